From an optimization exercise on the open Yosys and OpenROAD flow, aimed at small area; shortcuts taken in it are not production practice. RTL that was checked went through simulation tests only; none was proved equivalent to the original. The runs stand in the order in which they began. Some may have run side by side, so a run need not build on the results above it, and the first need not be the original design. Some runs may be left out. An edit can pass the tests and still lose a function that they never use. The RTL of runs 2 and 3 was laid out without a check of its function. Power and IR drop assume default switching activity.

**flow/config.mk**
```make
export PLATFORM = sky130hd
export DESIGN_NAME = mos_core
export DESIGN_NICKNAME = mos_core
export VERILOG_FILES = /design/flow/design.v
export SDC_FILE = /design/flow/constraint.sdc
export NUM_CORES = 4
export LEC_CHECK = 0
export CAP_MARGIN = 20
export CORE_MARGIN = 2
export CORE_UTILIZATION = 22
export SLEW_MARGIN = 20
```
**flow/constraint.sdc**
```tcl
create_clock -name core_clock -period 10.0 [get_ports {clk}]
set_input_delay 2.0000 -clock core_clock [delete_from_list [all_inputs] [get_ports {clk}]]
set_output_delay 2.0000 -clock core_clock [all_outputs]
set_load 0.01 [all_outputs]
```
**flow/design.v**
```verilog
module mos_core (
  input  wire        clk,
  input  wire        rst,         
  input  wire        cmd_valid,
  input  wire [1:0]  cmd_port,    
  input  wire [31:0] cmd_word,
  input  wire        tmr_clk_i,   
  output reg         res_valid,
  output wire [31:0] res_word,
  output wire        rb_ne_o,
  output wire        rb_nf_o,
  output wire        svc_pend_o,
  output wire        task_due_o
);
  localparam [3:0] RC_OK = 4'h0, RC_FULL = 4'h1, RC_EMPTY = 4'h2, RC_TABLE_FULL = 4'h3,
                   RC_INVALID_HANDLE = 4'h4, RC_INVALID_PORT = 4'h5,
                   RC_INVALID_SERVICE = 4'h6, RC_ALREADY_REGISTERED = 4'h7,
                   RC_INVALID_LEN = 4'h8, RC_INVALID_INDEX = 4'h9, RC_NONE = 4'hA,
                   RC_SEQ_ERROR = 4'hB, RC_ILLEGAL = 4'hC;
  localparam [2:0] ST_HEADER = 3'd0, ST_LENGTH = 3'd1, ST_PORT = 3'd2, ST_DATA = 3'd3,
                   ST_CHECKSUM = 3'd4, ST_BAD = 3'd5, ST_PQUERY = 3'd6, ST_SQUERY = 3'd7;
  localparam [3:0] FS_OK = 4'd0, FS_BUSY = 4'd1, FS_HEADER_ERR = 4'd2, FS_SIZE_ERR = 4'd3,
                   FS_PARAM_ERR = 4'd4, FS_PORT_ERR = 4'd5, FS_SERVICE_ERR = 4'd6,
                   FS_CHECKSUM_ERR = 4'd7, FS_UNKNOWN = 4'hF;
  function [7:0] crc8_step(input [7:0] c, input [7:0] b);
    integer n;
    reg [7:0] x;
    begin
      x = c ^ b;
      for (n = 0; n < 8; n = n + 1)
        x = x[7] ? ((x << 1) ^ 8'h9B) : (x << 1);
      crc8_step = x;
    end
  endfunction
  reg [3:0]  rb_head, rb_tail;
  reg [7:0][7:0] rb_mem;
  reg [3:0]  svc_reg, svc_pend, svc_wr, svc_rdef;
  reg [3:0][2:0] svc_plen;
  reg [3:0][7:0] svc_resp;
  reg [3:0][6:0][7:0] svc_param;
  reg [2:0]  svc_ssp;
  reg [2:0]  fv_st;
  reg [1:0]  fv_qport, fv_pidx;
  reg [2:0]  fv_lm1, fv_cnt;        
  reg [7:0]  fv_crc;
  reg [3:0]  fv_fs;
  reg [6:0][7:0] fv_fbuf;
  reg [3:0]  sch_occ;
  reg [3:0][11:0] sch_delay;
  reg [3:0][11:0] sch_period;
  reg [3:0][7:0] sch_run;
  reg [2:0]  sch_sp;
  reg        sch_inflight;
  reg [1:0]  sch_ifslot;
  reg        tmr_en;
  reg [15:0] tmr_reload, tmr_count;
  reg [3:0]  res_rc;
  reg [15:0] res_data;
  assign res_word = {4'h0, res_rc, 8'h00, res_data};
  wire [3:0] rb_count = rb_head - rb_tail;
  wire       rb_empty = (rb_head == rb_tail);
  wire       rb_full  = (rb_head[2:0] == rb_tail[2:0]) && (rb_head[3] != rb_tail[3]);
  wire [3:0] sch_due;
  wire [3:0][2:0] plen_g;           
  genvar gi;
  generate
    for (gi = 0; gi < 4; gi = gi + 1) begin : g_flags
      assign sch_due[gi] = sch_occ[gi] && (sch_run[gi] != 8'd0);
      assign plen_g[gi]  = svc_reg[gi] ? svc_plen[gi] : 3'd0;
    end
  endgenerate
  assign rb_ne_o    = !rb_empty;
  assign rb_nf_o    = !rb_full;
  assign svc_pend_o = |svc_pend;
  assign task_due_o = |sch_due;
  wire [3:0]  unit = cmd_word[31:28];
  wire [3:0]  op   = cmd_word[27:24];
  wire [7:0]  a    = cmd_word[23:16];
  wire [15:0] d    = cmd_word[15:0];
  wire [7:0]  b    = cmd_word[7:0];
  wire a_z   = (a == 8'h00);
  wire dh_z  = (d[15:8] == 8'h00);
  wire dl_z  = (d[7:0] == 8'h00);
  wire d_z   = dh_z && dl_z;
  wire p_host = (cmd_port == 2'd0);
  wire p_tp   = (cmd_port == 2'd1);
  wire p_prod = (cmd_port == 2'd2);
  wire p_cons = (cmd_port == 2'd3);
  wire a_is_port = (a[7:2] == 6'b000100);
  wire [1:0] ai  = a[1:0];
  wire b_is_port = (b[7:2] == 6'b000100);
  wire [1:0] bi  = b[1:0];
  wire a_hnd     = (a[7:2] == 6'd0);       
  wire u0 = cmd_valid && unit == 4'h0;
  wire u1 = cmd_valid && unit == 4'h1;
  wire u2 = cmd_valid && unit == 4'h2;
  wire u3 = cmd_valid && unit == 4'h3;
  wire u4 = cmd_valid && unit == 4'h4;
  wire rb_push = u0 && a_z && op == 4'h0 && p_prod;
  wire rb_pop  = u0 && a_z && op == 4'h1 && d_z && p_cons;
  wire rb_len  = u0 && a_z && op == 4'h2 && d_z && cmd_port[1];
  wire fv_ok   = u1 && a_z && dh_z && p_tp;
  wire fv_rx   = fv_ok && op == 4'h0;
  wire fv_tx   = fv_ok && op == 4'h1 && dl_z;
  wire fv_xfer = fv_ok && op == 4'h2 && dl_z;
  wire sv_ok   = u2 && p_host && !op[3];
  wire sv_dlo  = sv_ok && dh_z;                          
  wire sv_dz   = sv_ok && d_z;                           
  wire sv_reg  = sv_dlo && op[2:0] == 3'd0;
  wire sv_del  = sv_dz  && op[2:0] == 3'd1;
  wire sv_isr  = sv_dz  && op[2:0] == 3'd2;
  wire sv_plen = sv_dz  && op[2:0] == 3'd3;
  wire sv_next = sv_dz  && op[2:0] == 3'd4 && a_z;
  wire sv_rdp  = sv_dlo && op[2:0] == 3'd5;
  wire sv_done = sv_dlo && op[2:0] == 3'd6;
  wire sv_resp = sv_dz  && op[2:0] == 3'd7;
  wire sv_port = sv_reg | sv_del | sv_isr | sv_plen | sv_rdp | sv_done | sv_resp;
  wire sc_ok   = u3 && p_host;
  wire sc_add  = sc_ok && op == 4'h0;
  wire sc_del  = sc_ok && op == 4'h1 && d_z;
  wire sc_next = sc_ok && op == 4'h2 && d_z && a_z;
  wire sc_done = sc_ok && op == 4'h3 && d_z;
  wire sc_rd   = sc_ok && op == 4'h4 && d[15:2] == 14'h0;
  wire cs_ok   = u4 && p_host;
  wire cs_rd   = cs_ok && op == 4'h0 && d_z;
  wire cs_wr   = cs_ok && op == 4'h1;
  wire cs_w30  = cs_wr && a == 8'h30;
  wire cs_w31  = cs_wr && a == 8'h31;
  wire rb_push_do = rb_push && !rb_full;
  wire rb_pop_do  = rb_pop && !rb_empty;
  wire [2:0] sv_plen_a = plen_g[ai];
  wire [7:0] sv_resp_a = svc_rdef[ai] ? 8'hFF : svc_resp[ai];
  wire sv_reg_do  = sv_reg && a_is_port && !svc_reg[ai] && d[7:3] == 5'd0;
  wire sv_del_do  = sv_del && a_is_port;
  wire sv_done_do = sv_done && a_is_port && svc_pend[ai];
  reg        sv_found;
  reg [1:0]  sv_sel;
  integer j;
  always @* begin
    sv_found = 1'b0;
    sv_sel   = 2'd0;
    for (j = 3; j >= 0; j = j - 1)
      if (j >= svc_ssp && svc_pend[j]) begin
        sv_found = 1'b1;
        sv_sel   = j[1:0];
      end
  end
  wire [7:0] crc_in  = crc8_step(fv_crc, b);
  wire       st_hdr  = (fv_st == ST_HEADER) || fv_st[2:1] == 2'b11;
  wire       b_regp  = b_is_port && svc_reg[bi];
  wire       pidx_ok = svc_reg[fv_pidx] && (svc_plen[fv_pidx] == fv_lm1);
  wire       commit  = fv_rx && fv_st == ST_CHECKSUM && b == fv_crc && pidx_ok &&
                       !svc_pend[fv_pidx];
  reg [2:0] fv_st_n;
  reg [3:0] fv_fs_n;
  reg       fv_fs_we;
  always @* begin
    fv_st_n  = fv_st;
    fv_fs_n  = FS_OK;
    fv_fs_we = 1'b0;
    if (fv_rx) begin
      if (st_hdr) begin
        if (b == 8'hA5)      fv_st_n = ST_LENGTH;
        else if (b == 8'hA6) fv_st_n = ST_SQUERY;
        else if (b_regp)     fv_st_n = ST_PQUERY;
        else begin fv_st_n = ST_BAD; fv_fs_n = FS_HEADER_ERR; fv_fs_we = 1'b1; end
      end else case (fv_st)
        ST_LENGTH: begin
          if (b == 8'd0 || b > 8'd8) begin fv_st_n = ST_BAD; fv_fs_n = FS_SIZE_ERR; fv_fs_we = 1'b1; end
          else fv_st_n = ST_PORT;
        end
        ST_PORT: begin
          fv_fs_we = 1'b1;
          fv_st_n  = ST_BAD;
          if (!b_is_port)                         fv_fs_n = FS_PORT_ERR;
          else if (!svc_reg[bi])                  fv_fs_n = FS_SERVICE_ERR;
          else if (svc_plen[bi] != fv_lm1)        fv_fs_n = FS_PARAM_ERR;
          else begin
            fv_fs_we = 1'b0;
            fv_st_n  = (fv_lm1 == 3'd0) ? ST_CHECKSUM : ST_DATA;
          end
        end
        ST_DATA: begin
          if (fv_cnt + 3'd1 == fv_lm1) fv_st_n = ST_CHECKSUM;
        end
        ST_CHECKSUM: begin
          fv_fs_we = 1'b1;
          fv_st_n  = ST_BAD;
          if (b != fv_crc)                              fv_fs_n = FS_CHECKSUM_ERR;
          else if (!svc_reg[fv_pidx])                   fv_fs_n = FS_SERVICE_ERR;
          else if (svc_plen[fv_pidx] != fv_lm1)         fv_fs_n = FS_PARAM_ERR;
          else if (svc_pend[fv_pidx]) begin             fv_fs_n = FS_BUSY; fv_st_n = ST_HEADER; end
          else begin                                    fv_fs_n = FS_OK;   fv_st_n = ST_HEADER; end
        end
        default: ;
      endcase
    end else if (fv_xfer) begin
      if (fv_st == ST_BAD) fv_st_n = ST_HEADER;
      else if (!st_hdr) begin fv_st_n = ST_HEADER; fv_fs_n = FS_SIZE_ERR; fv_fs_we = 1'b1; end
    end
  end
  reg        sc_free;
  reg [1:0]  sc_fsel;
  reg        sc_found;
  reg [1:0]  sc_sel;
  always @* begin
    sc_free = 1'b0;
    sc_fsel = 2'd0;
    sc_found = 1'b0;
    sc_sel   = 2'd0;
    for (j = 3; j >= 0; j = j - 1) begin
      if (!sch_occ[j]) begin
        sc_free = 1'b1;
        sc_fsel = j[1:0];
      end
      if (j >= sch_sp && sch_due[j]) begin
        sc_found = 1'b1;
        sc_sel   = j[1:0];
      end
    end
  end
  wire sc_add_do  = sc_add && !sch_inflight && sc_free;
  wire sc_del_do  = sc_del && !sch_inflight && a_hnd;
  wire sc_next_do = sc_next && !sch_inflight && sc_found;
  wire sc_next_no = sc_next && !sch_inflight && !sc_found;
  wire sc_done_do = sc_done && a_hnd && sch_inflight && sch_ifslot == a[1:0];
  wire        en_c     = cs_w30 ? d[0] : tmr_en;
  wire [15:0] reload_c = cs_w31 ? d : tmr_reload;
  wire [15:0] count_c  = (cs_w30 && !tmr_en && d[0]) ? tmr_reload : tmr_count;
  wire        tmr_ev   = tmr_clk_i && en_c;
  wire        tick     = tmr_ev && (count_c == 16'd0);
  wire [11:0] add_p  = cmd_word[11:0];
  wire [11:0] add_d  = cmd_word[23:12];
  wire        add_dz = (add_d == 12'd0);
  wire [11:0] add_pm = (add_p == 12'd0) ? 12'd0 : add_p - 12'd1;
  wire [11:0] add_w  = add_dz ? add_pm : add_d - 12'd1;      
  wire        add_w0 = (add_w == 12'd0);
  wire        add_inc = tick && add_w0;
  wire [11:0] add_delay = !tick ? add_w : add_w0 ? add_pm : add_w - 12'd1;
  wire [7:0]  add_run   = {6'd0, add_dz & add_inc, add_dz ^ add_inc};
  reg [3:0]  rc;
  reg [15:0] data;
  always @* begin
    rc   = RC_ILLEGAL;
    data = 16'h0000;
    if (rb_push)      rc = rb_full ? RC_FULL : RC_OK;
    else if (rb_pop)  begin rc = rb_empty ? RC_EMPTY : RC_OK; data = {8'h00, rb_mem[rb_tail[2:0]]}; end
    else if (rb_len)  begin rc = RC_OK; data = {12'h000, rb_count}; end
    else if (fv_rx || fv_xfer) rc = RC_OK;
    else if (fv_tx) begin
      rc = RC_OK;
      case (fv_st)
        ST_PQUERY: data = {8'h00, svc_rdef[fv_qport] ? 8'hFF : svc_resp[fv_qport]};
        ST_SQUERY: data = {8'h00, {4{fv_fs[3]}}, fv_fs};
        default:   data = 16'h00FF;
      endcase
    end
    else if (sv_next) begin
      rc = sv_found ? RC_OK : RC_NONE;
      data = {12'h001, 2'b00, sv_sel};
    end
    else if (sv_port) begin
      if (!a_is_port) rc = RC_INVALID_PORT;
      else begin
        rc = RC_OK;
        if (sv_reg) begin
          if (svc_reg[ai]) rc = RC_ALREADY_REGISTERED;
          else if (d[7:3] != 5'd0) rc = RC_INVALID_LEN;
        end else if (sv_isr)  data = {15'h0, svc_reg[ai]};
        else if (sv_plen)     data = {13'h0, sv_plen_a};
        else if (sv_rdp) begin
          if (!svc_reg[ai]) rc = RC_INVALID_SERVICE;
          else if (d[7:3] != 5'd0 || d[2:0] >= svc_plen[ai]) rc = RC_INVALID_INDEX;
          data = {8'h00, svc_wr[ai] ? svc_param[ai][d[2:0]] : 8'h00};
        end else if (sv_done) begin
          if (!svc_pend[ai]) rc = RC_SEQ_ERROR;
        end else if (sv_resp) data = {8'h00, sv_resp_a};
      end
    end
    else if (sc_add) begin
      rc = sch_inflight ? RC_SEQ_ERROR : !sc_free ? RC_TABLE_FULL : RC_OK;
      data = {14'h0, sc_fsel};
    end
    else if (sc_del)  rc = sch_inflight ? RC_SEQ_ERROR : !a_hnd ? RC_INVALID_HANDLE : RC_OK;
    else if (sc_next) begin
      rc = sch_inflight ? RC_SEQ_ERROR : !sc_found ? RC_NONE : RC_OK;
      data = {14'h0, sc_sel};
    end
    else if (sc_done) rc = !a_hnd ? RC_INVALID_HANDLE :
                           (!sch_inflight || sch_ifslot != a[1:0]) ? RC_SEQ_ERROR : RC_OK;
    else if (sc_rd) begin
      rc = a_hnd ? RC_OK : RC_INVALID_HANDLE;
      if (sch_occ[a[1:0]])
        case (d[1:0])
          2'd0: data = {4'h0, sch_delay[a[1:0]]};
          2'd1: data = {4'h0, sch_period[a[1:0]]};
          2'd2: data = {8'h00, sch_run[a[1:0]]};
          default: data = 16'h0001;
        endcase
    end
    else if (cs_rd) begin
      rc = RC_OK;
      case (a)
        8'h00: data = 16'h0461;
        8'h01: data = 16'h0410;
        8'h02: data = 16'hA508;
        8'h03: data = 16'h00A6;
        8'h10: data = 16'h0003;
        8'h20: data = {14'h0, rb_full, rb_empty};
        8'h30: data = {15'h0, tmr_en};
        8'h31: data = tmr_reload;
        8'h32: data = tmr_count;
        8'h40: data = {3'b000, fv_qport, fv_st, {4{fv_fs[3]}}, fv_fs};
        8'h41: data = {12'h0, svc_reg};
        8'h42: data = {12'h0, svc_pend};
        8'h43: data = {13'h0, svc_ssp};
        8'h50: data = {12'h0, sch_occ};
        8'h51: data = {12'h0, sch_due};
        8'h52: data = {6'h0, sch_inflight, 2'b00, sch_ifslot, 2'b00, sch_sp};
        default: rc = RC_ILLEGAL;
      endcase
    end
    else if (cs_w30 || cs_w31) rc = RC_OK;
  end
  integer k;
  always @(posedge clk) begin
    res_valid <= cmd_valid && !rst;
    res_rc    <= rc;
    res_data  <= (rc == RC_OK) ? data : 16'h0000;
  end
  always @(posedge clk) begin
    if (rst) begin
      rb_head <= 4'd0;
      rb_tail <= 4'd0;
    end else begin
      if (rb_push_do) rb_head <= rb_head + 4'd1;
      if (rb_pop_do)  rb_tail <= rb_tail + 4'd1;
    end
    for (k = 0; k < 8; k = k + 1)
      if (rb_push && !rb_full && rb_head[2:0] == k) rb_mem[k] <= b;
  end
  always @(posedge clk) begin
    if (rst) begin
      svc_reg  <= 4'd0;
      svc_pend <= 4'd0;
      svc_rdef <= 4'hF;
      svc_ssp  <= 3'd0;
    end else begin
      if (sv_next) svc_ssp <= sv_found ? {1'b0, sv_sel} + 3'd1 : 3'd0;
      for (k = 0; k < 4; k = k + 1) begin
        if (sv_reg_do && ai == k) begin
          svc_reg[k]  <= 1'b1;
          svc_pend[k] <= 1'b0;
          svc_rdef[k] <= 1'b1;
        end
        if (sv_del_do && ai == k) begin
          svc_reg[k]  <= 1'b0;
          svc_pend[k] <= 1'b0;
        end
        if (sv_done_do && ai == k) begin
          svc_pend[k] <= 1'b0;
          svc_rdef[k] <= 1'b0;
        end
        if (commit && fv_pidx == k)
          svc_pend[k] <= 1'b1;
      end
    end
    for (k = 0; k < 4; k = k + 1) begin
      if (sv_reg_do && ai == k) begin
        svc_plen[k] <= d[2:0];
        svc_wr[k]   <= 1'b0;
      end
      if (sv_done_do && ai == k)
        svc_resp[k] <= b;
      if (commit && fv_pidx == k) begin
        svc_wr[k] <= 1'b1;
        for (j = 0; j < 7; j = j + 1)
          svc_param[k][j] <= fv_fbuf[j];
      end
    end
  end
  always @(posedge clk) begin
    if (rst) begin
      fv_st    <= ST_HEADER;
      fv_qport <= 2'd0;
      fv_fs    <= FS_UNKNOWN;
    end else begin
      fv_st <= fv_st_n;
      if (fv_fs_we) fv_fs <= fv_fs_n;
      if (fv_rx && st_hdr && b != 8'hA5 && b != 8'hA6 && b_regp)
        fv_qport <= bi;
    end
    if (fv_rx) begin
      if (st_hdr)                  fv_crc <= 8'h4E;           
      else if (fv_st != ST_CHECKSUM) fv_crc <= crc_in;
      if (fv_st == ST_LENGTH) fv_lm1 <= b[2:0] - 3'd1;
      if (fv_st == ST_PORT) begin
        fv_pidx <= bi;
        fv_cnt  <= 3'd0;
      end
      if (fv_st == ST_DATA) begin
        fv_cnt <= fv_cnt + 3'd1;
        for (k = 0; k < 7; k = k + 1)
          if (fv_cnt == k) fv_fbuf[k] <= b;
      end
    end
  end
  always @(posedge clk) begin
    if (rst) begin
      sch_occ      <= 4'd0;
      sch_sp       <= 3'd0;
      sch_inflight <= 1'b0;
      sch_ifslot   <= 2'd0;
    end else begin
      if (sc_next_no) sch_sp <= 3'd0;
      if (sc_next_do) begin
        sch_sp       <= {1'b0, sc_sel} + 3'd1;
        sch_inflight <= 1'b1;
        sch_ifslot   <= sc_sel;
      end
      if (sc_done_do) sch_inflight <= 1'b0;
      for (k = 0; k < 4; k = k + 1) begin
        if (sc_add_do && sc_fsel == k) sch_occ[k] <= 1'b1;
        if (sc_del_do && a[1:0] == k)  sch_occ[k] <= 1'b0;
        if (sc_done_do && a[1:0] == k && sch_period[k] == 12'd0) sch_occ[k] <= 1'b0;
      end
    end
    for (k = 0; k < 4; k = k + 1) begin
      if (sc_add_do && sc_fsel == k) begin
        sch_period[k] <= add_p;
        sch_delay[k]  <= add_delay;
        sch_run[k]    <= add_run;
      end else begin
        if (tick && sch_occ[k])
          sch_delay[k] <= (sch_delay[k] != 12'd0) ? sch_delay[k] - 12'd1 :
                          (sch_period[k] != 12'd0) ? sch_period[k] - 12'd1 : 12'd0;
        if (tick && sch_occ[k] && sch_delay[k] == 12'd0) begin
          if (!(sc_next_do && sc_sel == k) && sch_run[k] != 8'd255)
            sch_run[k] <= sch_run[k] + 8'd1;
        end else if (sc_next_do && sc_sel == k)
          sch_run[k] <= sch_run[k] - 8'd1;
      end
    end
  end
  always @(posedge clk) begin
    if (rst) begin
      tmr_en     <= 1'b0;
      tmr_reload <= 16'd0;
      tmr_count  <= 16'd0;
    end else begin
      tmr_en     <= en_c;
      tmr_reload <= reload_c;
      if (tmr_ev) tmr_count <= tick ? reload_c : count_c - 16'd1;
      else        tmr_count <= count_c;
    end
  end
endmodule
```
**flow/run.sh**
```bash
#!/bin/bash
# synth_recipe.tcl (not shown) runs the flow's synth.tcl, then flattens the netlist and writes it again
# the make line also repeats each setting of config.mk as NAME=value (left out here)
make -C /OpenROAD-flow-scripts/flow DESIGN_CONFIG=/design/flow/config.mk WORK_HOME=/design/flow/orfs CLKGATE_MAP_FILE= SYNTH_SCRIPT=/design/flow/synth_recipe.tcl finish
```
==> metrics.md, run 1 <==
| Metric | Value |
|---|---|
| Status | finished clean |
| Latest clock arrival within the worst-skew pair | 0.65 ns |
| Largest stage delay, worst path | 0.81 ns |
| Highest net fanout along the worst path | 18 |
| Critical Path Most Common Cell | a21o_1 |
| Seq cells post-synth | 632 |
| Setup bufs post-CTS | 0 |
| Area contributors post-synth | edfxtp_1 (46%), mux4_2 (9.3%), dfxtp_1 (7.4%), nor2_1 (2.9%), ha_1 (2.8%) |
| MaxCap Viol Count | 0 |
| # fillers | 15790 |
| Tmin final | 8.305 ns |
| Post-synth EDFFs | 508 |
| Clock Sinks | 632 |
| Num CTS Buffers | 71 |
| Boundary pin count | 75 |
| Worst Path Buf+Inv | 2 |
| Clock input transition at the sequential cells of the worst setup and hold paths | 0.07 ns |
| P_leak | 12.77 nW |
| CP Launch Type | input pin |
| Syn Std Cell Area | 33510 µm² |
| Slew HR | 18.94% |
| Post-placement cell count | 4891 |
| TritonCTS clock tree | done |
| Final WS setup | 1.695 ns |
| Area of the multi-input gates | 14950 µm² |
| Syn Inst Count | 2883 |
| Root Buffer | clkbuf_16 |
| IO Port Bufs | 62 |
| Gr usage total | 13.56% |
| Final instance area | 39190 µm² |
| Global route overflow | 0 |
| Initial drt markers | 2886 |
| Initial antenna violation count | 4 |
| Mapped Avg Cell Area | 11.62 µm² |
| Synth cell count leaders | edfxtp_1 (508), nor2_1 (256), nand2_1 (232) |
| Seq/Total Area, Yosys | 52.93% |
| Synth warnings | 1 |
| Die width | 394.3 µm |
| FF+latch area | 17740 µm² |
| CP max-delay cell | or4b_1 |
| Num rows | 143 |
| Via count | 25000 |
| Multiplexer share of the synthesized area | 11.93% |
| GP Congestion | 0.9630 |
| DIE AREA | 155500 µm² |
| Compound-Gate Fraction of Synth Area | 11.70% |
| Worst min-delay path class | register to register |
| Post_cts resized | 0 |
| Share of cells above drive strength 1 | 13.60% |
| Crit. End Element | register |
| Vias per inst | 4.973 |
| Area post-placement | 36640 µm² |
| H-tree depth | 3 |
| XOR/XNOR Fraction of Synth Area | 3.476% |
| Final hold violation count | 0 |
| Adder-Cell Fraction of Synth Area | 3.121% |
| VDD IR max | 0.1087 mV |
| Final ANT Viol Nets | 0 |
| PwrDens | 154.1 nW/µm² |
| Setup TNS | 0 ns |
| Setup violators final | 0 |
| Detailed-route DRC error count | 0 |
| Die Y-Extent | 394.3 µm |
| First-pass GRT wire length | 161000 µm |
| Top flop regs | svc_param x224, rb_mem x64, fv_fbuf x56 |
| Fraction of registers with async set/reset | 0% |
| Most flops, register | svc_param |
| Worst path cell trace | clkdlybuf4s50_1, or4b_1, or4_1, nor2_2, mux2i_1, ha_1, nor3b_1, nand3_1, nor2_1, o211a_1, buf_4, nand3_1, ha_1, a21o_1, a21o_1, a21o_1, a21oi_1, o21ai_0, mux2i_1, xnor2_1, and2_1 |
| Place WS | 1.187 ns |
| Worst EP arrival | 8.85 ns |
| CP delay by family, top | simple AND/OR/NAND/NOR gates |
| Simple logic cell fraction of the synthesized area | 13.85% |
| Synth Flop Type | edfxtp_1 |
| Period utilisation layout | 83.05% |
| Count leader, synth | edfxtp_1 |
| Hold-fix buffer count after cts | 0 |
| RSZ-0062 raised after global routing | no |
| Clock skew | 0.03854 ns |
| WP data required | 10.55 ns |
| CP Class | input pin to register |
| Fin nets | 3053 |
| Drt wl/cell | 21.59 µm |
| Post-layout util | 25.86% |
| Largest net degree at the start of global routing | 76 |
| Slew Viols, Final | 0 |
| Main combinational cell family by area after synthesis | simple AND/OR/NAND/NOR gates |
| P&R area growth vs syn | 16.93% |
| Slew @ Worst Pin | 1.211 ns |
| CTS max path bufs | 3 |
| Vias in the first global route | 24040 |
| Drt pass-1 iters | 6 |
| Final WL | 108600 µm |
| Fmax | 120.4 MHz |
| Initial core utilization | 22.11% |
| Post-synthesis cell type count | 92 |
| Half-perimeter wire length after placement | 76830 µm |
| Share of the synthesized area in the top cell type | 45.52% |
| Leading area contributor after synthesis | edfxtp_1 |
| Max FFs per register | 224 |
| Non-Filler Instances | 5028 |
| Core area | 151500 µm² |
-- cells in the final DEF (no fill, tap or decap), types with 25 or more instances in the layout --
cell and count:
xnor2_1 82, a21oi_1 172, inv_1 73, a211oi_1 30, xor2_1 48, a21o_1 26, ha_1 72, a31oi_1 25
mux2i_1 81, nor3_1 76, nor4_1 33, clkbuf_16 72, or3_1 35, nor2_1 254, o211ai_1 25, nand3_1 85
nand2_1 232, buf_4 77, mux4_2 138, dfxtp_1 124, o21ai_0 160, clkdlybuf4s50_1 51, edfxtp_1 508, nand4_1 29
-- path summary, 6_finish.rpt --
check,start,endpoint,slack [ns],cells after the start
hold / removal,svc_wr[0],svc_wr[0],0.46,1
setup reg to reg,tmr_en,sch_run[31],4.44,19
hold reg to reg,svc_wr[0],svc_wr[0],0.46,1
setup / recovery,cmd_word[27],sch_run[31],1.69,21
-- power breakdown --
part,internal (mW),switching (mW),total (mW),leakage [nW]
clock network,1.64,1.14,2.79,1.22
registers,2.82,0.000125,2.82,5.56
logic,0.163,0.273,0.436,5.99
-- worst reg2reg max path: stages (launching register included) --
cell and delay (ns):
dfxtp_1 0.36, or3_1 0.47, nor2_2 0.55, mux2i_1 0.48
ha_1 0.28, nor3b_1 0.27, nand3_1 0.11, nor2_1 0.11
o211a_1 0.46, buf_4 0.34, nand3_1 0.30, ha_1 0.38
a21o_1 0.17, a21o_1 0.19, a21o_1 0.17, a21oi_1 0.20
o21ai_0 0.16, mux2i_1 0.16, xnor2_1 0.13, and2_1 0.16
-- final cells by class --
class	count	share of cell area (%)
Clock inverter	45	1.549
Inverter	80	0.7663
Antenna cell	5	0.03193
Timing Repair Buffer	138	2.906
Sequential cell	632	45.26
Tap cell	2030	6.482
Multi-Input combinational cell	2012	38.14
Clock buffer	86	4.860
-- stage by stage --
stage | hold WS, ns | power [mW]
2_1_floorplan | 0.4218 | 3.129
3_3_place_gp | 0.4324 | 3.300
3_5_place_dp | 0.4437 | 3.303
4_1_cts | 0.4576 | 6.080
5_1_grt | 0.4870 | 6.211
6_report | 0.4575 | 6.039
-- kinds of logic after synthesis --
group	Yosys count
buf+inv	250
mux	226
other cells	1
flops	632
fa+ha+maj	80
compound gates	622
simple gates	939
xor+xnor	133
-- routing by layer --
metal / share of wire [%] / global-route usage, % / vias to the layer above
met5: 0 / 0 / -
met4: 3.7 / 5.166 / 0
met3: 9.1 / 2.853 / 203
met2: 45 / 21.00 / 1197
met1: 42 / 18.51 / 12460
li1: - / - / 11140
==> run 2, diff against run 1 <==
--- a/flow/design.v
+++ b/flow/design.v
@@ -129,7 +129,8 @@
   wire rb_push_do = rb_push && !rb_full;
   wire rb_pop_do  = rb_pop && !rb_empty;
   wire [2:0] sv_plen_a = plen_g[ai];
-  wire [7:0] sv_resp_a = svc_rdef[ai] ? 8'hFF : svc_resp[ai];
+  wire [1:0] resp_idx  = unit[0] ? fv_qport : ai;
+  wire [7:0] resp_sel  = svc_rdef[resp_idx] ? 8'hFF : svc_resp[resp_idx];
   wire sv_reg_do  = sv_reg && a_is_port && !svc_reg[ai] && d[7:3] == 5'd0;
   wire sv_del_do  = sv_del && a_is_port;
   wire sv_done_do = sv_done && a_is_port && svc_pend[ai];
@@ -226,107 +227,131 @@
   wire sc_done_do = sc_done && a_hnd && sch_inflight && sch_ifslot == a[1:0];
   wire        en_c     = cs_w30 ? d[0] : tmr_en;
   wire [15:0] reload_c = cs_w31 ? d : tmr_reload;
-  wire [15:0] count_c  = (cs_w30 && !tmr_en && d[0]) ? tmr_reload : tmr_count;
+  wire        en_load  = cs_w30 && !tmr_en && d[0];
+  wire [15:0] count_c  = en_load ? tmr_reload : tmr_count;
   wire        tmr_ev   = tmr_clk_i && en_c;
   wire        tick     = tmr_ev && (count_c == 16'd0);
   wire [11:0] add_p  = cmd_word[11:0];
   wire [11:0] add_d  = cmd_word[23:12];
   wire        add_dz = (add_d == 12'd0);
-  wire [11:0] add_pm = (add_p == 12'd0) ? 12'd0 : add_p - 12'd1;
-  wire [11:0] add_w  = add_dz ? add_pm : add_d - 12'd1;      
-  wire        add_w0 = (add_w == 12'd0);
+  wire [11:0] add_pmx = (add_p == 12'd0) ? 12'd1 : add_p;     
+  wire [11:0] add_x   = add_dz ? add_pmx : add_d;
+  wire [11:0] add_w   = add_x - 12'd1;                       
+  wire        add_w0  = (add_x == 12'd1);
   wire        add_inc = tick && add_w0;
-  wire [11:0] add_delay = !tick ? add_w : add_w0 ? add_pm : add_w - 12'd1;
-  wire [7:0]  add_run   = {6'd0, add_dz & add_inc, add_dz ^ add_inc};
-  reg [3:0]  rc;
-  reg [15:0] data;
+  wire [11:0] add_s   = !tick ? add_x : add_w0 ? add_pmx : add_w;
+  wire [7:0]  add_run = {6'd0, add_dz & add_inc, add_dz ^ add_inc};
+  function [7:0] updn8(input [7:0] x, input dn);
+    integer n;
+    reg t;
+    begin
+      t = 1'b1;
+      for (n = 0; n < 8; n = n + 1) begin
+        updn8[n] = x[n] ^ t;
+        t = t & (x[n] ^ dn);
+      end
+    end
+  endfunction
+  wire [3:0]       slot_add, slot_dnz, slot_inc, slot_dec;
+  wire [3:0][11:0] slot_s;
+  generate
+    for (gi = 0; gi < 4; gi = gi + 1) begin : g_slot
+      assign slot_add[gi] = sc_add_do && sc_fsel == gi;
+      assign slot_dnz[gi] = (sch_delay[gi] != 12'd0);
+      assign slot_inc[gi] = tick && sch_occ[gi] && !slot_dnz[gi];
+      assign slot_dec[gi] = sc_next_do && sc_sel == gi;
+      assign slot_s[gi]   = slot_add[gi] ? add_s : slot_dnz[gi] ? sch_delay[gi] : sch_period[gi];
+    end
+  endgenerate
+  wire sv_rdp_bad = !svc_reg[ai] || d[7:3] != 5'd0 || d[2:0] >= svc_plen[ai];
+  reg [3:0] rc;
   always @* begin
-    rc   = RC_ILLEGAL;
-    data = 16'h0000;
-    if (rb_push)      rc = rb_full ? RC_FULL : RC_OK;
-    else if (rb_pop)  begin rc = rb_empty ? RC_EMPTY : RC_OK; data = {8'h00, rb_mem[rb_tail[2:0]]}; end
-    else if (rb_len)  begin rc = RC_OK; data = {12'h000, rb_count}; end
-    else if (fv_rx || fv_xfer) rc = RC_OK;
-    else if (fv_tx) begin
-      rc = RC_OK;
-      case (fv_st)
-        ST_PQUERY: data = {8'h00, svc_rdef[fv_qport] ? 8'hFF : svc_resp[fv_qport]};
-        ST_SQUERY: data = {8'h00, {4{fv_fs[3]}}, fv_fs};
-        default:   data = 16'h00FF;
-      endcase
-    end
-    else if (sv_next) begin
-      rc = sv_found ? RC_OK : RC_NONE;
-      data = {12'h001, 2'b00, sv_sel};
-    end
+    rc = RC_ILLEGAL;
+    if (rb_push)                   rc = rb_full ? RC_FULL : RC_OK;
+    else if (rb_pop)               rc = rb_empty ? RC_EMPTY : RC_OK;
+    else if (rb_len || fv_ok && (fv_rx || fv_tx || fv_xfer)) rc = RC_OK;
+    else if (sv_next)              rc = sv_found ? RC_OK : RC_NONE;
     else if (sv_port) begin
-      if (!a_is_port) rc = RC_INVALID_PORT;
-      else begin
-        rc = RC_OK;
-        if (sv_reg) begin
-          if (svc_reg[ai]) rc = RC_ALREADY_REGISTERED;
-          else if (d[7:3] != 5'd0) rc = RC_INVALID_LEN;
-        end else if (sv_isr)  data = {15'h0, svc_reg[ai]};
-        else if (sv_plen)     data = {13'h0, sv_plen_a};
-        else if (sv_rdp) begin
-          if (!svc_reg[ai]) rc = RC_INVALID_SERVICE;
-          else if (d[7:3] != 5'd0 || d[2:0] >= svc_plen[ai]) rc = RC_INVALID_INDEX;
-          data = {8'h00, svc_wr[ai] ? svc_param[ai][d[2:0]] : 8'h00};
-        end else if (sv_done) begin
-          if (!svc_pend[ai]) rc = RC_SEQ_ERROR;
-        end else if (sv_resp) data = {8'h00, sv_resp_a};
-      end
-    end
-    else if (sc_add) begin
-      rc = sch_inflight ? RC_SEQ_ERROR : !sc_free ? RC_TABLE_FULL : RC_OK;
-      data = {14'h0, sc_fsel};
+      if (!a_is_port)                               rc = RC_INVALID_PORT;
+      else if (sv_reg && svc_reg[ai])               rc = RC_ALREADY_REGISTERED;
+      else if (sv_reg && d[7:3] != 5'd0)            rc = RC_INVALID_LEN;
+      else if (sv_rdp && !svc_reg[ai])              rc = RC_INVALID_SERVICE;
+      else if (sv_rdp && sv_rdp_bad)                rc = RC_INVALID_INDEX;
+      else if (sv_done && !svc_pend[ai])            rc = RC_SEQ_ERROR;
+      else                                          rc = RC_OK;
     end
+    else if (sc_add)  rc = sch_inflight ? RC_SEQ_ERROR : !sc_free ? RC_TABLE_FULL : RC_OK;
     else if (sc_del)  rc = sch_inflight ? RC_SEQ_ERROR : !a_hnd ? RC_INVALID_HANDLE : RC_OK;
-    else if (sc_next) begin
-      rc = sch_inflight ? RC_SEQ_ERROR : !sc_found ? RC_NONE : RC_OK;
-      data = {14'h0, sc_sel};
-    end
+    else if (sc_next) rc = sch_inflight ? RC_SEQ_ERROR : !sc_found ? RC_NONE : RC_OK;
     else if (sc_done) rc = !a_hnd ? RC_INVALID_HANDLE :
                            (!sch_inflight || sch_ifslot != a[1:0]) ? RC_SEQ_ERROR : RC_OK;
-    else if (sc_rd) begin
-      rc = a_hnd ? RC_OK : RC_INVALID_HANDLE;
-      if (sch_occ[a[1:0]])
-        case (d[1:0])
-          2'd0: data = {4'h0, sch_delay[a[1:0]]};
-          2'd1: data = {4'h0, sch_period[a[1:0]]};
-          2'd2: data = {8'h00, sch_run[a[1:0]]};
-          default: data = 16'h0001;
-        endcase
-    end
-    else if (cs_rd) begin
-      rc = RC_OK;
-      case (a)
-        8'h00: data = 16'h0461;
-        8'h01: data = 16'h0410;
-        8'h02: data = 16'hA508;
-        8'h03: data = 16'h00A6;
-        8'h10: data = 16'h0003;
-        8'h20: data = {14'h0, rb_full, rb_empty};
-        8'h30: data = {15'h0, tmr_en};
-        8'h31: data = tmr_reload;
-        8'h32: data = tmr_count;
-        8'h40: data = {3'b000, fv_qport, fv_st, {4{fv_fs[3]}}, fv_fs};
-        8'h41: data = {12'h0, svc_reg};
-        8'h42: data = {12'h0, svc_pend};
-        8'h43: data = {13'h0, svc_ssp};
-        8'h50: data = {12'h0, sch_occ};
-        8'h51: data = {12'h0, sch_due};
-        8'h52: data = {6'h0, sch_inflight, 2'b00, sch_ifslot, 2'b00, sch_sp};
-        default: rc = RC_ILLEGAL;
+    else if (sc_rd)   rc = a_hnd ? RC_OK : RC_INVALID_HANDLE;
+    else if (cs_rd && cs_rd_ok) rc = RC_OK;
+    else if (cs_w30 || cs_w31)  rc = RC_OK;
+  end
+  reg        cs_rd_ok;
+  reg [15:0] cs_data;
+  always @* begin
+    cs_rd_ok = 1'b1;
+    cs_data  = 16'h0000;
+    case (a)
+      8'h00: cs_data = 16'h0461;
+      8'h01: cs_data = 16'h0410;
+      8'h02: cs_data = 16'hA508;
+      8'h03: cs_data = 16'h00A6;
+      8'h10: cs_data = 16'h0003;
+      8'h20: cs_data = {14'h0, rb_full, rb_empty};
+      8'h30: cs_data = {15'h0, tmr_en};
+      8'h31: cs_data = tmr_reload;
+      8'h32: cs_data = tmr_count;
+      8'h40: cs_data = {3'b000, fv_qport, fv_st, {4{fv_fs[3]}}, fv_fs};
+      8'h41: cs_data = {12'h0, svc_reg};
+      8'h42: cs_data = {12'h0, svc_pend};
+      8'h43: cs_data = {13'h0, svc_ssp};
+      8'h50: cs_data = {12'h0, sch_occ};
+      8'h51: cs_data = {12'h0, sch_due};
+      8'h52: cs_data = {6'h0, sch_inflight, 2'b00, sch_ifslot, 2'b00, sch_sp};
+      default: cs_rd_ok = 1'b0;
+    endcase
+  end
+  reg [7:0] tx_data;
+  always @* begin
+    case (fv_st)
+      ST_PQUERY: tx_data = resp_sel;
+      ST_SQUERY: tx_data = {{4{fv_fs[3]}}, fv_fs};
+      default:   tx_data = 8'hFF;
+    endcase
+  end
+  reg [15:0] sc_data;
+  always @* begin
+    sc_data = 16'h0000;
+    if (sch_occ[a[1:0]])
+      case (d[1:0])
+        2'd0: sc_data = {4'h0, sch_delay[a[1:0]]};
+        2'd1: sc_data = {4'h0, sch_period[a[1:0]]};
+        2'd2: sc_data = {8'h00, sch_run[a[1:0]]};
+        default: sc_data = 16'h0001;
       endcase
-    end
-    else if (cs_w30 || cs_w31) rc = RC_OK;
   end
+  wire sv_okp = sv_port && a_is_port;
+  wire [15:0] data =
+      ({16{rb_pop && !rb_empty}}           & {8'h00, rb_mem[rb_tail[2:0]]})
+    | ({16{rb_len}}                        & {12'h000, rb_count})
+    | ({16{fv_tx}}                         & {8'h00, tx_data})
+    | ({16{sv_next && sv_found}}           & {12'h001, 2'b00, sv_sel})
+    | ({16{sv_okp && sv_isr}}              & {15'h0, svc_reg[ai]})
+    | ({16{sv_okp && sv_plen}}             & {13'h0, sv_plen_a})
+    | ({16{sv_okp && sv_resp}}             & {8'h00, resp_sel})
+    | ({16{sv_okp && sv_rdp && !sv_rdp_bad && svc_wr[ai]}} & {8'h00, svc_param[ai][d[2:0]]})
+    | ({16{sc_add && !sch_inflight}}       & {14'h0, sc_fsel})
+    | ({16{sc_next && !sch_inflight}}      & {14'h0, sc_sel})
+    | ({16{sc_rd && a_hnd}}                & sc_data)
+    | ({16{cs_rd}}                         & cs_data);
   integer k;
   always @(posedge clk) begin
     res_valid <= cmd_valid && !rst;
     res_rc    <= rc;
-    res_data  <= (rc == RC_OK) ? data : 16'h0000;
+    res_data  <= data;
   end
   always @(posedge clk) begin
     if (rst) begin
@@ -426,20 +451,14 @@
       end
     end
     for (k = 0; k < 4; k = k + 1) begin
-      if (sc_add_do && sc_fsel == k) begin
+      if (sc_add_do && sc_fsel == k)
         sch_period[k] <= add_p;
-        sch_delay[k]  <= add_delay;
-        sch_run[k]    <= add_run;
-      end else begin
-        if (tick && sch_occ[k])
-          sch_delay[k] <= (sch_delay[k] != 12'd0) ? sch_delay[k] - 12'd1 :
-                          (sch_period[k] != 12'd0) ? sch_period[k] - 12'd1 : 12'd0;
-        if (tick && sch_occ[k] && sch_delay[k] == 12'd0) begin
-          if (!(sc_next_do && sc_sel == k) && sch_run[k] != 8'd255)
-            sch_run[k] <= sch_run[k] + 8'd1;
-        end else if (sc_next_do && sc_sel == k)
-          sch_run[k] <= sch_run[k] - 8'd1;
-      end
+      if (slot_add[k] || (tick && sch_occ[k] && (slot_dnz[k] || sch_period[k] != 12'd0)))
+        sch_delay[k] <= slot_s[k] - 12'd1;
+      if (slot_add[k])
+        sch_run[k] <= add_run;
+      else if (slot_inc[k] ? (!slot_dec[k] && sch_run[k] != 8'd255) : slot_dec[k])
+        sch_run[k] <= updn8(sch_run[k], slot_dec[k]);
     end
   end
   always @(posedge clk) begin
@@ -449,9 +468,9 @@
       tmr_count  <= 16'd0;
     end else begin
       tmr_en     <= en_c;
-      tmr_reload <= reload_c;
+      if (cs_w31) tmr_reload <= d;
       if (tmr_ev) tmr_count <= tick ? reload_c : count_c - 16'd1;
-      else        tmr_count <= count_c;
+      else if (en_load) tmr_count <= tmr_reload;
     end
   end
 endmodule
--- a/flow/config.mk
+++ b/flow/config.mk
@@ -7,5 +7,7 @@
 export LEC_CHECK = 0
 export CAP_MARGIN = 20
 export CORE_MARGIN = 2
-export CORE_UTILIZATION = 22
+export CORE_UTILIZATION = 50
+export CTS_CLUSTER_DIAMETER = 100
+export CTS_CLUSTER_SIZE = 30
 export SLEW_MARGIN = 20
==> run 2 against run 1 <==
Worst setup slack gained 0.24 ns. Synthesized cell count down 6.8%. Via count decreased by 5.9%. Largest cell class unchanged.
==> metrics.md, run 2 <==
| Metric | Value |
|---|---|
| DIE AREA | 66300 µm² (was 155500 µm²) |
| Initial antenna violation count | 4 (unchanged) |
| VDD IR max | 0.1768 mV (was 0.1087 mV) |
| Syn Inst Count | 2686 (was 2883) |
| Gr usage total | 30.19% (was 13.56%) |
| Slew @ Worst Pin | 1.175 ns (was 1.211 ns) |
| Root Buffer | clkbuf_16 (unchanged) |
| Period utilisation layout | 80.65% (was 83.05%) |
| Global route overflow | 0 (unchanged) |
| Highest net fanout along the worst path | 15 (was 18) |
| Worst Reg-to-Reg Cells | 16 (was 19) |
| TritonCTS clock tree | done (unchanged) |
| Clock Sinks | 632 (unchanged) |
| Clock skew | 0.04159 ns (was 0.03854 ns) |
| Crit. End Element | register (unchanged) |
| Via count | 23520 (was 25000) |
| Setup bufs post-CTS | 0 (unchanged) |
| Largest net degree at the start of global routing | 76 (unchanged) |
| Final hold violation count | 0 (unchanged) |
| Core area | 63310 µm² (was 151500 µm²) |
| Diode count | 0 (was 5) |
| Final WL | 101400 µm (was 108600 µm) |
| Slew HR | 20.95% (was 18.94%) |
| Detailed-route DRC error count | 0 (unchanged) |
| Seq cells post-synth | 632 (unchanged) |
| Final ANT Viol Nets | 0 (unchanged) |
| MaxCap Viol Count | 0 (unchanged) |
| Count leader, synth | edfxtp_1 (unchanged) |
| Sw power | 1.133 mW (was 1.418 mW) |
| CTS max path bufs | 3 (unchanged) |
| Initial drt markers | 2867 (was 2886) |
| Slew Viols, Final | 0 (unchanged) |
| Vias per inst | 6.616 (was 4.973) |
| Status | finished clean (unchanged) |
| Leading area contributor after synthesis | edfxtp_1 (unchanged) |
| Clock input transition at the sequential cells of the worst setup and hold paths | 0.11 ns (was 0.07 ns) |
| Setup TNS | 0 ns (unchanged) |
| Area of the multi-input gates | 13600 µm² (was 14950 µm²) |
| Post-synth EDFFs | 508 (unchanged) |
| Syn Std Cell Area | 32130 µm² (was 33510 µm²) |
| RSZ-0062 raised after global routing | no (unchanged) |
| CP Launch Type | input pin (unchanged) |
| H-tree depth | 1 (was 3) |
| P_leak | 11.25 nW (was 12.77 nW) |
| Area contributors post-synth | edfxtp_1 (47%), mux4_2 (9.0%), dfxtp_1 (7.7%), a21oi_1 (2.8%), mux2i_1 (2.8%) (was edfxtp_1 (46%), mux4_2 (9.3%), dfxtp_1 (7.4%), nor2_1 (2.9%), ha_1 (2.8%)) |
| Fraction of registers with async set/reset | 0% (unchanged) |
| Fmax | 124.0 MHz (was 120.4 MHz) |
| First-pass GRT wire length | 149500 µm (was 161000 µm) |
| IO Port Bufs | 62 (unchanged) |
| WP data required | 10.42 ns (was 10.55 ns) |
| # fillers | 5362 (was 15790) |
| Worst min-delay path class | register to register (unchanged) |
| Half-perimeter wire length after placement | 71950 µm (was 76830 µm) |
| Synth warnings | 1 (unchanged) |
| Mapped Avg Cell Area | 11.96 µm² (was 11.62 µm²) |
| R2r endpoint | sch_delay[11] (was sch_run[31]) |
| FF+latch area | 17740 µm² (unchanged) |
| Boundary pin count | 75 (unchanged) |
| Max FFs per register | 224 (unchanged) |
| Power Internal | 3.598 mW (was 4.621 mW) |
| Commonest cells after routing, fill and taps aside | edfxtp_1 (508), nor2_1 (231), nand2_1 (204) (was edfxtp_1 (508), nor2_1 (254), nand2_1 (232)) |
| Final instance area | 34660 µm² (was 39190 µm²) |
| Die Y-Extent | 257.5 µm (was 394.3 µm) |
| PwrDens | 136.5 nW/µm² (was 154.1 nW/µm²) |
| Reg2reg setup slack | 4.46 ns (was 4.44 ns) |
| Num rows | 92 (was 143) |
| GP Congestion | 0.9864 (was 0.9630) |
| Most flops, register | svc_param (unchanged) |
| Latest clock arrival within the worst-skew pair | 0.66 ns (was 0.65 ns) |
| Hold-fix buffer count after cts | 0 (unchanged) |
| Critical Path Source | cmd_word[26] (was cmd_word[27]) |
| Vias in the first global route | 22790 (was 24040) |
| Drt pass-1 iters | 8 (was 6) |
| Die width | 257.5 µm (was 394.3 µm) |
| Comb power frac | 8.7% (was 7.2%) |
| Sw Share | 23.95% (was 23.48%) |
| P&R area growth vs syn | 7.870% (was 16.93%) |
| Fin nets | 2773 (was 3053) |
| Post-synthesis cell type count | 102 (was 92) |
| Seq/Total Area, Yosys | 55.20% (was 52.93%) |
| Worst setup path endpoint | sch_delay[11] (was sch_run[31]) |
| Share of the synthesized area in the top cell type | 47.48% (was 45.52%) |
| Share of cells above drive strength 1 | 11.22% (was 13.60%) |
| Tmin final | 8.065 ns (was 8.305 ns) |
| Synth Flop Type | edfxtp_1 (unchanged) |
| Setup violators final | 0 (unchanged) |
| Num CTS Buffers | 29 (was 71) |
| Commonest non-fill, non-tap cell in the layout | edfxtp_1 (unchanged) |
| Part of the power in registers | 59.4% (was 46.6%) |
| Clk pwr share | 31.8% (was 46.2%) |
| Post_cts resized | 0 (unchanged) |
| Drt wl/cell | 28.53 µm (was 21.59 µm) |
| Initial core utilization | 50.75% (was 22.11%) |
| Top flop regs | svc_param x224, rb_mem x64, fv_fbuf x56 (unchanged) |
| Worst EP arrival | 8.48 ns (was 8.85 ns) |
| Post-layout util | 54.74% (was 25.86%) |
| R2R Path Start | tmr_en (unchanged) |
| Synth cell count leaders | edfxtp_1 (508), nor2_1 (233), nand2_1 (204) (was edfxtp_1 (508), nor2_1 (256), nand2_1 (232)) |
| Area post-placement | 33640 µm² (was 36640 µm²) |
| CP Class | input pin to register (unchanged) |
==> run 2: cell types whose count changed in the layout (fill, tap and decap cells not counted), sizes merged, moves of 12 or more <==
cell / previous run / this run
nor2: 256 / 237
nand2: 233 / 204
o21ai: 166 / 132
clkinv: 30 / 7
a31oi: 25 / 8
ha: 74 / 47
a221oi: 8 / 20
and3: 23 / 36
xor2: 49 / 36
a21oi: 172 / 184
or4: 23 / 11
a21o: 26 / 13
clkbuf: 86 / 42
buf: 87 / 63
==> run 2: layer usage <==
| layer | share of wire, % | GRT usage (%) | vias up |
|---|---|---|---|
| met3 | 7.6 | 4.039 | 247 |
| met1 | 41 | 41.64 | 11830 |
| met5 | 0.022 | 0 | - |
| met4 | 5.5 | 14.37 | 4 |
| li1 | - | - | 10250 |
| met2 | 46 | 47.52 | 1192 |
==> run 2: kinds of logic (layout without fill, tap and decap cells) <==
logic type	after synthesis	in the layout	synth area share [%]
xor gates and xnor gates	114	114	3.108
DFF	632	632	55.20
adders and majority gates	50	50	1.986
AOI/OAI and AO/OA	553	553	11.04
other	1	12	0.01167
and+or+nand+nor	889	889	13.91
buffers and inverters	228	240	2.932
muxes	219	219	11.81
==> run 2: cell type report <==
type                            instances  share of cell area (%)
Clock inverter                         12                  0.5596
Sequential cell                       632                   51.18
Timing Repair Buffer                  117                   2.874
Inverter                               69                  0.7473
Tap cell                              846                   3.054
Multi-Input combinational cell       1837                   39.23
Clock buffer                           42                   2.357
==> run 2: through the flow <==
| stage | std cells | power, mW | setup WS [ns] | hold WS [ns] |
|---|---|---|---|---|
| final | 3555 | 4.732 | 1.936 | 0.4858 |
| after global routing | 3555 | 4.869 | 1.319 | 0.5062 |
| after floorplan | 2697 | 3.113 | 1.491 | 0.4419 |
| after CTS | 3555 | 4.766 | 2.021 | 0.4854 |
| after detailed placement | 3501 | 3.284 | 1.361 | 0.4694 |
| after global placement | 3501 | 3.282 | 1.711 | 0.4577 |
==> run 2: worst min-delay path by stage <==
stage          cells after the start   endpoint  slack [ns]       from
6_report                           2  svc_wr[0]        0.49  svc_wr[0]
3_3_place_gp                       2  svc_wr[2]        0.46  svc_wr[2]
5_1_grt                            2  svc_wr[0]        0.51  svc_wr[0]
3_5_place_dp                       2  svc_wr[3]        0.47  svc_wr[3]
2_1_floorplan                      2  svc_wr[2]        0.44  svc_wr[2]
4_1_cts                            2  svc_wr[3]        0.49  svc_wr[3]
==> run 2: power by group through the flow <==
stage | Sequential (mW) | Clock (mW) | Combinational [mW]
4_1_cts | 2.81 | 1.54 | 0.414
3_5_place_dp | 2.87 | 0 | 0.413
3_3_place_gp | 2.87 | 0 | 0.410
5_1_grt | 2.81 | 1.62 | 0.433
6_report | 2.81 | 1.51 | 0.414
2_1_floorplan | 2.87 | 0 | 0.241
==> run 2: worst max-delay path: stages <==
cell	delay, ns
clkdlybuf4s50_1	0.66
nor4b_2	0.52
nand4_1	0.57
nor3_2	0.49
mux2i_1	0.40
ha_1	0.24
nor4b_1	0.52
nand4_1	0.34
o41ai_4	0.28
buf_4	0.20
and2_1	0.53
o21ai_0	0.25
and2_1	0.29
o41ai_2	0.43
and3_1	0.27
and2_1	0.22
nand3_1	0.11
xnor2_1	0.14
==> run 3, diff against run 2 <==
--- a/flow/config.mk
+++ b/flow/config.mk
@@ -8,6 +8,6 @@
 export CAP_MARGIN = 20
 export CORE_MARGIN = 2
 export CORE_UTILIZATION = 50
-export CTS_CLUSTER_DIAMETER = 100
-export CTS_CLUSTER_SIZE = 30
+export CTS_BUF_LIST = sky130_fd_sc_hd__clkbuf_8
+export CTS_CLUSTER_SIZE = 40
 export SLEW_MARGIN = 20
==> run 3 against run 2 <==
Sequential power is essentially flat. Combinational power barely moved. Non-clock buffer count unchanged. Utilization rose by 1.8 points. Worst hold slack lost 0.0069 ns. Final cell count up 3.8%. Cell area grew 3.2%. Sequential share of layout area down 1.6 points. Flip-flop and latch count is the same. Global-route usage rose by 0.82 points. First-iteration DRC count fell by 6.5%. Synthesized area unchanged. Largest cell class unchanged.
==> metrics.md, run 3 <==
| Metric | Value |
|---|---|
| Synth warnings | 1 (unchanged) |
| Core area | 63310 µm² (unchanged) |
| Die Y-Extent | 257.5 µm (unchanged) |
| Final instance area | 35770 µm² (was 34660 µm²) |
| Highest net fanout along the worst path | 15 (unchanged) |
| Clock Sinks | 632 (unchanged) |
| Tmin final | 8.090 ns (was 8.065 ns) |
| Worst hold path depth | 2 (unchanged) |
| P&R area growth vs syn | 11.33% (was 7.870%) |
| GP Congestion | 0.9864 (unchanged) |
| Met3 GRT Util | 6.097% (was 4.039%) |
| Setup violators final | 0 (unchanged) |
| First-pass GRT wire length | 152700 µm (was 149500 µm) |
| Worst min-delay path class | register to register (unchanged) |
| Period utilisation layout | 80.90% (was 80.65%) |
| DIE AREA | 66300 µm² (unchanged) |
| CP Depth | 18 (unchanged) |
| Reg2reg setup slack | 4.34 ns (was 4.46 ns) |
| Count leader, synth | edfxtp_1 (unchanged) |
| Worst path cell trace | clkdlybuf4s50_1, nor4b_2, nand4_1, nor3_2, mux2i_1, ha_1, nor4b_1, nand4_1, o41ai_4, buf_4, and2_1, o21ai_0, and2_1, o41ai_2, and3_1, and2_1, nand3_1, xnor2_1 (unchanged) |
| Leading area contributor after synthesis | edfxtp_1 (unchanged) |
| Global route overflow | 0 (unchanged) |
| Hold WS | 0.4789 ns (was 0.4858 ns) |
| Final WL | 103300 µm (was 101400 µm) |
| Area contributors post-synth | edfxtp_1 (47%), mux4_2 (9.0%), dfxtp_1 (7.7%), a21oi_1 (2.8%), mux2i_1 (2.8%) (unchanged) |
| Vias in the first global route | 23410 (was 22790) |
| Clock skew | 0.02228 ns (was 0.04159 ns) |
| Latest clock arrival within the worst-skew pair | 0.73 ns (was 0.66 ns) |
| Post-synth EDFFs | 508 (unchanged) |
| RSZ-0062 raised after global routing | no (unchanged) |
| IO Port Bufs | 62 (unchanged) |
| Top flop regs | svc_param x224, rb_mem x64, fv_fbuf x56 (unchanged) |
| Half-perimeter wire length after placement | 71950 µm (unchanged) |
| Post_cts resized | 0 (unchanged) |
| Fmax | 123.6 MHz (was 124.0 MHz) |
| Area post-placement | 33640 µm² (unchanged) |
| Slew Viols, Final | 0 (unchanged) |
| Commonest cells after routing, fill and taps aside | edfxtp_1 (508), nor2_1 (231), nand2_1 (204) (unchanged) |
| Hold-fix buffer count after cts | 0 (unchanged) |
| VDD IR max | 0.1132 mV (was 0.1768 mV) |
| Via count | 23950 (was 23520) |
| PwrDens | 155.0 nW/µm² (was 136.5 nW/µm²) |
| Seq/Total Area, Yosys | 55.20% (unchanged) |
| Share of the synthesized area in the top cell type | 47.48% (unchanged) |
| Initial drt markers | 2682 (was 2867) |
| Largest stage delay, worst path | 0.67 ns (was 0.66 ns) |
| Share of cells above drive strength 1 | 14.08% (was 11.22%) |
| Boundary pin count | 75 (unchanged) |
| Initial core utilization | 50.75% (unchanged) |
| Slew @ Worst Pin | 1.192 ns (was 1.175 ns) |
| Commonest non-fill, non-tap cell in the layout | edfxtp_1 (unchanged) |
| Root Buffer | clkbuf_8 (was clkbuf_16) |
| Largest net degree at the start of global routing | 76 (unchanged) |
| Fraction of registers with async set/reset | 0% (unchanged) |
| Worst Reg-to-Reg Cells | 16 (unchanged) |
| CP max-delay cell | clkdlybuf4s50_1 (unchanged) |
| CP delay by family, top | simple AND/OR/NAND/NOR gates (unchanged) |
| Syn Inst Count | 2686 (unchanged) |
| Setup TNS | 0 ns (unchanged) |
| M2 GR Usage | 47.83% (was 47.52%) |
| Gr usage total | 31.00% (was 30.19%) |
| Grt met1 use | 41.50% (was 41.64%) |
| Worst EP arrival | 8.56 ns (was 8.48 ns) |
| Num CTS Buffers | 104 (was 29) |
| Seq cells post-synth | 632 (unchanged) |
| Most flops, register | svc_param (unchanged) |
| TritonCTS clock tree | done (unchanged) |
| Post-synthesis cell type count | 102 (unchanged) |
| Status | finished clean (unchanged) |
| # fillers | 5275 (was 5362) |
| Max FFs per register | 224 (unchanged) |
| Setup bufs post-CTS | 0 (unchanged) |
| Synth cell count leaders | edfxtp_1 (508), nor2_1 (233), nand2_1 (204) (unchanged) |
| Vias per inst | 6.488 (was 6.616) |
| CP Launch Type | input pin (unchanged) |
| Post-placement cell count | 3501 (unchanged) |
| CP Class | input pin to register (unchanged) |
| Fin nets | 2848 (was 2773) |
| Final ANT Viol Nets | 0 (unchanged) |
| H-tree depth | 3 (was 1) |
| Num rows | 92 (unchanged) |
| Most Used Layer, Global Route | met2 (unchanged) |
| Non-Filler Instances | 3691 (was 3555) |
| Final hold violation count | 0 (unchanged) |
| Drt wl/cell | 28.00 µm (was 28.53 µm) |
| Clock input transition at the sequential cells of the worst setup and hold paths | 0.07 ns (was 0.11 ns) |
| Worst Path Buf+Inv | 2 (unchanged) |
| Initial antenna violation count | 5 (was 4) |
| MaxCap Viol Count | 0 (unchanged) |
| Synth Flop Type | edfxtp_1 (unchanged) |
| Syn Std Cell Area | 32130 µm² (unchanged) |
| Crit. End Element | register (unchanged) |
| Detailed-route DRC error count | 0 (unchanged) |
| P_leak | 11.95 nW (was 11.25 nW) |
| Drt pass-1 iters | 9 (was 8) |
| WP data required | 10.47 ns (was 10.42 ns) |
| Slew HR | 19.48% (was 20.95%) |
| Mapped Avg Cell Area | 11.96 µm² (unchanged) |
| Die width | 257.5 µm (unchanged) |
| CTS max path bufs | 3 (unchanged) |
| Critical Path Most Common Cell | and2_1 (unchanged) |
## run 3: cell count changes in the layout (fill, tap and decap cells not counted), moves of 2 or more
cell,delta
clkbuf_8,+114
clkbuf_16,-31
inv_1,+29
clkinv_1,+18
clkbuf_1,-11
clkinv_2,+10
bufinv_16,+6
diode_2,+4
clkinv_4,-3
inv_12,+3
clkinv_16,-2
clkinvlp_4,+2
inv_6,-2
## run 3: worst min-delay path, delay by kind of cell, from the launching register on
family | cells | cell delay (ns)
flops | 1 | 0.32
compound gates | 1 | 0.07
buf+inv | 1 | 0.04
## run 3: worst paths after layout
check | startpoint | to
setup / recovery | cmd_word[26] | sch_delay[11]
setup reg to reg | tmr_en | sch_delay[11]
hold / removal | svc_wr[3] | svc_wr[3]
hold reg to reg | svc_wr[3] | svc_wr[3]
## run 3: area by class of cell
type | count | area (µm²) | share of cell area, %
Sequential cell | 632 | 17740 | 49.59
Multi-Input combinational cell | 1837 | 13590 | 38.00
Clock buffer | 114 | 1569 | 4.386
Tap cell | 846 | 1059 | 2.959
Timing Repair Buffer | 117 | 996.0 | 2.784
Clock inverter | 72 | 549.3 | 1.536
Inverter | 69 | 259.0 | 0.7241
Antenna cell | 4 | 10.01 | 0.02798
## run 3: logic make-up (layout without fill, tap and decap cells)
family	after synthesis	in the layout	synth area share (%)
simple gates	889	889	13.91
fa+ha+maj	50	50	1.986
flops	632	632	55.20
buf+inv	228	372	2.932
compound gates	553	553	11.04
other cells	1	16	0.01167
xor+xnor	114	114	3.108
mux	219	219	11.81
## run 3: metal layers
layer,part of all wire (%),vias to the layer above
met4,5.8,2
met3,8.4,304
li1,-,10460
met2,46,1279
met1,40,11900
met5,0.014,-
## run 3: where the power goes
part	switching (mW)	internal (mW)	leakage, nW
Sequential	0.0000937	2.82	5.58
Combinational	0.261	0.153	5.19
Clock	1.07	1.24	1.19
Total	1.33	4.21	12.0
## run 3: stage by stage
| stage | setup WS, ns | power, mW | utilization [%] |
|---|---|---|---|
| 2_1_floorplan | 1.491 | 3.113 | - |
| 3_3_place_gp | 1.711 | 3.282 | 53.11 |
| 3_5_place_dp | 1.361 | 3.284 | 53.14 |
| 4_1_cts | 2.081 | 5.588 | 56.48 |
| 5_1_grt | 1.387 | 5.714 | 56.49 |
| 6_report | 1.910 | 5.546 | 56.50 |
==> run 4, diff against run 3 <==
--- a/flow/design.v
+++ b/flow/design.v
@@ -34,7 +34,7 @@
   endfunction
   reg [3:0]  rb_head, rb_tail;
   reg [7:0][7:0] rb_mem;
-  reg [3:0]  svc_reg, svc_pend, svc_wr, svc_rdef;
+  reg [3:0]  svc_reg, svc_pend, svc_wr;
   reg [3:0][2:0] svc_plen;
   reg [3:0][7:0] svc_resp;
   reg [3:0][6:0][7:0] svc_param;
@@ -130,7 +130,7 @@
   wire rb_pop_do  = rb_pop && !rb_empty;
   wire [2:0] sv_plen_a = plen_g[ai];
   wire [1:0] resp_idx  = unit[0] ? fv_qport : ai;
-  wire [7:0] resp_sel  = svc_rdef[resp_idx] ? 8'hFF : svc_resp[resp_idx];
+  wire [7:0] resp_sel  = svc_resp[resp_idx];
   wire sv_reg_do  = sv_reg && a_is_port && !svc_reg[ai] && d[7:3] == 5'd0;
   wire sv_del_do  = sv_del && a_is_port;
   wire sv_done_do = sv_done && a_is_port && svc_pend[ai];
@@ -236,11 +236,33 @@
   wire        add_dz = (add_d == 12'd0);
   wire [11:0] add_pmx = (add_p == 12'd0) ? 12'd1 : add_p;     
   wire [11:0] add_x   = add_dz ? add_pmx : add_d;
-  wire [11:0] add_w   = add_x - 12'd1;                       
+  wire [11:0] add_w   = dec12(add_x);                       
   wire        add_w0  = (add_x == 12'd1);
   wire        add_inc = tick && add_w0;
   wire [11:0] add_s   = !tick ? add_x : add_w0 ? add_pmx : add_w;
   wire [7:0]  add_run = {6'd0, add_dz & add_inc, add_dz ^ add_inc};
+  function [11:0] dec12(input [11:0] x);
+    integer n;
+    reg z;
+    begin
+      z = 1'b1;                      
+      for (n = 0; n < 12; n = n + 1) begin
+        dec12[n] = x[n] ^ z;
+        z = z & !x[n];
+      end
+    end
+  endfunction
+  function [15:0] dec16(input [15:0] x);
+    integer n;
+    reg z;
+    begin
+      z = 1'b1;
+      for (n = 0; n < 16; n = n + 1) begin
+        dec16[n] = x[n] ^ z;
+        z = z & !x[n];
+      end
+    end
+  endfunction
   function [7:0] updn8(input [7:0] x, input dn);
     integer n;
     reg t;
@@ -334,6 +356,7 @@
       endcase
   end
   wire sv_okp = sv_port && a_is_port;
+  wire [6:0][7:0] par_pb = svc_param[ai];
   wire [15:0] data =
       ({16{rb_pop && !rb_empty}}           & {8'h00, rb_mem[rb_tail[2:0]]})
     | ({16{rb_len}}                        & {12'h000, rb_count})
@@ -342,7 +365,7 @@
     | ({16{sv_okp && sv_isr}}              & {15'h0, svc_reg[ai]})
     | ({16{sv_okp && sv_plen}}             & {13'h0, sv_plen_a})
     | ({16{sv_okp && sv_resp}}             & {8'h00, resp_sel})
-    | ({16{sv_okp && sv_rdp && !sv_rdp_bad && svc_wr[ai]}} & {8'h00, svc_param[ai][d[2:0]]})
+    | ({16{sv_okp && sv_rdp && !sv_rdp_bad && svc_wr[ai]}} & {8'h00, par_pb[d[2:0]]})
     | ({16{sc_add && !sch_inflight}}       & {14'h0, sc_fsel})
     | ({16{sc_next && !sch_inflight}}      & {14'h0, sc_sel})
     | ({16{sc_rd && a_hnd}}                & sc_data)
@@ -368,7 +391,6 @@
     if (rst) begin
       svc_reg  <= 4'd0;
       svc_pend <= 4'd0;
-      svc_rdef <= 4'hF;
       svc_ssp  <= 3'd0;
     end else begin
       if (sv_next) svc_ssp <= sv_found ? {1'b0, sv_sel} + 3'd1 : 3'd0;
@@ -376,7 +398,6 @@
         if (sv_reg_do && ai == k) begin
           svc_reg[k]  <= 1'b1;
           svc_pend[k] <= 1'b0;
-          svc_rdef[k] <= 1'b1;
         end
         if (sv_del_do && ai == k) begin
           svc_reg[k]  <= 1'b0;
@@ -384,7 +405,6 @@
         end
         if (sv_done_do && ai == k) begin
           svc_pend[k] <= 1'b0;
-          svc_rdef[k] <= 1'b0;
         end
         if (commit && fv_pidx == k)
           svc_pend[k] <= 1'b1;
@@ -395,8 +415,8 @@
         svc_plen[k] <= d[2:0];
         svc_wr[k]   <= 1'b0;
       end
-      if (sv_done_do && ai == k)
-        svc_resp[k] <= b;
+      if (rst || (sv_reg_do || sv_done_do) && ai == k)
+        svc_resp[k] <= (rst || sv_reg) ? 8'hFF : b;
       if (commit && fv_pidx == k) begin
         svc_wr[k] <= 1'b1;
         for (j = 0; j < 7; j = j + 1)
@@ -454,7 +474,7 @@
       if (sc_add_do && sc_fsel == k)
         sch_period[k] <= add_p;
       if (slot_add[k] || (tick && sch_occ[k] && (slot_dnz[k] || sch_period[k] != 12'd0)))
-        sch_delay[k] <= slot_s[k] - 12'd1;
+        sch_delay[k] <= dec12(slot_s[k]);
       if (slot_add[k])
         sch_run[k] <= add_run;
       else if (slot_inc[k] ? (!slot_dec[k] && sch_run[k] != 8'd255) : slot_dec[k])
@@ -469,7 +489,7 @@
     end else begin
       tmr_en     <= en_c;
       if (cs_w31) tmr_reload <= d;
-      if (tmr_ev) tmr_count <= tick ? reload_c : count_c - 16'd1;
+      if (tmr_ev) tmr_count <= tick ? reload_c : dec16(count_c);
       else if (en_load) tmr_count <= tmr_reload;
     end
   end
--- a/flow/config.mk
+++ b/flow/config.mk
@@ -8,6 +8,6 @@
 export CAP_MARGIN = 20
 export CORE_MARGIN = 2
 export CORE_UTILIZATION = 50
-export CTS_BUF_LIST = sky130_fd_sc_hd__clkbuf_8
-export CTS_CLUSTER_SIZE = 40
+export CTS_CLUSTER_DIAMETER = 100
+export CTS_CLUSTER_SIZE = 30
 export SLEW_MARGIN = 20
==> run 4 against run 3 <==
Power shrank 18%. Clock-buffer cell count is 72 lower. Clock skew rose by 0.021 ns. Sequential share of layout area is 3.3 points higher. Final cell count decreased by 12%. Clock power shrank 37%. Routed wire length is 9.8% lower. Global-route usage down 1.8 points. First-iteration DRC count decreased by 16%. Cell area shrank 6.7%. Sequential power is essentially flat. Worst hold slack worse by 0.0070 ns. Highest routed layer unchanged.
==> metrics.md, run 4 <==
| Metric | Value |
|---|---|
| Post-placement cell count | 3184 (was 3501) |
| CP max-delay cell | nor4b_1 (was clkdlybuf4s50_1) |
| FF+latch area | 17660 µm² (was 17740 µm²) |
| P_leak | 11.17 nW (was 11.95 nW) |
| Share of the synthesized area in the top cell type | 49.36% (was 47.48%) |
| Hold-fix buffer count after cts | 0 (unchanged) |
| CP delay by family, top | adder cells (was simple AND/OR/NAND/NOR gates) |
| Clock Sinks | 628 (was 632) |
| Non-Filler Instances | 3237 (was 3691) |
| Critical Path Most Common Cell | ha_1 (was and2_1) |
| Fin nets | 2559 (was 2848) |
| Num rows | 91 (was 92) |
| Diode count | 0 (was 4) |
| Highest net fanout along the worst path | 16 (was 15) |
| TritonCTS clock tree | done (unchanged) |
| Post-synthesis cell type count | 92 (was 102) |
| Synth warnings | 1 (unchanged) |
| MaxCap Viol Count | 0 (unchanged) |
| H-tree depth | 1 (was 3) |
| Setup bufs post-CTS | 0 (unchanged) |
| Worst Path Buf+Inv | 2 (unchanged) |
| Area contributors post-synth | edfxtp_1 (49%), mux4_2 (10%), dfxtp_1 (7.8%), ha_1 (3.8%), mux2i_1 (2.6%) (was edfxtp_1 (47%), mux4_2 (9.0%), dfxtp_1 (7.7%), a21oi_1 (2.8%), mux2i_1 (2.8%)) |
| Vias per inst | 6.542 (was 6.488) |
| Clock skew | 0.04361 ns (was 0.02228 ns) |
| Tmin final | 8.431 ns (was 8.090 ns) |
| Post-synth EDFFs | 508 (unchanged) |
| Commonest non-fill, non-tap cell in the layout | edfxtp_1 (unchanged) |
| Latest clock arrival within the worst-skew pair | 0.65 ns (was 0.73 ns) |
| Seq/Total Area, Yosys | 57.14% (was 55.20%) |
| Period utilisation layout | 84.31% (was 80.90%) |
| Fmax | 118.6 MHz (was 123.6 MHz) |
| DIE AREA | 63810 µm² (was 66300 µm²) |
| WP data required | 10.40 ns (was 10.47 ns) |
| Final ANT Viol Nets | 0 (unchanged) |
| Detailed-route DRC error count | 0 (unchanged) |
| Slew Viols, Final | 0 (unchanged) |
| Worst min-delay path class | register to register (unchanged) |
| Synth cell count leaders | edfxtp_1 (508), nand2_1 (215), a21oi_1 (144) (was edfxtp_1 (508), nor2_1 (233), nand2_1 (204)) |
| Most flops, register | svc_param (unchanged) |
| Gr usage total | 29.24% (was 31.00%) |
| Initial antenna violation count | 3 (was 5) |
| Final WL | 93180 µm (was 103300 µm) |
| Drt pass-1 iters | 7 (was 9) |
| Final hold violation count | 0 (unchanged) |
| Setup TNS | 0 ns (unchanged) |
| Num CTS Buffers | 28 (was 104) |
| Die Y-Extent | 252.6 µm (was 257.5 µm) |
| Commonest cells after routing, fill and taps aside | edfxtp_1 (508), nand2_1 (215), a21oi_1 (144) (was edfxtp_1 (508), nor2_1 (231), nand2_1 (204)) |
| Drt wl/cell | 28.79 µm (was 28.00 µm) |
| Largest net degree at the start of global routing | 76 (unchanged) |
| Share of cells above drive strength 1 | 12.06% (was 14.08%) |
| First-pass GRT wire length | 137200 µm (was 152700 µm) |
| Crit. End Element | register (unchanged) |
| Top flop regs | svc_param x224, rb_mem x64, fv_fbuf x56 (unchanged) |
| Boundary pin count | 75 (unchanged) |
| Syn Std Cell Area | 30900 µm² (was 32130 µm²) |
| Root Buffer | clkbuf_16 (was clkbuf_8) |
| VDD IR max | 0.1624 mV (was 0.1132 mV) |
| Max FFs per register | 224 (unchanged) |
| Via count | 21180 (was 23950) |
| Slew @ Worst Pin | 1.076 ns (was 1.192 ns) |
| Slew HR | 28.29% (was 19.48%) |
| CP Launch Type | input pin (unchanged) |
| Syn Inst Count | 2403 (was 2686) |
| Core area | 61370 µm² (was 63310 µm²) |
| Mapped Avg Cell Area | 12.86 µm² (was 11.96 µm²) |
| GP Congestion | 1.007 (was 0.9864) |
| Status | finished clean (unchanged) |
| Count leader, synth | edfxtp_1 (unchanged) |
| Worst EP arrival | 8.83 ns (was 8.56 ns) |
| Die width | 252.6 µm (was 257.5 µm) |
| Largest stage delay, worst path | 0.65 ns (was 0.67 ns) |
| Clock input transition at the sequential cells of the worst setup and hold paths | 0.11 ns (was 0.07 ns) |
| CP Class | input pin to register (unchanged) |
| Vias in the first global route | 20540 (was 23410) |
| Initial core utilization | 50.35% (was 50.75%) |
| Area of the multi-input gates | 12360 µm² (was 13590 µm²) |
| P&R area growth vs syn | 8.013% (was 11.33%) |
| # fillers | 5148 (was 5275) |
| CTS max path bufs | 3 (unchanged) |
| Half-perimeter wire length after placement | 65650 µm (was 71950 µm) |
| PwrDens | 136.1 nW/µm² (was 155.0 nW/µm²) |
| RSZ-0062 raised after global routing | no (unchanged) |
| Synth Flop Type | edfxtp_1 (unchanged) |
| IO Port Bufs | 62 (unchanged) |
| Global route overflow | 0 (unchanged) |
| Leading area contributor after synthesis | edfxtp_1 (unchanged) |
| Fraction of registers with async set/reset | 0% (unchanged) |
| Setup violators final | 0 (unchanged) |
| Post_cts resized | 0 (unchanged) |
| Initial drt markers | 2248 (was 2682) |
| Seq cells post-synth | 628 (was 632) |
==> run 4: cell types whose count changed after synthesis, moves of 32 or more <==
cell | previous run | this run
nor2_1 | 233 | 141
ha_1 | 47 | 95
a21oi_1 | 182 | 144
xnor2_1 | 78 | 40
nand3_1 | 83 | 49
o21ai_0 | 124 | 92
==> run 4: cell type report <==
cell class | instances | share of cell area, %
Clock buffer | 42 | 2.384
Tap cell | 790 | 2.961
Multi-Input combinational cell | 1547 | 37.02
Sequential cell | 628 | 52.90
Clock inverter | 10 | 0.4948
Timing Repair Buffer | 122 | 3.138
Inverter | 98 | 1.102
==> run 4: path summary, 6_finish.rpt <==
check                   start  slack (ns)  cells after the start            end
hold / removal      svc_wr[3]        0.47                      2      svc_wr[3]
setup reg to reg       tmr_en        4.00                     22  sch_delay[47]
setup / recovery  cmd_port[0]        1.57                     25  sch_delay[47]
hold reg to reg     svc_wr[3]        0.47                      2      svc_wr[3]
==> run 4: stage by stage <==
step | utilization, % | setup WS (ns) | hold WS [ns] | power (mW) | instance area, µm²
2_1_floorplan | - | 2.094 | 0.4315 | 3.018 | 30940
3_3_place_gp | 52.78 | 1.192 | 0.4437 | 3.131 | 32390
3_5_place_dp | 52.79 | 1.036 | 0.4536 | 3.132 | 32400
4_1_cts | 54.35 | 1.702 | 0.4655 | 4.572 | 33360
5_1_grt | 54.39 | 1.161 | 0.5019 | 4.664 | 33380
6_report | 54.39 | 1.569 | 0.4719 | 4.544 | 33380
==> run 4: cell families (layout without fill, tap and decap cells) <==
| kind of cell | Yosys count | in the layout | share of synthesized area (%) |
|---|---|---|---|
| adders and majority gates | 97 | 97 | 3.944 |
| muxes | 223 | 223 | 12.83 |
| AOI/OAI and AO/OA | 457 | 457 | 9.576 |
| buffers and inverters | 239 | 272 | 3.243 |
| xor gates and xnor gates | 66 | 66 | 1.871 |
| DFF | 628 | 628 | 57.14 |
| and+or+nand+nor | 692 | 692 | 11.39 |
| other | 1 | 12 | 0.01214 |
==> run 4: power by group <==
part,switching (mW),internal [mW]
sequential,0.00246,2.81
clock,0.877,0.594
combinational,0.170,0.0937
==> run 4: worst register-to-register path, stage by stage (launching register included) <==
cell,delay [ns]
dfxtp_1,0.45
nor4_4,0.29
buf_4,0.33
mux2i_1,0.33
ha_1,0.26
nor3b_1,0.23
nand4_1,0.20
o41ai_4,0.39
and2_1,0.22
nor2_1,0.05
a21oi_1,0.55
o21ai_0,0.23
ha_1,0.25
ha_1,0.20
ha_1,0.22
ha_1,0.22
ha_1,0.22
ha_1,0.20
ha_1,0.21
ha_1,0.21
ha_1,0.20
ha_1,0.20
xnor2_1,0.12
==> run 4: layer usage <==
| metal | vias to the layer above | routed length, µm | GRT usage, % |
|---|---|---|---|
| met4 | 4 | 4571 | 12.49 |
| li1 | 9308 | - | - |
| met2 | 948 | 44500 | 47.91 |
| met5 | - | 23 | 0 |
| met3 | 196 | 6072 | 3.429 |
| met1 | 10720 | 38010 | 39.70 |
==> run 5, diff against run 4 <==
==> flow/flow/run.sh (new file) <==
#!/bin/bash
set -euo pipefail
export BUFFER_PORTS_ARGS="-buffer_cell sky130_fd_sc_hd__buf_1"
export CTS_ARGS="-sink_clustering_enable -repair_clock_nets -sink_clustering_size 30 -sink_clustering_max_diameter 100 -dont_use_dummy_load"
bash standard.sh > standard.log 2>&1
==> flow/standard.sh (new file) <==
#!/bin/bash
# synth_recipe.tcl (not shown) runs the flow's synth.tcl, then flattens the netlist and writes it again
# the make line also repeats each setting of config.mk as NAME=value (left out here)
make -C /OpenROAD-flow-scripts/flow DESIGN_CONFIG=/design/flow/config.mk WORK_HOME=/design/flow/orfs CLKGATE_MAP_FILE= SYNTH_SCRIPT=/design/flow/synth_recipe.tcl "${@:-finish}"
removed: flow/run.sh
==> run 5 against run 4 <==
Flip-flop and latch count unchanged. Synthesized area unchanged. Clock-buffer cell count down 13. Register-to-register slack worse by 0.22 ns. Via count up 1.1%. Cell area down 1.7%. Clock skew up 0.025 ns. Combinational power down 2%. Largest power group unchanged. Critical endpoint is now sch_delay[11]. Largest cell class unchanged. Power down 3.7%. Sequential share of layout area up 0.94 points. Global-route usage up 0.22 points. Critical path type unchanged. Still clean.
==> metrics.md, run 5 <==
| Metric | Value |
|---|---|
| XOR/XNOR Fraction of Synth Area | 1.871% (unchanged) |
| First-pass GRT wire length | 138200 µm (was 137200 µm) |
| CTS max path bufs | 3 (unchanged) |
| Status | finished clean (unchanged) |
| Vias in the first global route | 20560 (was 20540) |
| Most flops, register | svc_param (unchanged) |
| Root Buffer | clkbuf_16 (unchanged) |
| Setup bufs post-CTS | 0 (unchanged) |
| Leading area contributor after synthesis | edfxtp_1 (unchanged) |
| Synth warnings | 1 (unchanged) |
| Slew Viols, Final | 0 (unchanged) |
| Worst min-delay path class | register to register (unchanged) |
| Post-synth EDFFs | 508 (unchanged) |
| TritonCTS clock tree | done (unchanged) |
| Slew @ Worst Pin | 1.216 ns (was 1.076 ns) |
| Adder-Cell Fraction of Synth Area | 3.944% (unchanged) |
| P_leak | 10.94 nW (was 11.17 nW) |
| Top flop regs | svc_param x224, rb_mem x64, fv_fbuf x56 (unchanged) |
| M2 GR Usage | 48.47% (was 47.91%) |
| Compound-Gate Fraction of Synth Area | 9.576% (unchanged) |
| Post-layout util | 53.44% (was 54.39%) |
| Vias per inst | 6.657 (was 6.542) |
| Synth cell count leaders | edfxtp_1 (508), nand2_1 (215), a21oi_1 (144) (unchanged) |
| Setup TNS | 0 ns (unchanged) |
| VDD IR max | 0.1525 mV (was 0.1624 mV) |
| P&R area growth vs syn | 6.130% (was 8.013%) |
| CP Class | input pin to register (unchanged) |
| Highest net fanout along the worst path | 18 (was 16) |
| Fin nets | 2562 (was 2559) |
| R2R Path Start | tmr_en (unchanged) |
| Initial drt markers | 2517 (was 2248) |
| Fraction of registers with async set/reset | 0% (unchanged) |
| Hold Startpoint | svc_wr[0] (was svc_wr[3]) |
| Mapped Avg Cell Area | 12.86 µm² (unchanged) |
| Diode count | 0 (unchanged) |
| GP Congestion | 1.025 (was 1.007) |
| PwrDens | 133.4 nW/µm² (was 136.1 nW/µm²) |
| Multiplexer share of the synthesized area | 12.83% (unchanged) |
| Half-perimeter wire length after placement | 66490 µm (was 65650 µm) |
| Critical Path Source | cmd_port[0] (unchanged) |
| Syn Std Cell Area | 30900 µm² (unchanged) |
| Fmax | 120.0 MHz (was 118.6 MHz) |
| Area contributors post-synth | edfxtp_1 (49%), mux4_2 (10%), dfxtp_1 (7.8%), ha_1 (3.8%), mux2i_1 (2.6%) (unchanged) |
| Global route overflow | 0 (unchanged) |
| Drt pass-1 iters | 6 (was 7) |
| Post_cts resized | 0 (unchanged) |
| Commonest cells after routing, fill and taps aside | edfxtp_1 (508), nand2_1 (215), a21oi_1 (144) (unchanged) |
| Die Y-Extent | 252.6 µm (unchanged) |
| Seq/Total Area, Yosys | 57.14% (unchanged) |
| DIE AREA | 63810 µm² (unchanged) |
| Initial antenna violation count | 1 (was 3) |
| Final WL | 94530 µm (was 93180 µm) |
| Share of the synthesized area in the top cell type | 49.36% (unchanged) |
| Via count | 21410 (was 21180) |
| Gr usage total | 29.47% (was 29.24%) |
| Num CTS Buffers | 29 (was 28) |
| Period utilisation layout | 83.31% (was 84.31%) |
| Clock skew | 0.06840 ns (was 0.04361 ns) |
| Share of cells above drive strength 1 | 11.79% (was 12.06%) |
| Non-Filler Instances | 3216 (was 3237) |
| Core area | 61370 µm² (unchanged) |
| Final instance area | 32800 µm² (was 33380 µm²) |
| Hold-fix buffer count after cts | 0 (unchanged) |
| H-tree depth | 1 (unchanged) |
| Slew HR | 18.18% (was 28.29%) |
| Initial core utilization | 50.35% (unchanged) |
| Post-placement cell count | 3186 (was 3184) |
| Worst EP arrival | 8.72 ns (was 8.83 ns) |
| Detailed-route DRC error count | 0 (unchanged) |
| Syn Inst Count | 2403 (unchanged) |
| Drt wl/cell | 29.39 µm (was 28.79 µm) |
| Boundary pin count | 75 (unchanged) |
| Final Total Pwr | 4.373 mW (was 4.544 mW) |
| Tmin final | 8.331 ns (was 8.431 ns) |
| Area post-placement | 32060 µm² (was 32400 µm²) |
| Grt met1 use | 39.94% (was 39.70%) |
| Simple logic cell fraction of the synthesized area | 11.39% (unchanged) |
| Final hold violation count | 0 (unchanged) |
| Die width | 252.6 µm (unchanged) |
| CP Launch Type | input pin (unchanged) |
| CP max-delay cell | nor4_4 (was nor4b_1) |
| MaxCap Viol Count | 0 (unchanged) |
| Clock Sinks | 628 (unchanged) |
| Critical Path Most Common Cell | ha_1 (unchanged) |
| Met3 GRT Util | 3.738% (was 3.429%) |
| Setup violators final | 0 (unchanged) |
| Latest clock arrival within the worst-skew pair | 0.63 ns (was 0.65 ns) |
| Most Used Layer, Global Route | met2 (unchanged) |
| WP data required | 10.39 ns (was 10.40 ns) |
| RSZ-0062 raised after global routing | no (unchanged) |
| Clock input transition at the sequential cells of the worst setup and hold paths | 0.12 ns (was 0.11 ns) |
| Post-synthesis cell type count | 92 (unchanged) |
| Commonest non-fill, non-tap cell in the layout | edfxtp_1 (unchanged) |
| Largest net degree at the start of global routing | 47 (was 76) |
| Synth Flop Type | edfxtp_1 (unchanged) |
| Final ANT Viol Nets | 0 (unchanged) |
| Num rows | 91 (unchanged) |
| Max FFs per register | 224 (unchanged) |
| Crit. End Element | register (unchanged) |
| Count leader, synth | edfxtp_1 (unchanged) |
| Main combinational cell family by area after synthesis | multiplexers (unchanged) |
| Seq cells post-synth | 628 (unchanged) |
| IO Port Bufs | 62 (unchanged) |
| Largest stage delay, worst path | 0.76 ns (was 0.65 ns) |
[run 5: through the flow]
step | setup slack [ns] | hold slack (ns)
after floorplan | 2.094 | 0.4315
after global placement | 1.428 | 0.4447
after detailed placement | 1.103 | 0.4553
after CTS | 1.778 | 0.4636
after global routing | 1.271 | 0.4793
final | 1.669 | 0.4700
[run 5: final timing paths]
| path | end | slack [ns] | cells past startpoint |
|---|---|---|---|
| worst min register to register | svc_wr[0] | 0.47 | 2 |
| worst max register to register | sch_delay[11] | 3.78 | 22 |
| worst max-delay path | sch_delay[11] | 1.67 | 25 |
| worst min-delay path | svc_wr[0] | 0.47 | 2 |
[run 5: worst max-delay path, delay by kind of cell]
kind	cells	cell delay (ns)
mux	1	0.37
compound gates	3	1.01
simple gates	7	2.41
fa+ha+maj	11	2.33
buf+inv	2	0.45
xor+xnor	1	0.13
[run 5: final cells by class]
type,count,area (µm²)
clock buffers,29,725.7
multi-input cells,1547,12340
flip-flops and latches,628,17660
repair buffers,124,714.4
fillers,5190,28570
well taps,790,988.4
inverters,98,367.9
[run 5: power by group]
group / switching, mW / internal [mW]
clock network: 0.789 / 0.517
logic: 0.171 / 0.0861
registers: 0.00260 / 2.81
[run 5: logic make-up (layout without fill, tap and decap cells)]
logic type	count (synthesis)	in the layout
AO/OA/AOI/OAI	457	457
XOR/XNOR	66	66
adder cells (fa/ha/maj)	97	97
buffers and inverters	239	251
flip-flops	628	628
multiplexers	223	223
other	1	12
AND/OR/NAND/NOR	692	692
[run 5: metal layers]
layer  part of all wire, %  vias up  routed length [µm]
li1                      -     9273                   -
met1                    40    10870               38020
met2                    48     1028               45360
met3                   7.1      238                6693
met4                   4.7        0                4454
met5                     0        -                   0
==> run 6, diff against run 5 <==
==> flow/flow/run.sh (replaced) <==
#!/bin/bash
# The standard layout (standard.sh) with three changes that keep the standard synthesis's
# registers as they are:
# - after the standard synthesis, the combinational cells of its netlist are mapped again by
#   ABC for area (flow/remap.py, flow/area.abc); every flip-flop and tie cell is kept as a
#   black box, so their instances, names and cell types do not change;
# - port buffers use sky130_fd_sc_hd__buf_1;
# - clock tree synthesis inserts no dummy loads.
set -euo pipefail
export BUFFER_PORTS_ARGS="-buffer_cell sky130_fd_sc_hd__buf_1"
export CTS_ARGS="-sink_clustering_enable -repair_clock_nets -sink_clustering_size 30 -sink_clustering_max_diameter 100 -dont_use_dummy_load"
YOSYS=${FLOW_HOME}/../tools/install/yosys/bin/yosys
LIB=${FLOW_HOME}/platforms/${FLOW_PLATFORM}/lib/sky130_fd_sc_hd__tt_025C_1v80.lib
RES=orfs/results/${FLOW_PLATFORM}/mos_core/base

bash standard.sh synth > standard_synth.log 2>&1
cp ${RES}/1_2_yosys.v std_1_2_yosys.v
python3 flow/remap.py ${LIB} std_1_2_yosys.v remap_1_2_yosys.v remap.ys remap_stubs.v flow/area.abc ${FLOW_TOP} > remap_py.log 2>&1
${YOSYS} -s remap.ys > remap_yosys.log 2>&1
cp remap_1_2_yosys.v ${RES}/1_2_yosys.v
bash standard.sh > standard_finish.log 2>&1
==> flow/flow/area.abc (new file) <==
strash
dch -f
amap
topo
stime -p
==> flow/flow/remap.py (new file) <==
#!/usr/bin/env python3
"""Write the Yosys script that re-maps the combinational logic of the standard synthesis.

usage: remap.py LIB NETLIST_IN NETLIST_OUT SCRIPT_OUT STUBS_OUT ABC_SCRIPT

Every sequential cell (and the tie cell) of the netlist is kept as it is: it is read as a
black box, so its instance, name and cell type pass through unchanged. Every other cell is
read as its Liberty function, flattened, and mapped again by ABC with ABC_SCRIPT, without the
platform's don't-use cells.
"""
import re, sys

lib, nin, nout, script, stubs, abc_script = sys.argv[1:7]

# cell -> (is_sequential, [(pin, direction)])
cells = {}
cur = None
pin = None
depth = 0
seq = False
for line in open(lib):
    m = re.match(r'\s*cell\s*\(\s*"?([\w]+)"?\s*\)', line)
    if m:
        cur = m.group(1)
        cells[cur] = [False, []]
        continue
    if cur is None:
        continue
    if re.match(r'\s*(ff|latch|statetable)\s*\(', line):
        cells[cur][0] = True
    m = re.match(r'\s*pin\s*\(\s*"?([\w]+)"?\s*\)', line)
    if m:
        pin = m.group(1)
        continue
    m = re.match(r'\s*direction\s*:\s*"?(\w+)"?', line)
    if m and pin is not None:
        cells[cur][1].append((pin, m.group(1)))
        pin = None

used = sorted(set(re.findall(r'^\s*(sky130_fd_sc_hd__\w+)\s', open(nin).read(), re.M)))
keep = [c for c in used if cells.get(c, [False])[0] or c.startswith('sky130_fd_sc_hd__conb')]
with open(stubs, 'w') as f:
    for c in keep:
        ports = ', '.join(('input ' if d == 'input' else 'output ') + p for p, d in cells[c][1])
        f.write('(* blackbox *) module %s(%s); endmodule\n' % (c, ports))

dont_use = ['sky130_fd_sc_hd__probe_p_8', 'sky130_fd_sc_hd__probec_p_8']
dont_use += [c for c in cells if 'lpflow' in c]
du = ' '.join('-dont_use ' + c for c in dont_use)

with open(script, 'w') as f:
    f.write('read_liberty -wb -ignore_miss_func %s\n' % lib)
    f.write('read_verilog %s\n' % stubs)
    f.write('read_verilog %s\n' % nin)
    f.write('hierarchy -top %s\n' % sys.argv[7])
    f.write('flatten -wb\n')
    f.write('delete t:$scopeinfo\n')
    f.write('opt -full\n')
    f.write('abc -liberty %s %s -script %s\n' % (lib, du, abc_script))
    f.write('opt_clean -purge\n')
    f.write('setundef -zero\n')
    f.write('hilomap -singleton -hicell sky130_fd_sc_hd__conb_1 HI -locell sky130_fd_sc_hd__conb_1 LO\n')
    f.write('splitnets\n')
    f.write('opt_clean -purge\n')
    f.write('insbuf -buf sky130_fd_sc_hd__buf_4 A X\n')
    f.write('read_liberty -lib %s\n' % lib)
    f.write('stat -liberty %s\n' % lib)
    f.write('check\n')
    f.write('write_verilog -noattr -nohex -nodec %s\n' % nout)
==> run 6 against run 5 <==
First-iteration DRC count grew 29%. Cell area is 5.7% lower. Fmax shrank 5.5%. Utilization grew 1.5 points. Global-route usage up 3.2 points. Largest cell class unchanged. Largest power group unchanged. Highest routed layer is now met5.
==> metrics.md, run 6 <==
| Metric | Value |
|---|---|
| Final instance area | 30920 µm² (was 32800 µm²) |
| Most flops, register | svc_param (unchanged) |
| Final ANT Viol Nets | 0 (unchanged) |
| Root Buffer | clkbuf_16 (unchanged) |
| Slew HR | 19.72% (was 18.18%) |
| Top flop regs | svc_param x224, rb_mem x64, fv_fbuf x56 (unchanged) |
| Syn Std Cell Area | 28450 µm² (was 30900 µm²) |
| P_leak | 9.474 nW (was 10.94 nW) |
| Setup violators final | 0 (unchanged) |
| Area post-placement | 30210 µm² (was 32060 µm²) |
| Commonest cells after routing, fill and taps aside | edfxtp_1 (508), clkinv_1 (307), nor2_1 (295) (was edfxtp_1 (508), nand2_1 (215), a21oi_1 (144)) |
| CP delay by family, top | simple AND/OR/NAND/NOR gates (unchanged) |
| Largest stage delay, worst path | 0.93 ns (was 0.76 ns) |
| Tmin final | 8.818 ns (was 8.331 ns) |
| Share of cells above drive strength 1 | 4.237% (was 11.79%) |
| WP data required | 10.35 ns (was 10.39 ns) |
| Boundary pin count | 75 (unchanged) |
| Drt pass-1 iters | 6 (unchanged) |
| Syn Inst Count | 2624 (was 2403) |
| Initial drt markers | 3254 (was 2517) |
| Drt wl/cell | 27.76 µm (was 29.39 µm) |
| Critical Path Most Common Cell | clkinv_1 (was ha_1) |
| Gr usage total | 32.72% (was 29.47%) |
| Worst EP arrival | 9.17 ns (was 8.72 ns) |
| Clock skew | 0.06301 ns (was 0.06840 ns) |
| Global route overflow | 0 (unchanged) |
| Clock input transition at the sequential cells of the worst setup and hold paths | 0.11 ns (was 0.12 ns) |
| CTS max path bufs | 3 (unchanged) |
| Half-perimeter wire length after placement | 68030 µm (was 66490 µm) |
| CP Launch Type | input pin (unchanged) |
| VDD IR max | 0.1636 mV (was 0.1525 mV) |
| Slew @ Worst Pin | 1.192 ns (was 1.216 ns) |
| GP Congestion | 1.017 (was 1.025) |
| Final WS setup | 1.182 ns (was 1.669 ns) |
| RSZ-0062 raised after global routing | no (unchanged) |
| Largest net degree at the start of global routing | 68 (was 47) |
| H-tree depth | 1 (unchanged) |
| PwrDens | 139.8 nW/µm² (was 133.4 nW/µm²) |
| First-pass GRT wire length | 144100 µm (was 138200 µm) |
| Fin nets | 2825 (was 2562) |
| Setup bufs post-CTS | 0 (unchanged) |
| Slew Viols, Final | 0 (unchanged) |
| Final WL | 98360 µm (was 94530 µm) |
| Initial core utilization | 50.56% (was 50.35%) |
| Vias per inst | 6.625 (was 6.657) |
| CP Class | input pin to register (unchanged) |
| Crit. End Element | register (unchanged) |
| Num CTS Buffers | 27 (was 29) |
| Fmax | 113.4 MHz (was 120.0 MHz) |
| Highest net fanout along the worst path | 15 (was 18) |
| Detailed-route DRC error count | 0 (unchanged) |
| Worst Path Buf+Inv | 15 (was 2) |
| CP max-delay cell | a21oi_1 (was nor4_4) |
| Core area | 56280 µm² (was 61370 µm²) |
| P&R area growth vs syn | 8.672% (was 6.130%) |
| Vias in the first global route | 21780 (was 20560) |
| Setup TNS | 0 ns (unchanged) |
| Num rows | 87 (was 91) |
| Commonest non-fill, non-tap cell in the layout | edfxtp_1 (unchanged) |
| Place WS | 0.7814 ns (was 1.103 ns) |
| Synth warnings | 1 (unchanged) |
| TritonCTS clock tree | done (unchanged) |
| Die width | 242.5 µm (was 252.6 µm) |
| Clock Sinks | 628 (unchanged) |
| Latest clock arrival within the worst-skew pair | 0.63 ns (about the same) |
| Die Y-Extent | 242.5 µm (was 252.6 µm) |
| Initial antenna violation count | 4 (was 1) |
| Final hold violation count | 0 (unchanged) |
| Max FFs per register | 224 (unchanged) |
| Post_cts resized | 0 (unchanged) |
| Via count | 23470 (was 21410) |
| Hold-fix buffer count after cts | 0 (unchanged) |
| Worst min-delay path class | register to register (unchanged) |
| Mapped Avg Cell Area | 10.84 µm² (was 12.86 µm²) |
| MaxCap Viol Count | 0 (unchanged) |
| Period utilisation layout | 88.18% (was 83.31%) |
| Final Total Pwr | 4.323 mW (was 4.373 mW) |
| IO Port Bufs | 62 (unchanged) |
| Non-Filler Instances | 3543 (was 3216) |
| DIE AREA | 58830 µm² (was 63810 µm²) |
| Status | finished clean (unchanged) |
| Post-placement cell count | 3512 (was 3186) |
-- run 6: worst register-to-register path: cells and delay by family, from the launching register on --
kind            cells  cell delay, ns
compound gates      4            1.94
buf+inv            11            1.80
simple gates       13            1.86
flops               1            0.47
-- run 6: per-layer routing --
metal	track usage (%)	part of all wire, %	vias up
li1	-	-	10500
met1	47.99	42	11400
met2	50.43	45	1369
met3	4.464	9.9	196
met4	10.68	3.7	2
met5	0	0.011	-
-- run 6: per-stage QoR --
stage	hold slack [ns]	utilization (%)
after floorplan	0.4379	-
after global placement	0.4533	53.66
after detailed placement	0.4761	53.69
after CTS	0.4885	54.89
after global routing	0.5091	54.93
final	0.4895	54.94
-- run 6: cell type report --
class | count | area, µm²
fillers | 4992 | 25360
repair buffers | 135 | 795.8
flip-flops and latches | 628 | 17660
diodes | 2 | 5.005
multi-input cells | 1688 | 9688
well taps | 756 | 945.9
clock buffers | 27 | 675.6
inverters | 307 | 1152
-- run 6: worst paths after layout --
kind,start,to,slack (ns),cells after the start
max,cmd_valid,sch_delay[34],1.18,37
min,svc_wr[2],svc_wr[2],0.49,2
max reg2reg,tmr_en,sch_delay[34],3.68,28
min reg2reg,svc_wr[2],svc_wr[2],0.49,2
-- run 6: power breakdown --
part           switching, mW  total, mW  internal [mW]
clock                  0.766       1.25          0.484
sequential           0.00306       2.81           2.81
combinational          0.199      0.263         0.0641
total                  0.968       4.32           3.36
==> run 7, diff against run 6 <==
--- a/flow/design.v
+++ b/flow/design.v
@@ -241,6 +241,39 @@
   wire        add_inc = tick && add_w0;
   wire [11:0] add_s   = !tick ? add_x : add_w0 ? add_pmx : add_w;
   wire [7:0]  add_run = {6'd0, add_dz & add_inc, add_dz ^ add_inc};
+  function [11:0] dec12e(input [11:0] x, input en);      
+    integer n;
+    reg z;
+    begin
+      z = en;
+      for (n = 0; n < 12; n = n + 1) begin
+        dec12e[n] = x[n] ^ z;
+        z = z & !x[n];
+      end
+    end
+  endfunction
+  function [15:0] dec16e(input [15:0] x, input en);      
+    integer n;
+    reg z;
+    begin
+      z = en;
+      for (n = 0; n < 16; n = n + 1) begin
+        dec16e[n] = x[n] ^ z;
+        z = z & !x[n];
+      end
+    end
+  endfunction
+  function [3:0] inc4e(input [3:0] x, input en);         
+    integer n;
+    reg z;
+    begin
+      z = en;
+      for (n = 0; n < 4; n = n + 1) begin
+        inc4e[n] = x[n] ^ z;
+        z = z & x[n];
+      end
+    end
+  endfunction
   function [11:0] dec12(input [11:0] x);
     integer n;
     reg z;
@@ -263,11 +296,11 @@
       end
     end
   endfunction
-  function [7:0] updn8(input [7:0] x, input dn);
+  function [7:0] updn8(input [7:0] x, input dn, input en);
     integer n;
     reg t;
     begin
-      t = 1'b1;
+      t = en;
       for (n = 0; n < 8; n = n + 1) begin
         updn8[n] = x[n] ^ t;
         t = t & (x[n] ^ dn);
@@ -282,7 +315,8 @@
       assign slot_dnz[gi] = (sch_delay[gi] != 12'd0);
       assign slot_inc[gi] = tick && sch_occ[gi] && !slot_dnz[gi];
       assign slot_dec[gi] = sc_next_do && sc_sel == gi;
-      assign slot_s[gi]   = slot_add[gi] ? add_s : slot_dnz[gi] ? sch_delay[gi] : sch_period[gi];
+      assign slot_s[gi]   = slot_add[gi] ? add_s :
+                            (tick && sch_occ[gi] && !slot_dnz[gi]) ? sch_period[gi] : sch_delay[gi];
     end
   endgenerate
   wire sv_rdp_bad = !svc_reg[ai] || d[7:3] != 5'd0 || d[2:0] >= svc_plen[ai];
@@ -381,8 +415,8 @@
       rb_head <= 4'd0;
       rb_tail <= 4'd0;
     end else begin
-      if (rb_push_do) rb_head <= rb_head + 4'd1;
-      if (rb_pop_do)  rb_tail <= rb_tail + 4'd1;
+      rb_head <= inc4e(rb_head, rb_push_do);
+      rb_tail <= inc4e(rb_tail, rb_pop_do);
     end
     for (k = 0; k < 8; k = k + 1)
       if (rb_push && !rb_full && rb_head[2:0] == k) rb_mem[k] <= b;
@@ -473,12 +507,11 @@
     for (k = 0; k < 4; k = k + 1) begin
       if (sc_add_do && sc_fsel == k)
         sch_period[k] <= add_p;
-      if (slot_add[k] || (tick && sch_occ[k] && (slot_dnz[k] || sch_period[k] != 12'd0)))
-        sch_delay[k] <= dec12(slot_s[k]);
-      if (slot_add[k])
-        sch_run[k] <= add_run;
-      else if (slot_inc[k] ? (!slot_dec[k] && sch_run[k] != 8'd255) : slot_dec[k])
-        sch_run[k] <= updn8(sch_run[k], slot_dec[k]);
+      sch_delay[k] <= dec12e(slot_s[k], slot_add[k] ||
+                             (tick && sch_occ[k] && (slot_dnz[k] || sch_period[k] != 12'd0)));
+      sch_run[k]   <= slot_add[k] ? add_run :
+                      updn8(sch_run[k], slot_dec[k],
+                            slot_inc[k] ? (!slot_dec[k] && sch_run[k] != 8'd255) : slot_dec[k]);
     end
   end
   always @(posedge clk) begin
@@ -489,8 +522,7 @@
     end else begin
       tmr_en     <= en_c;
       if (cs_w31) tmr_reload <= d;
-      if (tmr_ev) tmr_count <= tick ? reload_c : dec16(count_c);
-      else if (en_load) tmr_count <= tmr_reload;
+      tmr_count <= tick ? reload_c : dec16e(count_c, tmr_ev);
     end
   end
 endmodule
==> run 7 against run 6 <==
Critical endpoint is now sch_delay[21]. Cell area fell by 2.1%. Clock skew shrank 0.014 ns. Synthesized cell count fell by 1.5%. Utilization hardly changed. Critical path type unchanged. First-iteration DRC count fell by 7.3%. Routed wire length grew 1.6%.
==> metrics.md, run 7 <==
| Metric | Value |
|---|---|
| Status | finished clean (unchanged) |
| DIE AREA | 57560 µm² (was 58830 µm²) |
| Critical Path Most Common Cell | clkinv_1 (unchanged) |
| Worst Path Buf+Inv | 12 (was 15) |
| Clock Sinks | 628 (unchanged) |
| Slew @ Worst Pin | 1.129 ns (was 1.192 ns) |
| Area post-placement | 29600 µm² (was 30210 µm²) |
| MaxCap Viol Count | 0 (unchanged) |
| Comb power frac | 6.2% (was 6.1%) |
| Synth warnings | 1 (unchanged) |
| Detailed-route DRC error count | 0 (unchanged) |
| Largest net degree at the start of global routing | 71 (was 68) |
| P&R area growth vs syn | 8.786% (was 8.672%) |
| VDD IR max | 0.1482 mV (was 0.1636 mV) |
| Syn Std Cell Area | 27830 µm² (was 28450 µm²) |
| RSZ-0062 raised after global routing | no (unchanged) |
| Commonest cells after routing, fill and taps aside | edfxtp_1 (452), nor2_1 (307), clkinv_1 (277) (was edfxtp_1 (508), clkinv_1 (307), nor2_1 (295)) |
| Hold-fix buffer count after cts | 0 (unchanged) |
| Diode count | 0 (was 2) |
| Setup bufs post-CTS | 0 (unchanged) |
| Boundary pin count | 75 (unchanged) |
| Highest net fanout along the worst path | 20 (was 15) |
| Part of the power in registers | 64.5% (was 65.0%) |
| Via count | 23270 (was 23470) |
| Share of cells above drive strength 1 | 4.330% (was 4.237%) |
| Gr usage total | 34.47% (was 32.72%) |
| Die width | 239.9 µm (was 242.5 µm) |
| Most flops, register | svc_param (unchanged) |
| TritonCTS clock tree | done (unchanged) |
| GP Congestion | 1.022 (was 1.017) |
| Core area | 55090 µm² (was 56280 µm²) |
| Max FFs per register | 224 (unchanged) |
| Worst EP arrival | 9.12 ns (was 9.17 ns) |
| P_leak | 9.554 nW (was 9.474 nW) |
| Power Internal | 3.328 mW (was 3.355 mW) |
| Most Used Layer, Global Route | met2 (unchanged) |
| Die Y-Extent | 239.9 µm (was 242.5 µm) |
| Clock input transition at the sequential cells of the worst setup and hold paths | 0.12 ns (was 0.11 ns) |
| Final instance area | 30270 µm² (was 30920 µm²) |
| Root Buffer | clkbuf_16 (unchanged) |
| CP max-delay cell | nor3_1 (was a21oi_1) |
| H-tree depth | 1 (unchanged) |
| CTS max path bufs | 3 (unchanged) |
| Latest clock arrival within the worst-skew pair | 0.63 ns (about the same) |
| First-pass GRT wire length | 145300 µm (was 144100 µm) |
| Met3 GRT Util | 6.900% (was 4.464%) |
| Crit. End Element | register (unchanged) |
| Clk pwr share | 29.2% (was 28.9%) |
| Fin nets | 2788 (was 2825) |
| Clock skew | 0.04855 ns (was 0.06301 ns) |
| IO Port Bufs | 62 (unchanged) |
| Final WL | 99970 µm (was 98360 µm) |
| Largest stage delay, worst path | 0.90 ns (was 0.93 ns) |
| Top flop regs | svc_param x224, rb_mem x64, fv_fbuf x56 (unchanged) |
| Vias in the first global route | 21580 (was 21780) |
| Drt wl/cell | 28.59 µm (was 27.76 µm) |
| Drt pass-1 iters | 8 (was 6) |
| WP data required | 10.48 ns (was 10.35 ns) |
| Num rows | 86 (was 87) |
| Post_cts resized | 0 (unchanged) |
| Initial core utilization | 50.51% (was 50.56%) |
| Tmin final | 8.641 ns (was 8.818 ns) |
| Initial drt markers | 3016 (was 3254) |
| Worst min-delay path class | register to register (unchanged) |
| Sw power | 986.0 µW (was 967.8 µW) |
| Final hold violation count | 0 (unchanged) |
| CP Class | input pin to register (unchanged) |
| Setup violators final | 0 (unchanged) |
| Setup TNS | 0 ns (unchanged) |
| Vias per inst | 6.657 (was 6.625) |
| M2 GR Usage | 51.04% (was 50.43%) |
| Mapped Avg Cell Area | 10.76 µm² (was 10.84 µm²) |
| Period utilisation layout | 86.41% (was 88.18%) |
| Slew Viols, Final | 0 (unchanged) |
| Commonest non-fill, non-tap cell in the layout | edfxtp_1 (unchanged) |
| Sw Share | 22.86% (was 22.39%) |
| Final ANT Viol Nets | 0 (unchanged) |
| Half-perimeter wire length after placement | 69460 µm (was 68030 µm) |
| Fmax | 115.7 MHz (was 113.4 MHz) |
| Grt met1 use | 49.91% (was 47.99%) |
| PwrDens | 142.5 nW/µm² (was 139.8 nW/µm²) |
| Initial antenna violation count | 1 (was 4) |
| CP delay by family, top | simple AND/OR/NAND/NOR gates (unchanged) |
| Slew HR | 24.43% (was 19.72%) |
| Num CTS Buffers | 27 (unchanged) |
| Syn Inst Count | 2585 (was 2624) |
| CP Launch Type | input pin (unchanged) |
| Global route overflow | 0 (unchanged) |
## run 7: worst register-to-register path: cells and delay by family (launching register included)
kind	cells	cell delay, ns
and+or+nand+nor	13	2.53
DFF	1	0.37
buffers and inverters	8	1.79
AOI/OAI and AO/OA	4	0.85
## run 7: cell type report
| cell class | instances | area [µm²] |
|---|---|---|
| Clock buffer | 27 | 675.6 |
| Tap cell | 748 | 935.9 |
| Multi-Input combinational cell | 1679 | 9723 |
| Sequential cell | 628 | 17100 |
| Timing Repair Buffer | 137 | 800.8 |
| Fill cell | 4906 | 24820 |
| Inverter | 277 | 1040 |
## run 7: metal layers
metal	part of all wire, %	up-vias
met5	0.011	-
met1	42	11310
met4	4.4	2
li1	-	10400
met3	10	233
met2	43	1329
## run 7: power by group through the flow
stage	registers, mW	clock network (mW)	logic (mW)
finish	2.78	1.26	0.269
detailed placement	2.84	0	0.260
CTS	2.78	1.27	0.260
floorplan	2.84	0	0.126
global route	2.79	1.35	0.281
global placement	2.84	0	0.260
## run 7: worst paths after layout
kind | start | to | slack (ns) | cells past startpoint
worst max-delay path | cmd_word[24] | sch_delay[21] | 1.36 | 33
worst min-delay path | svc_wr[1] | svc_wr[1] | 0.48 | 2
worst max register to register | tmr_en | sch_delay[21] | 4.31 | 25
worst min register to register | svc_wr[1] | svc_wr[1] | 0.48 | 2
## run 7: stage by stage
stage          power (mW)  instances  worst slack, ns  utilization (%)  hold slack (ns)
2_1_floorplan       2.968       2596           0.2256                -           0.4339
3_3_place_gp        3.103       3469            1.548            53.72           0.4481
3_5_place_dp        3.103       3469            1.180            53.72           0.4566
4_1_cts             4.317       3496            1.747            54.95           0.4734
5_1_grt             4.419       3496           0.7074            54.95           0.4850
6_report            4.314       3496            1.359            54.95           0.4758
==> run 8, diff against run 7 <==
--- a/flow/design.v
+++ b/flow/design.v
@@ -263,6 +263,17 @@
       end
     end
   endfunction
+  function [2:0] inc3e(input [2:0] x, input en);         
+    integer n;
+    reg z;
+    begin
+      z = en;
+      for (n = 0; n < 3; n = n + 1) begin
+        inc3e[n] = x[n] ^ z;
+        z = z & x[n];
+      end
+    end
+  endfunction
   function [3:0] inc4e(input [3:0] x, input en);         
     integer n;
     reg z;
@@ -470,20 +481,18 @@
         fv_qport <= bi;
     end
     if (fv_rx) begin
-      if (st_hdr)                  fv_crc <= 8'h4E;           
-      else if (fv_st != ST_CHECKSUM) fv_crc <= crc_in;
+      fv_crc <= st_hdr ? 8'h4E : crc_in;                      
       if (fv_st == ST_LENGTH) fv_lm1 <= b[2:0] - 3'd1;
-      if (fv_st == ST_PORT) begin
+      if (fv_st == ST_PORT)
         fv_pidx <= bi;
-        fv_cnt  <= 3'd0;
-      end
       if (fv_st == ST_DATA) begin
-        fv_cnt <= fv_cnt + 3'd1;
         for (k = 0; k < 7; k = k + 1)
           if (fv_cnt == k) fv_fbuf[k] <= b;
       end
     end
   end
+  always @(posedge clk)
+    fv_cnt <= (fv_rx && fv_st == ST_PORT) ? 3'd0 : inc3e(fv_cnt, fv_rx && fv_st == ST_DATA);
   always @(posedge clk) begin
     if (rst) begin
       sch_occ      <= 4'd0;
==> flow/flow/run.sh (replaced) <==
#!/bin/bash
# The standard layout (standard.sh) with three changes that keep the standard synthesis's
# registers as they are:
# - after the standard synthesis, the combinational cells of its netlist are mapped again by
#   ABC for area (flow/remap.py with each ABC script flow/abc_*.abc; the smallest result is
#   kept). Every flip-flop and tie cell is kept as a black box, so their instances, names and
#   cell types do not change;
# - port buffers use sky130_fd_sc_hd__buf_1;
# - clock tree synthesis inserts no dummy loads.
set -euo pipefail
export BUFFER_PORTS_ARGS="-buffer_cell sky130_fd_sc_hd__buf_1"
export CTS_ARGS="-sink_clustering_enable -repair_clock_nets -sink_clustering_size 25 -sink_clustering_max_diameter 100 -dont_use_dummy_load"
YOSYS=${FLOW_HOME}/../tools/install/yosys/bin/yosys
LIB=${FLOW_HOME}/platforms/${FLOW_PLATFORM}/lib/sky130_fd_sc_hd__tt_025C_1v80.lib
RES=orfs/results/${FLOW_PLATFORM}/mos_core/base

bash standard.sh synth > standard_synth.log 2>&1
cp ${RES}/1_2_yosys.v std_1_2_yosys.v

best=""
best_area=""
for s in flow/abc_*.abc; do
  n=$(basename ${s} .abc)
  python3 flow/remap.py ${LIB} std_1_2_yosys.v remap_${n}.v remap_${n}.ys remap_${n}_stubs.v ${s} ${FLOW_TOP} > remap_${n}_py.log 2>&1
  if ${YOSYS} -s remap_${n}.ys > remap_${n}_yosys.log 2>&1; then
    a=$(grep "Chip area for module" remap_${n}_yosys.log | tail -1 | awk '{print $NF}')
    echo "${n} ${a}" >> remap_areas.log
    if [[ -n "${a}" ]] && { [[ -z "${best_area}" ]] || python3 -c "import sys; sys.exit(0 if ${a} < ${best_area} else 1)"; }; then
      best=${n}
      best_area=${a}
    fi
  fi
done
echo "chosen ${best} ${best_area}" >> remap_areas.log
if [[ -n "${best}" ]]; then
  cp remap_${best}.v ${RES}/1_2_yosys.v
fi
bash standard.sh > standard_finish.log 2>&1
==> flow/flow/abc_1.abc (new file) <==
strash
dch -f
amap
topo
stime -p
==> flow/flow/abc_2.abc (new file) <==
strash
dch -f
amap
topo
stime -p
strash
dch -f
amap
topo
stime -p
==> flow/flow/abc_3.abc (new file) <==
strash
balance -l
resub -K 6 -l
rewrite -l
resub -K 6 -N 2 -l
refactor -l
resub -K 8 -l
balance -l
resub -K 8 -N 2 -l
rewrite -l
resub -K 10 -l
rewrite -z -l
resub -K 10 -N 2 -l
balance -l
resub -K 12 -l
refactor -z -l
resub -K 12 -N 2 -l
rewrite -z -l
balance -l
dch -f
amap
topo
stime -p
==> flow/flow/abc_4.abc (new file) <==
strash
dc2
dch -f
amap
topo
stime -p
--- a/flow/flow/remap.py
+++ b/flow/flow/remap.py
@@ -62,7 +62,7 @@
     f.write('hilomap -singleton -hicell sky130_fd_sc_hd__conb_1 HI -locell sky130_fd_sc_hd__conb_1 LO\n')
     f.write('splitnets\n')
     f.write('opt_clean -purge\n')
-    f.write('insbuf -buf sky130_fd_sc_hd__buf_4 A X\n')
+    f.write('insbuf -buf sky130_fd_sc_hd__buf_1 A X\n')
     f.write('read_liberty -lib %s\n' % lib)
     f.write('stat -liberty %s\n' % lib)
     f.write('check\n')
==> flow/config.mk (replaced) <==
export PLATFORM = sky130hd
export DESIGN_NAME = mos_core
export DESIGN_NICKNAME = mos_core
export VERILOG_FILES = /design/flow/design.v
export SDC_FILE = /design/flow/constraint.sdc
export NUM_CORES = 4
export LEC_CHECK = 0
export CAP_MARGIN = 0
export CORE_MARGIN = 2
export CORE_UTILIZATION = 50
export SLEW_MARGIN = 0
removed: flow/flow/area.abc
==> run 8 against run 7 <==
Global-route usage fell by 1.4 points. Worst setup slack worse by 0.16 ns. Fmax shrank 1.8%. Worst hold slack improved by 0.0020 ns. Routed wire length is 4.5% lower. Final cell count fell by 2.0%. Largest cell class unchanged. Critical path type unchanged. Via count fell by 2.4%.
==> metrics.md, run 8 <==
| Metric | Value |
|---|---|
| Status | finished clean (unchanged) |
| Worst Path Buf+Inv | 15 (was 12) |
| Slew @ Worst Pin | 1.239 ns (was 1.129 ns) |
| TritonCTS clock tree | done (unchanged) |
| Slew Viols, Final | 0 (unchanged) |
| Critical Path Most Common Cell | clkinv_1 (unchanged) |
| Largest net degree at the start of global routing | 61 (was 71) |
| Initial core utilization | 50.27% (was 50.51%) |
| Diode count | 0 (unchanged) |
| Mapped Avg Cell Area | 10.74 µm² (was 10.76 µm²) |
| Largest stage delay, worst path | 0.63 ns (was 0.90 ns) |
| Clock input transition at the sequential cells of the worst setup and hold paths | 0.10 ns (was 0.12 ns) |
| CTS max path bufs | 3 (unchanged) |
| WP data required | 10.57 ns (was 10.48 ns) |
| Num rows | 86 (unchanged) |
| Final WL | 95500 µm (was 99970 µm) |
| Setup violators final | 0 (unchanged) |
| FF+latch area | 17070 µm² (was 17100 µm²) |
| P&R area growth vs syn | 8.876% (was 8.786%) |
| Final WS setup | 1.198 ns (was 1.359 ns) |
| Half-perimeter wire length after placement | 66400 µm (was 69460 µm) |
| Root Buffer | clkbuf_16 (unchanged) |
| Fmax | 113.6 MHz (was 115.7 MHz) |
| Vias in the first global route | 21110 (was 21580) |
| MaxCap Viol Count | 0 (unchanged) |
| Detailed-route DRC error count | 0 (unchanged) |
| Most flops, register | svc_param (unchanged) |
| Drt wl/cell | 27.87 µm (was 28.59 µm) |
| CP Class | input pin to register (unchanged) |
| Period utilisation layout | 88.02% (was 86.41%) |
| Wire length on met3 | 8925 µm (was 10250 µm) |
| Initial antenna violation count | 0 (was 1) |
| Share of cells above drive strength 1 | 4.335% (was 4.330%) |
| Final instance area | 29980 µm² (was 30270 µm²) |
| First-pass GRT wire length | 139600 µm (was 145300 µm) |
| Post_cts resized | 0 (unchanged) |
| Max FFs per register | 224 (unchanged) |
| CP Launch Type | input pin (unchanged) |
| Latest clock arrival within the worst-skew pair | 0.64 ns (was 0.63 ns) |
| Setup bufs post-CTS | 0 (unchanged) |
| Commonest non-fill, non-tap cell in the layout | edfxtp_1 (unchanged) |
| Area post-placement | 29250 µm² (was 29600 µm²) |
| Clock skew | 0.04924 ns (was 0.04855 ns) |
| Syn Std Cell Area | 27530 µm² (was 27830 µm²) |
| VDD IR max | 0.1493 mV (was 0.1482 mV) |
| GP Congestion | 1.037 (was 1.022) |
| Final ANT Viol Nets | 0 (unchanged) |
| Area of the multi-input gates | 9463 µm² (was 9723 µm²) |
| Global route overflow | 0 (unchanged) |
| Die Y-Extent | 238.7 µm (was 239.9 µm) |
| Uppermost layer routed | met4 (was met5) |
| IO Port Bufs | 62 (unchanged) |
| Wl on met1 | 41900 µm (was 42260 µm) |
| Fin nets | 2762 (was 2788) |
| H-tree depth | 1 (unchanged) |
| Worst EP arrival | 9.37 ns (was 9.12 ns) |
| Top flop regs | svc_param x224, rb_mem x64, fv_fbuf x56 (unchanged) |
| P_leak | 9.370 nW (was 9.554 nW) |
| Commonest cells after routing, fill and taps aside | edfxtp_1 (449), nor2_1 (340), clkinv_1 (288) (was edfxtp_1 (452), nor2_1 (307), clkinv_1 (277)) |
| Core area | 54770 µm² (was 55090 µm²) |
| Hold-fix buffer count after cts | 0 (unchanged) |
| Worst min-delay path class | register to register (unchanged) |
| Final hold violation count | 0 (unchanged) |
| Post-layout util | 54.73% (was 54.95%) |
| Boundary pin count | 75 (unchanged) |
| Place WS | 0.6959 ns (was 1.180 ns) |
| Initial drt markers | 2892 (was 3016) |
| Gr usage total | 33.02% (was 34.47%) |
| Tmin final | 8.802 ns (was 8.641 ns) |
| Synth warnings | 1 (unchanged) |
| CP max-delay cell | nor3_1 (unchanged) |
| CP delay by family, top | simple AND/OR/NAND/NOR gates (unchanged) |
| PwrDens | 144.5 nW/µm² (was 142.5 nW/µm²) |
| Highest net fanout along the worst path | 16 (was 20) |
| Slew HR | 16.77% (was 24.43%) |
| Via count | 22720 (was 23270) |
| DIE AREA | 56960 µm² (was 57560 µm²) |
| Die width | 238.7 µm (was 239.9 µm) |
| Drt pass-1 iters | 6 (was 8) |
| Setup TNS | 0 ns (unchanged) |
| Final Total Pwr | 4.331 mW (was 4.314 mW) |
| Syn Inst Count | 2563 (was 2585) |
| RSZ-0062 raised after global routing | no (unchanged) |
| Num CTS Buffers | 29 (was 27) |
| Clock Sinks | 628 (unchanged) |
| Vias per inst | 6.632 (was 6.657) |
| # fillers | 4798 (was 4906) |
| Crit. End Element | register (unchanged) |
| DR WL met2 | 41590 µm (was 43020 µm) |
==> run 8: final cells by class <==
type	count	share of cell area (%)
Clock buffer	29	2.421
Multi-Input combinational cell	1646	31.57
Timing Repair Buffer	131	2.530
Inverter	288	3.606
Tap cell	704	2.939
Sequential cell	628	56.94
==> run 8: through the flow <==
| stage | cells | hold WS, ns |
|---|---|---|
| floorplan | 2574 | 0.4379 |
| CTS | 3426 | 0.4726 |
| finish | 3426 | 0.4778 |
| global route | 3426 | 0.4955 |
| detailed placement | 3397 | 0.4518 |
| global placement | 3397 | 0.4494 |
==> run 8: power breakdown <==
part           total, mW  internal, mW  switching (mW)  leakage [nW]
logic              0.245        0.0602           0.185          3.50
clock network       1.30         0.517           0.786         0.357
registers           2.78          2.78         0.00519          5.51
total               4.33          3.35           0.977          9.37
==> run 8: final timing paths <==
path | slack, ns | startpoint | cells after the start | end
max | 1.20 | cmd_word[28] | 35 | sch_delay[22]
min | 0.48 | sch_run[15] | 1 | sch_run[15]
max reg2reg | 4.29 | tmr_en | 29 | sch_delay[22]
min reg2reg | 0.48 | sch_run[15] | 1 | sch_run[15]
==> run 8: per-layer routing <==
metal	track usage (%)	up-vias
met2	49.34	1273
met4	10.11	0
li1	-	10210
met1	49.90	11080
met3	4.665	160
met5	0	-
==> run 9, diff against run 8 <==
--- a/flow/config.mk
+++ b/flow/config.mk
@@ -5,7 +5,7 @@
 export SDC_FILE = /design/flow/constraint.sdc
 export NUM_CORES = 4
 export LEC_CHECK = 0
-export CAP_MARGIN = 0
+export CAP_MARGIN = 20
 export CORE_MARGIN = 2
 export CORE_UTILIZATION = 50
-export SLEW_MARGIN = 0
+export SLEW_MARGIN = 20
==> run 9 against run 8 <==
Still clean. Synthesized area did not move. Clock-buffer cell count did not move. Register-to-register slack about the same. Routed wire length about the same. Final cell count did not move. Power up 0.17%. Sequential share of layout area is essentially flat. Fmax is 0.45% higher. Critical path depth did not move. Clock power about the same. Global-route usage barely moved. Critical endpoint is now sch_delay[21]. Largest cell class unchanged. Largest power group unchanged.
==> metrics.md, run 9 <==
| Metric | Value |
|---|---|
| Sw power | 983.7 µW (was 976.6 µW) |
| Largest stage delay, worst path | 0.63 ns (about the same) |
| Post_cts resized | 0 (unchanged) |
| Setup bufs post-CTS | 0 (unchanged) |
| Syn Inst Count | 2563 (unchanged) |
| Clock input transition at the sequential cells of the worst setup and hold paths | 0.09 ns (was 0.10 ns) |
| Die width | 238.7 µm (unchanged) |
| Diode count | 0 (unchanged) |
| Drt wl/cell | 27.87 µm (about the same) |
| Most Used Layer, Global Route | met1 (unchanged) |
| PwrDens | 144.6 nW/µm² (was 144.5 nW/µm²) |
| RSZ-0062 raised after global routing | no (unchanged) |
| Max FFs per register | 224 (unchanged) |
| # fillers | 4797 (was 4798) |
| Core area | 54770 µm² (unchanged) |
| Clock Sinks | 628 (unchanged) |
| CP Launch Type | input pin (unchanged) |
| Tmin final | 8.762 ns (was 8.802 ns) |
| Boundary pin count | 75 (unchanged) |
| GP Congestion | 1.037 (unchanged) |
| Initial core utilization | 50.27% (unchanged) |
| Setup TNS | 0 ns (unchanged) |
| Worst min-delay path class | register to register (unchanged) |
| Crit. End Element | register (unchanged) |
| Highest net fanout along the worst path | 16 (unchanged) |
| Critical Path Most Common Cell | clkinv_1 (unchanged) |
| Die Y-Extent | 238.7 µm (unchanged) |
| Syn Std Cell Area | 27530 µm² (unchanged) |
| IO Port Bufs | 62 (unchanged) |
| Worst hold path depth | 1 (unchanged) |
| First-pass GRT wire length | 139900 µm (was 139600 µm) |
| Commonest non-fill, non-tap cell in the layout | edfxtp_1 (unchanged) |
| Via count | 22800 (was 22720) |
| Slew Viols, Final | 0 (unchanged) |
| Num rows | 86 (unchanged) |
| Clock skew | 0.05417 ns (was 0.04924 ns) |
| Fmax | 114.1 MHz (was 113.6 MHz) |
| FF+latch area | 17070 µm² (unchanged) |
| Top flop regs | svc_param x224, rb_mem x64, fv_fbuf x56 (unchanged) |
| Worst Reg-to-Reg Cells | 29 (unchanged) |
| TritonCTS clock tree | done (unchanged) |
| Vias in the first global route | 21230 (was 21110) |
| Slew @ Worst Pin | 1.155 ns (was 1.239 ns) |
| Half-perimeter wire length after placement | 66390 µm (was 66400 µm) |
| Met3 GRT Util | 4.792% (was 4.665%) |
| Num CTS Buffers | 29 (unchanged) |
| Drt pass-1 iters | 6 (unchanged) |
| Share of cells above drive strength 1 | 4.445% (was 4.335%) |
| Largest net degree at the start of global routing | 61 (unchanged) |
| Sw Share | 22.68% (was 22.55%) |
| Slew HR | 22.02% (was 16.77%) |
| Final ANT Viol Nets | 0 (unchanged) |
| Initial drt markers | 3005 (was 2892) |
| Part of the power in registers | 64.1% (was 64.2%) |
| M2 GR Usage | 48.76% (was 49.34%) |
| Detailed-route DRC error count | 0 (unchanged) |
| Hold-fix buffer count after cts | 0 (unchanged) |
| Power Internal | 3.354 mW (about the same) |
| Area of the multi-input gates | 9478 µm² (was 9463 µm²) |
| Root Buffer | clkbuf_16 (unchanged) |
| Synth warnings | 1 (unchanged) |
| Initial antenna violation count | 3 (was 0) |
| H-tree depth | 1 (unchanged) |
| CP Class | input pin to register (unchanged) |
| P_leak | 9.376 nW (was 9.370 nW) |
| P&R area growth vs syn | 8.930% (was 8.876%) |
| Period utilisation layout | 87.62% (was 88.02%) |
| Post-layout util | 54.76% (was 54.73%) |
| Status | finished clean (unchanged) |
| Latest clock arrival within the worst-skew pair | 0.65 ns (was 0.64 ns) |
| Global route overflow | 0 (unchanged) |
| DIE AREA | 56960 µm² (unchanged) |
| Fin nets | 2762 (unchanged) |
| Final WL | 95480 µm (was 95500 µm) |
| WP data required | 10.51 ns (was 10.57 ns) |
| Comb power frac | 5.6% (was 5.7%) |
| Mapped Avg Cell Area | 10.74 µm² (unchanged) |
| Clk pwr share | 30.2% (was 30.1%) |
| MaxCap Viol Count | 0 (unchanged) |
| Commonest cells after routing, fill and taps aside | edfxtp_1 (449), nor2_1 (340), clkinv_1 (288) (unchanged) |
| CP max-delay cell | nor3_1 (unchanged) |
| CTS max path bufs | 3 (unchanged) |
| Grt met1 use | 49.98% (was 49.90%) |
| Most flops, register | svc_param (unchanged) |
| Gr usage total | 33.05% (was 33.02%) |
| Vias per inst | 6.656 (was 6.632) |
| Setup violators final | 0 (unchanged) |
| VDD IR max | 0.1770 mV (was 0.1493 mV) |
| Worst EP arrival | 9.27 ns (was 9.37 ns) |
| Final hold violation count | 0 (unchanged) |
==> run 9: final timing paths <==
check / slack [ns] / startpoint / endpoint
max: 1.24 / cmd_word[28] / sch_delay[21]
min: 0.47 / sch_run[15] / sch_run[15]
max reg2reg: 4.29 / tmr_en / sch_delay[21]
min reg2reg: 0.47 / sch_run[15] / sch_run[15]
==> run 9: power by group through the flow <==
stage / combinational (mW) / sequential, mW / clock [mW]
2_1_floorplan: 0.113 / 2.84 / 0
5_1_grt: 0.257 / 2.78 / 1.41
4_1_cts: 0.239 / 2.78 / 1.33
3_3_place_gp: 0.237 / 2.84 / 0
6_report: 0.245 / 2.78 / 1.31
3_5_place_dp: 0.238 / 2.84 / 0
==> run 9: area by class of cell <==
type,count,share of cell area (%)
clock buffer,29,2.420
inverter,288,3.605
multi-input combinational,1646,31.60
sequential,628,56.91
tap,704,2.937
timing repair buffer,131,2.528
==> run 9: through the flow <==
stage          instances  setup WS [ns]  cell area (µm²)  hold slack (ns)  total power, mW
3_3_place_gp        3397          1.052            29250           0.4494            3.078
2_1_floorplan       2574         0.3447            27590           0.4379            2.953
5_1_grt             3426         0.5778            29990           0.4954            4.449
3_5_place_dp        3397         0.7838            29260           0.4594            3.080
6_report            3426          1.238            29990           0.4740            4.338
4_1_cts             3426          1.442            29990           0.4749            4.351
==> run 9: routing by layer <==
layer,vias to the layer above,wire length (µm)
li1,10200,-
met1,11090,41820
met2,1330,40890
met3,179,9182
met4,0,3589
met5,-,0
==> run 9: critical path, delay by kind of cell <==
kind,cells,cell delay [ns]
simple gates,16,3.97
buf+inv,15,2.45
compound gates,4,0.82
==> run 10, diff against run 9 <==
--- a/flow/config.mk
+++ b/flow/config.mk
@@ -8,4 +8,5 @@
 export CAP_MARGIN = 20
 export CORE_MARGIN = 2
 export CORE_UTILIZATION = 50
+export GPL_TIMING_DRIVEN = 0
 export SLEW_MARGIN = 20
==> run 10 against run 9 <==
Register-to-register slack worse by 0.38 ns. Worst hold slack worse by 0.0059 ns. Critical path depth is 4 lower. Utilization grew 1.2 points. Sequential share of layout area shrank 1.2 points. Flip-flop and latch count unchanged. Combinational power up 5%. Synthesized cell count unchanged. Largest cell class unchanged.
==> metrics.md, run 10 <==
| Metric | Value |
|---|---|
| Status | finished clean (unchanged) |
| MaxCap Viol Count | 0 (unchanged) |
| Grt met1 use | 46.24% (was 49.98%) |
| Commonest non-fill, non-tap cell in the layout | edfxtp_1 (unchanged) |
| Met3 GRT Util | 7.483% (was 4.792%) |
| VDD IR max | 0.1749 mV (was 0.1770 mV) |
| Non-Filler Instances | 3421 (was 3426) |
| Fmax | 105.7 MHz (was 114.1 MHz) |
| Mapped Avg Cell Area | 10.74 µm² (unchanged) |
| RSZ-0062 raised after global routing | no (unchanged) |
| Latest clock arrival within the worst-skew pair | 0.64 ns (was 0.65 ns) |
| P&R area growth vs syn | 11.26% (was 8.930%) |
| DIE AREA | 56960 µm² (unchanged) |
| Vias in the first global route | 21080 (was 21230) |
| Initial core utilization | 50.27% (unchanged) |
| IO Port Bufs | 62 (unchanged) |
| H-tree depth | 1 (unchanged) |
| Critical Path Source | cmd_word[28] (unchanged) |
| CP max-delay cell | nor3_2 (was nor3_1) |
| Detailed-route DRC error count | 0 (unchanged) |
| R2r endpoint | sch_delay[46] (was sch_delay[21]) |
| Initial antenna violation count | 2 (was 3) |
| Vias per inst | 6.645 (was 6.656) |
| Syn Inst Count | 2563 (unchanged) |
| Tmin final | 9.457 ns (was 8.762 ns) |
| Clk pwr share | 30.7% (was 30.2%) |
| Synth warnings | 1 (unchanged) |
| Slew Viols, Final | 0 (unchanged) |
| Drt pass-1 iters | 6 (unchanged) |
| Core area | 54770 µm² (unchanged) |
| Sw Share | 22.54% (was 22.68%) |
| Largest net degree at the start of global routing | 38 (was 61) |
| Gr usage total | 32.05% (was 33.05%) |
| Most Used Layer, Global Route | met2 (was met1) |
| Diode count | 0 (unchanged) |
| PwrDens | 143.3 nW/µm² (was 144.6 nW/µm²) |
| Slew @ Worst Pin | 1.221 ns (was 1.155 ns) |
| Place WS | -0.3808 ns (was 0.7838 ns) |
| Drt wl/cell | 27.19 µm (was 27.87 µm) |
| Top flop regs | svc_param x224, rb_mem x64, fv_fbuf x56 (unchanged) |
| Syn Std Cell Area | 27530 µm² (unchanged) |
| CP Class | input pin to register (unchanged) |
| Sw power | 989.2 µW (was 983.7 µW) |
| Die Y-Extent | 238.7 µm (unchanged) |
| Slew HR | 17.60% (was 22.02%) |
| Worst hold path depth | 2 (was 1) |
| Half-perimeter wire length after placement | 67380 µm (was 66390 µm) |
| Worst Reg-to-Reg Cells | 25 (was 29) |
| Commonest cells after routing, fill and taps aside | edfxtp_1 (449), nor2_1 (334), clkinv_1 (281) (was edfxtp_1 (449), nor2_1 (340), clkinv_1 (288)) |
| Setup violators final | 0 (unchanged) |
| Worst setup path endpoint | sch_delay[46] (was sch_delay[21]) |
| Boundary pin count | 75 (unchanged) |
| Clock skew | 0.04983 ns (was 0.05417 ns) |
| Final WL | 93010 µm (was 95480 µm) |
| Die width | 238.7 µm (unchanged) |
| Comb power frac | 5.9% (was 5.6%) |
| Max FFs per register | 224 (unchanged) |
| R2R Path Start | tmr_en (unchanged) |
| Reg2reg setup slack | 3.91 ns (was 4.29 ns) |
| Clock Sinks | 628 (unchanged) |
| Worst EP arrival | 10.02 ns (was 9.27 ns) |
| Initial drt markers | 2816 (was 3005) |
| Part of the power in registers | 63.4% (was 64.1%) |
| Share of cells above drive strength 1 | 5.116% (was 4.445%) |
| Worst min-delay path class | register to register (unchanged) |
| Global route overflow | 0 (unchanged) |
| Power Internal | 3.399 mW (was 3.354 mW) |
| Clock input transition at the sequential cells of the worst setup and hold paths | 0.09 ns (about the same) |
| CP Launch Type | input pin (unchanged) |
| Final WS setup | 0.5432 ns (was 1.238 ns) |
| Final ANT Viol Nets | 0 (unchanged) |
| Num rows | 86 (unchanged) |
| CTS max path bufs | 3 (unchanged) |
| First-pass GRT wire length | 135600 µm (was 139900 µm) |
| Num CTS Buffers | 31 (was 29) |
| Post-placement cell count | 3390 (was 3397) |
| GP Congestion | 0.9929 (was 1.037) |
| M2 GR Usage | 47.98% (was 48.76%) |
| WP data required | 10.56 ns (was 10.51 ns) |
| Largest stage delay, worst path | 0.64 ns (was 0.63 ns) |
| P_leak | 9.533 nW (was 9.376 nW) |
| Fin nets | 2757 (was 2762) |
| Via count | 22730 (was 22800) |
| Final hold violation count | 0 (unchanged) |
| Crit. End Element | register (unchanged) |
| Most flops, register | svc_param (unchanged) |
| Root Buffer | clkbuf_16 (unchanged) |
| Highest net fanout along the worst path | 16 (unchanged) |
| Period utilisation layout | 94.57% (was 87.62%) |
| TritonCTS clock tree | done (unchanged) |
## run 10: cell types whose count changed in the layout (fill, tap and decap cells not counted), sizes merged
cell and delta:
clkbuf -4, clkinvlp +2, clkinv -2, buf -1
## run 10: worst min-delay path by stage
stage / start / to / slack [ns]
floorplan: svc_wr[1] / svc_wr[1] / 0.44
global placement: svc_wr[3] / svc_wr[3] / 0.45
detailed placement: svc_wr[2] / svc_wr[2] / 0.46
CTS: svc_wr[2] / svc_wr[2] / 0.47
global route: svc_wr[2] / svc_wr[2] / 0.48
finish: svc_wr[2] / svc_wr[2] / 0.47
## run 10: metrics by stage
| stage | area [µm²] | TNS, ns | total power [mW] | utilization [%] | hold slack [ns] |
|---|---|---|---|---|---|
| floorplan | 27590 | 0 | 2.953 | - | 0.4379 |
| global placement | 28700 | -1756.67 | 3.071 | 52.41 | 0.4535 |
| detailed placement | 29830 | -2.718 | 3.094 | 54.46 | 0.4565 |
| CTS | 30600 | 0 | 4.399 | 55.87 | 0.4687 |
| global route | 30630 | 0 | 4.496 | 55.93 | 0.4845 |
| finish | 30630 | 0 | 4.388 | 55.93 | 0.4682 |
## run 10: timing repair
| item | in CTS | in global routing |
|---|---|---|
| hold buffers | 0 | 0 |
| endpoints found under the setup margin | 0 | 17 |
| setup buffers | 0 | 0 |
| resized for setup | 0 | 7 |
## run 10: cell type report
cell class / count / area, µm²
clock buffer: 31 / 775.7
inverter: 288 / 1095
timing repair buffer: 112 / 1156
tap: 704 / 880.8
buffer: 12 / 45.04
multi-input combinational: 1646 / 9612
fill: 4739 / 24140
sequential: 628 / 17070
## run 10: worst max-delay path, delay by kind of cell
kind                      cells  cell delay, ns
AOI/OAI and AO/OA             3            1.01
xor gates and xnor gates      1            0.15
buffers and inverters        11            2.34
and+or+nand+nor              16            4.47
## run 10: routing by layer
metal | share of wire (%) | wire length [µm]
met1 | 42 | 39200
met2 | 43 | 40230
met3 | 11 | 10170
met4 | 3.7 | 3401
met5 | 0.014 | 13
## run 10: power groups by stage
stage	registers [mW]	logic [mW]	clock network, mW
5_1_grt	2.78	0.272	1.44
4_1_cts	2.78	0.253	1.36
2_1_floorplan	2.84	0.113	0
3_5_place_dp	2.84	0.252	0
6_report	2.78	0.258	1.35
3_3_place_gp	2.84	0.229	0
==> run 11, diff against run 10 <==
--- a/flow/config.mk
+++ b/flow/config.mk
@@ -7,6 +7,5 @@
 export LEC_CHECK = 0
 export CAP_MARGIN = 20
 export CORE_MARGIN = 2
-export CORE_UTILIZATION = 50
-export GPL_TIMING_DRIVEN = 0
+export CORE_UTILIZATION = 58
 export SLEW_MARGIN = 20
==> run 11 against run 10 <==
Sequential share of layout area rose by 1.3 points. Power fell by 1.3%. Fmax rose by 9.9%. Die area fell by 14%. Critical path depth rose by 1. Non-clock buffer count rose by 5. Critical path type unchanged. Routed wire length fell by 0.33%. Sequential power barely moved. Cell area fell by 2.3%. Clock skew rose by 0.0081 ns. Combinational power fell by 7%.
==> metrics.md, run 11 <==
| Metric | Value |
|---|---|
| Slew Viols, Final | 0 (unchanged) |
| Num CTS Buffers | 30 (was 31) |
| Highest net fanout along the worst path | 18 (was 16) |
| Critical Path Most Common Cell | clkinv_1 |
| Gr usage total | 37.03% (was 32.05%) |
| Hold-fix buffer count after cts | 0 (unchanged) |
| Setup violators final | 0 (unchanged) |
| Clock Sinks | 628 (unchanged) |
| Commonest cells after routing, fill and taps aside | edfxtp_1 (449), nor2_1 (338), clkinv_1 (288) (was edfxtp_1 (449), nor2_1 (334), clkinv_1 (281)) |
| Hold WS | 0.4724 ns (was 0.4682 ns) |
| Tmin final | 8.605 ns (was 9.457 ns) |
| Drt wl/cell | 27.85 µm (was 27.19 µm) |
| Vias per inst | 6.962 (was 6.645) |
| Drt pass-1 iters | 7 (was 6) |
| Global route overflow | 0 (unchanged) |
| Clock skew | 0.05795 ns (was 0.04983 ns) |
| Status | finished clean (unchanged) |
| Mapped Avg Cell Area | 10.74 µm² (unchanged) |
| Synth warnings | 1 (unchanged) |
| Fmax | 116.2 MHz (was 105.7 MHz) |
| Vias in the first global route | 21980 (was 21080) |
| First-pass GRT wire length | 137500 µm (was 135600 µm) |
| # fillers | 3778 (was 4739) |
| Boundary pin count | 75 (unchanged) |
| Root Buffer | clkbuf_16 (unchanged) |
| DIE AREA | 49230 µm² (was 56960 µm²) |
| Fin nets | 2761 (was 2757) |
| Final ANT Viol Nets | 0 (unchanged) |
| Period utilisation layout | 86.05% (was 94.57%) |
| IO Port Bufs | 62 (unchanged) |
| Final hold violation count | 0 (unchanged) |
| Syn Inst Count | 2563 (unchanged) |
| Setup bufs post-CTS | 0 (unchanged) |
| CP Class | input pin to register (unchanged) |
| Share of cells above drive strength 1 | 4.557% (was 5.116%) |
| Num rows | 79 (was 86) |
| Syn Std Cell Area | 27530 µm² (unchanged) |
| Setup TNS | 0 ns (unchanged) |
| Clock input transition at the sequential cells of the worst setup and hold paths | 0.10 ns (was 0.09 ns) |
| Area post-placement | 29130 µm² (was 29830 µm²) |
| Latest clock arrival within the worst-skew pair | 0.60 ns (was 0.64 ns) |
| Final Total Pwr | 4.330 mW (was 4.388 mW) |
| Core area | 46650 µm² (was 54770 µm²) |
| TritonCTS clock tree | done (unchanged) |
| Detailed-route DRC error count | 0 (unchanged) |
| CP Launch Type | input pin (unchanged) |
| RSZ-0062 raised after global routing | no (unchanged) |
| Worst EP arrival | 9.15 ns (was 10.02 ns) |
| Largest stage delay, worst path | 0.77 ns (was 0.64 ns) |
| CTS max path bufs | 3 (unchanged) |
| Slew @ Worst Pin | 1.128 ns (was 1.221 ns) |
| Commonest non-fill, non-tap cell in the layout | edfxtp_1 (unchanged) |
| P_leak | 9.390 nW (was 9.533 nW) |
| MaxCap Viol Count | 0 (unchanged) |
| Initial core utilization | 59.01% (was 50.27%) |
| GP Congestion | 0.9963 (was 0.9929) |
| Max FFs per register | 224 (unchanged) |
| Worst min-delay path class | register to register (unchanged) |
| Die Y-Extent | 221.9 µm (was 238.7 µm) |
| Initial drt markers | 3657 (was 2816) |
| Crit. End Element | register (unchanged) |
| Half-perimeter wire length after placement | 64660 µm (was 67380 µm) |
| Initial antenna violation count | 1 (was 2) |
| Post_cts resized | 0 (unchanged) |
| PwrDens | 144.7 nW/µm² (was 143.3 nW/µm²) |
| Final instance area | 29920 µm² (was 30630 µm²) |
| Die width | 221.9 µm (was 238.7 µm) |
| VDD IR max | 0.1788 mV (was 0.1749 mV) |
| Via count | 23180 (was 22730) |
| Most flops, register | svc_param (unchanged) |
| H-tree depth | 1 (unchanged) |
| Largest net degree at the start of global routing | 64 (was 38) |
| CP max-delay cell | nor3_1 (was nor3_2) |
| P&R area growth vs syn | 8.680% (was 11.26%) |
| Slew HR | 24.25% (was 17.60%) |
| Final WL | 92710 µm (was 93010 µm) |
| WP data required | 10.55 ns (was 10.56 ns) |
| Top flop regs | svc_param x224, rb_mem x64, fv_fbuf x56 (unchanged) |
-- run 11: stage by stage --
step	worst slack, ns	util, %	std cells
floorplan	0.3447	-	2574
global placement	1.225	62.37	3296
detailed placement	0.9446	62.44	3297
CTS	1.590	64.05	3327
global route	0.6726	64.13	3328
finish	1.395	64.13	3329
-- run 11: final cells by class --
type / instances / area (µm²) / share of cell area [%]
inverters: 288 / 1081 / 3.613
well taps: 607 / 759.5 / 2.538
diodes: 1 / 2.502 / 0.008363
flip-flops and latches: 628 / 17070 / 57.04
clock buffers: 30 / 750.7 / 2.509
repair buffers: 129 / 768.2 / 2.568
multi-input cells: 1646 / 9493 / 31.73
-- run 11: routing by layer --
layer  GRT usage (%)  part of all wire, %  vias up
li1                -                    -    10200
met1           53.22                   40    11100
met2           56.77                   44     1616
met3           7.130                   12      261
met4           12.75                  4.2        2
met5               0                0.014        -
-- run 11: path summary, 6_finish.rpt --
path | start | to | slack (ns) | cells after the start
worst max-delay path | cmd_word[28] | sch_delay[35] | 1.40 | 32
worst min-delay path | fv_fbuf[30] | svc_param[30] | 0.47 | 0
worst max register to register | tmr_en | sch_delay[35] | 4.40 | 26
worst min register to register | fv_fbuf[30] | svc_param[30] | 0.47 | 0
-- run 11: report_power, final --
group	internal, mW	leakage [nW]	switching [mW]
logic	0.0589	3.51	0.182
registers	2.78	5.51	0.00533
clock network	0.533	0.370	0.774
total	3.37	9.39	0.961
-- run 11: critical path, delay by kind of cell --
family / cells / cell delay (ns)
compound gates: 4 / 1.06
buf+inv: 12 / 2.22
simple gates: 16 / 3.85

[port drivers added, routing unchanged]
Ports are ideal in the flow. The routed layouts listed here were re-timed in OpenROAD. Step 1 (the two cells are an assumption about what drives the block):
set clk [get_ports {clk}]
set_driving_cell -lib_cell sky130_fd_sc_hd__clkbuf_16 $clk
set_driving_cell -lib_cell sky130_fd_sc_hd__buf_2 [delete_from_list [all_inputs] $clk]
Step 2 moves the port delays by t, midway between the first and last clock arrival at a register: inputs arrive t later, outputs are due t later. That takes back most of the time a late clock gives input paths. Three values: no drivers, after step 1, after step 2; two values: the first two.
| run | t, ns | setup WS [ns] | clock arrival spread, ns |
|---|---|---|---|
| run 1 | 0.706 | 1.695 / 1.743 / 1.038 | 0.040 / 0.039 |
| run 2 | 0.700 | 1.936 / 1.975 / 1.275 | 0.041 / 0.041 |
| run 3 | 0.777 | 1.910 / 1.948 / 1.171 | 0.023 / 0.022 |
| run 4 | 0.696 | 1.569 / 1.608 / 0.912 | 0.044 / 0.044 |
| run 5 | 0.663 | 1.669 / 1.712 / 1.049 | 0.084 / 0.084 |
| run 6 | 0.662 | 1.182 / 1.223 / 0.561 | 0.064 / 0.064 |
| run 7 | 0.671 | 1.359 / 1.399 / 0.728 | 0.050 / 0.049 |
| run 8 | 0.678 | 1.198 / 1.243 / 0.565 | 0.063 / 0.064 |
| run 9 | 0.677 | 1.238 / 1.282 / 0.605 | 0.070 / 0.069 |
| run 10 | 0.681 | 0.543 / 0.580 / -0.101 | 0.050 / 0.050 |
| run 11 | 0.650 | 1.395 / 1.437 / 0.786 | 0.099 / 0.099 |
Met with ideal ports but missed after step 2: setup timing in run 10. For run 3, which loses most, drivers alone change the setup slack by +0.038 ns; drivers and shift together by -0.739 ns.
